What follows belongs to an exercise in optimizing a design on an open flow for small area, a short achievable clock period and few clock cycles; a production flow would make more cautious choices.
Where RTL was checked, it was by simulation tests only, not by an equivalence proof against the original.
Order is by start time. A run may have started before the one above it ended, and the first run may already hold edits.
Some runs may be left out. An edit can pass the tests and still lose a function that they never use.
The RTL of run 3 was laid out without a check of its function.

--- flow/design.v ---
module rot_geom (
    input  wire        clk,
    input  wire        rst,         
    input  wire        start,
    input  wire        op,          
    input  wire [15:0] w,
    input  wire [15:0] h,
    input  wire [15:0] sin_q,       
    input  wire [15:0] cos_q,       
    output wire        busy,
    output wire        done,
    output reg  [7:0]  errcode,
    output reg  [31:0] res_a,       
    output reg  [31:0] res_b        
);
    localparam [2:0] S_IDLE = 3'd0,
                     S_PROD = 3'd1,
                     S_SETUP = 3'd2,
                     S_DIVA = 3'd3,
                     S_DIVB = 3'd4,
                     S_FIN  = 3'd5;
    reg [2:0] state;
    assign busy = (state != S_IDLE) && (state != S_FIN);
    assign done = (state == S_FIN);
    reg        op_q;
    reg [15:0] w_q, h_q, s_q, c_q;
    reg [31:0] p_wc, p_hs, p_ws, p_hc, p_sc, p_cc, p_ss;
    wire        w_long   = (w_q >= h_q);
    wire [15:0] long_d   = w_long ? w_q : h_q;
    wire [15:0] short_d  = w_long ? h_q : w_q;
    wire signed [33:0] den_s = $signed({2'b00, p_cc}) - $signed({2'b00, p_ss});
    wire [47:0] thin_lhs = {2'b00, short_d, 30'd0};
    wire [48:0] thin_rhs = {p_sc, 1'b0} * long_d;
    wire        thin     = ({1'b0, thin_lhs} <= thin_rhs) || (den_s == 34'sd0);
    wire signed [33:0] num_a_s = $signed({2'b00, p_wc}) - $signed({2'b00, p_hs});
    wire signed [33:0] num_b_s = $signed({2'b00, p_hc}) - $signed({2'b00, p_ws});
    wire [33:0] num_a_abs = num_a_s[33] ? -num_a_s : num_a_s;
    wire [33:0] num_b_abs = num_b_s[33] ? -num_b_s : num_b_s;
    wire [33:0] den_abs   = den_s[33] ? -den_s : den_s;
    wire [32:0] bw_sum = {1'b0, p_wc} + {1'b0, p_hs};
    wire [32:0] bh_sum = {1'b0, p_ws} + {1'b0, p_hc};
    reg [47:0] dv_num;       
    reg [47:0] dv_quo;
    reg [31:0] dv_den;
    reg [32:0] dv_rem;
    reg [5:0]  dv_cnt;
    reg        dv_neg;       
    reg [47:0] num_b_hold;
    reg [31:0] den_b_hold;
    reg        neg_b_hold;
    wire [32:0] dv_trial = {dv_rem[31:0], dv_num[47]};
    wire        dv_ge    = (dv_trial >= {1'b0, dv_den});
    wire [32:0] dv_next  = dv_ge ? (dv_trial - {1'b0, dv_den}) : dv_trial;
    wire [47:0] dv_qnext = {dv_quo[46:0], dv_ge};
    wire [47:0] dv_result = dv_qnext + {47'd0, dv_neg && (dv_next != 33'd0)};
    always @(posedge clk) begin
        if (rst) begin
            state   <= S_IDLE;
            errcode <= 8'h00;
            res_a   <= 32'd0;
            res_b   <= 32'd0;
        end else begin
            case (state)
                S_IDLE, S_FIN: begin
                    state <= S_IDLE;
                    if (start) begin
                        op_q <= op;
                        w_q  <= w;
                        h_q  <= h;
                        s_q  <= sin_q;
                        c_q  <= cos_q;
                        if (w == 16'd0 || h == 16'd0) begin
                            errcode <= 8'h32;
                            res_a   <= 32'd0;
                            res_b   <= 32'd0;
                            state   <= S_FIN;
                        end else begin
                            errcode <= 8'h00;
                            state   <= S_PROD;
                        end
                    end
                end
                S_PROD: begin
                    p_wc  <= w_q * c_q;
                    p_hs  <= h_q * s_q;
                    p_ws  <= w_q * s_q;
                    p_hc  <= h_q * c_q;
                    p_sc  <= s_q * c_q;
                    p_cc  <= c_q * c_q;
                    p_ss  <= s_q * s_q;
                    state <= S_SETUP;
                end
                S_SETUP: begin
                    if (!op_q) begin
                        res_a <= bw_sum[32:15];
                        res_b <= bh_sum[32:15];
                        state <= S_FIN;
                    end else if (thin) begin
                        if (s_q == 16'd0 && c_q == 16'd0) begin
                            res_a <= 32'd0;
                            res_b <= 32'd0;
                            state <= S_FIN;
                        end else begin
                            dv_num     <= {18'd0, short_d, 14'd0};
                            dv_den     <= {16'd0, w_long ? s_q : c_q};
                            dv_neg     <= 1'b0;
                            num_b_hold <= {18'd0, short_d, 14'd0};
                            den_b_hold <= {16'd0, w_long ? c_q : s_q};
                            neg_b_hold <= 1'b0;
                            dv_rem     <= 33'd0;
                            dv_quo     <= 48'd0;
                            dv_cnt     <= 6'd0;
                            state      <= S_DIVA;
                        end
                    end else begin
                        dv_num     <= {num_a_abs[32:0], 15'd0};
                        dv_den     <= den_abs[31:0];
                        dv_neg     <= num_a_s[33] ^ den_s[33];
                        num_b_hold <= {num_b_abs[32:0], 15'd0};
                        den_b_hold <= den_abs[31:0];
                        neg_b_hold <= num_b_s[33] ^ den_s[33];
                        dv_rem     <= 33'd0;
                        dv_quo     <= 48'd0;
                        dv_cnt     <= 6'd0;
                        state      <= S_DIVA;
                    end
                end
                S_DIVA, S_DIVB: begin
                    dv_rem <= dv_next;
                    dv_quo <= dv_qnext;
                    dv_num <= {dv_num[46:0], 1'b0};
                    dv_cnt <= dv_cnt + 6'd1;
                    if (dv_cnt == 6'd47) begin
                        if (state == S_DIVA) begin
                            res_a  <= dv_result[31:0];
                            dv_num <= num_b_hold;
                            dv_den <= den_b_hold;
                            dv_neg <= neg_b_hold;
                            dv_rem <= 33'd0;
                            dv_quo <= 48'd0;
                            dv_cnt <= 6'd0;
                            state  <= S_DIVB;
                        end else begin
                            res_b <= dv_result[31:0];
                            state <= S_FIN;
                        end
                    end
                end
                default: state <= S_IDLE;
            endcase
        end
    end
endmodule
--- flow/run.sh ---
#!/bin/bash
# synth_recipe.tcl (not shown) runs the flow's synth.tcl, then flattens the netlist and writes it again
# the make line also repeats each setting of config.mk as NAME=value (left out here)
make -C /OpenROAD-flow-scripts/flow DESIGN_CONFIG=/design/flow/config.mk WORK_HOME=/design/flow/orfs CLKGATE_MAP_FILE= SYNTH_SCRIPT=/design/flow/synth_recipe.tcl finish
--- flow/config.mk ---
export PLATFORM = sky130hd
export DESIGN_NAME = rot_geom
export DESIGN_NICKNAME = rot_geom
export VERILOG_FILES = /design/flow/design.v
export SDC_FILE = /design/flow/constraint.sdc
export NUM_CORES = 4
export LEC_CHECK = 0
export CAP_MARGIN = 20
export CORE_MARGIN = 2
export CORE_UTILIZATION = 40
export PLACE_DENSITY = 0.6
export SLEW_MARGIN = 20
--- flow/constraint.sdc ---
create_clock -name core_clock -period 13.0 [get_ports {clk}]
set_input_delay 2.6000 -clock core_clock [delete_from_list [all_inputs] [get_ports {clk}]]
set_output_delay 2.6000 -clock core_clock [all_outputs]
set_load 0.01 [all_outputs]
==> results.txt, run 1 <==
maximum clock frequency 0.0797 GHz; final worst-path cycle share 96.5%; Mapped Area 106000 um2; Worst path max stage delay 570 ps; Skew-Pair Late Insertion Delay 700 ps; number of synthesized flops with an enable pin 490; CP startpoint kind register; sequential fraction of the synthesis area 15.2%; vias in the first global route 81.7k; cts bufs inserted 70; Worst Setup End Kind register; H-tree depth 3; Die W 519 um; first-pass GRT wire length 498000 um; crit-path max FO 17; final net count 14.6k; synth unique cells 111; ranking of synthesized cells by area fa_1 (32%), edfxtp_1 (14%), ha_1 (13%); dpl cell area 112000 um2; DR pass1 iterations 6; # fillers 26.0k; slowest cell on the critical path or4_1; status finished clean; clk sink count 558; kind of critical path register to register; Final Hold Viols 0; Final min period 12540 ps; Port-buffer cells 136; synthesized netlist cell count 11.8k; asr flop ratio synth 0%; Relative slew margins 21.7%; clock skew 47.7 ps; final routed DRC violation total 0; CTS tree built; clock root buffer master clkbuf_16; die height 519 um; r2r worst-path depth 54; Synth area leader fa_1; Worst Hold Depth 2; top-count cell post-synth inv_1; Overflow after GRT 0; Post-DRT Antenna Nets 0; maximum root-to-sink buffer count 3; IO Count 142; average cell area after synthesis 8.98 um2; Initial Util 40.3%; top cells by count, synth inv_1 (2314), fa_1 (1720), nand2_1 (1596); Clock Pin Slew Worst Setup and Hold Paths 60 ps; post-route insts no fill 15.3k; Placed Instances 15.2k; Total GRT Usage 24.0%; Worst EP required 13420 ps; setup ws final 458 ps; Site Rows 188; area delta synth->final 8.16%; Primary FF master, synth edfxtp_1; per-cell routed wire length 21.4 um; Detailed Route Iter0 Violations 7150; final RePlAce weighted congestion 0.942; core area 263000 um2; top-area cell type share of the netlist area 32.5%; fin. max-slew vios 0; Synthesis Warnings 1; max_cap viols 0; share of cells above drive strength 1 4.88%; cell area after layout 115000 um2; hold crit path type register to register; DIE AREA 269000 um2; minimum hold slack 455 ps; Synth Register Bits 558; crit path DAT 12960 ps; worst slack, placed 121 ps; DR vias/cell 5.33; largest net degree at the start of global routing 93; Tightest Pin Transition 1160 ps; initial antenna violation count 15; WL final 327000 um; CP most frequent cell fa_1; top flop regs dv_num x34, num_b_hold x34; Finish-stage setup viols 0; via count 81.7k; CTS Hold Buffers Added 0; Post-DP HPWL 248000 um
==> area by class of cell <==
cell class,count,area [um2],area share (%)
Multi-Input combinational cell,8355,79300,69.2
Sequential cell,558,16100,14.0
Inverter,2333,8760,7.64
Tap cell,3515,4400,3.84
Timing Repair Buffer,421,3780,3.30
Clock buffer,90,1950,1.70
Clock inverter,37,377,0.329
Antenna cell,3,7.51,0.00655
==> cell usage in the layout (no fill, tap or decap), types with 15 or more instances in the layout <==
cell type           n
a211o_1            15
a211oi_1           79
a21o_1            125
a21oi_1           415
a31o_2             47
a31oi_1            50
and2_1            604
and3_1             79
buf_12             18
buf_4             259
clkbuf_16          75
clkdlybuf4s50_1   135
clkinv_1           19
dfxtp_1            68
edfxtp_1          490
fa_1             1720
ha_1             1067
inv_1            2314
mux2_2             20
mux2_4             17
mux2i_1            79
nand2_1          1595
nand2b_1           70
nand3_1           100
nand4_1            48
nor2_1            678
nor2b_1            57
nor3_1            112
nor4_1             42
o211ai_1           24
o21a_1             49
o21ai_0           247
o21bai_1           62
o22ai_1            20
o31ai_1            60
or2_2              25
or3_1              45
or4_1              16
xnor2_1           311
xor2_1            168
==> stage by stage <==
step	setup TNS, ps	util [%]
after CTS	0	43.4
after global placement	0	42.5
after detailed placement	0	42.5
after floorplan	-1510	-
final	0	43.6
after global routing	-4050	43.6
==> logic make-up (layout without fill, tap and decap cells) <==
group                      after synthesis  in the layout  synth area share, %
muxes                                  111            118                 1.10
AOI/OAI and AO/OA                     1416           1416                 8.74
xor gates and xnor gates               480            480                 3.97
buffers and inverters                 2900           2881                 10.4
DFF                                    558            558                 15.2
adders and majority gates             2790           2790                 45.1
and+or+nand+nor                       3546           3546                 15.5
other                                    1              8              0.00354
==> path summary, 6_finish.rpt <==
path | start | endpoint | slack [ps]
worst max-delay path | w_q[0] | dv_den[20] | 460
worst min-delay path | res_a[7] | res_a[7] | 450
worst max register to register | w_q[0] | dv_den[20] | 460
worst min register to register | res_a[7] | res_a[7] | 450
==> critical path, delay by kind of cell (launching register included) <==
kind,cells,cell delay (ps)
adder cells (fa/ha/maj),9,3820
AO/OA/AOI/OAI,18,3550
AND/OR/NAND/NOR,14,2500
buffers and inverters,11,1460
multiplexers,1,420
flip-flops,1,390
XOR/XNOR,1,80
==> per-layer routing <==
layer  up-vias  wire length (um)  global-route usage [%]
met4         0             11400                    7.22
met1     41173            139000                    33.3
met2      3093            147000                    37.8
met3       447             30200                    4.89
met5         -                 0                       0
li1      36956                 -                       -
==> what timing repair did <==
action	CTS	global route
setup buffers	0	21
setup endpoints to repair	0	403
gates resized for setup	0	36
Testbench counts, summed over its fixed seeds: cycles 120,680.
Power of run 1 is not shown: default switching activity piles up to over one toggle a cycle in this logic, so the estimate is an artifact.
==> run 2: changes to the inputs <==
==> flow/design.v (replaced) <==
module rg_div (
    input  wire        clk,
    input  wire        ld_r,       
    input  wire [30:0] ld_rv,
    input  wire        ld_neg,
    input  wire        ld_d,       
    input  wire [30:0] ld_dv,
    input  wire        ld_q,       
    input  wire [31:0] ld_qv,
    input  wire        f15,        
    input  wire        go,         
    input  wire        kill,
    output reg  [31:0] Q,
    output reg  [30:0] R,
    output reg         act,
    output wire        last
);
    reg [30:0] D;
    reg        neg;
    reg [5:0]  k;
    reg [4:0]  str;
    function [4:0] bitlen31;
        input [30:0] x;
        reg [31:0] v;
        reg [4:0]  n;
        begin
            v = {1'b0, x};
            n = 5'd0;
            if (v[31:16] != 16'd0) begin n[4] = 1'b1; v = {16'd0, v[31:16]}; end
            if (v[15:8]  != 8'd0)  begin n[3] = 1'b1; v = {8'd0, v[31:8]};   end
            if (v[7:4]   != 4'd0)  begin n[2] = 1'b1; v = {4'd0, v[31:4]};   end
            if (v[3:2]   != 2'd0)  begin n[1] = 1'b1; v = {2'd0, v[31:2]};   end
            if (v[1])              begin n[0] = 1'b1; v = {1'd0, v[31:1]};   end
            bitlen31 = n + {4'd0, (x != 31'd0)};
        end
    endfunction
    wire [4:0] blm = bitlen31(R);
    wire [4:0] bld = bitlen31(D);
    wire       fb  = (blm >= bld);                  
    wire [4:0] tr  = bld - blm - 5'd1;              
    wire [3:0] fm1 = f15 ? 4'd14 : 4'd13;
    wire [3:0] t   = (tr > {1'b0, fm1}) ? fm1 : tr[3:0];
    wire [45:0] shx = {R, {15{neg}}} << t;
    wire [30:0] r0  = shx[45:15];
    wire [5:0]  k0  = (f15 ? 6'd15 : 6'd14) - {2'd0, t};
    wire        b     = (str != 5'd0) ? Q[31] : neg;
    wire [31:0] trial = {R, b} - {1'b0, D};
    wire        qb    = ~trial[31];
    wire [30:0] rn    = qb ? trial[30:0] : {R[29:0], b};
    wire [30:0] qinc  = Q[30:0] + 31'd1;
    wire [31:0] qstep = {Q[30:0], qb};
    wire [31:0] qfin  = !neg ? qstep : (qb ? {qinc, 1'b0} : {Q[30:0], 1'b1});
    assign last = act && (k == 6'd1);
    always @(posedge clk) begin
        if (kill) begin
            act <= 1'b0;
        end else if (go) begin
            act <= 1'b1;
            if (fb) begin
                R   <= 31'd0;
                Q   <= {R, 1'b0};
                k   <= f15 ? 6'd46 : 6'd45;
                str <= 5'd31;
            end else begin
                R   <= r0;
                Q   <= 32'd0;
                k   <= k0;
                str <= 5'd0;
            end
        end else if (act) begin
            R   <= rn;
            Q   <= last ? qfin : qstep;
            k   <= k - 6'd1;
            str <= str - {4'd0, (str != 5'd0)};
            if (last) act <= 1'b0;
        end
        if (!go && !act) begin
            if (ld_r) begin R <= ld_rv; neg <= ld_neg; end
            if (ld_q) Q <= ld_qv;
        end
        if (ld_d) D <= ld_dv;
    end
endmodule
module rot_geom (
    input  wire        clk,
    input  wire        rst,         
    input  wire        start,
    input  wire        op,          
    input  wire [15:0] w,
    input  wire [15:0] h,
    input  wire [15:0] sin_q,       
    input  wire [15:0] cos_q,       
    output wire        busy,
    output wire        done,
    output wire [7:0]  errcode,
    output wire [31:0] res_a,       
    output wire [31:0] res_b        
);
    localparam [1:0] ST_IDLE = 2'd0, ST_MAC = 2'd1, ST_DIV = 2'd2, ST_DONE = 2'd3;
    reg [1:0]  st;
    reg [3:0]  ph;
    reg        op_q, err;
    reg [15:0] w_q, h_q, s_q, c_q;
    reg        wge, cgs, ceqs;        
    reg        amb;                   
    reg        goA, goB;
    assign busy    = (st == ST_MAC) || (st == ST_DIV);
    assign done    = (st == ST_DONE);
    assign errcode = err ? 8'h32 : 8'h00;
    wire accept = start && !busy;
    wire [15:0] L  = wge ? w_q : h_q;
    wire [15:0] Sh = wge ? h_q : w_q;
    wire [31:0] QA, QB;
    wire [30:0] RA, RB;
    wire        actA, actB, lastA, lastB;
    localparam [2:0] A_S = 3'd0, A_C = 3'd1, A_W = 3'd2, A_H = 3'd3, A_ZH = 3'd4, A_ZL = 3'd5;
    localparam [1:0] B_C = 2'd0, B_S = 2'd1, B_L = 2'd2;
    localparam [2:0] AD_0 = 3'd0, AD_RA = 3'd1, AD_RB = 3'd2, AD_D = 3'd3, AD_E = 3'd4, AD_SH = 3'd5;
    localparam [1:0] M_ADD = 2'd0, M_SUB = 2'd1, M_RSUB = 2'd2;
    localparam [2:0] DS_QA = 3'd0, DS_QB = 3'd1, DS_RA = 3'd2, DS_RB = 3'd3, DS_D = 3'd4,
                     DS_QAS = 3'd5, DS_QBS = 3'd6, DS_AMB = 3'd7;
    reg        p_v;
    reg [2:0]  p_a, p_ad, p_ds;
    reg [1:0]  p_b, p_m;
    wire [1:0] m_sub = cgs ? M_SUB : M_RSUB;
    always @* begin
        p_v = 1'b0; p_a = A_S; p_b = B_C; p_ad = AD_0; p_m = M_ADD; p_ds = DS_QA;
        if (st == ST_MAC) begin
            if (!op_q) begin
                case (ph)
                    4'd0: begin p_v = 1'b1; p_a = A_W; p_b = B_C; p_ds = DS_RA; end
                    4'd1: begin p_v = 1'b1; p_a = A_H; p_b = B_S; p_ad = AD_RA; p_ds = DS_QAS; end
                    4'd2: begin p_v = 1'b1; p_a = A_W; p_b = B_S; p_ds = DS_RB; end
                    4'd3: begin p_v = 1'b1; p_a = A_H; p_b = B_C; p_ad = AD_RB; p_ds = DS_QBS; end
                    default: ;
                endcase
            end else begin
                case (ph)
                    4'd0: begin p_v = 1'b1; p_a = A_S;  p_b = B_C; p_ds = DS_QA; end
                    4'd1: begin p_v = 1'b1; p_a = A_C;  p_b = B_C; p_ds = DS_D; end
                    4'd2: begin p_v = 1'b1; p_a = A_ZH; p_b = B_L; p_ad = AD_SH; p_m = M_SUB; p_ds = DS_QB; end
                    4'd3: begin p_v = 1'b1; p_a = A_S;  p_b = B_S; p_ad = AD_D;  p_m = m_sub; p_ds = DS_D; end
                    4'd4: begin p_v = 1'b1; p_a = A_W;  p_b = B_C; p_ds = DS_RA; end
                    4'd5: begin p_v = 1'b1; p_a = A_H;  p_b = B_S; p_ad = AD_RA; p_m = m_sub; p_ds = DS_RA; end
                    4'd6: begin p_v = 1'b1; p_a = A_H;  p_b = B_C; p_ds = DS_RB; end
                    4'd7: begin p_v = 1'b1; p_a = A_W;  p_b = B_S; p_ad = AD_RB; p_m = m_sub; p_ds = DS_RB; end
                    4'd8: begin p_v = amb;  p_a = A_ZL; p_b = B_L; p_ad = AD_E;  p_m = M_SUB; p_ds = DS_AMB; end
                    default: ;
                endcase
            end
        end
    end
    reg [15:0] mul_a, mul_b;
    always @* begin
        case (p_a)
            A_S:  mul_a = s_q;
            A_C:  mul_a = c_q;
            A_W:  mul_a = w_q;
            A_H:  mul_a = h_q;
            A_ZH: mul_a = QA[30:15];
            default: mul_a = {1'b0, QA[14:0]};
        endcase
        case (p_b)
            B_C: mul_b = c_q;
            B_S: mul_b = s_q;
            default: mul_b = L;
        endcase
    end
    wire [31:0] mul_s, mul_c;
    wire [255:0] pp;
    genvar gi, gj;
    generate for (gi = 0; gi < 16; gi = gi + 1) begin : g_pp
      for (gj = 0; gj < 16; gj = gj + 1) begin : g_ppj
        assign pp[gi*16+gj] = mul_a[gj] & mul_b[gi];
      end
    end endgenerate
    wire hs1 = pp[13] ^ pp[28];
    wire hc2 = pp[13] & pp[28];
    wire fs3 = pp[14] ^ pp[29] ^ pp[44];
    wire fc4 = (pp[14] & pp[29]) | (pp[14] & pp[44]) | (pp[29] & pp[44]);
    wire hs5 = pp[59] ^ pp[74];
    wire hc6 = pp[59] & pp[74];
    wire fs7 = pp[15] ^ pp[30] ^ pp[45];
    wire fc8 = (pp[15] & pp[30]) | (pp[15] & pp[45]) | (pp[30] & pp[45]);
    wire fs9 = pp[60] ^ pp[75] ^ pp[90];
    wire fc10 = (pp[60] & pp[75]) | (pp[60] & pp[90]) | (pp[75] & pp[90]);
    wire hs11 = pp[105] ^ pp[120];
    wire hc12 = pp[105] & pp[120];
    wire fs13 = pp[31] ^ pp[46] ^ pp[61];
    wire fc14 = (pp[31] & pp[46]) | (pp[31] & pp[61]) | (pp[46] & pp[61]);
    wire fs15 = pp[76] ^ pp[91] ^ pp[106];
    wire fc16 = (pp[76] & pp[91]) | (pp[76] & pp[106]) | (pp[91] & pp[106]);
    wire hs17 = pp[121] ^ pp[136];
    wire hc18 = pp[121] & pp[136];
    wire fs19 = pp[47] ^ pp[62] ^ pp[77];
    wire fc20 = (pp[47] & pp[62]) | (pp[47] & pp[77]) | (pp[62] & pp[77]);
    wire fs21 = pp[92] ^ pp[107] ^ pp[122];
    wire fc22 = (pp[92] & pp[107]) | (pp[92] & pp[122]) | (pp[107] & pp[122]);
    wire fs23 = pp[63] ^ pp[78] ^ pp[93];
    wire fc24 = (pp[63] & pp[78]) | (pp[63] & pp[93]) | (pp[78] & pp[93]);
    wire hs25 = pp[9] ^ pp[24];
    wire hc26 = pp[9] & pp[24];
    wire fs27 = pp[10] ^ pp[25] ^ pp[40];
    wire fc28 = (pp[10] & pp[25]) | (pp[10] & pp[40]) | (pp[25] & pp[40]);
    wire hs29 = pp[55] ^ pp[70];
    wire hc30 = pp[55] & pp[70];
    wire fs31 = pp[11] ^ pp[26] ^ pp[41];
    wire fc32 = (pp[11] & pp[26]) | (pp[11] & pp[41]) | (pp[26] & pp[41]);
    wire fs33 = pp[56] ^ pp[71] ^ pp[86];
    wire fc34 = (pp[56] & pp[71]) | (pp[56] & pp[86]) | (pp[71] & pp[86]);
    wire hs35 = pp[101] ^ pp[116];
    wire hc36 = pp[101] & pp[116];
    wire fs37 = pp[12] ^ pp[27] ^ pp[42];
    wire fc38 = (pp[12] & pp[27]) | (pp[12] & pp[42]) | (pp[27] & pp[42]);
    wire fs39 = pp[57] ^ pp[72] ^ pp[87];
    wire fc40 = (pp[57] & pp[72]) | (pp[57] & pp[87]) | (pp[72] & pp[87]);
    wire fs41 = pp[102] ^ pp[117] ^ pp[132];
    wire fc42 = (pp[102] & pp[117]) | (pp[102] & pp[132]) | (pp[117] & pp[132]);
    wire hs43 = pp[147] ^ pp[162];
    wire hc44 = pp[147] & pp[162];
    wire fs45 = hs1 ^ pp[43] ^ pp[58];
    wire fc46 = (hs1 & pp[43]) | (hs1 & pp[58]) | (pp[43] & pp[58]);
    wire fs47 = pp[73] ^ pp[88] ^ pp[103];
    wire fc48 = (pp[73] & pp[88]) | (pp[73] & pp[103]) | (pp[88] & pp[103]);
    wire fs49 = pp[118] ^ pp[133] ^ pp[148];
    wire fc50 = (pp[118] & pp[133]) | (pp[118] & pp[148]) | (pp[133] & pp[148]);
    wire fs51 = pp[163] ^ pp[178] ^ pp[193];
    wire fc52 = (pp[163] & pp[178]) | (pp[163] & pp[193]) | (pp[178] & pp[193]);
    wire fs53 = hc2 ^ fs3 ^ hs5;
    wire fc54 = (hc2 & fs3) | (hc2 & hs5) | (fs3 & hs5);
    wire fs55 = pp[89] ^ pp[104] ^ pp[119];
    wire fc56 = (pp[89] & pp[104]) | (pp[89] & pp[119]) | (pp[104] & pp[119]);
    wire fs57 = pp[134] ^ pp[149] ^ pp[164];
    wire fc58 = (pp[134] & pp[149]) | (pp[134] & pp[164]) | (pp[149] & pp[164]);
    wire fs59 = pp[179] ^ pp[194] ^ pp[209];
    wire fc60 = (pp[179] & pp[194]) | (pp[179] & pp[209]) | (pp[194] & pp[209]);
    wire fs61 = fc4 ^ hc6 ^ fs7;
    wire fc62 = (fc4 & hc6) | (fc4 & fs7) | (hc6 & fs7);
    wire fs63 = fs9 ^ hs11 ^ pp[135];
    wire fc64 = (fs9 & hs11) | (fs9 & pp[135]) | (hs11 & pp[135]);
    wire fs65 = pp[150] ^ pp[165] ^ pp[180];
    wire fc66 = (pp[150] & pp[165]) | (pp[150] & pp[180]) | (pp[165] & pp[180]);
    wire fs67 = pp[195] ^ pp[210] ^ pp[225];
    wire fc68 = (pp[195] & pp[210]) | (pp[195] & pp[225]) | (pp[210] & pp[225]);
    wire fs69 = fc8 ^ fc10 ^ hc12;
    wire fc70 = (fc8 & fc10) | (fc8 & hc12) | (fc10 & hc12);
    wire fs71 = fs13 ^ fs15 ^ hs17;
    wire fc72 = (fs13 & fs15) | (fs13 & hs17) | (fs15 & hs17);
    wire fs73 = pp[151] ^ pp[166] ^ pp[181];
    wire fc74 = (pp[151] & pp[166]) | (pp[151] & pp[181]) | (pp[166] & pp[181]);
    wire fs75 = pp[196] ^ pp[211] ^ pp[226];
    wire fc76 = (pp[196] & pp[211]) | (pp[196] & pp[226]) | (pp[211] & pp[226]);
    wire fs77 = fc14 ^ fc16 ^ hc18;
    wire fc78 = (fc14 & fc16) | (fc14 & hc18) | (fc16 & hc18);
    wire fs79 = fs19 ^ fs21 ^ pp[137];
    wire fc80 = (fs19 & fs21) | (fs19 & pp[137]) | (fs21 & pp[137]);
    wire fs81 = pp[152] ^ pp[167] ^ pp[182];
    wire fc82 = (pp[152] & pp[167]) | (pp[152] & pp[182]) | (pp[167] & pp[182]);
    wire fs83 = pp[197] ^ pp[212] ^ pp[227];
    wire fc84 = (pp[197] & pp[212]) | (pp[197] & pp[227]) | (pp[212] & pp[227]);
    wire fs85 = fc20 ^ fc22 ^ fs23;
    wire fc86 = (fc20 & fc22) | (fc20 & fs23) | (fc22 & fs23);
    wire fs87 = pp[108] ^ pp[123] ^ pp[138];
    wire fc88 = (pp[108] & pp[123]) | (pp[108] & pp[138]) | (pp[123] & pp[138]);
    wire fs89 = pp[153] ^ pp[168] ^ pp[183];
    wire fc90 = (pp[153] & pp[168]) | (pp[153] & pp[183]) | (pp[168] & pp[183]);
    wire fs91 = pp[198] ^ pp[213] ^ pp[228];
    wire fc92 = (pp[198] & pp[213]) | (pp[198] & pp[228]) | (pp[213] & pp[228]);
    wire fs93 = fc24 ^ pp[79] ^ pp[94];
    wire fc94 = (fc24 & pp[79]) | (fc24 & pp[94]) | (pp[79] & pp[94]);
    wire fs95 = pp[109] ^ pp[124] ^ pp[139];
    wire fc96 = (pp[109] & pp[124]) | (pp[109] & pp[139]) | (pp[124] & pp[139]);
    wire fs97 = pp[154] ^ pp[169] ^ pp[184];
    wire fc98 = (pp[154] & pp[169]) | (pp[154] & pp[184]) | (pp[169] & pp[184]);
    wire fs99 = pp[199] ^ pp[214] ^ pp[229];
    wire fc100 = (pp[199] & pp[214]) | (pp[199] & pp[229]) | (pp[214] & pp[229]);
    wire fs101 = pp[95] ^ pp[110] ^ pp[125];
    wire fc102 = (pp[95] & pp[110]) | (pp[95] & pp[125]) | (pp[110] & pp[125]);
    wire fs103 = pp[140] ^ pp[155] ^ pp[170];
    wire fc104 = (pp[140] & pp[155]) | (pp[140] & pp[170]) | (pp[155] & pp[170]);
    wire fs105 = pp[185] ^ pp[200] ^ pp[215];
    wire fc106 = (pp[185] & pp[200]) | (pp[185] & pp[215]) | (pp[200] & pp[215]);
    wire fs107 = pp[111] ^ pp[126] ^ pp[141];
    wire fc108 = (pp[111] & pp[126]) | (pp[111] & pp[141]) | (pp[126] & pp[141]);
    wire fs109 = pp[156] ^ pp[171] ^ pp[186];
    wire fc110 = (pp[156] & pp[171]) | (pp[156] & pp[186]) | (pp[171] & pp[186]);
    wire fs111 = pp[127] ^ pp[142] ^ pp[157];
    wire fc112 = (pp[127] & pp[142]) | (pp[127] & pp[157]) | (pp[142] & pp[157]);
    wire hs113 = pp[6] ^ pp[21];
    wire hc114 = pp[6] & pp[21];
    wire fs115 = pp[7] ^ pp[22] ^ pp[37];
    wire fc116 = (pp[7] & pp[22]) | (pp[7] & pp[37]) | (pp[22] & pp[37]);
    wire hs117 = pp[52] ^ pp[67];
    wire hc118 = pp[52] & pp[67];
    wire fs119 = pp[8] ^ pp[23] ^ pp[38];
    wire fc120 = (pp[8] & pp[23]) | (pp[8] & pp[38]) | (pp[23] & pp[38]);
    wire fs121 = pp[53] ^ pp[68] ^ pp[83];
    wire fc122 = (pp[53] & pp[68]) | (pp[53] & pp[83]) | (pp[68] & pp[83]);
    wire hs123 = pp[98] ^ pp[113];
    wire hc124 = pp[98] & pp[113];
    wire fs125 = hs25 ^ pp[39] ^ pp[54];
    wire fc126 = (hs25 & pp[39]) | (hs25 & pp[54]) | (pp[39] & pp[54]);
    wire fs127 = pp[69] ^ pp[84] ^ pp[99];
    wire fc128 = (pp[69] & pp[84]) | (pp[69] & pp[99]) | (pp[84] & pp[99]);
    wire fs129 = pp[114] ^ pp[129] ^ pp[144];
    wire fc130 = (pp[114] & pp[129]) | (pp[114] & pp[144]) | (pp[129] & pp[144]);
    wire fs131 = hc26 ^ fs27 ^ hs29;
    wire fc132 = (hc26 & fs27) | (hc26 & hs29) | (fs27 & hs29);
    wire fs133 = pp[85] ^ pp[100] ^ pp[115];
    wire fc134 = (pp[85] & pp[100]) | (pp[85] & pp[115]) | (pp[100] & pp[115]);
    wire fs135 = pp[130] ^ pp[145] ^ pp[160];
    wire fc136 = (pp[130] & pp[145]) | (pp[130] & pp[160]) | (pp[145] & pp[160]);
    wire fs137 = fc28 ^ hc30 ^ fs31;
    wire fc138 = (fc28 & hc30) | (fc28 & fs31) | (hc30 & fs31);
    wire fs139 = fs33 ^ hs35 ^ pp[131];
    wire fc140 = (fs33 & hs35) | (fs33 & pp[131]) | (hs35 & pp[131]);
    wire fs141 = pp[146] ^ pp[161] ^ pp[176];
    wire fc142 = (pp[146] & pp[161]) | (pp[146] & pp[176]) | (pp[161] & pp[176]);
    wire fs143 = fc32 ^ fc34 ^ hc36;
    wire fc144 = (fc32 & fc34) | (fc32 & hc36) | (fc34 & hc36);
    wire fs145 = fs37 ^ fs39 ^ fs41;
    wire fc146 = (fs37 & fs39) | (fs37 & fs41) | (fs39 & fs41);
    wire fs147 = hs43 ^ pp[177] ^ pp[192];
    wire fc148 = (hs43 & pp[177]) | (hs43 & pp[192]) | (pp[177] & pp[192]);
    wire fs149 = fc38 ^ fc40 ^ fc42;
    wire fc150 = (fc38 & fc40) | (fc38 & fc42) | (fc40 & fc42);
    wire fs151 = hc44 ^ fs45 ^ fs47;
    wire fc152 = (hc44 & fs45) | (hc44 & fs47) | (fs45 & fs47);
    wire fs153 = fs49 ^ fs51 ^ pp[208];
    wire fc154 = (fs49 & fs51) | (fs49 & pp[208]) | (fs51 & pp[208]);
    wire fs155 = fc46 ^ fc48 ^ fc50;
    wire fc156 = (fc46 & fc48) | (fc46 & fc50) | (fc48 & fc50);
    wire fs157 = fc52 ^ fs53 ^ fs55;
    wire fc158 = (fc52 & fs53) | (fc52 & fs55) | (fs53 & fs55);
    wire fs159 = fs57 ^ fs59 ^ pp[224];
    wire fc160 = (fs57 & fs59) | (fs57 & pp[224]) | (fs59 & pp[224]);
    wire fs161 = fc54 ^ fc56 ^ fc58;
    wire fc162 = (fc54 & fc56) | (fc54 & fc58) | (fc56 & fc58);
    wire fs163 = fc60 ^ fs61 ^ fs63;
    wire fc164 = (fc60 & fs61) | (fc60 & fs63) | (fs61 & fs63);
    wire fs165 = fs65 ^ fs67 ^ pp[240];
    wire fc166 = (fs65 & fs67) | (fs65 & pp[240]) | (fs67 & pp[240]);
    wire fs167 = fc62 ^ fc64 ^ fc66;
    wire fc168 = (fc62 & fc64) | (fc62 & fc66) | (fc64 & fc66);
    wire fs169 = fc68 ^ fs69 ^ fs71;
    wire fc170 = (fc68 & fs69) | (fc68 & fs71) | (fs69 & fs71);
    wire fs171 = fs73 ^ fs75 ^ pp[241];
    wire fc172 = (fs73 & fs75) | (fs73 & pp[241]) | (fs75 & pp[241]);
    wire fs173 = fc70 ^ fc72 ^ fc74;
    wire fc174 = (fc70 & fc72) | (fc70 & fc74) | (fc72 & fc74);
    wire fs175 = fc76 ^ fs77 ^ fs79;
    wire fc176 = (fc76 & fs77) | (fc76 & fs79) | (fs77 & fs79);
    wire fs177 = fs81 ^ fs83 ^ pp[242];
    wire fc178 = (fs81 & fs83) | (fs81 & pp[242]) | (fs83 & pp[242]);
    wire fs179 = fc78 ^ fc80 ^ fc82;
    wire fc180 = (fc78 & fc80) | (fc78 & fc82) | (fc80 & fc82);
    wire fs181 = fc84 ^ fs85 ^ fs87;
    wire fc182 = (fc84 & fs85) | (fc84 & fs87) | (fs85 & fs87);
    wire fs183 = fs89 ^ fs91 ^ pp[243];
    wire fc184 = (fs89 & fs91) | (fs89 & pp[243]) | (fs91 & pp[243]);
    wire fs185 = fc86 ^ fc88 ^ fc90;
    wire fc186 = (fc86 & fc88) | (fc86 & fc90) | (fc88 & fc90);
    wire fs187 = fc92 ^ fs93 ^ fs95;
    wire fc188 = (fc92 & fs93) | (fc92 & fs95) | (fs93 & fs95);
    wire fs189 = fs97 ^ fs99 ^ pp[244];
    wire fc190 = (fs97 & fs99) | (fs97 & pp[244]) | (fs99 & pp[244]);
    wire fs191 = fc94 ^ fc96 ^ fc98;
    wire fc192 = (fc94 & fc96) | (fc94 & fc98) | (fc96 & fc98);
    wire fs193 = fc100 ^ fs101 ^ fs103;
    wire fc194 = (fc100 & fs101) | (fc100 & fs103) | (fs101 & fs103);
    wire fs195 = fs105 ^ pp[230] ^ pp[245];
    wire fc196 = (fs105 & pp[230]) | (fs105 & pp[245]) | (pp[230] & pp[245]);
    wire fs197 = fc102 ^ fc104 ^ fc106;
    wire fc198 = (fc102 & fc104) | (fc102 & fc106) | (fc104 & fc106);
    wire fs199 = fs107 ^ fs109 ^ pp[201];
    wire fc200 = (fs107 & fs109) | (fs107 & pp[201]) | (fs109 & pp[201]);
    wire fs201 = pp[216] ^ pp[231] ^ pp[246];
    wire fc202 = (pp[216] & pp[231]) | (pp[216] & pp[246]) | (pp[231] & pp[246]);
    wire fs203 = fc108 ^ fc110 ^ fs111;
    wire fc204 = (fc108 & fc110) | (fc108 & fs111) | (fc110 & fs111);
    wire fs205 = pp[172] ^ pp[187] ^ pp[202];
    wire fc206 = (pp[172] & pp[187]) | (pp[172] & pp[202]) | (pp[187] & pp[202]);
    wire fs207 = pp[217] ^ pp[232] ^ pp[247];
    wire fc208 = (pp[217] & pp[232]) | (pp[217] & pp[247]) | (pp[232] & pp[247]);
    wire fs209 = fc112 ^ pp[143] ^ pp[158];
    wire fc210 = (fc112 & pp[143]) | (fc112 & pp[158]) | (pp[143] & pp[158]);
    wire fs211 = pp[173] ^ pp[188] ^ pp[203];
    wire fc212 = (pp[173] & pp[188]) | (pp[173] & pp[203]) | (pp[188] & pp[203]);
    wire fs213 = pp[218] ^ pp[233] ^ pp[248];
    wire fc214 = (pp[218] & pp[233]) | (pp[218] & pp[248]) | (pp[233] & pp[248]);
    wire fs215 = pp[159] ^ pp[174] ^ pp[189];
    wire fc216 = (pp[159] & pp[174]) | (pp[159] & pp[189]) | (pp[174] & pp[189]);
    wire fs217 = pp[204] ^ pp[219] ^ pp[234];
    wire fc218 = (pp[204] & pp[219]) | (pp[204] & pp[234]) | (pp[219] & pp[234]);
    wire fs219 = pp[175] ^ pp[190] ^ pp[205];
    wire fc220 = (pp[175] & pp[190]) | (pp[175] & pp[205]) | (pp[190] & pp[205]);
    wire hs221 = pp[4] ^ pp[19];
    wire hc222 = pp[4] & pp[19];
    wire fs223 = pp[5] ^ pp[20] ^ pp[35];
    wire fc224 = (pp[5] & pp[20]) | (pp[5] & pp[35]) | (pp[20] & pp[35]);
    wire hs225 = pp[50] ^ pp[65];
    wire hc226 = pp[50] & pp[65];
    wire fs227 = hs113 ^ pp[36] ^ pp[51];
    wire fc228 = (hs113 & pp[36]) | (hs113 & pp[51]) | (pp[36] & pp[51]);
    wire fs229 = pp[66] ^ pp[81] ^ pp[96];
    wire fc230 = (pp[66] & pp[81]) | (pp[66] & pp[96]) | (pp[81] & pp[96]);
    wire fs231 = hc114 ^ fs115 ^ hs117;
    wire fc232 = (hc114 & fs115) | (hc114 & hs117) | (fs115 & hs117);
    wire fs233 = pp[82] ^ pp[97] ^ pp[112];
    wire fc234 = (pp[82] & pp[97]) | (pp[82] & pp[112]) | (pp[97] & pp[112]);
    wire fs235 = fc116 ^ hc118 ^ fs119;
    wire fc236 = (fc116 & hc118) | (fc116 & fs119) | (hc118 & fs119);
    wire fs237 = fs121 ^ hs123 ^ pp[128];
    wire fc238 = (fs121 & hs123) | (fs121 & pp[128]) | (hs123 & pp[128]);
    wire fs239 = fc120 ^ fc122 ^ hc124;
    wire fc240 = (fc120 & fc122) | (fc120 & hc124) | (fc122 & hc124);
    wire fs241 = fs125 ^ fs127 ^ fs129;
    wire fc242 = (fs125 & fs127) | (fs125 & fs129) | (fs127 & fs129);
    wire fs243 = fc126 ^ fc128 ^ fc130;
    wire fc244 = (fc126 & fc128) | (fc126 & fc130) | (fc128 & fc130);
    wire fs245 = fs131 ^ fs133 ^ fs135;
    wire fc246 = (fs131 & fs133) | (fs131 & fs135) | (fs133 & fs135);
    wire fs247 = fc132 ^ fc134 ^ fc136;
    wire fc248 = (fc132 & fc134) | (fc132 & fc136) | (fc134 & fc136);
    wire fs249 = fs137 ^ fs139 ^ fs141;
    wire fc250 = (fs137 & fs139) | (fs137 & fs141) | (fs139 & fs141);
    wire fs251 = fc138 ^ fc140 ^ fc142;
    wire fc252 = (fc138 & fc140) | (fc138 & fc142) | (fc140 & fc142);
    wire fs253 = fs143 ^ fs145 ^ fs147;
    wire fc254 = (fs143 & fs145) | (fs143 & fs147) | (fs145 & fs147);
    wire fs255 = fc144 ^ fc146 ^ fc148;
    wire fc256 = (fc144 & fc146) | (fc144 & fc148) | (fc146 & fc148);
    wire fs257 = fs149 ^ fs151 ^ fs153;
    wire fc258 = (fs149 & fs151) | (fs149 & fs153) | (fs151 & fs153);
    wire fs259 = fc150 ^ fc152 ^ fc154;
    wire fc260 = (fc150 & fc152) | (fc150 & fc154) | (fc152 & fc154);
    wire fs261 = fs155 ^ fs157 ^ fs159;
    wire fc262 = (fs155 & fs157) | (fs155 & fs159) | (fs157 & fs159);
    wire fs263 = fc156 ^ fc158 ^ fc160;
    wire fc264 = (fc156 & fc158) | (fc156 & fc160) | (fc158 & fc160);
    wire fs265 = fs161 ^ fs163 ^ fs165;
    wire fc266 = (fs161 & fs163) | (fs161 & fs165) | (fs163 & fs165);
    wire fs267 = fc162 ^ fc164 ^ fc166;
    wire fc268 = (fc162 & fc164) | (fc162 & fc166) | (fc164 & fc166);
    wire fs269 = fs167 ^ fs169 ^ fs171;
    wire fc270 = (fs167 & fs169) | (fs167 & fs171) | (fs169 & fs171);
    wire fs271 = fc168 ^ fc170 ^ fc172;
    wire fc272 = (fc168 & fc170) | (fc168 & fc172) | (fc170 & fc172);
    wire fs273 = fs173 ^ fs175 ^ fs177;
    wire fc274 = (fs173 & fs175) | (fs173 & fs177) | (fs175 & fs177);
    wire fs275 = fc174 ^ fc176 ^ fc178;
    wire fc276 = (fc174 & fc176) | (fc174 & fc178) | (fc176 & fc178);
    wire fs277 = fs179 ^ fs181 ^ fs183;
    wire fc278 = (fs179 & fs181) | (fs179 & fs183) | (fs181 & fs183);
    wire fs279 = fc180 ^ fc182 ^ fc184;
    wire fc280 = (fc180 & fc182) | (fc180 & fc184) | (fc182 & fc184);
    wire fs281 = fs185 ^ fs187 ^ fs189;
    wire fc282 = (fs185 & fs187) | (fs185 & fs189) | (fs187 & fs189);
    wire fs283 = fc186 ^ fc188 ^ fc190;
    wire fc284 = (fc186 & fc188) | (fc186 & fc190) | (fc188 & fc190);
    wire fs285 = fs191 ^ fs193 ^ fs195;
    wire fc286 = (fs191 & fs193) | (fs191 & fs195) | (fs193 & fs195);
    wire fs287 = fc192 ^ fc194 ^ fc196;
    wire fc288 = (fc192 & fc194) | (fc192 & fc196) | (fc194 & fc196);
    wire fs289 = fs197 ^ fs199 ^ fs201;
    wire fc290 = (fs197 & fs199) | (fs197 & fs201) | (fs199 & fs201);
    wire fs291 = fc198 ^ fc200 ^ fc202;
    wire fc292 = (fc198 & fc200) | (fc198 & fc202) | (fc200 & fc202);
    wire fs293 = fs203 ^ fs205 ^ fs207;
    wire fc294 = (fs203 & fs205) | (fs203 & fs207) | (fs205 & fs207);
    wire fs295 = fc204 ^ fc206 ^ fc208;
    wire fc296 = (fc204 & fc206) | (fc204 & fc208) | (fc206 & fc208);
    wire fs297 = fs209 ^ fs211 ^ fs213;
    wire fc298 = (fs209 & fs211) | (fs209 & fs213) | (fs211 & fs213);
    wire fs299 = fc210 ^ fc212 ^ fc214;
    wire fc300 = (fc210 & fc212) | (fc210 & fc214) | (fc212 & fc214);
    wire fs301 = fs215 ^ fs217 ^ pp[249];
    wire fc302 = (fs215 & fs217) | (fs215 & pp[249]) | (fs217 & pp[249]);
    wire fs303 = fc216 ^ fc218 ^ fs219;
    wire fc304 = (fc216 & fc218) | (fc216 & fs219) | (fc218 & fs219);
    wire fs305 = pp[220] ^ pp[235] ^ pp[250];
    wire fc306 = (pp[220] & pp[235]) | (pp[220] & pp[250]) | (pp[235] & pp[250]);
    wire fs307 = fc220 ^ pp[191] ^ pp[206];
    wire fc308 = (fc220 & pp[191]) | (fc220 & pp[206]) | (pp[191] & pp[206]);
    wire fs309 = pp[221] ^ pp[236] ^ pp[251];
    wire fc310 = (pp[221] & pp[236]) | (pp[221] & pp[251]) | (pp[236] & pp[251]);
    wire fs311 = pp[207] ^ pp[222] ^ pp[237];
    wire fc312 = (pp[207] & pp[222]) | (pp[207] & pp[237]) | (pp[222] & pp[237]);
    wire hs313 = pp[3] ^ pp[18];
    wire hc314 = pp[3] & pp[18];
    wire fs315 = hs221 ^ pp[34] ^ pp[49];
    wire fc316 = (hs221 & pp[34]) | (hs221 & pp[49]) | (pp[34] & pp[49]);
    wire fs317 = hc222 ^ fs223 ^ hs225;
    wire fc318 = (hc222 & fs223) | (hc222 & hs225) | (fs223 & hs225);
    wire fs319 = fc224 ^ hc226 ^ fs227;
    wire fc320 = (fc224 & hc226) | (fc224 & fs227) | (hc226 & fs227);
    wire fs321 = fc228 ^ fc230 ^ fs231;
    wire fc322 = (fc228 & fc230) | (fc228 & fs231) | (fc230 & fs231);
    wire fs323 = fc232 ^ fc234 ^ fs235;
    wire fc324 = (fc232 & fc234) | (fc232 & fs235) | (fc234 & fs235);
    wire fs325 = fc236 ^ fc238 ^ fs239;
    wire fc326 = (fc236 & fc238) | (fc236 & fs239) | (fc238 & fs239);
    wire fs327 = fc240 ^ fc242 ^ fs243;
    wire fc328 = (fc240 & fc242) | (fc240 & fs243) | (fc242 & fs243);
    wire fs329 = fc244 ^ fc246 ^ fs247;
    wire fc330 = (fc244 & fc246) | (fc244 & fs247) | (fc246 & fs247);
    wire fs331 = fc248 ^ fc250 ^ fs251;
    wire fc332 = (fc248 & fc250) | (fc248 & fs251) | (fc250 & fs251);
    wire fs333 = fc252 ^ fc254 ^ fs255;
    wire fc334 = (fc252 & fc254) | (fc252 & fs255) | (fc254 & fs255);
    wire fs335 = fc256 ^ fc258 ^ fs259;
    wire fc336 = (fc256 & fc258) | (fc256 & fs259) | (fc258 & fs259);
    wire fs337 = fc260 ^ fc262 ^ fs263;
    wire fc338 = (fc260 & fc262) | (fc260 & fs263) | (fc262 & fs263);
    wire fs339 = fc264 ^ fc266 ^ fs267;
    wire fc340 = (fc264 & fc266) | (fc264 & fs267) | (fc266 & fs267);
    wire fs341 = fc268 ^ fc270 ^ fs271;
    wire fc342 = (fc268 & fc270) | (fc268 & fs271) | (fc270 & fs271);
    wire fs343 = fc272 ^ fc274 ^ fs275;
    wire fc344 = (fc272 & fc274) | (fc272 & fs275) | (fc274 & fs275);
    wire fs345 = fc276 ^ fc278 ^ fs279;
    wire fc346 = (fc276 & fc278) | (fc276 & fs279) | (fc278 & fs279);
    wire fs347 = fc280 ^ fc282 ^ fs283;
    wire fc348 = (fc280 & fc282) | (fc280 & fs283) | (fc282 & fs283);
    wire fs349 = fc284 ^ fc286 ^ fs287;
    wire fc350 = (fc284 & fc286) | (fc284 & fs287) | (fc286 & fs287);
    wire fs351 = fc288 ^ fc290 ^ fs291;
    wire fc352 = (fc288 & fc290) | (fc288 & fs291) | (fc290 & fs291);
    wire fs353 = fc292 ^ fc294 ^ fs295;
    wire fc354 = (fc292 & fc294) | (fc292 & fs295) | (fc294 & fs295);
    wire fs355 = fc296 ^ fc298 ^ fs299;
    wire fc356 = (fc296 & fc298) | (fc296 & fs299) | (fc298 & fs299);
    wire fs357 = fc300 ^ fc302 ^ fs303;
    wire fc358 = (fc300 & fc302) | (fc300 & fs303) | (fc302 & fs303);
    wire fs359 = fc304 ^ fc306 ^ fs307;
    wire fc360 = (fc304 & fc306) | (fc304 & fs307) | (fc306 & fs307);
    wire fs361 = fc308 ^ fc310 ^ fs311;
    wire fc362 = (fc308 & fc310) | (fc308 & fs311) | (fc310 & fs311);
    wire fs363 = fc312 ^ pp[223] ^ pp[238];
    wire fc364 = (fc312 & pp[223]) | (fc312 & pp[238]) | (pp[223] & pp[238]);
    wire hs365 = pp[2] ^ pp[17];
    wire hc366 = pp[2] & pp[17];
    wire fs367 = hs313 ^ pp[33] ^ pp[48];
    wire fc368 = (hs313 & pp[33]) | (hs313 & pp[48]) | (pp[33] & pp[48]);
    wire fs369 = hc314 ^ fs315 ^ pp[64];
    wire fc370 = (hc314 & fs315) | (hc314 & pp[64]) | (fs315 & pp[64]);
    wire fs371 = fc316 ^ fs317 ^ pp[80];
    wire fc372 = (fc316 & fs317) | (fc316 & pp[80]) | (fs317 & pp[80]);
    wire fs373 = fc318 ^ fs319 ^ fs229;
    wire fc374 = (fc318 & fs319) | (fc318 & fs229) | (fs319 & fs229);
    wire fs375 = fc320 ^ fs321 ^ fs233;
    wire fc376 = (fc320 & fs321) | (fc320 & fs233) | (fs321 & fs233);
    wire fs377 = fc322 ^ fs323 ^ fs237;
    wire fc378 = (fc322 & fs323) | (fc322 & fs237) | (fs323 & fs237);
    wire fs379 = fc324 ^ fs325 ^ fs241;
    wire fc380 = (fc324 & fs325) | (fc324 & fs241) | (fs325 & fs241);
    wire fs381 = fc326 ^ fs327 ^ fs245;
    wire fc382 = (fc326 & fs327) | (fc326 & fs245) | (fs327 & fs245);
    wire fs383 = fc328 ^ fs329 ^ fs249;
    wire fc384 = (fc328 & fs329) | (fc328 & fs249) | (fs329 & fs249);
    wire fs385 = fc330 ^ fs331 ^ fs253;
    wire fc386 = (fc330 & fs331) | (fc330 & fs253) | (fs331 & fs253);
    wire fs387 = fc332 ^ fs333 ^ fs257;
    wire fc388 = (fc332 & fs333) | (fc332 & fs257) | (fs333 & fs257);
    wire fs389 = fc334 ^ fs335 ^ fs261;
    wire fc390 = (fc334 & fs335) | (fc334 & fs261) | (fs335 & fs261);
    wire fs391 = fc336 ^ fs337 ^ fs265;
    wire fc392 = (fc336 & fs337) | (fc336 & fs265) | (fs337 & fs265);
    wire fs393 = fc338 ^ fs339 ^ fs269;
    wire fc394 = (fc338 & fs339) | (fc338 & fs269) | (fs339 & fs269);
    wire fs395 = fc340 ^ fs341 ^ fs273;
    wire fc396 = (fc340 & fs341) | (fc340 & fs273) | (fs341 & fs273);
    wire fs397 = fc342 ^ fs343 ^ fs277;
    wire fc398 = (fc342 & fs343) | (fc342 & fs277) | (fs343 & fs277);
    wire fs399 = fc344 ^ fs345 ^ fs281;
    wire fc400 = (fc344 & fs345) | (fc344 & fs281) | (fs345 & fs281);
    wire fs401 = fc346 ^ fs347 ^ fs285;
    wire fc402 = (fc346 & fs347) | (fc346 & fs285) | (fs347 & fs285);
    wire fs403 = fc348 ^ fs349 ^ fs289;
    wire fc404 = (fc348 & fs349) | (fc348 & fs289) | (fs349 & fs289);
    wire fs405 = fc350 ^ fs351 ^ fs293;
    wire fc406 = (fc350 & fs351) | (fc350 & fs293) | (fs351 & fs293);
    wire fs407 = fc352 ^ fs353 ^ fs297;
    wire fc408 = (fc352 & fs353) | (fc352 & fs297) | (fs353 & fs297);
    wire fs409 = fc354 ^ fs355 ^ fs301;
    wire fc410 = (fc354 & fs355) | (fc354 & fs301) | (fs355 & fs301);
    wire fs411 = fc356 ^ fs357 ^ fs305;
    wire fc412 = (fc356 & fs357) | (fc356 & fs305) | (fs357 & fs305);
    wire fs413 = fc358 ^ fs359 ^ fs309;
    wire fc414 = (fc358 & fs359) | (fc358 & fs309) | (fs359 & fs309);
    wire fs415 = fc360 ^ fs361 ^ pp[252];
    wire fc416 = (fc360 & fs361) | (fc360 & pp[252]) | (fs361 & pp[252]);
    wire fs417 = fc362 ^ fs363 ^ pp[253];
    wire fc418 = (fc362 & fs363) | (fc362 & pp[253]) | (fs363 & pp[253]);
    wire fs419 = fc364 ^ pp[239] ^ pp[254];
    wire fc420 = (fc364 & pp[239]) | (fc364 & pp[254]) | (pp[239] & pp[254]);
    assign mul_s[0] = pp[0];
    assign mul_c[0] = 1'b0;
    assign mul_s[1] = pp[1];
    assign mul_c[1] = pp[16];
    assign mul_s[2] = hs365;
    assign mul_c[2] = pp[32];
    assign mul_s[3] = hc366;
    assign mul_c[3] = fs367;
    assign mul_s[4] = fc368;
    assign mul_c[4] = fs369;
    assign mul_s[5] = fc370;
    assign mul_c[5] = fs371;
    assign mul_s[6] = fc372;
    assign mul_c[6] = fs373;
    assign mul_s[7] = fc374;
    assign mul_c[7] = fs375;
    assign mul_s[8] = fc376;
    assign mul_c[8] = fs377;
    assign mul_s[9] = fc378;
    assign mul_c[9] = fs379;
    assign mul_s[10] = fc380;
    assign mul_c[10] = fs381;
    assign mul_s[11] = fc382;
    assign mul_c[11] = fs383;
    assign mul_s[12] = fc384;
    assign mul_c[12] = fs385;
    assign mul_s[13] = fc386;
    assign mul_c[13] = fs387;
    assign mul_s[14] = fc388;
    assign mul_c[14] = fs389;
    assign mul_s[15] = fc390;
    assign mul_c[15] = fs391;
    assign mul_s[16] = fc392;
    assign mul_c[16] = fs393;
    assign mul_s[17] = fc394;
    assign mul_c[17] = fs395;
    assign mul_s[18] = fc396;
    assign mul_c[18] = fs397;
    assign mul_s[19] = fc398;
    assign mul_c[19] = fs399;
    assign mul_s[20] = fc400;
    assign mul_c[20] = fs401;
    assign mul_s[21] = fc402;
    assign mul_c[21] = fs403;
    assign mul_s[22] = fc404;
    assign mul_c[22] = fs405;
    assign mul_s[23] = fc406;
    assign mul_c[23] = fs407;
    assign mul_s[24] = fc408;
    assign mul_c[24] = fs409;
    assign mul_s[25] = fc410;
    assign mul_c[25] = fs411;
    assign mul_s[26] = fc412;
    assign mul_c[26] = fs413;
    assign mul_s[27] = fc414;
    assign mul_c[27] = fs415;
    assign mul_s[28] = fc416;
    assign mul_c[28] = fs417;
    assign mul_s[29] = fc418;
    assign mul_c[29] = fs419;
    assign mul_s[30] = fc420;
    assign mul_c[30] = pp[255];
    assign mul_s[31] = 1'b0;
    assign mul_c[31] = 1'b0;
    reg [31:0] ms, mc;
    reg        s2_v;
    reg [2:0]  s2_ad, s2_ds;
    reg [1:0]  s2_m;
    reg        thin_kill;    
    reg [30:0] DA;           
    reg [31:0] addend;
    always @* begin
        case (s2_ad)
            AD_RA: addend = {1'b0, RA};
            AD_RB: addend = {1'b0, RB};
            AD_D:  addend = {1'b0, DA};
            AD_E:  addend = {QB[16:0], 15'd0};
            AD_SH: addend = {2'b00, Sh, 14'd0};
            default: addend = 32'd0;
        endcase
    end
    wire        inv_a = (s2_m != M_ADD);
    wire        inv_x = (s2_m == M_SUB);
    wire [33:0] c_a = {2'b00, addend} ^ {34{inv_a}};
    wire [33:0] c_p = {2'b00, ms};
    wire [33:0] c_q2 = {2'b00, mc};
    wire [33:0] cs_s = c_a ^ c_p ^ c_q2;
    wire [33:0] cs_c = (c_a & c_p) | (c_a & c_q2) | (c_p & c_q2);
    wire [33:0] x_raw = cs_s + {cs_c[32:0], (s2_m == M_RSUB)};
    wire [33:0] X = x_raw ^ {34{inv_x}};
    wire        xneg = X[33];
    wire [30:0] xmag = X[30:0] ^ {31{xneg}};      
    wire s2_go = s2_v && !thin_kill;
    wire wr_qa  = s2_go && (s2_ds == DS_QA  || s2_ds == DS_QAS);
    wire wr_qb  = s2_go && (s2_ds == DS_QB  || s2_ds == DS_QBS);
    wire wr_ra  = s2_go && (s2_ds == DS_RA);
    wire wr_rb  = s2_go && (s2_ds == DS_RB);
    wire wr_d   = s2_go && (s2_ds == DS_D);
    wire [31:0] qa_v = (s2_ds == DS_QAS) ? {14'd0, X[32:15]} : X[31:0];
    wire [31:0] qb_v = (s2_ds == DS_QBS) ? {14'd0, X[32:15]} : X[31:0];
    wire amb_thin = (X[33] || (X[32:0] == 33'd0));    
    wire        e_le0   = QB[31] || (QB == 32'd0);
    wire        e_ge_l  = !QB[31] && (QB[30:16] != 15'd0 || QB[15:0] >= L);
    wire        thin_now = ceqs || e_le0;
    wire        irect_mac = (st == ST_MAC) && op_q;
    wire        thin_ld0  = irect_mac && (ph == 4'd4) && thin_now;
    reg         thin2;       
    wire        thin_ld1  = irect_mac && (ph == 4'd10) && thin2;
    wire        thin_ld   = thin_ld0 || thin_ld1;
    wire [15:0] dA_thin = wge ? s_q : c_q;
    wire [15:0] dB_thin = wge ? c_q : s_q;
    reg f15;
    wire clr_q = accept;    
    rg_div u_da (
        .clk(clk),
        .ld_r(thin_ld || wr_ra), .ld_rv(thin_ld ? {15'd0, Sh} : xmag), .ld_neg(thin_ld ? 1'b0 : xneg),
        .ld_d(thin_ld || wr_d),  .ld_dv(thin_ld ? {15'd0, dA_thin} : X[30:0]),
        .ld_q(clr_q || wr_qa),   .ld_qv(clr_q ? 32'd0 : qa_v),
        .f15(f15), .go(goA), .kill(rst || accept),
        .Q(QA), .R(RA), .act(actA), .last(lastA)
    );
    rg_div u_db (
        .clk(clk),
        .ld_r(thin_ld || wr_rb), .ld_rv(thin_ld ? {15'd0, Sh} : xmag), .ld_neg(thin_ld ? 1'b0 : xneg),
        .ld_d(thin_ld || wr_d),  .ld_dv(thin_ld ? {15'd0, dB_thin} : X[30:0]),
        .ld_q(clr_q || wr_qb),   .ld_qv(clr_q ? 32'd0 : qb_v),
        .f15(f15), .go(goB), .kill(rst || accept),
        .Q(QB), .R(RB), .act(actB), .last(lastB)
    );
    assign res_a = QA;
    assign res_b = QB;
    wire div_fin = !goA && !goB && (!actA || lastA) && (!actB || lastB);
    always @(posedge clk) begin
        wge  <= (w_q >= h_q);
        cgs  <= (c_q > s_q);
        ceqs <= (c_q == s_q);
        if (thin_ld || wr_d) DA <= thin_ld ? {15'd0, dA_thin} : X[30:0];
        ms    <= mul_s;
        mc    <= mul_c;
        s2_v  <= p_v && !thin_ld0;
        s2_ad <= p_ad;
        s2_m  <= p_m;
        s2_ds <= p_ds;
        thin_kill <= 1'b0;
        goA <= 1'b0;
        goB <= 1'b0;
        if (s2_go && s2_ds == DS_AMB) thin2 <= amb_thin;
        if (rst) begin
            st   <= ST_IDLE;
            s2_v <= 1'b0;
        end else begin
            case (st)
                ST_IDLE, ST_DONE: begin
                    st <= ST_IDLE;
                    if (start) begin
                        op_q <= op;
                        w_q  <= w;
                        h_q  <= h;
                        s_q  <= sin_q;
                        c_q  <= cos_q;
                        ph   <= 4'd0;
                        err  <= (w == 16'd0) || (h == 16'd0);
                        if (w == 16'd0 || h == 16'd0 || (op && sin_q == 16'd0 && cos_q == 16'd0))
                            st <= ST_DONE;
                        else
                            st <= ST_MAC;
                    end
                end
                ST_MAC: begin
                    ph <= ph + 4'd1;
                    if (!op_q) begin
                        if (ph == 4'd4) st <= ST_DONE;
                    end else begin
                        if (ph == 4'd4) begin
                            amb <= !thin_now && !e_ge_l;
                            f15 <= !thin_now;
                            if (thin_now) begin
                                goA <= 1'b1;
                                goB <= 1'b1;
                                st  <= ST_DIV;
                            end
                        end
                        if (ph == 4'd6 && !amb) goA <= 1'b1;
                        if (ph == 4'd8 && !amb) begin
                            goB <= 1'b1;
                            st  <= ST_DIV;
                        end
                        if (ph == 4'd10) begin
                            f15 <= !thin2;
                            goA <= 1'b1;
                            goB <= 1'b1;
                            st  <= ST_DIV;
                        end
                    end
                end
                ST_DIV: begin
                    if (div_fin) st <= ST_DONE;
                end
                default: st <= ST_IDLE;
            endcase
        end
    end
endmodule
==> run 2 against run 1 <==
Still clean. Utilization increased by 1.3 points. Fmax increased by 28%. Flip-flop and latch count decreased by 209. Register-to-register slack improved by 2800 ps. Synthesized cell count decreased by 58%. Clock skew increased by 29 ps. Global-route usage increased by 10 points. Critical path type unchanged.
==> results.txt, run 2 <==
status finished clean; per-cell routed wire length 28.8 um (+35%); sequential fraction of the synthesis area 21.0% (+5.8 points); kind of critical path register to register; top cells by count, synth nor2_1 (537), inv_1 (521), a21oi_1 (358); Total GRT Usage 34.4% (+10 points); crit-path max FO 24 (+7); die height 321 um (-38%); vias in the first global route 38.0k (-53%); max_cap viols 0 (unchanged); mux contribution to synthesized area 7.86% (+6.8 points); RSZ-0062 raised after global routing no; clock root buffer master clkbuf_16; clk sink count 349 (-37%); DR vias/cell 6.44 (+21%); Final min period 9780 ps (-2760 ps); maximum clock frequency 0.102 GHz (+28%); Overflow after GRT 0 (unchanged); area delta synth->final 11.5%; ranking of synthesized cells by area fa_1 (11%), edfxtp_1 (11%), dfxtp_1 (10%); top-count cell post-synth nor2_1; Post-DP HPWL 138000 um (-44%); CTS Hold Buffers Added 0 (unchanged); Final Hold Viols 0 (unchanged); Synth area leader fa_1; Port-buffer cells 136 (unchanged); cts bufs inserted 44 (-37%); Worst Setup End Kind register; cts repair resizes 0 (unchanged); setup TNS 0 ps (unchanged); average cell area after synthesis 8.04 um2 (-10%); synth unique cells 97 (-13%); Worst Hold Depth 1 (-1); final worst-path cycle share 75.2% (-21 points); register area 8430 um2 (-48%); WL final 183000 um (-44%); DR pass1 iterations 9 (+3); Mapped Area 40200 um2 (-62%); CTS tree built; Synthesis Warnings 2 (+1); share of cells above drive strength 1 9.17% (+4.3 points); commonest non-fill, non-tap cell in the layout nor2_1; final net count 5529 (-62%); Post-CTS Setup Bufs 0 (unchanged); number of synthesized flops with an enable pin 144 (-71%); IO Count 142 (unchanged); largest net degree at the start of global routing 91 (-2.2%); r2r worst-path depth 27 (-50%); Clock Pin Slew Worst Setup and Hold Paths 70 ps (about the same); via count 41.0k (-50%); clock skew 77.0 ps (+29.2 ps); Die W 321 um (-38%); CP startpoint kind register; Skew-Pair Late Insertion Delay 660 ps (-40 ps); Worst EP required 13540 ps (+120 ps); Tightest Pin Transition 1290 ps (+132 ps); top-area cell type share of the netlist area 11.5% (-21 points); DIE AREA 103000 um2 (-62%); asr flop ratio synth 0% (unchanged); most frequent cells in the layout nor2_1 (530), inv_1 (521), a21oi_1 (356); main combinational cell family by area after synthesis compound AO/OA/AOI/OAI gates; Relative slew margins 13.4% (-8.3 points); fraction of synthesized cell area in xor and xnor cells 5.66% (+1.7 points); H-tree depth 2 (-1); maximum root-to-sink buffer count 3 (unchanged); Initial Util 40.3% (about the same); first-pass GRT wire length 262000 um (-47%); Detailed Route Iter0 Violations 6227 (-13%); Adder-Cell Fraction of Synth Area 17.9% (-27 points); Finish-stage setup viols 0 (unchanged); Primary FF master, synth dfxtp_1; crit path DAT 10320 ps (-2640 ps); Synth Register Bits 349 (-37%); fin. max-slew vios 0 (unchanged); synthesized netlist cell count 4999 (-58%); Compound-Gate Fraction of Synth Area 22.0% (+13 points); Post-DRT Antenna Nets 0 (unchanged); # fillers 10.0k (-61%); final routed DRC violation total 0 (unchanged); area of the multi-input gates 28600 um2 (-64%); core area 99900 um2 (-62%); initial antenna violation count 5 (-10); top flop regs u_da.Q x32, u_db.Q x32; hold crit path type register to register; simple-gate area share of the yosys netlist 17.2% (+1.7 points); final RePlAce weighted congestion 1.04 (+10%); Site Rows 116 (-38%)
run 2: layout make-up:
cell class / count / area share (%)
diodes: 2 / 0.0112
clock buffers: 60 / 2.84
clock inverters: 21 / 0.491
multi-input cells: 3787 / 63.8
repair buffers: 314 / 6.04
inverters: 527 / 4.41
well taps: 1298 / 3.62
flip-flops and latches: 349 / 18.8
run 2: path summary, 6_finish.rpt:
check                   from  slack, ps    endpoint
setup / recovery  u_da.D[25]       3220  u_db.R[25]
hold / removal           cgs        450     s2_m[1]
setup reg to reg  u_da.D[25]       3220  u_db.R[25]
hold reg to reg          cgs        450     s2_m[1]
run 2: logic make-up (layout without fill, tap and decap cells):
| logic type | count (synthesis) | in the layout |
|---|---|---|
| flip-flops | 349 | 349 |
| buffers and inverters | 867 | 922 |
| AO/OA/AOI/OAI | 1360 | 1360 |
| AND/OR/NAND/NOR | 1457 | 1457 |
| adder cells (fa/ha/maj) | 438 | 438 |
| other | 1 | 7 |
| multiplexers | 267 | 267 |
| XOR/XNOR | 260 | 260 |
run 2: metrics by stage:
step / instance area, um2 / hold WS [ps] / setup slack [ps] / std cells / util [%]
floorplan: 40200 / 392 / 6090 / 5003 / -
global placement: 43300 / 432 / 3720 / 6274 / 43.4
detailed placement: 43300 / 433 / 3560 / 6274 / 43.4
CTS: 44800 / 443 / 3510 / 6355 / 44.9
global route: 44800 / 466 / 2640 / 6356 / 44.9
finish: 44800 / 453 / 3220 / 6358 / 44.9
run 2: routing by layer:
metal	global-route usage, %	wire [um]
met3	9.19	24400
met2	50.1	74900
met1	45.8	70700
met5	0	22
met4	19.5	12900
run 2: worst max-delay path: stages (launching register included):
cell       delay (ps)
edfxtp_1          420
or4_1             610
nor3_1            210
nand4_1           490
o21ai_1           840
o21ai_0           210
o2bb2ai_1         200
or3_1             470
o221ai_1          310
o21ai_1           120
a221o_1           300
ha_1              220
ha_1              380
inv_1             100
fa_1              910
inv_1             280
ha_1              360
nand2b_1           50
a221oi_1          340
and3_1            350
o21ai_2           140
nand2_2           490
inv_2             440
o21ai_0           370
mux2i_1           120
a2111o_1          460
nor3b_1           150
a221o_1           280
Testbench counts for the RTL of run 2, summed over its fixed seeds: cycles 25,864.
Power of run 2 is not shown: the default activity estimate is doubtful for this run.
==> run 3: changes to the inputs <==
==> flow/design.v (replaced) <==
module rg_div (
    input  wire        clk,
    input  wire        ld_r,       
    input  wire [30:0] ld_rv,
    input  wire        ld_neg,
    input  wire        ld_d,       
    input  wire [30:0] ld_dv,
    input  wire        ld_q,       
    input  wire [31:0] ld_qv,
    input  wire        go,         
    input  wire        al_fb,
    input  wire [30:0] al_r0,
    input  wire [5:0]  al_k0,
    input  wire        f15,
    input  wire        kill,
    output reg  [31:0] Q,
    output reg  [30:0] R,
    output reg  [30:0] D,
    output reg         neg,
    output reg         act,
    output wire        last
);
    reg [5:0]  k;
    reg [4:0]  str;
    wire        b     = (str != 5'd0) ? Q[31] : neg;
    wire [31:0] trial = {R, b} - {1'b0, D};
    wire        qb    = ~trial[31];
    wire [30:0] rn    = qb ? trial[30:0] : {R[29:0], b};
    wire [31:0] qstep = {Q[30:0], qb};
    wire [31:0] qfin  = qstep + {31'd0, neg};
    assign last = act && (k == 6'd1);
    always @(posedge clk) begin
        if (kill) begin
            act <= 1'b0;
        end else if (go) begin
            act <= 1'b1;
            if (al_fb) begin
                R   <= 31'd0;
                Q   <= {R, 1'b0};
                k   <= f15 ? 6'd46 : 6'd45;
                str <= 5'd31;
            end else begin
                R   <= al_r0;
                Q   <= 32'd0;
                k   <= al_k0;
                str <= 5'd0;
            end
        end else if (act) begin
            R   <= rn;
            Q   <= last ? qfin : qstep;
            k   <= k - 6'd1;
            str <= str - {4'd0, (str != 5'd0)};
            if (last) act <= 1'b0;
        end
        if (!go && !act) begin
            if (ld_r) begin R <= ld_rv; neg <= ld_neg; end
            if (ld_q) Q <= ld_qv;
        end
        if (ld_d) D <= ld_dv;
    end
endmodule
module rot_geom (
    input  wire        clk,
    input  wire        rst,         
    input  wire        start,
    input  wire        op,          
    input  wire [15:0] w,
    input  wire [15:0] h,
    input  wire [15:0] sin_q,       
    input  wire [15:0] cos_q,       
    output wire        busy,
    output wire        done,
    output wire [7:0]  errcode,
    output wire [31:0] res_a,       
    output wire [31:0] res_b        
);
    localparam [1:0] ST_IDLE = 2'd0, ST_MAC = 2'd1, ST_DIV = 2'd2, ST_DONE = 2'd3;
    reg [1:0]  st;
    reg [3:0]  ph;
    reg        op_q, err;
    reg [15:0] w_q, h_q, s_q, c_q;
    reg        wge, cgs, ceqs;        
    reg        amb;                   
    reg        thin2;                 
    reg        f15;
    reg        goA, goB;
    assign busy    = (st == ST_MAC) || (st == ST_DIV);
    assign done    = (st == ST_DONE);
    assign errcode = err ? 8'h32 : 8'h00;
    wire accept = start && !busy;
    wire [15:0] L  = wge ? w_q : h_q;
    wire [15:0] Sh = wge ? h_q : w_q;
    wire [31:0] QA, QB;
    wire [30:0] RA, RB, DA, DB;
    wire        negA, negB, actA, actB, lastA, lastB;
    localparam [2:0] A_S = 3'd0, A_C = 3'd1, A_W = 3'd2, A_H = 3'd3, A_ZH = 3'd4, A_ZL = 3'd5;
    localparam [1:0] B_C = 2'd0, B_S = 2'd1, B_L = 2'd2;
    localparam [2:0] AD_0 = 3'd0, AD_RA = 3'd1, AD_RB = 3'd2, AD_D = 3'd3, AD_E = 3'd4, AD_SH = 3'd5;
    localparam [1:0] M_ADD = 2'd0, M_SUB = 2'd1, M_RSUB = 2'd2;    
    localparam [2:0] DS_QA = 3'd0, DS_QB = 3'd1, DS_RA = 3'd2, DS_RB = 3'd3, DS_D = 3'd4,
                     DS_QAS = 3'd5, DS_QBS = 3'd6, DS_AMB = 3'd7;
    wire [1:0] m_sub = cgs ? M_SUB : M_RSUB;
    reg        n_v;
    reg [2:0]  n_a, n_ad, n_ds;
    reg [1:0]  n_b, n_m;
    wire [3:0] nph = ph + 4'd1;
    always @* begin
        n_v = 1'b0; n_a = A_S; n_b = B_C; n_ad = AD_0; n_m = M_ADD; n_ds = DS_QA;
        if (!op_q) begin
            case (nph)
                4'd1: begin n_v = 1'b1; n_a = A_W; n_b = B_S; n_ds = DS_RB; end
                4'd2: begin n_v = 1'b1; n_a = A_H; n_b = B_S; n_ad = AD_RA; n_ds = DS_QAS; end
                4'd3: begin n_v = 1'b1; n_a = A_H; n_b = B_C; n_ad = AD_RB; n_ds = DS_QBS; end
                default: ;
            endcase
        end else begin
            case (nph)
                4'd1: begin n_v = 1'b1; n_a = A_C;  n_b = B_C; n_ds = DS_D; end
                4'd2: begin n_v = 1'b1; n_a = A_ZH; n_b = B_L; n_ad = AD_SH; n_m = M_SUB; n_ds = DS_QB; end
                4'd3: begin n_v = 1'b1; n_a = A_S;  n_b = B_S; n_ad = AD_D;  n_m = m_sub; n_ds = DS_D; end
                4'd4: begin n_v = 1'b1; n_a = A_W;  n_b = B_C; n_ds = DS_RA; end
                4'd5: begin n_v = 1'b1; n_a = A_H;  n_b = B_C; n_ds = DS_RB; end
                4'd6: begin n_v = 1'b1; n_a = A_H;  n_b = B_S; n_ad = AD_RA; n_m = m_sub; n_ds = DS_RA; end
                4'd7: begin n_v = 1'b1; n_a = A_W;  n_b = B_S; n_ad = AD_RB; n_m = m_sub; n_ds = DS_RB; end
                4'd8: begin n_v = amb;  n_a = A_ZL; n_b = B_L; n_ad = AD_E;  n_m = M_SUB; n_ds = DS_AMB; end
                default: ;
            endcase
        end
    end
    wire [33:0] X;
    reg [15:0] mA, mB;
    reg        p1_v;
    reg [2:0]  p1_ad, p1_ds;
    reg [1:0]  p1_m;
    reg [15:0] na_v, nb_v;
    always @* begin
        case (n_a)
            A_S:  na_v = s_q;
            A_C:  na_v = c_q;
            A_W:  na_v = w_q;
            A_H:  na_v = h_q;
            A_ZH: na_v = X[30:15];
            default: na_v = {1'b0, QA[14:0]};
        endcase
        case (n_b)
            B_C: nb_v = c_q;
            B_S: nb_v = s_q;
            default: nb_v = L;
        endcase
    end
    reg [31:0] addend;
    always @* begin
        case (p1_ad)
            AD_RA: addend = {1'b0, RA};
            AD_RB: addend = {1'b0, RB};
            AD_D:  addend = {1'b0, DA};
            AD_E:  addend = {QB[16:0], 15'd0};
            AD_SH: addend = {2'b00, Sh, 14'd0};
            default: addend = 32'd0;
        endcase
    end
    wire        p1_inv = (p1_m != M_ADD);
    wire [15:0] mul_a = mA;
    wire [15:0] mul_b = mB;
    wire [33:0] mul_add = {2'b00, addend} ^ {34{p1_inv}};
    wire        mul_cin = (p1_m == M_RSUB);
    wire [33:0] mul_s, mul_c;
    wire [255:0] pp;
    genvar gi, gj;
    generate for (gi = 0; gi < 16; gi = gi + 1) begin : g_pp
      for (gj = 0; gj < 16; gj = gj + 1) begin : g_ppj
        assign pp[gi*16+gj] = mul_a[gj] & mul_b[gi];
      end
    end endgenerate
    wire hs1 = pp[12] ^ pp[27];
    wire hc2 = pp[12] & pp[27];
    wire fs3 = pp[13] ^ pp[28] ^ pp[43];
    wire fc4 = (pp[13] & pp[28]) | (pp[13] & pp[43]) | (pp[28] & pp[43]);
    wire hs5 = pp[58] ^ pp[73];
    wire hc6 = pp[58] & pp[73];
    wire fs7 = pp[14] ^ pp[29] ^ pp[44];
    wire fc8 = (pp[14] & pp[29]) | (pp[14] & pp[44]) | (pp[29] & pp[44]);
    wire fs9 = pp[59] ^ pp[74] ^ pp[89];
    wire fc10 = (pp[59] & pp[74]) | (pp[59] & pp[89]) | (pp[74] & pp[89]);
    wire hs11 = pp[104] ^ pp[119];
    wire hc12 = pp[104] & pp[119];
    wire fs13 = pp[15] ^ pp[30] ^ pp[45];
    wire fc14 = (pp[15] & pp[30]) | (pp[15] & pp[45]) | (pp[30] & pp[45]);
    wire fs15 = pp[60] ^ pp[75] ^ pp[90];
    wire fc16 = (pp[60] & pp[75]) | (pp[60] & pp[90]) | (pp[75] & pp[90]);
    wire fs17 = pp[105] ^ pp[120] ^ pp[135];
    wire fc18 = (pp[105] & pp[120]) | (pp[105] & pp[135]) | (pp[120] & pp[135]);
    wire hs19 = pp[150] ^ pp[165];
    wire hc20 = pp[150] & pp[165];
    wire fs21 = pp[31] ^ pp[46] ^ pp[61];
    wire fc22 = (pp[31] & pp[46]) | (pp[31] & pp[61]) | (pp[46] & pp[61]);
    wire fs23 = pp[76] ^ pp[91] ^ pp[106];
    wire fc24 = (pp[76] & pp[91]) | (pp[76] & pp[106]) | (pp[91] & pp[106]);
    wire fs25 = pp[121] ^ pp[136] ^ pp[151];
    wire fc26 = (pp[121] & pp[136]) | (pp[121] & pp[151]) | (pp[136] & pp[151]);
    wire hs27 = pp[166] ^ pp[181];
    wire hc28 = pp[166] & pp[181];
    wire fs29 = pp[47] ^ pp[62] ^ pp[77];
    wire fc30 = (pp[47] & pp[62]) | (pp[47] & pp[77]) | (pp[62] & pp[77]);
    wire fs31 = pp[92] ^ pp[107] ^ pp[122];
    wire fc32 = (pp[92] & pp[107]) | (pp[92] & pp[122]) | (pp[107] & pp[122]);
    wire fs33 = pp[137] ^ pp[152] ^ pp[167];
    wire fc34 = (pp[137] & pp[152]) | (pp[137] & pp[167]) | (pp[152] & pp[167]);
    wire fs35 = pp[63] ^ pp[78] ^ pp[93];
    wire fc36 = (pp[63] & pp[78]) | (pp[63] & pp[93]) | (pp[78] & pp[93]);
    wire fs37 = pp[108] ^ pp[123] ^ pp[138];
    wire fc38 = (pp[108] & pp[123]) | (pp[108] & pp[138]) | (pp[123] & pp[138]);
    wire fs39 = pp[79] ^ pp[94] ^ pp[109];
    wire fc40 = (pp[79] & pp[94]) | (pp[79] & pp[109]) | (pp[94] & pp[109]);
    wire hs41 = pp[8] ^ pp[23];
    wire hc42 = pp[8] & pp[23];
    wire fs43 = pp[9] ^ pp[24] ^ pp[39];
    wire fc44 = (pp[9] & pp[24]) | (pp[9] & pp[39]) | (pp[24] & pp[39]);
    wire hs45 = pp[54] ^ pp[69];
    wire hc46 = pp[54] & pp[69];
    wire fs47 = pp[10] ^ pp[25] ^ pp[40];
    wire fc48 = (pp[10] & pp[25]) | (pp[10] & pp[40]) | (pp[25] & pp[40]);
    wire fs49 = pp[55] ^ pp[70] ^ pp[85];
    wire fc50 = (pp[55] & pp[70]) | (pp[55] & pp[85]) | (pp[70] & pp[85]);
    wire hs51 = pp[100] ^ pp[115];
    wire hc52 = pp[100] & pp[115];
    wire fs53 = pp[11] ^ pp[26] ^ pp[41];
    wire fc54 = (pp[11] & pp[26]) | (pp[11] & pp[41]) | (pp[26] & pp[41]);
    wire fs55 = pp[56] ^ pp[71] ^ pp[86];
    wire fc56 = (pp[56] & pp[71]) | (pp[56] & pp[86]) | (pp[71] & pp[86]);
    wire fs57 = pp[101] ^ pp[116] ^ pp[131];
    wire fc58 = (pp[101] & pp[116]) | (pp[101] & pp[131]) | (pp[116] & pp[131]);
    wire hs59 = pp[146] ^ pp[161];
    wire hc60 = pp[146] & pp[161];
    wire fs61 = hs1 ^ pp[42] ^ pp[57];
    wire fc62 = (hs1 & pp[42]) | (hs1 & pp[57]) | (pp[42] & pp[57]);
    wire fs63 = pp[72] ^ pp[87] ^ pp[102];
    wire fc64 = (pp[72] & pp[87]) | (pp[72] & pp[102]) | (pp[87] & pp[102]);
    wire fs65 = pp[117] ^ pp[132] ^ pp[147];
    wire fc66 = (pp[117] & pp[132]) | (pp[117] & pp[147]) | (pp[132] & pp[147]);
    wire fs67 = pp[162] ^ pp[177] ^ pp[192];
    wire fc68 = (pp[162] & pp[177]) | (pp[162] & pp[192]) | (pp[177] & pp[192]);
    wire fs69 = hc2 ^ fs3 ^ hs5;
    wire fc70 = (hc2 & fs3) | (hc2 & hs5) | (fs3 & hs5);
    wire fs71 = pp[88] ^ pp[103] ^ pp[118];
    wire fc72 = (pp[88] & pp[103]) | (pp[88] & pp[118]) | (pp[103] & pp[118]);
    wire fs73 = pp[133] ^ pp[148] ^ pp[163];
    wire fc74 = (pp[133] & pp[148]) | (pp[133] & pp[163]) | (pp[148] & pp[163]);
    wire fs75 = pp[178] ^ pp[193] ^ pp[208];
    wire fc76 = (pp[178] & pp[193]) | (pp[178] & pp[208]) | (pp[193] & pp[208]);
    wire fs77 = fc4 ^ hc6 ^ fs7;
    wire fc78 = (fc4 & hc6) | (fc4 & fs7) | (hc6 & fs7);
    wire fs79 = fs9 ^ hs11 ^ pp[134];
    wire fc80 = (fs9 & hs11) | (fs9 & pp[134]) | (hs11 & pp[134]);
    wire fs81 = pp[149] ^ pp[164] ^ pp[179];
    wire fc82 = (pp[149] & pp[164]) | (pp[149] & pp[179]) | (pp[164] & pp[179]);
    wire fs83 = pp[194] ^ pp[209] ^ pp[224];
    wire fc84 = (pp[194] & pp[209]) | (pp[194] & pp[224]) | (pp[209] & pp[224]);
    wire fs85 = fc8 ^ fc10 ^ hc12;
    wire fc86 = (fc8 & fc10) | (fc8 & hc12) | (fc10 & hc12);
    wire fs87 = fs13 ^ fs15 ^ fs17;
    wire fc88 = (fs13 & fs15) | (fs13 & fs17) | (fs15 & fs17);
    wire fs89 = hs19 ^ pp[180] ^ pp[195];
    wire fc90 = (hs19 & pp[180]) | (hs19 & pp[195]) | (pp[180] & pp[195]);
    wire fs91 = pp[210] ^ pp[225] ^ pp[240];
    wire fc92 = (pp[210] & pp[225]) | (pp[210] & pp[240]) | (pp[225] & pp[240]);
    wire fs93 = fc14 ^ fc16 ^ fc18;
    wire fc94 = (fc14 & fc16) | (fc14 & fc18) | (fc16 & fc18);
    wire fs95 = hc20 ^ fs21 ^ fs23;
    wire fc96 = (hc20 & fs21) | (hc20 & fs23) | (fs21 & fs23);
    wire fs97 = fs25 ^ hs27 ^ pp[196];
    wire fc98 = (fs25 & hs27) | (fs25 & pp[196]) | (hs27 & pp[196]);
    wire fs99 = pp[211] ^ pp[226] ^ pp[241];
    wire fc100 = (pp[211] & pp[226]) | (pp[211] & pp[241]) | (pp[226] & pp[241]);
    wire fs101 = fc22 ^ fc24 ^ fc26;
    wire fc102 = (fc22 & fc24) | (fc22 & fc26) | (fc24 & fc26);
    wire fs103 = hc28 ^ fs29 ^ fs31;
    wire fc104 = (hc28 & fs29) | (hc28 & fs31) | (fs29 & fs31);
    wire fs105 = fs33 ^ pp[182] ^ pp[197];
    wire fc106 = (fs33 & pp[182]) | (fs33 & pp[197]) | (pp[182] & pp[197]);
    wire fs107 = pp[212] ^ pp[227] ^ pp[242];
    wire fc108 = (pp[212] & pp[227]) | (pp[212] & pp[242]) | (pp[227] & pp[242]);
    wire fs109 = fc30 ^ fc32 ^ fc34;
    wire fc110 = (fc30 & fc32) | (fc30 & fc34) | (fc32 & fc34);
    wire fs111 = fs35 ^ fs37 ^ pp[153];
    wire fc112 = (fs35 & fs37) | (fs35 & pp[153]) | (fs37 & pp[153]);
    wire fs113 = pp[168] ^ pp[183] ^ pp[198];
    wire fc114 = (pp[168] & pp[183]) | (pp[168] & pp[198]) | (pp[183] & pp[198]);
    wire fs115 = pp[213] ^ pp[228] ^ pp[243];
    wire fc116 = (pp[213] & pp[228]) | (pp[213] & pp[243]) | (pp[228] & pp[243]);
    wire fs117 = fc36 ^ fc38 ^ fs39;
    wire fc118 = (fc36 & fc38) | (fc36 & fs39) | (fc38 & fs39);
    wire fs119 = pp[124] ^ pp[139] ^ pp[154];
    wire fc120 = (pp[124] & pp[139]) | (pp[124] & pp[154]) | (pp[139] & pp[154]);
    wire fs121 = pp[169] ^ pp[184] ^ pp[199];
    wire fc122 = (pp[169] & pp[184]) | (pp[169] & pp[199]) | (pp[184] & pp[199]);
    wire fs123 = pp[214] ^ pp[229] ^ pp[244];
    wire fc124 = (pp[214] & pp[229]) | (pp[214] & pp[244]) | (pp[229] & pp[244]);
    wire fs125 = fc40 ^ pp[95] ^ pp[110];
    wire fc126 = (fc40 & pp[95]) | (fc40 & pp[110]) | (pp[95] & pp[110]);
    wire fs127 = pp[125] ^ pp[140] ^ pp[155];
    wire fc128 = (pp[125] & pp[140]) | (pp[125] & pp[155]) | (pp[140] & pp[155]);
    wire fs129 = pp[170] ^ pp[185] ^ pp[200];
    wire fc130 = (pp[170] & pp[185]) | (pp[170] & pp[200]) | (pp[185] & pp[200]);
    wire fs131 = pp[215] ^ pp[230] ^ pp[245];
    wire fc132 = (pp[215] & pp[230]) | (pp[215] & pp[245]) | (pp[230] & pp[245]);
    wire fs133 = pp[111] ^ pp[126] ^ pp[141];
    wire fc134 = (pp[111] & pp[126]) | (pp[111] & pp[141]) | (pp[126] & pp[141]);
    wire fs135 = pp[156] ^ pp[171] ^ pp[186];
    wire fc136 = (pp[156] & pp[171]) | (pp[156] & pp[186]) | (pp[171] & pp[186]);
    wire fs137 = pp[201] ^ pp[216] ^ pp[231];
    wire fc138 = (pp[201] & pp[216]) | (pp[201] & pp[231]) | (pp[216] & pp[231]);
    wire fs139 = pp[127] ^ pp[142] ^ pp[157];
    wire fc140 = (pp[127] & pp[142]) | (pp[127] & pp[157]) | (pp[142] & pp[157]);
    wire fs141 = pp[172] ^ pp[187] ^ pp[202];
    wire fc142 = (pp[172] & pp[187]) | (pp[172] & pp[202]) | (pp[187] & pp[202]);
    wire fs143 = pp[143] ^ pp[158] ^ pp[173];
    wire fc144 = (pp[143] & pp[158]) | (pp[143] & pp[173]) | (pp[158] & pp[173]);
    wire hs145 = pp[5] ^ pp[20];
    wire hc146 = pp[5] & pp[20];
    wire fs147 = pp[6] ^ pp[21] ^ pp[36];
    wire fc148 = (pp[6] & pp[21]) | (pp[6] & pp[36]) | (pp[21] & pp[36]);
    wire hs149 = pp[51] ^ pp[66];
    wire hc150 = pp[51] & pp[66];
    wire fs151 = pp[7] ^ pp[22] ^ pp[37];
    wire fc152 = (pp[7] & pp[22]) | (pp[7] & pp[37]) | (pp[22] & pp[37]);
    wire fs153 = pp[52] ^ pp[67] ^ pp[82];
    wire fc154 = (pp[52] & pp[67]) | (pp[52] & pp[82]) | (pp[67] & pp[82]);
    wire hs155 = pp[97] ^ pp[112];
    wire hc156 = pp[97] & pp[112];
    wire fs157 = hs41 ^ pp[38] ^ pp[53];
    wire fc158 = (hs41 & pp[38]) | (hs41 & pp[53]) | (pp[38] & pp[53]);
    wire fs159 = pp[68] ^ pp[83] ^ pp[98];
    wire fc160 = (pp[68] & pp[83]) | (pp[68] & pp[98]) | (pp[83] & pp[98]);
    wire fs161 = pp[113] ^ pp[128] ^ mul_add[8];
    wire fc162 = (pp[113] & pp[128]) | (pp[113] & mul_add[8]) | (pp[128] & mul_add[8]);
    wire fs163 = hc42 ^ fs43 ^ hs45;
    wire fc164 = (hc42 & fs43) | (hc42 & hs45) | (fs43 & hs45);
    wire fs165 = pp[84] ^ pp[99] ^ pp[114];
    wire fc166 = (pp[84] & pp[99]) | (pp[84] & pp[114]) | (pp[99] & pp[114]);
    wire fs167 = pp[129] ^ pp[144] ^ mul_add[9];
    wire fc168 = (pp[129] & pp[144]) | (pp[129] & mul_add[9]) | (pp[144] & mul_add[9]);
    wire fs169 = fc44 ^ hc46 ^ fs47;
    wire fc170 = (fc44 & hc46) | (fc44 & fs47) | (hc46 & fs47);
    wire fs171 = fs49 ^ hs51 ^ pp[130];
    wire fc172 = (fs49 & hs51) | (fs49 & pp[130]) | (hs51 & pp[130]);
    wire fs173 = pp[145] ^ pp[160] ^ mul_add[10];
    wire fc174 = (pp[145] & pp[160]) | (pp[145] & mul_add[10]) | (pp[160] & mul_add[10]);
    wire fs175 = fc48 ^ fc50 ^ hc52;
    wire fc176 = (fc48 & fc50) | (fc48 & hc52) | (fc50 & hc52);
    wire fs177 = fs53 ^ fs55 ^ fs57;
    wire fc178 = (fs53 & fs55) | (fs53 & fs57) | (fs55 & fs57);
    wire fs179 = hs59 ^ pp[176] ^ mul_add[11];
    wire fc180 = (hs59 & pp[176]) | (hs59 & mul_add[11]) | (pp[176] & mul_add[11]);
    wire fs181 = fc54 ^ fc56 ^ fc58;
    wire fc182 = (fc54 & fc56) | (fc54 & fc58) | (fc56 & fc58);
    wire fs183 = hc60 ^ fs61 ^ fs63;
    wire fc184 = (hc60 & fs61) | (hc60 & fs63) | (fs61 & fs63);
    wire fs185 = fs65 ^ fs67 ^ mul_add[12];
    wire fc186 = (fs65 & fs67) | (fs65 & mul_add[12]) | (fs67 & mul_add[12]);
    wire fs187 = fc62 ^ fc64 ^ fc66;
    wire fc188 = (fc62 & fc64) | (fc62 & fc66) | (fc64 & fc66);
    wire fs189 = fc68 ^ fs69 ^ fs71;
    wire fc190 = (fc68 & fs69) | (fc68 & fs71) | (fs69 & fs71);
    wire fs191 = fs73 ^ fs75 ^ mul_add[13];
    wire fc192 = (fs73 & fs75) | (fs73 & mul_add[13]) | (fs75 & mul_add[13]);
    wire fs193 = fc70 ^ fc72 ^ fc74;
    wire fc194 = (fc70 & fc72) | (fc70 & fc74) | (fc72 & fc74);
    wire fs195 = fc76 ^ fs77 ^ fs79;
    wire fc196 = (fc76 & fs77) | (fc76 & fs79) | (fs77 & fs79);
    wire fs197 = fs81 ^ fs83 ^ mul_add[14];
    wire fc198 = (fs81 & fs83) | (fs81 & mul_add[14]) | (fs83 & mul_add[14]);
    wire fs199 = fc78 ^ fc80 ^ fc82;
    wire fc200 = (fc78 & fc80) | (fc78 & fc82) | (fc80 & fc82);
    wire fs201 = fc84 ^ fs85 ^ fs87;
    wire fc202 = (fc84 & fs85) | (fc84 & fs87) | (fs85 & fs87);
    wire fs203 = fs89 ^ fs91 ^ mul_add[15];
    wire fc204 = (fs89 & fs91) | (fs89 & mul_add[15]) | (fs91 & mul_add[15]);
    wire fs205 = fc86 ^ fc88 ^ fc90;
    wire fc206 = (fc86 & fc88) | (fc86 & fc90) | (fc88 & fc90);
    wire fs207 = fc92 ^ fs93 ^ fs95;
    wire fc208 = (fc92 & fs93) | (fc92 & fs95) | (fs93 & fs95);
    wire fs209 = fs97 ^ fs99 ^ mul_add[16];
    wire fc210 = (fs97 & fs99) | (fs97 & mul_add[16]) | (fs99 & mul_add[16]);
    wire fs211 = fc94 ^ fc96 ^ fc98;
    wire fc212 = (fc94 & fc96) | (fc94 & fc98) | (fc96 & fc98);
    wire fs213 = fc100 ^ fs101 ^ fs103;
    wire fc214 = (fc100 & fs101) | (fc100 & fs103) | (fs101 & fs103);
    wire fs215 = fs105 ^ fs107 ^ mul_add[17];
    wire fc216 = (fs105 & fs107) | (fs105 & mul_add[17]) | (fs107 & mul_add[17]);
    wire fs217 = fc102 ^ fc104 ^ fc106;
    wire fc218 = (fc102 & fc104) | (fc102 & fc106) | (fc104 & fc106);
    wire fs219 = fc108 ^ fs109 ^ fs111;
    wire fc220 = (fc108 & fs109) | (fc108 & fs111) | (fs109 & fs111);
    wire fs221 = fs113 ^ fs115 ^ mul_add[18];
    wire fc222 = (fs113 & fs115) | (fs113 & mul_add[18]) | (fs115 & mul_add[18]);
    wire fs223 = fc110 ^ fc112 ^ fc114;
    wire fc224 = (fc110 & fc112) | (fc110 & fc114) | (fc112 & fc114);
    wire fs225 = fc116 ^ fs117 ^ fs119;
    wire fc226 = (fc116 & fs117) | (fc116 & fs119) | (fs117 & fs119);
    wire fs227 = fs121 ^ fs123 ^ mul_add[19];
    wire fc228 = (fs121 & fs123) | (fs121 & mul_add[19]) | (fs123 & mul_add[19]);
    wire fs229 = fc118 ^ fc120 ^ fc122;
    wire fc230 = (fc118 & fc120) | (fc118 & fc122) | (fc120 & fc122);
    wire fs231 = fc124 ^ fs125 ^ fs127;
    wire fc232 = (fc124 & fs125) | (fc124 & fs127) | (fs125 & fs127);
    wire fs233 = fs129 ^ fs131 ^ mul_add[20];
    wire fc234 = (fs129 & fs131) | (fs129 & mul_add[20]) | (fs131 & mul_add[20]);
    wire fs235 = fc126 ^ fc128 ^ fc130;
    wire fc236 = (fc126 & fc128) | (fc126 & fc130) | (fc128 & fc130);
    wire fs237 = fc132 ^ fs133 ^ fs135;
    wire fc238 = (fc132 & fs133) | (fc132 & fs135) | (fs133 & fs135);
    wire fs239 = fs137 ^ pp[246] ^ mul_add[21];
    wire fc240 = (fs137 & pp[246]) | (fs137 & mul_add[21]) | (pp[246] & mul_add[21]);
    wire fs241 = fc134 ^ fc136 ^ fc138;
    wire fc242 = (fc134 & fc136) | (fc134 & fc138) | (fc136 & fc138);
    wire fs243 = fs139 ^ fs141 ^ pp[217];
    wire fc244 = (fs139 & fs141) | (fs139 & pp[217]) | (fs141 & pp[217]);
    wire fs245 = pp[232] ^ pp[247] ^ mul_add[22];
    wire fc246 = (pp[232] & pp[247]) | (pp[232] & mul_add[22]) | (pp[247] & mul_add[22]);
    wire fs247 = fc140 ^ fc142 ^ fs143;
    wire fc248 = (fc140 & fc142) | (fc140 & fs143) | (fc142 & fs143);
    wire fs249 = pp[188] ^ pp[203] ^ pp[218];
    wire fc250 = (pp[188] & pp[203]) | (pp[188] & pp[218]) | (pp[203] & pp[218]);
    wire fs251 = pp[233] ^ pp[248] ^ mul_add[23];
    wire fc252 = (pp[233] & pp[248]) | (pp[233] & mul_add[23]) | (pp[248] & mul_add[23]);
    wire fs253 = fc144 ^ pp[159] ^ pp[174];
    wire fc254 = (fc144 & pp[159]) | (fc144 & pp[174]) | (pp[159] & pp[174]);
    wire fs255 = pp[189] ^ pp[204] ^ pp[219];
    wire fc256 = (pp[189] & pp[204]) | (pp[189] & pp[219]) | (pp[204] & pp[219]);
    wire fs257 = pp[234] ^ pp[249] ^ mul_add[24];
    wire fc258 = (pp[234] & pp[249]) | (pp[234] & mul_add[24]) | (pp[249] & mul_add[24]);
    wire fs259 = pp[175] ^ pp[190] ^ pp[205];
    wire fc260 = (pp[175] & pp[190]) | (pp[175] & pp[205]) | (pp[190] & pp[205]);
    wire fs261 = pp[220] ^ pp[235] ^ pp[250];
    wire fc262 = (pp[220] & pp[235]) | (pp[220] & pp[250]) | (pp[235] & pp[250]);
    wire fs263 = pp[191] ^ pp[206] ^ pp[221];
    wire fc264 = (pp[191] & pp[206]) | (pp[191] & pp[221]) | (pp[206] & pp[221]);
    wire hs265 = pp[3] ^ pp[18];
    wire hc266 = pp[3] & pp[18];
    wire fs267 = pp[4] ^ pp[19] ^ pp[34];
    wire fc268 = (pp[4] & pp[19]) | (pp[4] & pp[34]) | (pp[19] & pp[34]);
    wire hs269 = pp[49] ^ pp[64];
    wire hc270 = pp[49] & pp[64];
    wire fs271 = hs145 ^ pp[35] ^ pp[50];
    wire fc272 = (hs145 & pp[35]) | (hs145 & pp[50]) | (pp[35] & pp[50]);
    wire fs273 = pp[65] ^ pp[80] ^ mul_add[5];
    wire fc274 = (pp[65] & pp[80]) | (pp[65] & mul_add[5]) | (pp[80] & mul_add[5]);
    wire fs275 = hc146 ^ fs147 ^ hs149;
    wire fc276 = (hc146 & fs147) | (hc146 & hs149) | (fs147 & hs149);
    wire fs277 = pp[81] ^ pp[96] ^ mul_add[6];
    wire fc278 = (pp[81] & pp[96]) | (pp[81] & mul_add[6]) | (pp[96] & mul_add[6]);
    wire fs279 = fc148 ^ hc150 ^ fs151;
    wire fc280 = (fc148 & hc150) | (fc148 & fs151) | (hc150 & fs151);
    wire fs281 = fs153 ^ hs155 ^ mul_add[7];
    wire fc282 = (fs153 & hs155) | (fs153 & mul_add[7]) | (hs155 & mul_add[7]);
    wire fs283 = fc152 ^ fc154 ^ hc156;
    wire fc284 = (fc152 & fc154) | (fc152 & hc156) | (fc154 & hc156);
    wire fs285 = fs157 ^ fs159 ^ fs161;
    wire fc286 = (fs157 & fs159) | (fs157 & fs161) | (fs159 & fs161);
    wire fs287 = fc158 ^ fc160 ^ fc162;
    wire fc288 = (fc158 & fc160) | (fc158 & fc162) | (fc160 & fc162);
    wire fs289 = fs163 ^ fs165 ^ fs167;
    wire fc290 = (fs163 & fs165) | (fs163 & fs167) | (fs165 & fs167);
    wire fs291 = fc164 ^ fc166 ^ fc168;
    wire fc292 = (fc164 & fc166) | (fc164 & fc168) | (fc166 & fc168);
    wire fs293 = fs169 ^ fs171 ^ fs173;
    wire fc294 = (fs169 & fs171) | (fs169 & fs173) | (fs171 & fs173);
    wire fs295 = fc170 ^ fc172 ^ fc174;
    wire fc296 = (fc170 & fc172) | (fc170 & fc174) | (fc172 & fc174);
    wire fs297 = fs175 ^ fs177 ^ fs179;
    wire fc298 = (fs175 & fs177) | (fs175 & fs179) | (fs177 & fs179);
    wire fs299 = fc176 ^ fc178 ^ fc180;
    wire fc300 = (fc176 & fc178) | (fc176 & fc180) | (fc178 & fc180);
    wire fs301 = fs181 ^ fs183 ^ fs185;
    wire fc302 = (fs181 & fs183) | (fs181 & fs185) | (fs183 & fs185);
    wire fs303 = fc182 ^ fc184 ^ fc186;
    wire fc304 = (fc182 & fc184) | (fc182 & fc186) | (fc184 & fc186);
    wire fs305 = fs187 ^ fs189 ^ fs191;
    wire fc306 = (fs187 & fs189) | (fs187 & fs191) | (fs189 & fs191);
    wire fs307 = fc188 ^ fc190 ^ fc192;
    wire fc308 = (fc188 & fc190) | (fc188 & fc192) | (fc190 & fc192);
    wire fs309 = fs193 ^ fs195 ^ fs197;
    wire fc310 = (fs193 & fs195) | (fs193 & fs197) | (fs195 & fs197);
    wire fs311 = fc194 ^ fc196 ^ fc198;
    wire fc312 = (fc194 & fc196) | (fc194 & fc198) | (fc196 & fc198);
    wire fs313 = fs199 ^ fs201 ^ fs203;
    wire fc314 = (fs199 & fs201) | (fs199 & fs203) | (fs201 & fs203);
    wire fs315 = fc200 ^ fc202 ^ fc204;
    wire fc316 = (fc200 & fc202) | (fc200 & fc204) | (fc202 & fc204);
    wire fs317 = fs205 ^ fs207 ^ fs209;
    wire fc318 = (fs205 & fs207) | (fs205 & fs209) | (fs207 & fs209);
    wire fs319 = fc206 ^ fc208 ^ fc210;
    wire fc320 = (fc206 & fc208) | (fc206 & fc210) | (fc208 & fc210);
    wire fs321 = fs211 ^ fs213 ^ fs215;
    wire fc322 = (fs211 & fs213) | (fs211 & fs215) | (fs213 & fs215);
    wire fs323 = fc212 ^ fc214 ^ fc216;
    wire fc324 = (fc212 & fc214) | (fc212 & fc216) | (fc214 & fc216);
    wire fs325 = fs217 ^ fs219 ^ fs221;
    wire fc326 = (fs217 & fs219) | (fs217 & fs221) | (fs219 & fs221);
    wire fs327 = fc218 ^ fc220 ^ fc222;
    wire fc328 = (fc218 & fc220) | (fc218 & fc222) | (fc220 & fc222);
    wire fs329 = fs223 ^ fs225 ^ fs227;
    wire fc330 = (fs223 & fs225) | (fs223 & fs227) | (fs225 & fs227);
    wire fs331 = fc224 ^ fc226 ^ fc228;
    wire fc332 = (fc224 & fc226) | (fc224 & fc228) | (fc226 & fc228);
    wire fs333 = fs229 ^ fs231 ^ fs233;
    wire fc334 = (fs229 & fs231) | (fs229 & fs233) | (fs231 & fs233);
    wire fs335 = fc230 ^ fc232 ^ fc234;
    wire fc336 = (fc230 & fc232) | (fc230 & fc234) | (fc232 & fc234);
    wire fs337 = fs235 ^ fs237 ^ fs239;
    wire fc338 = (fs235 & fs237) | (fs235 & fs239) | (fs237 & fs239);
    wire fs339 = fc236 ^ fc238 ^ fc240;
    wire fc340 = (fc236 & fc238) | (fc236 & fc240) | (fc238 & fc240);
    wire fs341 = fs241 ^ fs243 ^ fs245;
    wire fc342 = (fs241 & fs243) | (fs241 & fs245) | (fs243 & fs245);
    wire fs343 = fc242 ^ fc244 ^ fc246;
    wire fc344 = (fc242 & fc244) | (fc242 & fc246) | (fc244 & fc246);
    wire fs345 = fs247 ^ fs249 ^ fs251;
    wire fc346 = (fs247 & fs249) | (fs247 & fs251) | (fs249 & fs251);
    wire fs347 = fc248 ^ fc250 ^ fc252;
    wire fc348 = (fc248 & fc250) | (fc248 & fc252) | (fc250 & fc252);
    wire fs349 = fs253 ^ fs255 ^ fs257;
    wire fc350 = (fs253 & fs255) | (fs253 & fs257) | (fs255 & fs257);
    wire fs351 = fc254 ^ fc256 ^ fc258;
    wire fc352 = (fc254 & fc256) | (fc254 & fc258) | (fc256 & fc258);
    wire fs353 = fs259 ^ fs261 ^ mul_add[25];
    wire fc354 = (fs259 & fs261) | (fs259 & mul_add[25]) | (fs261 & mul_add[25]);
    wire fs355 = fc260 ^ fc262 ^ fs263;
    wire fc356 = (fc260 & fc262) | (fc260 & fs263) | (fc262 & fs263);
    wire fs357 = pp[236] ^ pp[251] ^ mul_add[26];
    wire fc358 = (pp[236] & pp[251]) | (pp[236] & mul_add[26]) | (pp[251] & mul_add[26]);
    wire fs359 = fc264 ^ pp[207] ^ pp[222];
    wire fc360 = (fc264 & pp[207]) | (fc264 & pp[222]) | (pp[207] & pp[222]);
    wire fs361 = pp[237] ^ pp[252] ^ mul_add[27];
    wire fc362 = (pp[237] & pp[252]) | (pp[237] & mul_add[27]) | (pp[252] & mul_add[27]);
    wire fs363 = pp[223] ^ pp[238] ^ pp[253];
    wire fc364 = (pp[223] & pp[238]) | (pp[223] & pp[253]) | (pp[238] & pp[253]);
    wire hs365 = pp[2] ^ pp[17];
    wire hc366 = pp[2] & pp[17];
    wire fs367 = hs265 ^ pp[33] ^ pp[48];
    wire fc368 = (hs265 & pp[33]) | (hs265 & pp[48]) | (pp[33] & pp[48]);
    wire fs369 = hc266 ^ fs267 ^ hs269;
    wire fc370 = (hc266 & fs267) | (hc266 & hs269) | (fs267 & hs269);
    wire fs371 = fc268 ^ hc270 ^ fs271;
    wire fc372 = (fc268 & hc270) | (fc268 & fs271) | (hc270 & fs271);
    wire fs373 = fc272 ^ fc274 ^ fs275;
    wire fc374 = (fc272 & fc274) | (fc272 & fs275) | (fc274 & fs275);
    wire fs375 = fc276 ^ fc278 ^ fs279;
    wire fc376 = (fc276 & fc278) | (fc276 & fs279) | (fc278 & fs279);
    wire fs377 = fc280 ^ fc282 ^ fs283;
    wire fc378 = (fc280 & fc282) | (fc280 & fs283) | (fc282 & fs283);
    wire fs379 = fc284 ^ fc286 ^ fs287;
    wire fc380 = (fc284 & fc286) | (fc284 & fs287) | (fc286 & fs287);
    wire fs381 = fc288 ^ fc290 ^ fs291;
    wire fc382 = (fc288 & fc290) | (fc288 & fs291) | (fc290 & fs291);
    wire fs383 = fc292 ^ fc294 ^ fs295;
    wire fc384 = (fc292 & fc294) | (fc292 & fs295) | (fc294 & fs295);
    wire fs385 = fc296 ^ fc298 ^ fs299;
    wire fc386 = (fc296 & fc298) | (fc296 & fs299) | (fc298 & fs299);
    wire fs387 = fc300 ^ fc302 ^ fs303;
    wire fc388 = (fc300 & fc302) | (fc300 & fs303) | (fc302 & fs303);
    wire fs389 = fc304 ^ fc306 ^ fs307;
    wire fc390 = (fc304 & fc306) | (fc304 & fs307) | (fc306 & fs307);
    wire fs391 = fc308 ^ fc310 ^ fs311;
    wire fc392 = (fc308 & fc310) | (fc308 & fs311) | (fc310 & fs311);
    wire fs393 = fc312 ^ fc314 ^ fs315;
    wire fc394 = (fc312 & fc314) | (fc312 & fs315) | (fc314 & fs315);
    wire fs395 = fc316 ^ fc318 ^ fs319;
    wire fc396 = (fc316 & fc318) | (fc316 & fs319) | (fc318 & fs319);
    wire fs397 = fc320 ^ fc322 ^ fs323;
    wire fc398 = (fc320 & fc322) | (fc320 & fs323) | (fc322 & fs323);
    wire fs399 = fc324 ^ fc326 ^ fs327;
    wire fc400 = (fc324 & fc326) | (fc324 & fs327) | (fc326 & fs327);
    wire fs401 = fc328 ^ fc330 ^ fs331;
    wire fc402 = (fc328 & fc330) | (fc328 & fs331) | (fc330 & fs331);
    wire fs403 = fc332 ^ fc334 ^ fs335;
    wire fc404 = (fc332 & fc334) | (fc332 & fs335) | (fc334 & fs335);
    wire fs405 = fc336 ^ fc338 ^ fs339;
    wire fc406 = (fc336 & fc338) | (fc336 & fs339) | (fc338 & fs339);
    wire fs407 = fc340 ^ fc342 ^ fs343;
    wire fc408 = (fc340 & fc342) | (fc340 & fs343) | (fc342 & fs343);
    wire fs409 = fc344 ^ fc346 ^ fs347;
    wire fc410 = (fc344 & fc346) | (fc344 & fs347) | (fc346 & fs347);
    wire fs411 = fc348 ^ fc350 ^ fs351;
    wire fc412 = (fc348 & fc350) | (fc348 & fs351) | (fc350 & fs351);
    wire fs413 = fc352 ^ fc354 ^ fs355;
    wire fc414 = (fc352 & fc354) | (fc352 & fs355) | (fc354 & fs355);
    wire fs415 = fc356 ^ fc358 ^ fs359;
    wire fc416 = (fc356 & fc358) | (fc356 & fs359) | (fc358 & fs359);
    wire fs417 = fc360 ^ fc362 ^ fs363;
    wire fc418 = (fc360 & fc362) | (fc360 & fs363) | (fc362 & fs363);
    wire fs419 = fc364 ^ pp[239] ^ pp[254];
    wire fc420 = (fc364 & pp[239]) | (fc364 & pp[254]) | (pp[239] & pp[254]);
    wire hs421 = pp[0] ^ mul_add[0];
    wire hc422 = pp[0] & mul_add[0];
    wire fs423 = pp[1] ^ pp[16] ^ mul_add[1];
    wire fc424 = (pp[1] & pp[16]) | (pp[1] & mul_add[1]) | (pp[16] & mul_add[1]);
    wire fs425 = hs365 ^ pp[32] ^ mul_add[2];
    wire fc426 = (hs365 & pp[32]) | (hs365 & mul_add[2]) | (pp[32] & mul_add[2]);
    wire fs427 = hc366 ^ fs367 ^ mul_add[3];
    wire fc428 = (hc366 & fs367) | (hc366 & mul_add[3]) | (fs367 & mul_add[3]);
    wire fs429 = fc368 ^ fs369 ^ mul_add[4];
    wire fc430 = (fc368 & fs369) | (fc368 & mul_add[4]) | (fs369 & mul_add[4]);
    wire fs431 = fc370 ^ fs371 ^ fs273;
    wire fc432 = (fc370 & fs371) | (fc370 & fs273) | (fs371 & fs273);
    wire fs433 = fc372 ^ fs373 ^ fs277;
    wire fc434 = (fc372 & fs373) | (fc372 & fs277) | (fs373 & fs277);
    wire fs435 = fc374 ^ fs375 ^ fs281;
    wire fc436 = (fc374 & fs375) | (fc374 & fs281) | (fs375 & fs281);
    wire fs437 = fc376 ^ fs377 ^ fs285;
    wire fc438 = (fc376 & fs377) | (fc376 & fs285) | (fs377 & fs285);
    wire fs439 = fc378 ^ fs379 ^ fs289;
    wire fc440 = (fc378 & fs379) | (fc378 & fs289) | (fs379 & fs289);
    wire fs441 = fc380 ^ fs381 ^ fs293;
    wire fc442 = (fc380 & fs381) | (fc380 & fs293) | (fs381 & fs293);
    wire fs443 = fc382 ^ fs383 ^ fs297;
    wire fc444 = (fc382 & fs383) | (fc382 & fs297) | (fs383 & fs297);
    wire fs445 = fc384 ^ fs385 ^ fs301;
    wire fc446 = (fc384 & fs385) | (fc384 & fs301) | (fs385 & fs301);
    wire fs447 = fc386 ^ fs387 ^ fs305;
    wire fc448 = (fc386 & fs387) | (fc386 & fs305) | (fs387 & fs305);
    wire fs449 = fc388 ^ fs389 ^ fs309;
    wire fc450 = (fc388 & fs389) | (fc388 & fs309) | (fs389 & fs309);
    wire fs451 = fc390 ^ fs391 ^ fs313;
    wire fc452 = (fc390 & fs391) | (fc390 & fs313) | (fs391 & fs313);
    wire fs453 = fc392 ^ fs393 ^ fs317;
    wire fc454 = (fc392 & fs393) | (fc392 & fs317) | (fs393 & fs317);
    wire fs455 = fc394 ^ fs395 ^ fs321;
    wire fc456 = (fc394 & fs395) | (fc394 & fs321) | (fs395 & fs321);
    wire fs457 = fc396 ^ fs397 ^ fs325;
    wire fc458 = (fc396 & fs397) | (fc396 & fs325) | (fs397 & fs325);
    wire fs459 = fc398 ^ fs399 ^ fs329;
    wire fc460 = (fc398 & fs399) | (fc398 & fs329) | (fs399 & fs329);
    wire fs461 = fc400 ^ fs401 ^ fs333;
    wire fc462 = (fc400 & fs401) | (fc400 & fs333) | (fs401 & fs333);
    wire fs463 = fc402 ^ fs403 ^ fs337;
    wire fc464 = (fc402 & fs403) | (fc402 & fs337) | (fs403 & fs337);
    wire fs465 = fc404 ^ fs405 ^ fs341;
    wire fc466 = (fc404 & fs405) | (fc404 & fs341) | (fs405 & fs341);
    wire fs467 = fc406 ^ fs407 ^ fs345;
    wire fc468 = (fc406 & fs407) | (fc406 & fs345) | (fs407 & fs345);
    wire fs469 = fc408 ^ fs409 ^ fs349;
    wire fc470 = (fc408 & fs409) | (fc408 & fs349) | (fs409 & fs349);
    wire fs471 = fc410 ^ fs411 ^ fs353;
    wire fc472 = (fc410 & fs411) | (fc410 & fs353) | (fs411 & fs353);
    wire fs473 = fc412 ^ fs413 ^ fs357;
    wire fc474 = (fc412 & fs413) | (fc412 & fs357) | (fs413 & fs357);
    wire fs475 = fc414 ^ fs415 ^ fs361;
    wire fc476 = (fc414 & fs415) | (fc414 & fs361) | (fs415 & fs361);
    wire fs477 = fc416 ^ fs417 ^ mul_add[28];
    wire fc478 = (fc416 & fs417) | (fc416 & mul_add[28]) | (fs417 & mul_add[28]);
    wire fs479 = fc418 ^ fs419 ^ mul_add[29];
    wire fc480 = (fc418 & fs419) | (fc418 & mul_add[29]) | (fs419 & mul_add[29]);
    wire fs481 = fc420 ^ pp[255] ^ mul_add[30];
    wire fc482 = (fc420 & pp[255]) | (fc420 & mul_add[30]) | (pp[255] & mul_add[30]);
    assign mul_s[0] = hs421;
    assign mul_c[0] = mul_cin;
    assign mul_s[1] = hc422;
    assign mul_c[1] = fs423;
    assign mul_s[2] = fc424;
    assign mul_c[2] = fs425;
    assign mul_s[3] = fc426;
    assign mul_c[3] = fs427;
    assign mul_s[4] = fc428;
    assign mul_c[4] = fs429;
    assign mul_s[5] = fc430;
    assign mul_c[5] = fs431;
    assign mul_s[6] = fc432;
    assign mul_c[6] = fs433;
    assign mul_s[7] = fc434;
    assign mul_c[7] = fs435;
    assign mul_s[8] = fc436;
    assign mul_c[8] = fs437;
    assign mul_s[9] = fc438;
    assign mul_c[9] = fs439;
    assign mul_s[10] = fc440;
    assign mul_c[10] = fs441;
    assign mul_s[11] = fc442;
    assign mul_c[11] = fs443;
    assign mul_s[12] = fc444;
    assign mul_c[12] = fs445;
    assign mul_s[13] = fc446;
    assign mul_c[13] = fs447;
    assign mul_s[14] = fc448;
    assign mul_c[14] = fs449;
    assign mul_s[15] = fc450;
    assign mul_c[15] = fs451;
    assign mul_s[16] = fc452;
    assign mul_c[16] = fs453;
    assign mul_s[17] = fc454;
    assign mul_c[17] = fs455;
    assign mul_s[18] = fc456;
    assign mul_c[18] = fs457;
    assign mul_s[19] = fc458;
    assign mul_c[19] = fs459;
    assign mul_s[20] = fc460;
    assign mul_c[20] = fs461;
    assign mul_s[21] = fc462;
    assign mul_c[21] = fs463;
    assign mul_s[22] = fc464;
    assign mul_c[22] = fs465;
    assign mul_s[23] = fc466;
    assign mul_c[23] = fs467;
    assign mul_s[24] = fc468;
    assign mul_c[24] = fs469;
    assign mul_s[25] = fc470;
    assign mul_c[25] = fs471;
    assign mul_s[26] = fc472;
    assign mul_c[26] = fs473;
    assign mul_s[27] = fc474;
    assign mul_c[27] = fs475;
    assign mul_s[28] = fc476;
    assign mul_c[28] = fs477;
    assign mul_s[29] = fc478;
    assign mul_c[29] = fs479;
    assign mul_s[30] = fc480;
    assign mul_c[30] = fs481;
    assign mul_s[31] = fc482;
    assign mul_c[31] = mul_add[31];
    assign mul_s[32] = mul_add[32];
    assign mul_c[32] = 1'b0;
    assign mul_s[33] = mul_add[33];
    assign mul_c[33] = 1'b0;
    reg [33:0] ms, mc;
    reg        s2_v, s2_inv;
    reg [2:0]  s2_ds;
    assign X = (ms + mc) ^ {34{s2_inv}};
    wire        xneg = X[33];
    wire [30:0] xmag = X[30:0] ^ {31{xneg}};      
    wire wr_qa  = s2_v && (s2_ds == DS_QA  || s2_ds == DS_QAS);
    wire wr_qb  = s2_v && (s2_ds == DS_QB  || s2_ds == DS_QBS);
    wire wr_ra  = s2_v && (s2_ds == DS_RA);
    wire wr_rb  = s2_v && (s2_ds == DS_RB);
    wire wr_d   = s2_v && (s2_ds == DS_D);
    wire [31:0] qa_v = (s2_ds == DS_QAS) ? {14'd0, X[32:15]} : X[31:0];
    wire [31:0] qb_v = (s2_ds == DS_QBS) ? {14'd0, X[32:15]} : X[31:0];
    wire amb_thin = X[33] || (X[32:0] == 33'd0);    
    wire        e_le0    = QB[31] || (QB == 32'd0);
    wire        e_ge_l   = !QB[31] && (QB[30:16] != 15'd0 || QB[15:0] >= L);
    wire        thin_now = ceqs || e_le0;
    wire        irect_mac = (st == ST_MAC) && op_q;
    wire        thin_ld0  = irect_mac && (ph == 4'd4) && thin_now;
    wire        thin_ld1  = irect_mac && (ph == 4'd10) && thin2;
    wire        thin_ld   = thin_ld0 || thin_ld1;
    wire [15:0] dA_thin = wge ? s_q : c_q;
    wire [15:0] dB_thin = wge ? c_q : s_q;
    reg al_sel;           
    wire [30:0] al_m   = al_sel ? RB : RA;
    wire [30:0] al_d   = al_sel ? DB : DA;
    wire        al_neg = al_sel ? negB : negA;
    function [4:0] bitlen31;
        input [30:0] x;
        integer i;
        reg [4:0] n;
        begin
            n = 5'd0;
            for (i = 0; i < 31; i = i + 1)
                if (x[i]) n = i[4:0] + 5'd1;
            bitlen31 = n;
        end
    endfunction
    wire [4:0]  blm   = bitlen31(al_m);
    wire [4:0]  bld   = bitlen31(al_d);
    wire        al_fb = (blm >= bld);                  
    wire [4:0]  tr    = bld - blm - 5'd1;
    wire [3:0]  fm1   = f15 ? 4'd14 : 4'd13;
    wire [3:0]  t     = (tr > {1'b0, fm1}) ? fm1 : tr[3:0];
    wire [45:0] shx   = {al_m, {15{al_neg}}} << t;
    wire [30:0] al_r0 = shx[45:15];
    wire [5:0]  al_k0 = (f15 ? 6'd15 : 6'd14) - {2'd0, t};
    wire clr_q = accept;
    wire kill  = rst || accept;
    rg_div u_da (
        .clk(clk),
        .ld_r(thin_ld || wr_ra), .ld_rv(thin_ld ? {15'd0, Sh} : xmag), .ld_neg(thin_ld ? 1'b0 : xneg),
        .ld_d(thin_ld || wr_d),  .ld_dv(thin_ld ? {15'd0, dA_thin} : X[30:0]),
        .ld_q(clr_q || wr_qa),   .ld_qv(clr_q ? 32'd0 : qa_v),
        .go(goA), .al_fb(al_fb), .al_r0(al_r0), .al_k0(al_k0), .f15(f15), .kill(kill),
        .Q(QA), .R(RA), .D(DA), .neg(negA), .act(actA), .last(lastA)
    );
    rg_div u_db (
        .clk(clk),
        .ld_r(thin_ld || wr_rb), .ld_rv(thin_ld ? {15'd0, Sh} : xmag), .ld_neg(thin_ld ? 1'b0 : xneg),
        .ld_d(thin_ld || wr_d),  .ld_dv(thin_ld ? {15'd0, dB_thin} : X[30:0]),
        .ld_q(clr_q || wr_qb),   .ld_qv(clr_q ? 32'd0 : qb_v),
        .go(goB), .al_fb(al_fb), .al_r0(al_r0), .al_k0(al_k0), .f15(f15), .kill(kill),
        .Q(QB), .R(RB), .D(DB), .neg(negB), .act(actB), .last(lastB)
    );
    assign res_a = QA;
    assign res_b = QB;
    wire div_fin = !goA && !goB && (!actA || lastA) && (!actB || lastB);
    always @(posedge clk) begin
        wge  <= (w_q >= h_q);
        cgs  <= (c_q > s_q);
        ceqs <= (c_q == s_q);
        mA    <= na_v;
        mB    <= nb_v;
        p1_v  <= n_v && (st == ST_MAC) && !thin_ld0;
        p1_ad <= n_ad;
        p1_m  <= n_m;
        p1_ds <= n_ds;
        ms     <= mul_s;
        mc     <= mul_c;
        s2_v   <= p1_v && !thin_ld0;
        s2_inv <= (p1_m == M_SUB);
        s2_ds  <= p1_ds;
        goA <= 1'b0;
        goB <= 1'b0;
        if (s2_v && s2_ds == DS_AMB) thin2 <= amb_thin;
        if (rst) begin
            st   <= ST_IDLE;
            p1_v <= 1'b0;
            s2_v <= 1'b0;
        end else begin
            case (st)
                ST_IDLE, ST_DONE: begin
                    st <= ST_IDLE;
                    op_q <= op;
                    w_q  <= w;
                    h_q  <= h;
                    s_q  <= sin_q;
                    c_q  <= cos_q;
                    ph   <= 4'd0;
                    err  <= (w == 16'd0) || (h == 16'd0);
                    mA    <= op ? sin_q : w;
                    mB    <= cos_q;
                    p1_ad <= AD_0;
                    p1_m  <= M_ADD;
                    p1_ds <= op ? DS_QA : DS_RA;
                    p1_v  <= 1'b0;
                    if (start) begin
                        if (w == 16'd0 || h == 16'd0 || (op && sin_q == 16'd0 && cos_q == 16'd0)) begin
                            st   <= ST_DONE;
                            p1_v <= 1'b0;
                        end else begin
                            st   <= ST_MAC;
                            p1_v <= 1'b1;
                        end
                    end
                end
                ST_MAC: begin
                    ph <= ph + 4'd1;
                    if (!op_q) begin
                        if (ph == 4'd4) st <= ST_DONE;
                    end else begin
                        if (ph == 4'd4) begin
                            amb <= !thin_now && !e_ge_l;
                            f15 <= !thin_now;
                            if (thin_now) begin
                                goA    <= 1'b1;
                                al_sel <= 1'b0;
                                st     <= ST_DIV;
                            end
                        end
                        if (ph == 4'd7 && !amb) begin
                            goA    <= 1'b1;
                            al_sel <= 1'b0;
                        end
                        if (ph == 4'd8 && !amb) begin
                            goB    <= 1'b1;
                            al_sel <= 1'b1;
                            st     <= ST_DIV;
                        end
                        if (ph == 4'd10) begin
                            f15    <= !thin2;
                            goA    <= 1'b1;
                            al_sel <= 1'b0;
                            st     <= ST_DIV;
                        end
                    end
                end
                ST_DIV: begin
                    if (goA && !actB) begin
                        goB    <= (al_sel == 1'b0) && !goB;
                        al_sel <= 1'b1;
                    end
                    if (div_fin) st <= ST_DONE;
                end
                default: st <= ST_IDLE;
            endcase
        end
    end
endmodule
==> flow/flow/run.sh (new file) <==
#!/bin/bash
set -o pipefail
bash standard.sh SETUP_SLACK_MARGIN=${MARGIN:-8} finish > std_flow.log 2>&1
==> flow/standard.sh (new file) <==
#!/bin/bash
# synth_recipe.tcl (not shown) runs the flow's synth.tcl, then flattens the netlist and writes it again
# the make line also repeats each setting of config.mk as NAME=value (left out here)
make -C /OpenROAD-flow-scripts/flow DESIGN_CONFIG=/design/flow/config.mk WORK_HOME=/design/flow/orfs CLKGATE_MAP_FILE= SYNTH_SCRIPT=/design/flow/synth_recipe.tcl "${@:-finish}"
removed: flow/run.sh
==> run 3 against run 2 <==
Die area fell by 4.3%. Utilization up 4.3 points. Global-route usage rose by 4.2 points. Register-to-register slack better by 3900 ps. Clock skew is 42 ps lower. Sequential share of layout area is 1.0 points higher.
==> results.txt, run 3 <==
RSZ-0062 raised after global routing yes; CTS Hold Buffers Added 0 (unchanged); Worst Hold Depth 0 (-1); Synth Register Bits 391 (+12%); Relative slew margins 16.9% (+3.5 points); final worst-path cycle share 45.3% (-30 points); Synthesis Warnings 2 (unchanged); clock root buffer master clkbuf_16; Finish-stage setup viols 0 (unchanged); Final min period 5890 ps (-3880 ps); Site Rows 113 (-2.6%); hold crit path type register to register; met2 Track Usage GR 54.7% (+4.6 points); die height 314 um (-2.2%); top-area cell type share of the netlist area 12.8% (+1.4 points); M1 GR Usage 53.1% (+7.3 points); via count 39.8k (-2.9%); gr busiest metal met2; Layout Utilization 49.2% (+4.3 points); status finished clean; WL final 196000 um (+7.4%); Worst path max stage delay 620 ps (-290 ps); grt met3 use 12.1% (+3.0 points); Post-DP HPWL 145000 um (+4.9%); synthesized netlist cell count 4597 (-8.0%); asr flop ratio synth 0% (unchanged); Die W 314 um (-2.2%); CTS tree built; final net count 5304 (-4.1%); final routed DRC violation total 0 (unchanged); vias in the first global route 37.2k (-2.1%); first-pass GRT wire length 274000 um (+4.6%); fin. max-slew vios 0 (unchanged); Register-to-Register Setup Slack 7110 ps (+3880 ps); setup TNS 0 ps (unchanged); number of synthesized flops with an enable pin 145 (+0.69%); CP cell instances buf_6, buf_4, buf_16, mux2_2, o31ai_1, a21oi_1, o31ai_1, a31oi_1, or2_4, fa_2, inv_2, ha_4, nand2b_4, a221oi_4, nand3_4, nand3_4, nand2_8, inv_12, mux4_2, buf_4, nor2b_4, a2111oi_4, o221a_1, o22ai_1; Min-Delay Startpoint p1_ds[0]; Worst Setup End Kind register; average cell area after synthesis 8.37 um2 (+4.0%); top cells by count, synth nand2_1 (433), inv_1 (384), a21oi_1 (368); r2r worst-path depth 24 (-11%); synth unique cells 106 (+9.3%); largest net degree at the start of global routing 78 (-14%); area delta synth->final 21.8%; share of cells above drive strength 1 16.5% (+7.3 points); maximum clock frequency 0.170 GHz (+66%); cts bufs inserted 49 (+11%); Post-DRT Antenna Nets 0 (unchanged); Total GRT Usage 38.6% (+4.2 points); IO Count 142 (unchanged); per-cell routed wire length 32.0 um (+11%); Hold EP s2_ds[0]; Detailed Route Iter0 Violations 5931 (-4.8%); Overflow after GRT 0 (unchanged); max_cap viols 0 (unchanged); kind of critical path register to register; Port-buffer cells 136 (unchanged); crit-path max FO 35 (+46%); crit path DAT 6410 ps (-3910 ps); DR vias/cell 6.48 (+0.62%); Synth area leader dfxtp_1; DIE AREA 98600 um2 (-4.3%); CP top delay family compound AO/OA/AOI/OAI gates; Clock Pin Slew Worst Setup and Hold Paths 60 ps (about the same); maximum root-to-sink buffer count 3 (unchanged); Tightest Pin Transition 1240 ps (-51.7 ps); Mapped Area 38500 um2 (-4.3%); ranking of synthesized cells by area dfxtp_1 (13%), fa_1 (12%), edfxtp_1 (11%); sequential fraction of the synthesis area 24.1% (+3.2 points); most frequent cells in the layout nand2_1 (409), inv_1 (379), a21oi_1 (335); clock skew 35.4 ps (-41.6 ps); worst r2r src al_sel; final RePlAce weighted congestion 1.06 (+1.9%); clk sink count 391 (+12%); CP startpoint kind register; slowest cell on the critical path mux4_2; commonest non-fill, non-tap cell in the layout nand2_1; DR pass1 iterations 6 (-3); Primary FF master, synth dfxtp_1; H-tree depth 2 (unchanged); Skew-Pair Late Insertion Delay 670 ps (about the same); initial antenna violation count 22 (+17); Final Hold Viols 0 (unchanged); Worst EP required 13520 ps (-20 ps); top-count cell post-synth nand2_1; worst r2r dst u_da.R[17]; Top reg by flops ms; max FFs per register 33; core area 95200 um2 (-4.7%); CP bufs+invs 6 (+3); Initial Util 40.4% (+0.15 points)
-- run 3: timing repair --
| action | CTS | global route |
|---|---|---|
| gates cloned | 10 | 12 |
| endpoints found under the hold margin | 0 | 0 |
| endpoints found under the setup margin | 175 | 141 |
| resized for setup | 184 | 260 |
| setup buffers | 60 | 95 |
| pin swaps | 39 | 116 |
-- run 3: layer usage --
layer,up-vias,share of wire (%)
met5,-,0.086
met4,12,6.3
met3,630,13
met2,2864,40
met1,19441,40
li1,16819,-
-- run 3: how the worst max path moves through the flow --
stage | end | depth (start not counted) | slack [ps] | from
6_report | u_da.R[17] | 24 | 7110 | al_sel
3_5_place_dp | u_da.R[15] | 25 | 5370 | al_sel
3_3_place_gp | u_da.R[11] | 26 | 5390 | al_sel
5_1_grt | u_db.R[30] | 25 | 6880 | al_sel
2_1_floorplan | u_da.R[15] | 29 | 7890 | al_sel
4_1_cts | u_db.R[11] | 24 | 7240 | al_sel
-- run 3: cell type report --
| type | count | area [um2] |
|---|---|---|
| Fill cell | 9136 | 48300 |
| Multi-Input combinational cell | 3548 | 28500 |
| Sequential cell | 391 | 9290 |
| Timing Repair Buffer | 429 | 4090 |
| Tap cell | 1265 | 1580 |
| Inverter | 393 | 1560 |
| Clock buffer | 68 | 1380 |
| Clock inverter | 24 | 353 |
| Timing Repair inverter | 5 | 65.1 |
| Antenna cell | 10 | 25.0 |
-- run 3: cells by family (layout without fill, tap and decap cells) --
logic type	after synthesis	in the layout	share of synthesized area (%)
adder cells (fa/ha/maj)	419	419	18.1
AND/OR/NAND/NOR	1318	1321	16.4
AO/OA/AOI/OAI	1324	1325	22.3
XOR/XNOR	254	254	5.90
flip-flops	391	391	24.1
other	1	15	0.00975
multiplexers	224	224	6.38
buffers and inverters	666	919	6.73
-- run 3: worst register-to-register path, stage by stage (launching register included) --
cell,delay (ps)
edfxtp_1,440
buf_6,140
buf_4,160
buf_16,280
mux2_2,470
o31ai_1,310
a21oi_1,120
o31ai_1,210
a31oi_1,140
or2_4,270
fa_2,590
inv_2,60
ha_4,290
nand2b_4,60
a221oi_4,310
nand3_4,160
nand3_4,170
nand2_8,90
inv_12,90
mux4_2,620
buf_4,190
nor2b_4,130
a2111oi_4,200
o221a_1,220
o22ai_1,70
-- run 3: metrics by stage --
| step | instance area (um2) | std cells | hold slack, ps | setup slack (ps) |
|---|---|---|---|---|
| floorplan | 38600 | 4601 | 310 | 7890 |
| global placement | 41500 | 5854 | 314 | 5390 |
| detailed placement | 41500 | 5854 | 313 | 5370 |
| CTS | 44600 | 6016 | 327 | 7240 |
| global route | 46800 | 6125 | 333 | 6880 |
| finish | 46800 | 6133 | 325 | 7110 |
Power of run 3 is not shown: default switching activity piles up to over one toggle a cycle in this logic, so the estimate is an artifact.
==> run 4: changes to the inputs <==
--- a/flow/design.v
+++ b/flow/design.v
@@ -27,7 +27,8 @@
     wire        qb    = ~trial[31];
     wire [30:0] rn    = qb ? trial[30:0] : {R[29:0], b};
     wire [31:0] qstep = {Q[30:0], qb};
-    wire [31:0] qfin  = qstep + {31'd0, neg};
+    wire [30:0] qinc  = Q[30:0] + 31'd1;
+    wire [31:0] qfin  = !neg ? qstep : (qb ? {qinc, 1'b0} : {Q[30:0], 1'b1});
     assign last = act && (k == 6'd1);
     always @(posedge clk) begin
         if (kill) begin
@@ -84,10 +85,14 @@
     reg        thin2;                 
     reg        f15;
     reg        goA, goB;
-    assign busy    = (st == ST_MAC) || (st == ST_DIV);
-    assign done    = (st == ST_DONE);
+    reg [1:0]  st_nx;
+    reg        busy_o, done_o;        
+    wire       busy_i  = (st == ST_MAC) || (st == ST_DIV);
+    assign busy    = busy_o;
+    assign done    = done_o;
     assign errcode = err ? 8'h32 : 8'h00;
-    wire accept = start && !busy;
+    wire accept = start && !busy_i;
+    wire start_fin = (w == 16'd0) || (h == 16'd0) || (op && sin_q == 16'd0 && cos_q == 16'd0);
     wire [15:0] L  = wge ? w_q : h_q;
     wire [15:0] Sh = wge ? h_q : w_q;
     wire [31:0] QA, QB;
@@ -736,39 +741,76 @@
     wire [31:0] qa_v = (s2_ds == DS_QAS) ? {14'd0, X[32:15]} : X[31:0];
     wire [31:0] qb_v = (s2_ds == DS_QBS) ? {14'd0, X[32:15]} : X[31:0];
     wire amb_thin = X[33] || (X[32:0] == 33'd0);    
-    wire        e_le0    = QB[31] || (QB == 32'd0);
-    wire        e_ge_l   = !QB[31] && (QB[30:16] != 15'd0 || QB[15:0] >= L);
+    wire        e_le0    = X[33] || (X == 34'd0);
     wire        thin_now = ceqs || e_le0;
     wire        irect_mac = (st == ST_MAC) && op_q;
-    wire        thin_ld0  = irect_mac && (ph == 4'd4) && thin_now;
-    wire        thin_ld1  = irect_mac && (ph == 4'd10) && thin2;
-    wire        thin_ld   = thin_ld0 || thin_ld1;
+    wire        thin_ld0  = irect_mac && (ph == 4'd3) && thin_now;
+    wire        thin_ld   = irect_mac && ((ph == 4'd3) || (ph == 4'd10 && thin2));
     wire [15:0] dA_thin = wge ? s_q : c_q;
     wire [15:0] dB_thin = wge ? c_q : s_q;
-    reg al_sel;           
-    wire [30:0] al_m   = al_sel ? RB : RA;
-    wire [30:0] al_d   = al_sel ? DB : DA;
-    wire        al_neg = al_sel ? negB : negA;
     function [4:0] bitlen31;
         input [30:0] x;
+        reg [31:0] v;
+        reg [15:0] a2;  reg [31:0] p2;      
+        reg [7:0]  a4;  reg [15:0] p4;      
+        reg [3:0]  a8;  reg [11:0] p8;      
+        reg [1:0]  a16; reg [7:0]  p16;     
         integer i;
-        reg [4:0] n;
         begin
-            n = 5'd0;
-            for (i = 0; i < 31; i = i + 1)
-                if (x[i]) n = i[4:0] + 5'd1;
-            bitlen31 = n;
+            v = {1'b0, x};
+            for (i = 0; i < 16; i = i + 1) begin
+                a2[i] = v[2*i+1] | v[2*i];
+                p2[2*i +: 2] = {1'b0, v[2*i+1]};
+            end
+            for (i = 0; i < 8; i = i + 1) begin
+                a4[i] = a2[2*i+1] | a2[2*i];
+                p4[2*i +: 2] = a2[2*i+1] ? {1'b1, p2[4*i+2]} : {1'b0, p2[4*i]};
+            end
+            for (i = 0; i < 4; i = i + 1) begin
+                a8[i] = a4[2*i+1] | a4[2*i];
+                p8[3*i +: 3] = a4[2*i+1] ? {1'b1, p4[4*i+2 +: 2]} : {1'b0, p4[4*i +: 2]};
+            end
+            for (i = 0; i < 2; i = i + 1) begin
+                a16[i] = a8[2*i+1] | a8[2*i];
+                p16[4*i +: 4] = a8[2*i+1] ? {1'b1, p8[6*i+3 +: 3]} : {1'b0, p8[6*i +: 3]};
+            end
+            if (a16[1])      bitlen31 = {1'b1, p16[7:4]} + 5'd1;
+            else if (a16[0]) bitlen31 = {1'b0, p16[3:0]} + 5'd1;
+            else             bitlen31 = 5'd0;
+        end
+    endfunction
+    function [4:0] bitlen16;
+        input [15:0] x;
+        bitlen16 = bitlen31({15'd0, x});
+    endfunction
+    function [4:0] tcalc;             
+        input [4:0] bm, bd;
+        input       f;
+        reg   [4:0] tr;
+        reg   [3:0] fm1;
+        begin
+            tr  = bd - bm - 5'd1;
+            fm1 = f ? 4'd14 : 4'd13;
+            tcalc = {(bm >= bd), (tr > {1'b0, fm1}) ? fm1 : tr[3:0]};
         end
     endfunction
-    wire [4:0]  blm   = bitlen31(al_m);
-    wire [4:0]  bld   = bitlen31(al_d);
-    wire        al_fb = (blm >= bld);                  
-    wire [4:0]  tr    = bld - blm - 5'd1;
-    wire [3:0]  fm1   = f15 ? 4'd14 : 4'd13;
-    wire [3:0]  t     = (tr > {1'b0, fm1}) ? fm1 : tr[3:0];
-    wire [45:0] shx   = {al_m, {15{al_neg}}} << t;
-    wire [30:0] al_r0 = shx[45:15];
-    wire [5:0]  al_k0 = (f15 ? 6'd15 : 6'd14) - {2'd0, t};
+    reg  [4:0] blmA, blmB, bldN;      
+    wire [4:0] bl_x = bitlen31(xmag);
+    reg  [4:0] tA, tB;                
+    reg  [4:0] tA_thin, tB_thin;
+    always @(posedge clk) begin
+        tA_thin <= tcalc(bitlen16(Sh), bitlen16(dA_thin), 1'b0);
+        tB_thin <= tcalc(bitlen16(Sh), bitlen16(dB_thin), 1'b0);
+    end
+    reg al_sel;           
+    wire [30:0] al_m   = al_sel ? RB : RA;
+    wire        al_neg = al_sel ? negB : negA;
+    wire [4:0]  al_t   = al_sel ? tB : tA;
+    wire        al_fb  = al_t[4];
+    wire [3:0]  t      = al_t[3:0];
+    wire [45:0] shx    = {al_m, {15{al_neg}}} << t;
+    wire [30:0] al_r0  = shx[45:15];
+    wire [5:0]  al_k0  = (f15 ? 6'd15 : 6'd14) - {2'd0, t};
     wire clr_q = accept;
     wire kill  = rst || accept;
     rg_div u_da (
@@ -791,6 +833,7 @@
     assign res_b = QB;
     wire div_fin = !goA && !goB && (!actA || lastA) && (!actB || lastB);
     always @(posedge clk) begin
+        st_nx = st;
         wge  <= (w_q >= h_q);
         cgs  <= (c_q > s_q);
         ceqs <= (c_q == s_q);
@@ -807,34 +850,46 @@
         s2_ds  <= p1_ds;
         goA <= 1'b0;
         goB <= 1'b0;
+        if (!busy_i) begin
+            op_q <= op;
+            w_q  <= w;
+            h_q  <= h;
+            s_q  <= sin_q;
+            c_q  <= cos_q;
+            err  <= (w == 16'd0) || (h == 16'd0);
+            mA    <= op ? sin_q : w;
+            mB    <= cos_q;
+            p1_ad <= AD_0;
+            p1_m  <= M_ADD;
+            p1_ds <= op ? DS_QA : DS_RA;
+        end
         if (s2_v && s2_ds == DS_AMB) thin2 <= amb_thin;
+        if (wr_ra) blmA <= bl_x;
+        if (wr_rb) blmB <= bl_x;
+        if (wr_d)  bldN <= bl_x;
+        if (thin_ld) begin
+            tA <= tA_thin;
+            tB <= tB_thin;
+        end else if (f15) begin
+            tA <= tcalc(blmA, bldN, 1'b1);
+            tB <= tcalc(blmB, bldN, 1'b1);
+        end
         if (rst) begin
-            st   <= ST_IDLE;
+            st_nx   = ST_IDLE;
             p1_v <= 1'b0;
             s2_v <= 1'b0;
         end else begin
             case (st)
                 ST_IDLE, ST_DONE: begin
-                    st <= ST_IDLE;
-                    op_q <= op;
-                    w_q  <= w;
-                    h_q  <= h;
-                    s_q  <= sin_q;
-                    c_q  <= cos_q;
+                    st_nx = ST_IDLE;
                     ph   <= 4'd0;
-                    err  <= (w == 16'd0) || (h == 16'd0);
-                    mA    <= op ? sin_q : w;
-                    mB    <= cos_q;
-                    p1_ad <= AD_0;
-                    p1_m  <= M_ADD;
-                    p1_ds <= op ? DS_QA : DS_RA;
-                    p1_v  <= 1'b0;
+                    p1_v <= 1'b0;
                     if (start) begin
-                        if (w == 16'd0 || h == 16'd0 || (op && sin_q == 16'd0 && cos_q == 16'd0)) begin
-                            st   <= ST_DONE;
+                        if (start_fin) begin
+                            st_nx   = ST_DONE;
                             p1_v <= 1'b0;
                         end else begin
-                            st   <= ST_MAC;
+                            st_nx   = ST_MAC;
                             p1_v <= 1'b1;
                         end
                     end
@@ -842,31 +897,34 @@
                 ST_MAC: begin
                     ph <= ph + 4'd1;
                     if (!op_q) begin
-                        if (ph == 4'd4) st <= ST_DONE;
+                        if (ph == 4'd4) st_nx = ST_DONE;
                     end else begin
                         if (ph == 4'd4) begin
-                            amb <= !thin_now && !e_ge_l;
+                            amb <= !ceqs && !QB[31] && (QB != 32'd0) &&
+                                   (QB[30:16] == 15'd0) && (QB[15:0] < L);
+                        end
+                        if (ph == 4'd3) begin
                             f15 <= !thin_now;
                             if (thin_now) begin
                                 goA    <= 1'b1;
                                 al_sel <= 1'b0;
-                                st     <= ST_DIV;
+                                st_nx     = ST_DIV;
                             end
                         end
-                        if (ph == 4'd7 && !amb) begin
+                        if (ph == 4'd8 && !amb) begin
                             goA    <= 1'b1;
                             al_sel <= 1'b0;
                         end
-                        if (ph == 4'd8 && !amb) begin
+                        if (ph == 4'd9 && !amb) begin
                             goB    <= 1'b1;
                             al_sel <= 1'b1;
-                            st     <= ST_DIV;
+                            st_nx     = ST_DIV;
                         end
-                        if (ph == 4'd10) begin
+                        if (ph == 4'd10 && amb) begin
                             f15    <= !thin2;
                             goA    <= 1'b1;
                             al_sel <= 1'b0;
-                            st     <= ST_DIV;
+                            st_nx     = ST_DIV;
                         end
                     end
                 end
@@ -875,10 +933,27 @@
                         goB    <= (al_sel == 1'b0) && !goB;
                         al_sel <= 1'b1;
                     end
-                    if (div_fin) st <= ST_DONE;
+                    if (div_fin) st_nx = ST_DONE;
                 end
-                default: st <= ST_IDLE;
+                default: st_nx = ST_IDLE;
             endcase
         end
+        st     <= st_nx;
+        if (rst) begin
+            busy_o <= 1'b0;
+            done_o <= 1'b0;
+        end else if (!busy_i) begin
+            busy_o <= start && !start_fin;
+            done_o <= start && start_fin;
+        end else if (st == ST_MAC && !op_q) begin
+            busy_o <= (ph != 4'd4);
+            done_o <= (ph == 4'd4);
+        end else if (st == ST_DIV) begin
+            busy_o <= !div_fin;
+            done_o <= div_fin;
+        end else begin
+            busy_o <= 1'b1;
+            done_o <= 1'b0;
+        end
     end
 endmodule
==> flow/flow/run.sh (replaced) <==
#!/bin/bash
set -o pipefail
bash standard.sh SETUP_SLACK_MARGIN=9 TNS_END_PERCENT=10 finish > std_flow.log 2>&1
--- a/flow/config.mk
+++ b/flow/config.mk
@@ -5,8 +5,8 @@
 export SDC_FILE = /design/flow/constraint.sdc
 export NUM_CORES = 4
 export LEC_CHECK = 0
-export CAP_MARGIN = 20
+export CAP_MARGIN = 40
 export CORE_MARGIN = 2
 export CORE_UTILIZATION = 40
 export PLACE_DENSITY = 0.6
-export SLEW_MARGIN = 20
+export SLEW_MARGIN = 30
==> run 4 against run 3 <==
Critical path depth fell by 23. Still clean. Cell area rose by 5.3%. Sequential share of layout area rose by 1.3 points. Highest routed layer unchanged. Largest cell class unchanged. Clock skew fell by 14 ps.
==> results.txt, run 4 <==
IO Count 142 (unchanged); crit path from u_da.Q[0]; clock skew 21.4 ps (-13.9 ps); Mapped Area 41700 um2 (+8.3%); cts bufs inserted 51 (+4.1%); slowest cell on the critical path clkdlybuf4s50_1; largest net degree at the start of global routing 89 (+14%); average cell area after synthesis 8.22 um2 (-1.7%); CTS tree built; Post-DRT Antenna Nets 0 (unchanged); clock root buffer master clkbuf_16; per-cell routed wire length 29.0 um (-9.5%); crit path DAT 1690 ps (-4720 ps); RSZ-0062 raised after global routing yes; top-area cell type share of the netlist area 12.4% (-0.41 points); number of synthesized flops with an enable pin 170 (+17%); most frequent cells in the layout nand2_1 (477), a21oi_1 (453), inv_1 (422); maximum root-to-sink buffer count 3 (unchanged); asr flop ratio synth 0% (unchanged); max FFs per register 33 (unchanged); hold crit path type register to register; Port-buffer cells 136 (unchanged); maximum clock frequency 0.233 GHz (+37%); initial antenna violation count 16 (-27%); die height 327 um (+4.0%); Die W 327 um (+4.0%); via count 42.3k (+6.3%); Total GRT Usage 34.4% (-4.2 points); Final min period 4290 ps (-1600 ps); CP startpoint kind register; CP top delay family buffers and inverters; Hold EP s2_ds[1]; status finished clean; CP bufs+invs 1 (-5); Final Hold Viols 0 (unchanged); vias in the first global route 38.8k (+4.3%); crit-path max FO 2 (-94%); Overflow after GRT 0 (unchanged); H-tree depth 2 (unchanged); Worst Hold Depth 0 (unchanged); worst r2r dst mc[17]; Site Rows 118 (+4.4%); Synthesis Warnings 2 (unchanged); worst r2r src wge; Skew-Pair Late Insertion Delay 670 ps (about the same); synth unique cells 99 (-6.6%); sequential fraction of the synthesis area 24.7% (+0.53 points); final net count 5704 (+7.5%); Synth area leader dfxtp_1; commonest non-fill, non-tap cell in the layout nand2_1; first-pass GRT wire length 271000 um (-1.3%); Detailed Route Iter0 Violations 5810 (-2.0%); Relative slew margins 34.0% (+17 points); share of cells above drive strength 1 13.4% (-3.1 points); top cells by count, synth nand2_1 (485), a21oi_1 (473), inv_1 (429); final routed DRC violation total 0 (unchanged); clk sink count 428 (+9.5%); Post-DP HPWL 138000 um (-4.4%); DIE AREA 107000 um2 (+8.2%); synthesized netlist cell count 5066 (+10%); Tightest Pin Transition 984 ps (-257 ps); fin. max-slew vios 0 (unchanged); Initial Util 40.3% (-0.11 points); core area 103000 um2 (+8.6%); Finish-stage setup viols 0 (unchanged); final worst-path cycle share 33.0% (-12 points); area delta synth->final 18.4%; Synth Register Bits 428 (+9.5%); DR vias/cell 6.39 (-1.5%); Worst EP required 10400 ps (-3120 ps); setup TNS 0 ps (unchanged); Min-Delay Startpoint p1_ds[1]; Worst Setup End Kind output port; WL final 192000 um (-2.3%); CP cell instances clkdlybuf4s50_1; Register-to-Register Setup Slack 8800 ps (+1690 ps); r2r worst-path depth 11 (-54%); Clock Pin Slew Worst Setup and Hold Paths 70 ps (about the same); top-count cell post-synth nand2_1; Primary FF master, synth dfxtp_1; Worst path max stage delay 580 ps (-40 ps); ranking of synthesized cells by area dfxtp_1 (12%), edfxtp_1 (12%), fa_1 (11%); Top reg by flops ms; kind of critical path register to output port; max_cap viols 0 (unchanged); DR pass1 iterations 10 (+4); final RePlAce weighted congestion 1.04 (-2.1%)
run 4: cell count changes after synthesis, moves of 45 or more:
cell	before	now
a21oi_1	368	473
inv_1	384	429
nor2_1	298	346
a221oi_1	35	82
nand2_1	433	485
o22ai_1	118	27
clkbuf_1	199	258
o21ai_0	244	312
run 4: per-stage QoR:
stage	hold slack [ps]	utilization [%]	cell area, um2	instances	worst slack, ps
floorplan	310	-	41700	5070	8920
global placement	314	43.2	44600	6379	7120
detailed placement	313	43.3	44800	6393	7240
CTS	318	46.9	48500	6567	8730
global route	321	47.7	49300	6613	8700
finish	317	47.7	49300	6617	8710
run 4: worst reg2reg max path: stages, from the launching register on:
cell,delay [ps]
dfxtp_4,430
buf_12,150
mux2i_1,620
a211oi_1,180
a21oi_1,200
a21oi_2,180
xnor2_1,390
fa_1,510
fa_1,400
fa_1,510
inv_1,50
fa_1,440
run 4: cells by family (layout without fill, tap and decap cells):
family	count (synthesis)	after routing	synth area share [%]
and+or+nand+nor	1511	1512	17.4
AOI/OAI and AO/OA	1451	1452	22.6
buffers and inverters	764	925	7.09
adders and majority gates	446	446	17.6
DFF	428	428	24.7
xor gates and xnor gates	265	265	5.59
muxes	200	200	5.07
other	1	9	0.00900
run 4: layout make-up:
cell class / count / area, um2
well taps: 1380 / 1730
clock buffers: 78 / 1580
fillers: 10108 / 54000
inverters: 432 / 1640
repair buffers: 397 / 3950
multi-input cells: 3880 / 29700
flip-flops and latches: 428 / 10400
clock inverters: 18 / 230
diodes: 4 / 10.0
run 4: how the worst max path moves through the flow:
stage / to / depth (start not counted)
floorplan: u_db.Q[30] / 7
global placement: u_db.Q[27] / 9
detailed placement: u_db.Q[27] / 10
CTS: res_b[18] / 1
global route: blmB[2] / 17
finish: res_a[0] / 1
run 4: per-layer routing:
layer / part of all wire [%] / global-route usage (%) / up-vias
met2: 42 / 50.5 / 2869
met1: 38 / 44.1 / 20408
met5: 0.12 / 0.177 / -
met3: 13 / 10.8 / 781
li1: - / - / 18187
met4: 7.3 / 20.6 / 22
run 4: repair_timing:
item                       4_1_cts  5_1_grt
gates resized for setup        306      115
gates cloned                    11        7
pin swaps                       34       47
setup buffers                   67       34
hold buffers                     0        0
setup endpoints to repair      287      269
Testbench counts for the RTL of run 4, summed over its fixed seeds: cycles 26,260.
Power of run 4 is left out for the same reason.
==> run 5: changes to the inputs <==
--- a/flow/design.v
+++ b/flow/design.v
@@ -9,52 +9,77 @@
     input  wire [31:0] ld_qv,
     input  wire        go,         
     input  wire        al_fb,
+    input  wire [30:0] al_m,       
     input  wire [30:0] al_r0,
-    input  wire [5:0]  al_k0,
+    input  wire [2:0]  al_k0,      
     input  wire        f15,
     input  wire        kill,
     output reg  [31:0] Q,
-    output reg  [30:0] R,
+    output wire [30:0] R,
     output reg  [30:0] D,
     output reg         neg,
     output reg         act,
     output wire        last
 );
-    reg [5:0]  k;
-    reg [4:0]  str;
-    wire        b     = (str != 5'd0) ? Q[31] : neg;
-    wire [31:0] trial = {R, b} - {1'b0, D};
-    wire        qb    = ~trial[31];
-    wire [30:0] rn    = qb ? trial[30:0] : {R[29:0], b};
-    wire [31:0] qstep = {Q[30:0], qb};
-    wire [30:0] qinc  = Q[30:0] + 31'd1;
-    wire [31:0] qfin  = !neg ? qstep : (qb ? {qinc, 1'b0} : {Q[30:0], 1'b1});
-    assign last = act && (k == 6'd1);
+    reg [31:0] P;
+    reg [4:0]  k;           
+    reg [4:0]  str;         
+    reg        b1q, b2q;    
+    reg        incp;        
+    assign R = P[30:0];
+    wire        s1  = ~P[31];
+    wire [32:0] A1w = {P[30:0], b1q, s1} + {({1'b0, D} ^ {32{s1}}), s1};
+    wire [31:0] A1  = A1w[32:1];
+    wire        q1  = ~A1[31];
+    wire [32:0] A2w = {A1[30:0], b2q, 1'b1} + {~{1'b0, D}, 1'b1};
+    wire [31:0] A2s = A2w[32:1];
+    wire [31:0] A2a = {A1[30:0], b2q} + {1'b0, D};
+    wire [31:0] A2  = q1 ? A2s : A2a;
+    wire        q2  = ~A2[31];
+    wire        lastk = (k == 5'd1);
+    assign last = act && (incp || (lastk && !neg));
+    wire        strn  = (str > 5'd1);       
     always @(posedge clk) begin
         if (kill) begin
             act <= 1'b0;
         end else if (go) begin
-            act <= 1'b1;
+            act  <= 1'b1;
+            incp <= 1'b0;
             if (al_fb) begin
-                R   <= 31'd0;
-                Q   <= {R, 1'b0};
-                k   <= f15 ? 6'd46 : 6'd45;
-                str <= 5'd31;
+                P   <= 32'd0;
+                Q   <= f15 ? {al_m, neg} : {1'b0, al_m};
+                b1q <= f15 ? al_m[30] : 1'b0;
+                b2q <= f15 ? al_m[29] : al_m[30];
+                k   <= 5'd23;
+                str <= 5'd16;
             end else begin
-                R   <= al_r0;
+                P   <= {1'b0, al_r0};
                 Q   <= 32'd0;
-                k   <= al_k0;
+                b1q <= neg;
+                b2q <= neg;
+                k   <= {2'd0, al_k0};
                 str <= 5'd0;
             end
         end else if (act) begin
-            R   <= rn;
-            Q   <= last ? qfin : qstep;
-            k   <= k - 6'd1;
-            str <= str - {4'd0, (str != 5'd0)};
-            if (last) act <= 1'b0;
+            if (incp) begin
+                Q    <= Q + 32'd1;
+                act  <= 1'b0;
+                incp <= 1'b0;
+            end else begin
+                P   <= A2;
+                Q   <= {Q[29:0], q1, q2};
+                k   <= k - 5'd1;
+                str <= str - {4'd0, (str != 5'd0)};
+                b1q <= strn ? Q[29] : neg;
+                b2q <= strn ? Q[28] : neg;
+                if (lastk) begin
+                    act  <= neg;
+                    incp <= neg;
+                end
+            end
         end
         if (!go && !act) begin
-            if (ld_r) begin R <= ld_rv; neg <= ld_neg; end
+            if (ld_r) begin P <= {1'b0, ld_rv}; neg <= ld_neg; end
             if (ld_q) Q <= ld_qv;
         end
         if (ld_d) D <= ld_dv;
@@ -787,11 +812,13 @@
         input [4:0] bm, bd;
         input       f;
         reg   [4:0] tr;
-        reg   [3:0] fm1;
+        reg   [3:0] t0;
+        reg         adj;
         begin
             tr  = bd - bm - 5'd1;
-            fm1 = f ? 4'd14 : 4'd13;
-            tcalc = {(bm >= bd), (tr > {1'b0, fm1}) ? fm1 : tr[3:0]};
+            t0  = (tr > (f ? 5'd13 : 5'd12)) ? (f ? 4'd13 : 4'd12) : tr[3:0];
+            adj = t0[0] ^ f;
+            tcalc = {(bm >= bd) || (adj && t0 == 4'd0), t0 - {3'd0, adj}};
         end
     endfunction
     reg  [4:0] blmA, blmB, bldN;      
@@ -810,7 +837,8 @@
     wire [3:0]  t      = al_t[3:0];
     wire [45:0] shx    = {al_m, {15{al_neg}}} << t;
     wire [30:0] al_r0  = shx[45:15];
-    wire [5:0]  al_k0  = (f15 ? 6'd15 : 6'd14) - {2'd0, t};
+    wire [3:0]  kb     = (f15 ? 4'd15 : 4'd14) - t;
+    wire [2:0]  al_k0  = kb[3:1];
     wire clr_q = accept;
     wire kill  = rst || accept;
     rg_div u_da (
@@ -818,7 +846,7 @@
         .ld_r(thin_ld || wr_ra), .ld_rv(thin_ld ? {15'd0, Sh} : xmag), .ld_neg(thin_ld ? 1'b0 : xneg),
         .ld_d(thin_ld || wr_d),  .ld_dv(thin_ld ? {15'd0, dA_thin} : X[30:0]),
         .ld_q(clr_q || wr_qa),   .ld_qv(clr_q ? 32'd0 : qa_v),
-        .go(goA), .al_fb(al_fb), .al_r0(al_r0), .al_k0(al_k0), .f15(f15), .kill(kill),
+        .go(goA), .al_fb(al_fb), .al_m(al_m), .al_r0(al_r0), .al_k0(al_k0), .f15(f15), .kill(kill),
         .Q(QA), .R(RA), .D(DA), .neg(negA), .act(actA), .last(lastA)
     );
     rg_div u_db (
@@ -826,7 +854,7 @@
         .ld_r(thin_ld || wr_rb), .ld_rv(thin_ld ? {15'd0, Sh} : xmag), .ld_neg(thin_ld ? 1'b0 : xneg),
         .ld_d(thin_ld || wr_d),  .ld_dv(thin_ld ? {15'd0, dB_thin} : X[30:0]),
         .ld_q(clr_q || wr_qb),   .ld_qv(clr_q ? 32'd0 : qb_v),
-        .go(goB), .al_fb(al_fb), .al_r0(al_r0), .al_k0(al_k0), .f15(f15), .kill(kill),
+        .go(goB), .al_fb(al_fb), .al_m(al_m), .al_r0(al_r0), .al_k0(al_k0), .f15(f15), .kill(kill),
         .Q(QB), .R(RB), .D(DB), .neg(negB), .act(actB), .last(lastB)
     );
     assign res_a = QA;
==> run 5 against run 4 <==
Non-clock buffer count rose by 79. Still clean on timing, DRC and antenna. Highest routed layer unchanged. Utilization rose by 0.61 points. Via count rose by 14%. Register-to-register slack got worse by 1300 ps. Clock skew fell by 4.7 ps. Die area rose by 14%. Count of clock-buffer cells in the layout fell by 8.
==> results.txt, run 5 <==
status finished clean; cts bufs inserted 53 (+3.9%); CTS tree built; Worst Setup End Kind register; DIE AREA 122000 um2 (+14%); Detailed Route Iter0 Violations 6165 (+6.1%); Total GRT Usage 32.7% (-1.7 points); Worst EP required 13530 ps (+3130 ps); Final min period 5520 ps (+1230 ps); clock root buffer master clkbuf_16; most frequent cells in the layout a21oi_1 (535), nor2_1 (529), nand2_1 (517); asr flop ratio synth 0% (unchanged); die height 350 um (+7.0%); Top reg by flops ms; synthesized netlist cell count 5958 (+18%); final routed DRC violation total 0 (unchanged); # fillers 11.5k (+14%); clock skew 16.7 ps (-4.73 ps); Final Hold Viols 0 (unchanged); Primary FF master, synth dfxtp_1; via count 48.1k (+14%); initial antenna violation count 2 (-14); Tightest Pin Transition 986 ps (+2.69 ps); Port-buffer cells 136 (unchanged); synth unique cells 102 (+3.0%); final RePlAce weighted congestion 1.04 (+0.41%); average cell area after synthesis 8.02 um2 (-2.5%); largest net degree at the start of global routing 56 (-37%); CTS Hold Buffers Added 0 (unchanged); final net count 6799 (+19%); setup TNS 0 ps (unchanged); vias in the first global route 45.6k (+17%); CP startpoint kind register; maximum clock frequency 0.181 GHz (-22%); top-area cell type share of the netlist area 10.9% (-1.5 points); Synthesis Warnings 2 (unchanged); first-pass GRT wire length 301000 um (+11%); max_cap viols 0 (unchanged); final worst-path cycle share 42.4% (+9.4 points); Site Rows 126 (+6.8%); Overflow after GRT 0 (unchanged); DR pass1 iterations 7 (-3); top-count cell post-synth a21oi_1; Die W 350 um (+7.0%); sequential fraction of the synthesis area 21.7% (-3.0 points); Skew-Pair Late Insertion Delay 630 ps (-40 ps); crit path DAT 6050 ps (+4360 ps); core area 118000 um2 (+14%); number of synthesized flops with an enable pin 173 (+1.8%); Clock Pin Slew Worst Setup and Hold Paths 60 ps (about the same); Relative slew margins 32.4% (-1.6 points); IO Count 142 (unchanged); DR vias/cell 6.22 (-2.6%); ANT cells 0 (-4); Mapped Area 47800 um2 (+15%); max FFs per register 33 (unchanged); Synth area leader edfxtp_1; hold crit path type register to register; Post-DRT Antenna Nets 0 (unchanged); Synth Register Bits 431 (+0.70%); H-tree depth 2 (unchanged); Initial Util 40.4% (+0.093 points); per-cell routed wire length 26.8 um (-7.7%); crit-path max FO 6 (+4); ranking of synthesized cells by area edfxtp_1 (11%), dfxtp_1 (11%), fa_1 (9.8%); maximum root-to-sink buffer count 3 (unchanged); kind of critical path register to register; Post-DP HPWL 159000 um (+15%); commonest non-fill, non-tap cell in the layout a21oi_1; clk sink count 431 (+0.70%); WL final 207000 um (+7.8%); fin. max-slew vios 0 (unchanged); Finish-stage setup viols 0 (unchanged); RSZ-0062 raised after global routing yes; share of cells above drive strength 1 14.6% (+1.2 points); top cells by count, synth a21oi_1 (584), nor2_1 (542), nand2_1 (529); area delta synth->final 19.6%
[run 5: changes by cell type in the layout (fill, tap and decap cells not counted), moves of 34 or more]
| cell | previous run | this run |
|---|---|---|
| o21ai_0 | 293 | 239 |
| inv_1 | 422 | 499 |
| dfxtp_1 | 187 | 249 |
| xnor2_1 | 146 | 272 |
| clkdlybuf4s50_1 | 100 | 134 |
| nor2_1 | 332 | 529 |
| a21oi_1 | 453 | 535 |
| ha_1 | 197 | 303 |
| o22ai_1 | 24 | 72 |
| dlygate4sd2_1 | 34 | 0 |
| nand2_1 | 477 | 517 |
| xor2_1 | 101 | 59 |
| buf_4 | 184 | 275 |
[run 5: path summary, 6_finish.rpt]
check	start	to	slack, ps	cells past startpoint
worst max-delay path	u_db.P[31]	u_db.P[30]	7480	24
worst min-delay path	p1_ds[2]	s2_ds[2]	330	0
worst max register to register	u_db.P[31]	u_db.P[30]	7480	24
worst min register to register	p1_ds[2]	s2_ds[2]	330	0
[run 5: area by class of cell]
class                      count  area, um2  share of cell area, %
multi-input combinational   4675      36800                   64.4
clock buffer                  70       1530                   2.67
tap                         1536       1920                   3.36
sequential                   431      10400                   18.2
inverter                     513       1930                   3.38
clock inverter                30        256                  0.449
timing repair buffer         476       4340                   7.59
[run 5: cell families after synthesis]
kind of cell	synth area share, %
AO/OA/AOI/OAI	22.9
multiplexers	4.62
adder cells (fa/ha/maj)	18.9
AND/OR/NAND/NOR	17.8
XOR/XNOR	7.27
buffers and inverters	6.89
other	0.00785
flip-flops	21.7
[run 5: repair_timing]
item,in CTS,in global routing
gates cloned,1,5
setup buffers,120,76
resized for setup,251,234
endpoints found under the setup margin,291,302
pin swaps,135,114
[run 5: layer usage]
metal,vias to the layer above,GRT usage [%],wire length [um]
met1,23240,42.0,81200
li1,21425,-,-
met4,2,18.1,14200
met5,-,0,7
met3,617,7.22,22000
met2,2826,50.8,89500
[run 5: critical path, stage by stage (launching register included)]
cell       delay, ps
dfxtp_4          430
buf_12           160
xnor2_2          240
ha_4             250
and4_2           260
a221o_1          390
a31o_4           250
a2111oi_4        440
nor3b_2          120
nand2b_1         130
buf_6            110
nand2_4           60
xnor2_4          170
ha_4             290
inv_2             40
a21oi_2          140
o21ai_2           90
or4_4            530
a311oi_4         300
o31ai_4          100
a2111oi_4        320
a21oi_2           90
xnor2_2          250
nor2_1            70
o211ai_1         190
[run 5: stage by stage]
stage,instances,hold WS (ps),worst slack [ps],utilization [%],instance area (um2)
after floorplan,5962,310,8030,-,48100
after global placement,7389,312,6540,43.0,50800
after detailed placement,7418,312,6630,43.2,51100
after CTS,7639,325,7410,46.7,55200
after global routing,7731,332,7350,48.3,57100
final,7731,327,7480,48.3,57100
Testbench counts for the RTL of run 5, summed over its fixed seeds: cycles 20,186.
Power of run 5 is left out for the same reason.
==> run 6: changes to the inputs <==
--- a/flow/design.v
+++ b/flow/design.v
@@ -27,14 +27,16 @@
     reg        b1q, b2q;    
     reg        incp;        
     assign R = P[30:0];
-    wire        s1  = ~P[31];
-    wire [32:0] A1w = {P[30:0], b1q, s1} + {({1'b0, D} ^ {32{s1}}), s1};
-    wire [31:0] A1  = A1w[32:1];
-    wire        q1  = ~A1[31];
-    wire [32:0] A2w = {A1[30:0], b2q, 1'b1} + {~{1'b0, D}, 1'b1};
-    wire [31:0] A2s = A2w[32:1];
-    wire [31:0] A2a = {A1[30:0], b2q} + {1'b0, D};
-    wire [31:0] A2  = q1 ? A2s : A2a;
+    reg  [31:0] D3;                     
+    wire        s1  = ~P[31];           
+    wire [31:0] Dx  = {1'b0, D};
+    wire [32:0] A1w = {P[30:0], b1q, s1} + {(Dx ^ {32{s1}}), s1};
+    wire        q1  = ~A1w[32];
+    wire [31:0] Kh  = s1 ? ~D3 : Dx;    
+    wire [31:0] Kl  = s1 ? ~Dx : D3;    
+    wire [32:0] Ahw = {P[29:0], b1q, b2q, s1} + {Kh, s1};
+    wire [32:0] Alw = {P[29:0], b1q, b2q, s1} + {Kl, s1};
+    wire [31:0] A2  = (Ahw[32:1] & {32{q1}}) | (Alw[32:1] & {32{~q1}});
     wire        q2  = ~A2[31];
     wire        lastk = (k == 5'd1);
     assign last = act && (incp || (lastk && !neg));
@@ -83,6 +85,7 @@
             if (ld_q) Q <= ld_qv;
         end
         if (ld_d) D <= ld_dv;
+        D3 <= {1'b0, D} + {D, 1'b0};
     end
 endmodule
 module rot_geom (
@@ -832,7 +835,9 @@
     reg al_sel;           
     wire [30:0] al_m   = al_sel ? RB : RA;
     wire        al_neg = al_sel ? negB : negA;
-    wire [4:0]  al_t   = al_sel ? tB : tA;
+    wire [4:0]  tnA    = tcalc(blmA, bldN, 1'b1);
+    wire [4:0]  tnB    = tcalc(blmB, bldN, 1'b1);
+    wire [4:0]  al_t   = al_sel ? (f15 ? tnB : tB) : (f15 ? tnA : tA);
     wire        al_fb  = al_t[4];
     wire [3:0]  t      = al_t[3:0];
     wire [45:0] shx    = {al_m, {15{al_neg}}} << t;
@@ -898,9 +903,6 @@
         if (thin_ld) begin
             tA <= tA_thin;
             tB <= tB_thin;
-        end else if (f15) begin
-            tA <= tcalc(blmA, bldN, 1'b1);
-            tB <= tcalc(blmB, bldN, 1'b1);
         end
         if (rst) begin
             st_nx   = ST_IDLE;
@@ -939,11 +941,11 @@
                                 st_nx     = ST_DIV;
                             end
                         end
-                        if (ph == 4'd8 && !amb) begin
+                        if (ph == 4'd7 && !amb) begin
                             goA    <= 1'b1;
                             al_sel <= 1'b0;
                         end
-                        if (ph == 4'd9 && !amb) begin
+                        if (ph == 4'd8 && !amb) begin
                             goB    <= 1'b1;
                             al_sel <= 1'b1;
                             st_nx     = ST_DIV;
==> flow/flow/run.sh (replaced) <==
#!/bin/bash
# The standard layout, with
#  - repair_timing aiming at a shorter period than the clock (setup margin),
#    repairing only the worst endpoints so that the area stays small;
set -o pipefail
bash standard.sh SETUP_SLACK_MARGIN=9.3 TNS_END_PERCENT=10 \
    "BUFFER_PORTS_ARGS=-buffer_cell sky130_fd_sc_hd__buf_4" finish > std_flow.log 2>&1
==> run 6 against run 5 <==
Non-clock buffer count grew 27. Synthesized area is 7.1% higher. Wire length increased by 12%. Flip-flop and latch count up 63. Utilization is 0.24 points lower. Register-to-register slack gained 1000 ps. Cell area up 7.0%. Final cell count up 6.6%. Fmax grew 23%. First-iteration DRC count grew 4.4%. Critical path depth decreased by 6. Critical path type unchanged. Critical endpoint is now u_db.P[26]. Highest routed layer unchanged.
==> results.txt, run 6 <==
DR vias/cell 6.28 (+0.91%); core area 127000 um2 (+7.6%); slowest cell on the critical path mux4_2; Overflow after GRT 0 (unchanged); Synthesis Warnings 2 (unchanged); crit-path max FO 6 (unchanged); Placed Instances 7888 (+6.3%); CP startpoint kind register; Synth area leader dfxtp_1; clock skew 63.2 ps (+46.5 ps); initial antenna violation count 11 (+9); DIE AREA 131000 um2 (+7.0%); vias in the first global route 48.2k (+5.6%); IO Count 142 (unchanged); WL final 232000 um (+12%); setup TNS 0 ps (unchanged); Post-DP HPWL 171000 um (+7.7%); clock root buffer master clkbuf_16; sequential fraction of the synthesis area 22.7% (+1.0 points); number of synthesized flops with an enable pin 172 (-0.58%); Relative slew margins 29.2% (-3.2 points); CP cell instances ha_2, fa_2, a21o_1, a21oi_2, xnor2_2, or3b_4, ha_4, xnor2_1, mux4_2, buf_12, buf_12, mux2i_4, mux2i_2, a211o_1, buf_4, o221ai_1, a31oi_1, a21oi_1; Total GRT Usage 34.1% (+1.5 points); final RePlAce weighted congestion 1.03 (-1.1%); crit path from bldN[0]; H-tree depth 2 (unchanged); Detailed Route Iter0 Violations 6435 (+4.4%); cts bufs inserted 60 (+13%); post-route insts no fill 8244 (+6.6%); RSZ-0062 raised after global routing yes; worst r2r src bldN[0]; Worst EP required 13560 ps (+30 ps); per-cell routed wire length 28.1 um (+5.2%); CP most frequent cell buf_12; Worst path max stage delay 490 ps (-40 ps); hold crit path type register to register; max FFs per register 33 (unchanged); crit path DAT 5040 ps (-1010 ps); via count 51.8k (+7.6%); kind of critical path register to register; Min-Delay Startpoint p1_ds[2]; asr flop ratio synth 0% (unchanged); Synth Register Bits 494 (+15%); Top reg by flops ms; top cells by count, synth nand2_1 (615), a21oi_1 (526), nor2_1 (515); # fillers 12.3k (+6.9%); Skew-Pair Late Insertion Delay 740 ps (+110 ps); status finished clean; largest net degree at the start of global routing 74 (+32%); Finish-stage setup viols 0 (unchanged); max_cap viols 0 (unchanged); share of cells above drive strength 1 17.1% (+2.5 points); r2r worst-path depth 18 (-25%); area delta synth->final 19.6% (about the same); fin. max-slew vios 0 (unchanged); average cell area after synthesis 8.10 um2 (+1.0%); cell area after layout 61200 um2 (+7.0%); Tightest Pin Transition 1050 ps (+68.4 ps); Worst Setup End Kind register; Initial Util 40.2% (-0.19 points); final worst-path cycle share 34.5% (-8.0 points); CTS tree built; Primary FF master, synth dfxtp_1; DR pass1 iterations 8 (+1); top-count cell post-synth nand2_1; Mapped Area 51100 um2 (+7.1%); maximum clock frequency 0.223 GHz (+23%); Site Rows 131 (+4.0%); final net count 7211 (+6.1%); Post-DRT Antenna Nets 0 (unchanged); Port-buffer cells 136 (unchanged); Register-to-Register Setup Slack 8520 ps (+1040 ps); synth unique cells 103 (+0.98%); Worst Hold Depth 0 (unchanged); Die W 362 um (+3.4%); top-area cell type share of the netlist area 12.6% (+1.7 points); synthesized netlist cell count 6315 (+6.0%); ranking of synthesized cells by area dfxtp_1 (13%), edfxtp_1 (10%), ha_1 (9.4%); Final min period 4480 ps (-1040 ps); Final Hold Viols 0 (unchanged); final routed DRC violation total 0 (unchanged); minimum hold slack 327 ps (-0.247 ps); clk sink count 494 (+15%); die height 362 um (+3.4%); first-pass GRT wire length 331000 um (+10%); most frequent cells in the layout nand2_1 (598), nor2_1 (491), a21oi_1 (478); Clock Pin Slew Worst Setup and Hold Paths 60 ps (about the same); maximum root-to-sink buffer count 3 (unchanged); commonest non-fill, non-tap cell in the layout nand2_1; dpl cell area 54300 um2 (+6.2%)
## run 6: changes by cell type in the layout (fill, tap and decap cells not counted), moves of 21 or more
cell	previous run	this run
nor2_1	529	491
a222oi_1	32	2
dfxtp_1	249	284
dfxtp_4	3	24
nand2_1	517	598
a21oi_1	535	478
a21o_1	84	120
inv_1	499	436
buf_4	275	405
clkdlybuf4s50_1	134	0
ha_1	303	360
mux2i_1	119	182
o21ai_0	239	396
xor2_1	59	97
## run 6: layout make-up
| cell class | instances | area (um2) | share of cell area (%) |
|---|---|---|---|
| clock inverter | 33 | 347 | 0.567 |
| timing repair inverter | 2 | 17.5 | 0.0286 |
| timing repair buffer | 503 | 4710 | 7.71 |
| antenna | 9 | 22.5 | 0.0368 |
| multi-input combinational | 5010 | 38800 | 63.4 |
| tap | 1662 | 2080 | 3.40 |
| sequential | 494 | 11700 | 19.2 |
| clock buffer | 81 | 1760 | 2.88 |
| inverter | 450 | 1740 | 2.85 |
## run 6: worst max-delay path: cells and delay by family (launching register included)
kind	cells	cell delay, ps
mux	3	1040
compound gates	6	940
fa+ha+maj	3	770
buf+inv	3	480
flops	1	460
simple gates	1	390
xor+xnor	2	220
## run 6: what timing repair did
item / 4_1_cts / 5_1_grt
pin swaps: 128 / 65
hold endpoints to repair: 0 / 0
setup endpoints to repair: 384 / 370
gates resized for setup: 419 / 157
setup buffers: 158 / 45
cloned: 20 / 3
hold buffers: 0 / 0
## run 6: routing by layer
layer,wire [um],GRT usage [%],vias up
li1,-,-,22890
met4,17600,20.8,2
met1,90700,44.2,25036
met5,8,0,-
met2,97800,51.3,3138
met3,25900,8.36,704
## run 6: path summary, 6_finish.rpt
check                                   to
worst max-delay path            u_db.P[26]
worst min-delay path              s2_ds[2]
worst max register to register  u_db.P[26]
worst min register to register    s2_ds[2]
## run 6: through the flow
stage | utilization (%) | setup slack [ps]
after floorplan | - | 8990
after global placement | 42.5 | 7490
after detailed placement | 42.7 | 7360
after CTS | 47.2 | 8700
after global routing | 48.1 | 8510
final | 48.1 | 8520
## run 6: logic make-up (layout without fill, tap and decap cells)
logic type | Yosys count | in the layout | synth area share (%)
other | 1 | 15 | 0.00733
and+or+nand+nor | 1845 | 1845 | 16.7
buffers and inverters | 816 | 1069 | 6.12
xor gates and xnor gates | 397 | 397 | 6.94
AOI/OAI and AO/OA | 1871 | 1871 | 23.3
muxes | 269 | 269 | 5.59
DFF | 494 | 494 | 22.7
adders and majority gates | 622 | 622 | 18.7
Testbench counts for the RTL of run 6, summed over its fixed seeds: cycles 19,645.
Power of run 6 is left out for the same reason.
==> run 7: changes to the inputs <==
--- a/flow/design.v
+++ b/flow/design.v
@@ -9,83 +9,55 @@
     input  wire [31:0] ld_qv,
     input  wire        go,         
     input  wire        al_fb,
-    input  wire [30:0] al_m,       
     input  wire [30:0] al_r0,
-    input  wire [2:0]  al_k0,      
+    input  wire [5:0]  al_k0,
     input  wire        f15,
     input  wire        kill,
     output reg  [31:0] Q,
-    output wire [30:0] R,
+    output reg  [30:0] R,
     output reg  [30:0] D,
     output reg         neg,
     output reg         act,
     output wire        last
 );
-    reg [31:0] P;
-    reg [4:0]  k;           
-    reg [4:0]  str;         
-    reg        b1q, b2q;    
-    reg        incp;        
-    assign R = P[30:0];
-    reg  [31:0] D3;                     
-    wire        s1  = ~P[31];           
-    wire [31:0] Dx  = {1'b0, D};
-    wire [32:0] A1w = {P[30:0], b1q, s1} + {(Dx ^ {32{s1}}), s1};
-    wire        q1  = ~A1w[32];
-    wire [31:0] Kh  = s1 ? ~D3 : Dx;    
-    wire [31:0] Kl  = s1 ? ~Dx : D3;    
-    wire [32:0] Ahw = {P[29:0], b1q, b2q, s1} + {Kh, s1};
-    wire [32:0] Alw = {P[29:0], b1q, b2q, s1} + {Kl, s1};
-    wire [31:0] A2  = (Ahw[32:1] & {32{q1}}) | (Alw[32:1] & {32{~q1}});
-    wire        q2  = ~A2[31];
-    wire        lastk = (k == 5'd1);
-    assign last = act && (incp || (lastk && !neg));
-    wire        strn  = (str > 5'd1);       
+    reg [5:0]  k;
+    reg [4:0]  str;
+    wire        b     = (str != 5'd0) ? Q[31] : neg;
+    wire [31:0] trial = {R, b} - {1'b0, D};
+    wire        qb    = ~trial[31];
+    wire [30:0] rn    = qb ? trial[30:0] : {R[29:0], b};
+    wire [31:0] qstep = {Q[30:0], qb};
+    wire [30:0] qinc  = Q[30:0] + 31'd1;
+    wire [31:0] qfin  = !neg ? qstep : (qb ? {qinc, 1'b0} : {Q[30:0], 1'b1});
+    assign last = act && (k == 6'd1);
     always @(posedge clk) begin
         if (kill) begin
             act <= 1'b0;
         end else if (go) begin
-            act  <= 1'b1;
-            incp <= 1'b0;
+            act <= 1'b1;
             if (al_fb) begin
-                P   <= 32'd0;
-                Q   <= f15 ? {al_m, neg} : {1'b0, al_m};
-                b1q <= f15 ? al_m[30] : 1'b0;
-                b2q <= f15 ? al_m[29] : al_m[30];
-                k   <= 5'd23;
-                str <= 5'd16;
+                R   <= 31'd0;
+                Q   <= {R, 1'b0};
+                k   <= f15 ? 6'd46 : 6'd45;
+                str <= 5'd31;
             end else begin
-                P   <= {1'b0, al_r0};
+                R   <= al_r0;
                 Q   <= 32'd0;
-                b1q <= neg;
-                b2q <= neg;
-                k   <= {2'd0, al_k0};
+                k   <= al_k0;
                 str <= 5'd0;
             end
         end else if (act) begin
-            if (incp) begin
-                Q    <= Q + 32'd1;
-                act  <= 1'b0;
-                incp <= 1'b0;
-            end else begin
-                P   <= A2;
-                Q   <= {Q[29:0], q1, q2};
-                k   <= k - 5'd1;
-                str <= str - {4'd0, (str != 5'd0)};
-                b1q <= strn ? Q[29] : neg;
-                b2q <= strn ? Q[28] : neg;
-                if (lastk) begin
-                    act  <= neg;
-                    incp <= neg;
-                end
-            end
+            R   <= rn;
+            Q   <= last ? qfin : qstep;
+            k   <= k - 6'd1;
+            str <= str - {4'd0, (str != 5'd0)};
+            if (last) act <= 1'b0;
         end
         if (!go && !act) begin
-            if (ld_r) begin P <= {1'b0, ld_rv}; neg <= ld_neg; end
+            if (ld_r) begin R <= ld_rv; neg <= ld_neg; end
             if (ld_q) Q <= ld_qv;
         end
         if (ld_d) D <= ld_dv;
-        D3 <= {1'b0, D} + {D, 1'b0};
     end
 endmodule
 module rot_geom (
@@ -815,13 +787,11 @@
         input [4:0] bm, bd;
         input       f;
         reg   [4:0] tr;
-        reg   [3:0] t0;
-        reg         adj;
+        reg   [3:0] fm1;
         begin
             tr  = bd - bm - 5'd1;
-            t0  = (tr > (f ? 5'd13 : 5'd12)) ? (f ? 4'd13 : 4'd12) : tr[3:0];
-            adj = t0[0] ^ f;
-            tcalc = {(bm >= bd) || (adj && t0 == 4'd0), t0 - {3'd0, adj}};
+            fm1 = f ? 4'd14 : 4'd13;
+            tcalc = {(bm >= bd), (tr > {1'b0, fm1}) ? fm1 : tr[3:0]};
         end
     endfunction
     reg  [4:0] blmA, blmB, bldN;      
@@ -842,8 +812,7 @@
     wire [3:0]  t      = al_t[3:0];
     wire [45:0] shx    = {al_m, {15{al_neg}}} << t;
     wire [30:0] al_r0  = shx[45:15];
-    wire [3:0]  kb     = (f15 ? 4'd15 : 4'd14) - t;
-    wire [2:0]  al_k0  = kb[3:1];
+    wire [5:0]  al_k0  = (f15 ? 6'd15 : 6'd14) - {2'd0, t};
     wire clr_q = accept;
     wire kill  = rst || accept;
     rg_div u_da (
@@ -851,7 +820,7 @@
         .ld_r(thin_ld || wr_ra), .ld_rv(thin_ld ? {15'd0, Sh} : xmag), .ld_neg(thin_ld ? 1'b0 : xneg),
         .ld_d(thin_ld || wr_d),  .ld_dv(thin_ld ? {15'd0, dA_thin} : X[30:0]),
         .ld_q(clr_q || wr_qa),   .ld_qv(clr_q ? 32'd0 : qa_v),
-        .go(goA), .al_fb(al_fb), .al_m(al_m), .al_r0(al_r0), .al_k0(al_k0), .f15(f15), .kill(kill),
+        .go(goA), .al_fb(al_fb), .al_r0(al_r0), .al_k0(al_k0), .f15(f15), .kill(kill),
         .Q(QA), .R(RA), .D(DA), .neg(negA), .act(actA), .last(lastA)
     );
     rg_div u_db (
@@ -859,7 +828,7 @@
         .ld_r(thin_ld || wr_rb), .ld_rv(thin_ld ? {15'd0, Sh} : xmag), .ld_neg(thin_ld ? 1'b0 : xneg),
         .ld_d(thin_ld || wr_d),  .ld_dv(thin_ld ? {15'd0, dB_thin} : X[30:0]),
         .ld_q(clr_q || wr_qb),   .ld_qv(clr_q ? 32'd0 : qb_v),
-        .go(goB), .al_fb(al_fb), .al_m(al_m), .al_r0(al_r0), .al_k0(al_k0), .f15(f15), .kill(kill),
+        .go(goB), .al_fb(al_fb), .al_r0(al_r0), .al_k0(al_k0), .f15(f15), .kill(kill),
         .Q(QB), .R(RB), .D(DB), .neg(negB), .act(actB), .last(lastB)
     );
     assign res_a = QA;
==> run 7 against run 6 <==
Sequential share of layout area increased by 1.5 points. Synthesized area down 20%. Via count shrank 19%. Register-to-register slack is essentially flat. Wire length fell by 15%. Non-clock buffer count decreased by 34. Critical path depth grew 3. Utilization is 1.0 points higher. Setup slack got worse by 0.89 ps. Worst hold slack better by 1.7 ps. First-iteration DRC count down 2.5%. Final cell count shrank 21%.
==> results.txt, run 7 <==
DR vias/cell 6.43 (+2.4%); Synthesis Warnings 2 (unchanged); crit-path max FO 4 (-2); core area 102000 um2 (-20%); synth unique cells 93 (-9.7%); Relative slew margins 33.2% (+4.0 points); clock root buffer master clkbuf_16; CP top delay family compound AO/OA/AOI/OAI gates; Port-buffer cells 136 (unchanged); vias in the first global route 38.9k (-19%); RSZ-0062 raised after global routing yes; final routed DRC violation total 0 (unchanged); Skew-Pair Late Insertion Delay 660 ps (-80 ps); Synth Register Bits 428 (-13%); via count 42.0k (-19%); CTS tree built; Detailed Route Iter0 Violations 6273 (-2.5%); Final min period 4480 ps (+0.890 ps); sequential fraction of the synthesis area 25.0% (+2.3 points); number of synthesized flops with an enable pin 170 (-1.2%); Synth area leader dfxtp_1; final RePlAce weighted congestion 1.11 (+8.1%); CP most frequent cell buf_6; maximum clock frequency 0.223 GHz (about the same); kind of critical path register to register; status finished clean; Site Rows 117 (-11%); crit path DAT 5010 ps (-30 ps); slowest cell on the critical path xor2_2; first-pass GRT wire length 275000 um (-17%); Worst path max stage delay 560 ps (+70 ps); DR pass1 iterations 9 (+1); synthesized netlist cell count 4881 (-23%); most frequent cells in the layout inv_1 (419), nand2_1 (404), a21oi_1 (401); max_cap viols 0 (unchanged); area delta synth->final 21.5%; Mapped Area 41200 um2 (-20%); Tightest Pin Transition 976 ps (-78.5 ps); ranking of synthesized cells by area dfxtp_1 (13%), edfxtp_1 (12%), fa_1 (11%); Clock Pin Slew Worst Setup and Hold Paths 70 ps (about the same); Initial Util 40.4% (+0.18 points); largest net degree at the start of global routing 62 (-16%); Final Hold Viols 0 (unchanged); DIE AREA 105000 um2 (-19%); cts bufs inserted 52 (-13%); clk sink count 428 (-13%); share of cells above drive strength 1 19.1% (+2.0 points); maximum root-to-sink buffer count 3 (unchanged); Die W 325 um (-10%); Overflow after GRT 0 (unchanged); Total GRT Usage 35.3% (+1.1 points); Post-DP HPWL 141000 um (-18%); top-area cell type share of the netlist area 12.6% (-0.054 points); final net count 5625 (-22%); r2r worst-path depth 21 (+3); CP bufs+invs 5 (+2); Register-to-Register Setup Slack 8520 ps (about the same); Post-DRT Antenna Nets 0 (unchanged); commonest non-fill, non-tap cell in the layout inv_1; setup TNS 0 ps (unchanged); Finish-stage setup viols 0 (unchanged); top-count cell post-synth a21oi_1; per-cell routed wire length 30.1 um (+6.8%); WL final 196000 um (-15%); final worst-path cycle share 34.5% (about the same); critical path depth in cells 21 (+3); average cell area after synthesis 8.43 um2 (+4.1%); CP startpoint kind register; clock skew 31.9 ps (-31.3 ps); Worst Setup End Kind register; H-tree depth 2 (unchanged); hold crit path type register to register; Top reg by flops ms; Worst Hold Depth 0 (unchanged); initial antenna violation count 16 (+5); asr flop ratio synth 0% (unchanged); IO Count 142 (unchanged); CP cell instances ha_4, fa_2, a21o_1, a221oi_4, buf_6, nor2_4, or2_4, xor2_2, or4_4, buf_6, nor3_4, a21o_1, and2_4, o21a_1, ha_2, buf_6, mux2i_2, buf_4, a211oi_2, a311oi_2, buf_4; top cells by count, synth a21oi_1 (430), inv_1 (425), nand2_1 (418); fin. max-slew vios 0 (unchanged); Worst EP required 13520 ps (-40 ps); max FFs per register 33 (unchanged); die height 325 um (-10%); Primary FF master, synth dfxtp_1
-- run 7: cell count changes in the layout (fill, tap and decap cells not counted), moves of 26 or more --
cell and delta:
o22ai_1 -62, o21ai_0 -165, o211ai_1 -39, ha_1 -174, dfxtp_1 -51, a21o_1 -34
nand2_1 -194, a221oi_1 +35, xnor2_1 -120, o21ai_1 -26, nor2_1 -204, a21oi_1 -77
-- run 7: worst paths after layout --
check	startpoint	endpoint
worst min register to register	p1_ds[0]	s2_ds[0]
worst max register to register	mc[0]	bldN[2]
worst min-delay path	p1_ds[0]	s2_ds[0]
worst max-delay path	mc[0]	bldN[2]
-- run 7: cell type report --
type / instances / area [um2]
Antenna cell: 10 / 25.0
Clock buffer: 75 / 1530
Clock inverter: 23 / 216
Fill cell: 9702 / 51900
Inverter: 429 / 1660
Multi-Input combinational cell: 3727 / 30300
Sequential cell: 428 / 10300
Tap cell: 1368 / 1710
Timing Repair Buffer: 469 / 4170
Timing Repair inverter: 3 / 62.6
-- run 7: logic make-up after synthesis --
logic type	Yosys count	share of synthesized area, %
fa+ha+maj	447	17.8
other cells	1	0.00911
compound gates	1376	22.0
buf+inv	732	6.78
mux	247	6.42
xor+xnor	264	5.70
simple gates	1386	16.4
flops	428	25.0
-- run 7: layer usage --
layer	global-route usage, %	vias to the layer above	routed length, um
met5	1.18	-	470
met4	21.5	20	16500
met3	12.8	820	27200
met2	51.0	3113	79200
met1	44.6	20177	73100
li1	-	17871	-
-- run 7: metrics by stage --
step	std cells	hold slack [ps]	util, %	cell area (um2)	worst slack, ps
after floorplan	4885	310	-	41600	9030
after global placement	6194	314	43.2	44000	7580
after detailed placement	6211	313	43.4	44200	7580
after CTS	6446	327	47.5	48400	8560
after global routing	6523	343	49.1	50000	8410
final	6532	329	49.1	50000	8520
-- run 7: repair_timing --
action,in CTS,in global routing
resized for setup,291,204
endpoints found under the setup margin,323,309
pin swaps,97,64
setup buffers,129,66
gates cloned,8,6
hold buffers,0,0
Testbench counts for the RTL of run 7, summed over its fixed seeds: cycles 25,719.
Power of run 7 is left out for the same reason.
==> run 8: changes to the inputs <==
--- a/flow/design.v
+++ b/flow/design.v
@@ -794,20 +794,20 @@
             tcalc = {(bm >= bd), (tr > {1'b0, fm1}) ? fm1 : tr[3:0]};
         end
     endfunction
-    reg  [4:0] blmA, blmB, bldN;      
-    wire [4:0] bl_x = bitlen31(xmag);
+    reg  [4:0] bldN;                  
     reg  [4:0] tA, tB;                
-    reg  [4:0] tA_thin, tB_thin;
+    reg  [4:0] tA_thin, tB_thin, blSh, bldA, bldB;
     always @(posedge clk) begin
-        tA_thin <= tcalc(bitlen16(Sh), bitlen16(dA_thin), 1'b0);
-        tB_thin <= tcalc(bitlen16(Sh), bitlen16(dB_thin), 1'b0);
+        blSh    <= bitlen16(Sh);
+        bldA    <= bitlen16(dA_thin);
+        bldB    <= bitlen16(dB_thin);
+        tA_thin <= tcalc(blSh, bldA, 1'b0);
+        tB_thin <= tcalc(blSh, bldB, 1'b0);
     end
     reg al_sel;           
     wire [30:0] al_m   = al_sel ? RB : RA;
     wire        al_neg = al_sel ? negB : negA;
-    wire [4:0]  tnA    = tcalc(blmA, bldN, 1'b1);
-    wire [4:0]  tnB    = tcalc(blmB, bldN, 1'b1);
-    wire [4:0]  al_t   = al_sel ? (f15 ? tnB : tB) : (f15 ? tnA : tA);
+    wire [4:0]  al_t   = al_sel ? tB : tA;
     wire        al_fb  = al_t[4];
     wire [3:0]  t      = al_t[3:0];
     wire [45:0] shx    = {al_m, {15{al_neg}}} << t;
@@ -866,12 +866,13 @@
             p1_ds <= op ? DS_QA : DS_RA;
         end
         if (s2_v && s2_ds == DS_AMB) thin2 <= amb_thin;
-        if (wr_ra) blmA <= bl_x;
-        if (wr_rb) blmB <= bl_x;
-        if (wr_d)  bldN <= bl_x;
+        bldN <= bitlen31(DA);
         if (thin_ld) begin
             tA <= tA_thin;
             tB <= tB_thin;
+        end else if (f15) begin
+            tA <= tcalc(bitlen31(RA), bldN, 1'b1);
+            tB <= tcalc(bitlen31(RB), bldN, 1'b1);
         end
         if (rst) begin
             st_nx   = ST_IDLE;
@@ -910,11 +911,11 @@
                                 st_nx     = ST_DIV;
                             end
                         end
-                        if (ph == 4'd7 && !amb) begin
+                        if (ph == 4'd8 && !amb) begin
                             goA    <= 1'b1;
                             al_sel <= 1'b0;
                         end
-                        if (ph == 4'd8 && !amb) begin
+                        if (ph == 4'd9 && !amb) begin
                             goB    <= 1'b1;
                             al_sel <= 1'b1;
                             st_nx     = ST_DIV;
==> run 8 against run 7 <==
Non-clock buffer count down 18. Final cell count up 4.5%. Sequential share of layout area is 0.11 points lower. Critical path depth decreased by 8. Via count rose by 5.4%. Synthesized cell count up 6.5%.
==> results.txt, run 8 <==
DR pass1 iterations 12 (+3); Initial Util 40.2% (-0.22 points); top-area cell type share of the netlist area 13.2% (+0.65 points); sequential fraction of the synthesis area 24.2% (-0.72 points); Overflow after GRT 0 (unchanged); fraction of synthesized cell area in xor and xnor cells 5.10% (-0.60 points); crit path from u_db.D[28]; Final min period 4070 ps (-413 ps); Site Rows 119 (+1.7%); hold crit path type register to register; status finished clean; Die W 329 um (+1.2%); Mapped Area 42200 um2 (+2.5%); area delta synth->final 19.3%; per-cell routed wire length 29.9 um (-0.41%); synthesized netlist cell count 5197 (+6.5%); Worst EP required 13520 ps (about the same); maximum clock frequency 0.246 GHz (+10%); CP startpoint kind register; clock root buffer master clkbuf_16; IO Count 142 (unchanged); Synth Register Bits 433 (+1.2%); die height 329 um (+1.2%); fin. max-slew vios 0 (unchanged); crit path DAT 4590 ps (-420 ps); WL final 204000 um (+4.1%); Top reg by flops ms; DR vias/cell 6.49 (+0.87%); worst r2r src u_db.D[28]; clk sink count 433 (+1.2%); kind of critical path register to register; CTS Hold Buffers Added 0 (unchanged); Tightest Pin Transition 1050 ps (+69.0 ps); most frequent cells in the layout nand2_1 (476), inv_1 (432), a21oi_1 (416); final routed DRC violation total 0 (unchanged); register area 10300 um2 (about the same); largest net degree at the start of global routing 74 (+19%); Worst Setup End Kind register; Adder-Cell Fraction of Synth Area 17.5% (-0.34 points); Skew-Pair Late Insertion Delay 700 ps (+40 ps); crit-path max FO 6 (+2); core area 105000 um2 (+3.0%); top-count cell post-synth nand2_1; max FFs per register 33 (unchanged); top cells by count, synth nand2_1 (492), a21oi_1 (447), inv_1 (445); Min-Delay Startpoint p1_ds[2]; area of the multi-input gates 30400 um2 (+0.40%); Detailed Route Iter0 Violations 6598 (+5.2%); Port-buffer cells 136 (unchanged); synth unique cells 95 (+2.2%); Finish-stage setup viols 0 (unchanged); RSZ-0062 raised after global routing yes; share of cells above drive strength 1 17.8% (-1.3 points); max_cap viols 0 (unchanged); CTS tree built; number of synthesized flops with an enable pin 155 (-8.8%); Final Hold Viols 0 (unchanged); clock skew 51.4 ps (+19.5 ps); main combinational cell family by area after synthesis compound AO/OA/AOI/OAI gates; simple-gate area share of the yosys netlist 17.5% (+1.2 points); final net count 5877 (+4.5%); mux contribution to synthesized area 5.26% (-1.2 points); first-pass GRT wire length 287000 um (+4.5%); average cell area after synthesis 8.11 um2 (-3.8%); Synthesis Warnings 2 (unchanged); setup TNS 0 ps (unchanged); Primary FF master, synth dfxtp_1; final worst-path cycle share 31.3% (-3.2 points); ranking of synthesized cells by area dfxtp_1 (13%), edfxtp_1 (11%), fa_1 (11%); cts bufs inserted 56 (+7.7%); maximum root-to-sink buffer count 3 (unchanged); Total GRT Usage 36.4% (+1.1 points); Compound-Gate Fraction of Synth Area 23.0% (+1.0 points); initial antenna violation count 21 (+5); via count 44.3k (+5.4%); vias in the first global route 41.1k (+5.7%); Synth area leader dfxtp_1; Post-DP HPWL 147000 um (+4.4%); final RePlAce weighted congestion 1.04 (-6.4%); Relative slew margins 28.3% (-4.9 points); Post-DRT Antenna Nets 0 (unchanged); Clock Pin Slew Worst Setup and Hold Paths 60 ps (about the same); DIE AREA 108000 um2 (+2.4%); H-tree depth 2 (unchanged); commonest non-fill, non-tap cell in the layout nand2_1; # fillers 10.2k (+4.8%); asr flop ratio synth 0% (unchanged)
## run 8: cell count changes after synthesis, moves of 23 or more
cell      before  now
a211oi_1      63   96
a21o_1        87   64
a221oi_1     111   64
clkbuf_1     253  277
mux2i_1      202  171
nand2_1      418  492
nor2_1       307  372
o211ai_1      30   72
o21ai_0      266  311
## run 8: kinds of logic (layout without fill, tap and decap cells)
kind of cell / after synthesis / in the layout
compound gates: 1500 / 1501
fa+ha+maj: 450 / 450
flops: 433 / 433
simple gates: 1548 / 1550
xor+xnor: 244 / 244
mux: 216 / 216
other cells: 1 / 33
buf+inv: 805 / 1008
## run 8: metrics by stage
step                cells  cell area, um2  hold WS [ps]  utilization (%)  setup slack (ps)
floorplan            5201           42300           310                -              9050
global placement     6516           44700           315             42.6              7450
detailed placement   6529           45000           323             42.8              7380
CTS                  6720           48700           350             46.4              9000
global route         6808           50300           356             47.9              8810
finish               6826           50300           333             47.9              8930
## run 8: worst paths after layout
kind                endpoint  slack [ps]  cells after the start
setup / recovery  u_db.Q[17]        8930                     13
hold / removal      s2_ds[2]         330                      0
setup reg to reg  u_db.Q[17]        8930                     13
hold reg to reg     s2_ds[2]         330                      0
## run 8: critical path: stages, from the launching register on
cell and delay (ps):
edfxtp_1 420, inv_1 520, ha_1 430, a21o_1 210
a21o_1 170, a21oi_1 290, o211ai_1 250, a211oi_4 380
or4b_4 560, buf_4 160, buf_6 120, and2_0 140
o21ai_1 140, a31oi_1 100
## run 8: timing repair
| item | in CTS | in global routing |
|---|---|---|
| setup buffers | 72 | 68 |
| gates resized for setup | 271 | 205 |
| setup endpoints to repair | 295 | 269 |
| pin swaps | 72 | 79 |
| cloned | 13 | 4 |
## run 8: routing by layer
metal / global-route usage, % / share of wire [%]
met2: 52.3 / 41
met3: 12.3 / 13
met1: 45.2 / 37
met5: 2.09 / 0.23
met4: 26.1 / 8.7
## run 8: cell type report
type	count	share of cell area, %
multi-input cells	3966	60.5
flip-flops and latches	433	20.6
repair buffers	451	8.26
well taps	1391	3.46
inverters	450	3.43
clock buffers	70	3.04
clock inverters	36	0.636
diodes	28	0.139
repair inverters	1	0.0149
Testbench counts for the RTL of run 8, summed over its fixed seeds: cycles 26,260.
Power of run 8 is left out for the same reason.
==> run 9: changes to the inputs <==
--- a/flow/design.v
+++ b/flow/design.v
@@ -9,55 +9,83 @@
     input  wire [31:0] ld_qv,
     input  wire        go,         
     input  wire        al_fb,
+    input  wire [30:0] al_m,       
     input  wire [30:0] al_r0,
-    input  wire [5:0]  al_k0,
+    input  wire [2:0]  al_k0,      
     input  wire        f15,
     input  wire        kill,
     output reg  [31:0] Q,
-    output reg  [30:0] R,
+    output wire [30:0] R,
     output reg  [30:0] D,
     output reg         neg,
     output reg         act,
     output wire        last
 );
-    reg [5:0]  k;
-    reg [4:0]  str;
-    wire        b     = (str != 5'd0) ? Q[31] : neg;
-    wire [31:0] trial = {R, b} - {1'b0, D};
-    wire        qb    = ~trial[31];
-    wire [30:0] rn    = qb ? trial[30:0] : {R[29:0], b};
-    wire [31:0] qstep = {Q[30:0], qb};
-    wire [30:0] qinc  = Q[30:0] + 31'd1;
-    wire [31:0] qfin  = !neg ? qstep : (qb ? {qinc, 1'b0} : {Q[30:0], 1'b1});
-    assign last = act && (k == 6'd1);
+    reg [31:0] P;
+    reg [4:0]  k;           
+    reg [4:0]  str;         
+    reg        b1q, b2q;    
+    reg        incp;        
+    assign R = P[30:0];
+    reg  [31:0] D3;                     
+    wire        s1  = ~P[31];           
+    wire [31:0] Dx  = {1'b0, D};
+    wire [32:0] A1w = {P[30:0], b1q, s1} + {(Dx ^ {32{s1}}), s1};
+    wire        q1  = ~A1w[32];
+    wire [31:0] Kh  = s1 ? ~D3 : Dx;    
+    wire [31:0] Kl  = s1 ? ~Dx : D3;    
+    wire [32:0] Ahw = {P[29:0], b1q, b2q, s1} + {Kh, s1};
+    wire [32:0] Alw = {P[29:0], b1q, b2q, s1} + {Kl, s1};
+    wire [31:0] A2  = (Ahw[32:1] & {32{q1}}) | (Alw[32:1] & {32{~q1}});
+    wire        q2  = ~A2[31];
+    wire        lastk = (k == 5'd1);
+    assign last = act && (incp || (lastk && !neg));
+    wire        strn  = (str > 5'd1);       
     always @(posedge clk) begin
         if (kill) begin
             act <= 1'b0;
         end else if (go) begin
-            act <= 1'b1;
+            act  <= 1'b1;
+            incp <= 1'b0;
             if (al_fb) begin
-                R   <= 31'd0;
-                Q   <= {R, 1'b0};
-                k   <= f15 ? 6'd46 : 6'd45;
-                str <= 5'd31;
+                P   <= 32'd0;
+                Q   <= f15 ? {al_m, neg} : {1'b0, al_m};
+                b1q <= f15 ? al_m[30] : 1'b0;
+                b2q <= f15 ? al_m[29] : al_m[30];
+                k   <= 5'd23;
+                str <= 5'd16;
             end else begin
-                R   <= al_r0;
+                P   <= {1'b0, al_r0};
                 Q   <= 32'd0;
-                k   <= al_k0;
+                b1q <= neg;
+                b2q <= neg;
+                k   <= {2'd0, al_k0};
                 str <= 5'd0;
             end
         end else if (act) begin
-            R   <= rn;
-            Q   <= last ? qfin : qstep;
-            k   <= k - 6'd1;
-            str <= str - {4'd0, (str != 5'd0)};
-            if (last) act <= 1'b0;
+            if (incp) begin
+                Q    <= Q + 32'd1;
+                act  <= 1'b0;
+                incp <= 1'b0;
+            end else begin
+                P   <= A2;
+                Q   <= {Q[29:0], q1, q2};
+                k   <= k - 5'd1;
+                str <= str - {4'd0, (str != 5'd0)};
+                b1q <= strn ? Q[29] : neg;
+                b2q <= strn ? Q[28] : neg;
+                if (lastk) begin
+                    act  <= neg;
+                    incp <= neg;
+                end
+            end
         end
         if (!go && !act) begin
-            if (ld_r) begin R <= ld_rv; neg <= ld_neg; end
+            if (ld_r) begin P <= {1'b0, ld_rv}; neg <= ld_neg; end
             if (ld_q) Q <= ld_qv;
         end
         if (ld_d) D <= ld_dv;
+        D3 <= {1'b0, D} + {D, 1'b0};
     end
 endmodule
 module rot_geom (
@@ -786,12 +814,15 @@
     function [4:0] tcalc;             
         input [4:0] bm, bd;
         input       f;
-        reg   [4:0] tr;
-        reg   [3:0] fm1;
+        reg   [6:0] x;
         begin
-            tr  = bd - bm - 5'd1;
-            fm1 = f ? 4'd14 : 4'd13;
-            tcalc = {(bm >= bd), (tr > {1'b0, fm1}) ? fm1 : tr[3:0]};
+            x = {2'b00, bd} + {2'b11, ~bm} + (f ? 7'd127 : 7'd0);
+            if (x[6])
+                tcalc = 5'b10000;
+            else if (x[4:0] > (f ? 5'd13 : 5'd12))
+                tcalc = {1'b0, f ? 4'd13 : 4'd12};
+            else
+                tcalc = {1'b0, x[3:1], f};
         end
     endfunction
     reg  [4:0] bldN;                  
@@ -812,7 +843,8 @@
     wire [3:0]  t      = al_t[3:0];
     wire [45:0] shx    = {al_m, {15{al_neg}}} << t;
     wire [30:0] al_r0  = shx[45:15];
-    wire [5:0]  al_k0  = (f15 ? 6'd15 : 6'd14) - {2'd0, t};
+    wire [3:0]  kb     = (f15 ? 4'd15 : 4'd14) - t;
+    wire [2:0]  al_k0  = kb[3:1];
     wire clr_q = accept;
     wire kill  = rst || accept;
     rg_div u_da (
@@ -820,7 +852,7 @@
         .ld_r(thin_ld || wr_ra), .ld_rv(thin_ld ? {15'd0, Sh} : xmag), .ld_neg(thin_ld ? 1'b0 : xneg),
         .ld_d(thin_ld || wr_d),  .ld_dv(thin_ld ? {15'd0, dA_thin} : X[30:0]),
         .ld_q(clr_q || wr_qa),   .ld_qv(clr_q ? 32'd0 : qa_v),
-        .go(goA), .al_fb(al_fb), .al_r0(al_r0), .al_k0(al_k0), .f15(f15), .kill(kill),
+        .go(goA), .al_fb(al_fb), .al_m(al_m), .al_r0(al_r0), .al_k0(al_k0), .f15(f15), .kill(kill),
         .Q(QA), .R(RA), .D(DA), .neg(negA), .act(actA), .last(lastA)
     );
     rg_div u_db (
@@ -828,7 +860,7 @@
         .ld_r(thin_ld || wr_rb), .ld_rv(thin_ld ? {15'd0, Sh} : xmag), .ld_neg(thin_ld ? 1'b0 : xneg),
         .ld_d(thin_ld || wr_d),  .ld_dv(thin_ld ? {15'd0, dB_thin} : X[30:0]),
         .ld_q(clr_q || wr_qb),   .ld_qv(clr_q ? 32'd0 : qb_v),
-        .go(goB), .al_fb(al_fb), .al_r0(al_r0), .al_k0(al_k0), .f15(f15), .kill(kill),
+        .go(goB), .al_fb(al_fb), .al_m(al_m), .al_r0(al_r0), .al_k0(al_k0), .f15(f15), .kill(kill),
         .Q(QB), .R(RB), .D(DB), .neg(negB), .act(actB), .last(lastB)
     );
     assign res_a = QA;
==> run 9 against run 8 <==
Wire length is 13% higher. Count of clock-buffer cells in the layout is 24 higher. Synthesized cell count is 22% higher. Critical path type unchanged. Critical endpoint is now st[1].
==> results.txt, run 9 <==
status finished clean; final RePlAce weighted congestion 1.04 (-0.21%); crit path from mc[0]; CTS Hold Buffers Added 0 (unchanged); average cell area after synthesis 8.11 um2 (about the same); setup TNS 0 ps (unchanged); RSZ-0062 raised after global routing yes; fraction of synthesized cell area in xor and xnor cells 6.71% (+1.6 points); IO Count 142 (unchanged); Post-DP HPWL 170000 um (+15%); Final min period 4400 ps (+332 ps); final routed DRC violation total 0 (unchanged); max FFs per register 33 (unchanged); ranking of synthesized cells by area dfxtp_1 (13%), ha_1 (9.7%), edfxtp_1 (9.3%); DIE AREA 131000 um2 (+22%); Mapped Area 51400 um2 (+22%); CP startpoint kind register; most frequent cells in the layout nand2_1 (552), nor2_1 (510), a21oi_1 (465); Primary FF master, synth dfxtp_1; Clock Pin Slew Worst Setup and Hold Paths 60 ps (about the same); CTS tree built; maximum root-to-sink buffer count 3 (unchanged); vias in the first global route 49.0k (+19%); Final Hold Viols 0 (unchanged); synthesized netlist cell count 6345 (+22%); via count 52.0k (+17%); sequential fraction of the synthesis area 22.6% (-1.6 points); Overflow after GRT 0 (unchanged); core area 128000 um2 (+21%); r2r worst-path depth 14 (+1); register area 11800 um2 (+14%); first-pass GRT wire length 328000 um (+14%); Worst Hold Depth 0 (unchanged); Worst EP required 13570 ps (+50 ps); top cells by count, synth nand2_1 (570), nor2_1 (532), a21oi_1 (503); share of cells above drive strength 1 16.4% (-1.4 points); number of synthesized flops with an enable pin 159 (+2.6%); final net count 7273 (+24%); Top reg by flops ms; clock skew 36.8 ps (-14.7 ps); H-tree depth 3 (+1); Synthesis Warnings 2 (unchanged); Synth area leader dfxtp_1; top-area cell type share of the netlist area 13.3% (+0.11 points); initial antenna violation count 6 (-71%); Min-Delay Startpoint p1_ds[1]; area of the multi-input gates 38500 um2 (+26%); synth unique cells 100 (+5.3%); Tightest Pin Transition 981 ps (-63.7 ps); DR vias/cell 6.27 (-3.3%); Worst Setup End Kind register; mux contribution to synthesized area 5.49% (+0.23 points); clk sink count 501 (+16%); Total GRT Usage 33.5% (-2.8 points); clock root buffer master clkbuf_16; Site Rows 131 (+10%); Compound-Gate Fraction of Synth Area 23.6% (+0.60 points); WL final 230000 um (+13%); per-cell routed wire length 27.8 um (-7.3%); Die W 363 um (+10%); commonest non-fill, non-tap cell in the layout nand2_1; Initial Util 40.3% (+0.16 points); Adder-Cell Fraction of Synth Area 18.8% (+1.4 points); main combinational cell family by area after synthesis compound AO/OA/AOI/OAI gates; asr flop ratio synth 0% (unchanged); Register-to-Register Setup Slack 8600 ps (-330 ps); fin. max-slew vios 0 (unchanged); DR pass1 iterations 9 (-3); Detailed Route Iter0 Violations 6708 (+1.7%); top-count cell post-synth nand2_1; worst r2r dst st[1]; area delta synth->final 18.6%; Hold EP s2_ds[1]; die height 363 um (+10%); simple-gate area share of the yosys netlist 16.6% (-0.90 points); crit path DAT 4970 ps (+380 ps); final worst-path cycle share 33.9% (+2.6 points); cts bufs inserted 67 (+20%); Finish-stage setup viols 0 (unchanged); Port-buffer cells 136 (unchanged); largest net degree at the start of global routing 73 (-1.4%); worst r2r src mc[0]; kind of critical path register to register; max_cap viols 0 (unchanged); hold crit path type register to register; Synth Register Bits 501 (+16%); Skew-Pair Late Insertion Delay 690 ps (about the same); crit-path max FO 5 (-1); Relative slew margins 33.9% (+5.5 points); Post-DRT Antenna Nets 0 (unchanged); maximum clock frequency 0.227 GHz (-7.5%); # fillers 12.4k (+22%)
-- run 9: cell count changes in the layout (fill, tap and decap cells not counted), sizes merged, moves of 38 or more --
cell	before	now
a21o	64	132
a21oi	449	504
buf	435	489
dfxtp	278	342
ha	218	397
nand2	492	570
nor2	372	532
o21ai	319	483
o22ai	30	81
xnor2	159	268
xor2	85	123
-- run 9: critical path: stages (launching register included) --
cell and delay, ps:
dfxtp_4 360, ha_4 160, fa_2 380, a211o_1 360, a2111oi_4 470, o21ai_4 150, a21o_4 260, a31oi_4 250
a21oi_4 110, a221oi_2 300, mux2i_1 140, a221oi_2 540, o311a_4 340, a31oi_2 110, mux2_1 320
-- run 9: logic make-up after synthesis --
kind of cell             Yosys count
AO/OA/AOI/OAI                   1893
XOR/XNOR                         391
adder cells (fa/ha/maj)          633
buffers and inverters            827
flip-flops                       501
multiplexers                     274
other                              1
AND/OR/NAND/NOR                 1825
-- run 9: layout make-up --
class	count	area share, %
Antenna cell	1	0.00410
Timing Repair Buffer	507	7.57
Clock buffer	94	3.10
Inverter	473	2.95
Tap cell	1662	3.41
Sequential cell	501	19.4
Clock inverter	29	0.558
Multi-Input combinational cell	5022	63.0
-- run 9: timing repair --
item                                    4_1_cts  5_1_grt
cloned                                       13        5
gates resized for setup                     284      274
pin swaps                                   105       92
endpoints found under the setup margin      337      320
setup buffers                               135       89
-- run 9: per-stage QoR --
stage | hold slack (ps) | instances | worst slack (ps) | utilization (%) | area, um2
floorplan | 310 | 6349 | 9050 | - | 51700
global placement | 310 | 7885 | 7480 | 42.4 | 54100
detailed placement | 313 | 7914 | 7320 | 42.6 | 54400
global route | 329 | 8288 | 8550 | 47.8 | 61000
finish | 326 | 8289 | 8600 | 47.8 | 61000
CTS | 328 | 8185 | 8760 | 46.4 | 59200
-- run 9: worst max path at each step --
| stage | cells past startpoint | to | slack, ps |
|---|---|---|---|
| 2_1_floorplan | 14 | al_sel | 9050 |
| 3_3_place_gp | 15 | u_da.Q[0] | 7480 |
| 3_5_place_dp | 15 | u_da.Q[0] | 7320 |
| 4_1_cts | 10 | mc[14] | 8760 |
| 5_1_grt | 16 | p1_v | 8550 |
| 6_report | 14 | st[1] | 8600 |
-- run 9: routing by layer --
metal  vias up  track usage [%]  wire, um
met5         -                0        29
met3       758             8.57     24700
met2      3024             50.6     97500
met1     25200             42.1     88600
met4         4             22.7     19200
li1      23023                -         -
Testbench counts for the RTL of run 9, summed over its fixed seeds: cycles 20,186.
Power of run 9 is not shown: the default activity estimate is doubtful for this run.
==> run 10: changes to the inputs <==
--- a/flow/design.v
+++ b/flow/design.v
@@ -9,83 +9,55 @@
     input  wire [31:0] ld_qv,
     input  wire        go,         
     input  wire        al_fb,
-    input  wire [30:0] al_m,       
     input  wire [30:0] al_r0,
-    input  wire [2:0]  al_k0,      
+    input  wire [5:0]  al_k0,
     input  wire        f15,
     input  wire        kill,
     output reg  [31:0] Q,
-    output wire [30:0] R,
+    output reg  [30:0] R,
     output reg  [30:0] D,
     output reg         neg,
     output reg         act,
     output wire        last
 );
-    reg [31:0] P;
-    reg [4:0]  k;           
-    reg [4:0]  str;         
-    reg        b1q, b2q;    
-    reg        incp;        
-    assign R = P[30:0];
-    reg  [31:0] D3;                     
-    wire        s1  = ~P[31];           
-    wire [31:0] Dx  = {1'b0, D};
-    wire [32:0] A1w = {P[30:0], b1q, s1} + {(Dx ^ {32{s1}}), s1};
-    wire        q1  = ~A1w[32];
-    wire [31:0] Kh  = s1 ? ~D3 : Dx;    
-    wire [31:0] Kl  = s1 ? ~Dx : D3;    
-    wire [32:0] Ahw = {P[29:0], b1q, b2q, s1} + {Kh, s1};
-    wire [32:0] Alw = {P[29:0], b1q, b2q, s1} + {Kl, s1};
-    wire [31:0] A2  = (Ahw[32:1] & {32{q1}}) | (Alw[32:1] & {32{~q1}});
-    wire        q2  = ~A2[31];
-    wire        lastk = (k == 5'd1);
-    assign last = act && (incp || (lastk && !neg));
-    wire        strn  = (str > 5'd1);       
+    reg [5:0]  k;
+    reg [4:0]  str;
+    wire        b     = (str != 5'd0) ? Q[31] : neg;
+    wire [31:0] trial = {R, b} - {1'b0, D};
+    wire        qb    = ~trial[31];
+    wire [30:0] rn    = qb ? trial[30:0] : {R[29:0], b};
+    wire [31:0] qstep = {Q[30:0], qb};
+    wire [30:0] qinc  = Q[30:0] + 31'd1;
+    wire [31:0] qfin  = !neg ? qstep : (qb ? {qinc, 1'b0} : {Q[30:0], 1'b1});
+    assign last = act && (k == 6'd1);
     always @(posedge clk) begin
         if (kill) begin
             act <= 1'b0;
         end else if (go) begin
-            act  <= 1'b1;
-            incp <= 1'b0;
+            act <= 1'b1;
             if (al_fb) begin
-                P   <= 32'd0;
-                Q   <= f15 ? {al_m, neg} : {1'b0, al_m};
-                b1q <= f15 ? al_m[30] : 1'b0;
-                b2q <= f15 ? al_m[29] : al_m[30];
-                k   <= 5'd23;
-                str <= 5'd16;
+                R   <= 31'd0;
+                Q   <= {R, 1'b0};
+                k   <= f15 ? 6'd46 : 6'd45;
+                str <= 5'd31;
             end else begin
-                P   <= {1'b0, al_r0};
+                R   <= al_r0;
                 Q   <= 32'd0;
-                b1q <= neg;
-                b2q <= neg;
-                k   <= {2'd0, al_k0};
+                k   <= al_k0;
                 str <= 5'd0;
             end
         end else if (act) begin
-            if (incp) begin
-                Q    <= Q + 32'd1;
-                act  <= 1'b0;
-                incp <= 1'b0;
-            end else begin
-                P   <= A2;
-                Q   <= {Q[29:0], q1, q2};
-                k   <= k - 5'd1;
-                str <= str - {4'd0, (str != 5'd0)};
-                b1q <= strn ? Q[29] : neg;
-                b2q <= strn ? Q[28] : neg;
-                if (lastk) begin
-                    act  <= neg;
-                    incp <= neg;
-                end
-            end
+            R   <= rn;
+            Q   <= last ? qfin : qstep;
+            k   <= k - 6'd1;
+            str <= str - {4'd0, (str != 5'd0)};
+            if (last) act <= 1'b0;
         end
         if (!go && !act) begin
-            if (ld_r) begin P <= {1'b0, ld_rv}; neg <= ld_neg; end
+            if (ld_r) begin R <= ld_rv; neg <= ld_neg; end
             if (ld_q) Q <= ld_qv;
         end
         if (ld_d) D <= ld_dv;
-        D3 <= {1'b0, D} + {D, 1'b0};
     end
 endmodule
 module rot_geom (
@@ -769,7 +741,8 @@
     wire [31:0] qa_v = (s2_ds == DS_QAS) ? {14'd0, X[32:15]} : X[31:0];
     wire [31:0] qb_v = (s2_ds == DS_QBS) ? {14'd0, X[32:15]} : X[31:0];
     wire amb_thin = X[33] || (X[32:0] == 33'd0);    
-    wire        e_le0    = X[33] || (X == 34'd0);
+    wire [34:0] e_chk    = {ms, 1'b1} + {mc, 1'b1};
+    wire        e_le0    = !e_chk[34];
     wire        thin_now = ceqs || e_le0;
     wire        irect_mac = (st == ST_MAC) && op_q;
     wire        thin_ld0  = irect_mac && (ph == 4'd3) && thin_now;
@@ -814,15 +787,12 @@
     function [4:0] tcalc;             
         input [4:0] bm, bd;
         input       f;
-        reg   [6:0] x;
+        reg   [4:0] tr;
+        reg   [3:0] fm1;
         begin
-            x = {2'b00, bd} + {2'b11, ~bm} + (f ? 7'd127 : 7'd0);
-            if (x[6])
-                tcalc = 5'b10000;
-            else if (x[4:0] > (f ? 5'd13 : 5'd12))
-                tcalc = {1'b0, f ? 4'd13 : 4'd12};
-            else
-                tcalc = {1'b0, x[3:1], f};
+            tr  = bd - bm - 5'd1;
+            fm1 = f ? 4'd14 : 4'd13;
+            tcalc = {(bm >= bd), (tr > {1'b0, fm1}) ? fm1 : tr[3:0]};
         end
     endfunction
     reg  [4:0] bldN;                  
@@ -843,8 +813,7 @@
     wire [3:0]  t      = al_t[3:0];
     wire [45:0] shx    = {al_m, {15{al_neg}}} << t;
     wire [30:0] al_r0  = shx[45:15];
-    wire [3:0]  kb     = (f15 ? 4'd15 : 4'd14) - t;
-    wire [2:0]  al_k0  = kb[3:1];
+    wire [5:0]  al_k0  = (f15 ? 6'd15 : 6'd14) - {2'd0, t};
     wire clr_q = accept;
     wire kill  = rst || accept;
     rg_div u_da (
@@ -852,7 +821,7 @@
         .ld_r(thin_ld || wr_ra), .ld_rv(thin_ld ? {15'd0, Sh} : xmag), .ld_neg(thin_ld ? 1'b0 : xneg),
         .ld_d(thin_ld || wr_d),  .ld_dv(thin_ld ? {15'd0, dA_thin} : X[30:0]),
         .ld_q(clr_q || wr_qa),   .ld_qv(clr_q ? 32'd0 : qa_v),
-        .go(goA), .al_fb(al_fb), .al_m(al_m), .al_r0(al_r0), .al_k0(al_k0), .f15(f15), .kill(kill),
+        .go(goA), .al_fb(al_fb), .al_r0(al_r0), .al_k0(al_k0), .f15(f15), .kill(kill),
         .Q(QA), .R(RA), .D(DA), .neg(negA), .act(actA), .last(lastA)
     );
     rg_div u_db (
@@ -860,7 +829,7 @@
         .ld_r(thin_ld || wr_rb), .ld_rv(thin_ld ? {15'd0, Sh} : xmag), .ld_neg(thin_ld ? 1'b0 : xneg),
         .ld_d(thin_ld || wr_d),  .ld_dv(thin_ld ? {15'd0, dB_thin} : X[30:0]),
         .ld_q(clr_q || wr_qb),   .ld_qv(clr_q ? 32'd0 : qb_v),
-        .go(goB), .al_fb(al_fb), .al_m(al_m), .al_r0(al_r0), .al_k0(al_k0), .f15(f15), .kill(kill),
+        .go(goB), .al_fb(al_fb), .al_r0(al_r0), .al_k0(al_k0), .f15(f15), .kill(kill),
         .Q(QB), .R(RB), .D(DB), .neg(negB), .act(actB), .last(lastB)
     );
     assign res_a = QA;
==> run 10 against run 9 <==
Die area is 19% lower. Critical path type unchanged. Global-route usage is 2.2 points higher. Sequential share of layout area is 1.5 points higher. Cell area is 18% lower. Flip-flop and latch count is 68 lower. First-iteration DRC count is 0.13% lower. Fmax is 5.8% higher. Register-to-register slack better by 240 ps. Worst hold slack better by 5.3 ps. Synthesized area is 19% lower.
==> results.txt, run 10 <==
clock skew 70.4 ps (+33.7 ps); Layout Utilization 48.3% (+0.48 points); first-pass GRT wire length 282000 um (-14%); maximum root-to-sink buffer count 3 (unchanged); Register-to-Register Setup Slack 8840 ps (+240 ps); WL final 199000 um (-13%); crit path DAT 4710 ps (-260 ps); H-tree depth 2 (-1); kind of critical path register to register; cell area after layout 50100 um2 (-18%); final worst-path cycle share 32.0% (-1.9 points); Final Hold Viols 0 (unchanged); commonest non-fill, non-tap cell in the layout nand2_1; average cell area after synthesis 8.20 um2 (+1.2%); Synthesis Warnings 2 (unchanged); setup TNS 0 ps (unchanged); Total GRT Usage 35.7% (+2.2 points); hold crit path type register to register; synthesized netlist cell count 5098 (-20%); Site Rows 118 (-9.9%); top-area cell type share of the netlist area 13.3% (about the same); asr flop ratio synth 0% (unchanged); DR vias/cell 6.46 (+2.9%); Worst Setup End Kind register; per-cell routed wire length 29.6 um (+6.8%); DIE AREA 107000 um2 (-19%); Min-Delay Startpoint p1_ds[0]; clk sink count 433 (-14%); Detailed Route Iter0 Violations 6699 (-0.13%); post-route insts no fill 6716 (-19%); register area 10500 um2 (-11%); Top reg by flops ms; number of synthesized flops with an enable pin 155 (-2.5%); Port-buffer cells 136 (unchanged); Synth area leader dfxtp_1; Post-DRT Antenna Nets 0 (unchanged); r2r worst-path depth 10 (-4); status finished clean; final net count 5803 (-20%); max_cap viols 0 (unchanged); maximum clock frequency 0.240 GHz (+5.8%); Synth Register Bits 433 (-14%); # fillers 9995 (-20%); Skew-Pair Late Insertion Delay 680 ps (about the same); DR pass1 iterations 7 (-2); Primary FF master, synth dfxtp_1; Placed Instances 6404 (-19%); largest net degree at the start of global routing 78 (+6.8%); Mapped Area 41800 um2 (-19%); cts bufs inserted 52 (-22%); final routed DRC violation total 0 (unchanged); worst r2r dst mc[11]; area delta synth->final 19.8%; dpl cell area 44500 um2 (-18%); core area 104000 um2 (-19%); top cells by count, synth nand2_1 (496), inv_1 (438), a21oi_1 (426); ranking of synthesized cells by area dfxtp_1 (13%), edfxtp_1 (11%), fa_1 (11%); share of cells above drive strength 1 18.9% (+2.5 points); Final min period 4160 ps (-242 ps); Post-DP HPWL 143000 um (-16%); final RePlAce weighted congestion 1.06 (+2.3%); die height 327 um (-9.7%); IO Count 142 (unchanged); Overflow after GRT 0 (unchanged); fin. max-slew vios 0 (unchanged); synth unique cells 98 (-2.0%); vias in the first global route 40.6k (-17%); Relative slew margins 27.4% (-6.4 points); top-count cell post-synth nand2_1; CTS tree built; most frequent cells in the layout nand2_1 (478), inv_1 (430), buf_4 (400); area of the multi-input gates 30200 um2 (-22%); worst r2r src u_da.R[10]; Worst EP required 13550 ps (-20 ps); max FFs per register 33 (unchanged); Initial Util 40.3% (about the same); Finish-stage setup viols 0 (unchanged); Hold EP s2_ds[0]; Tightest Pin Transition 1080 ps (+103 ps); Worst Hold Depth 0 (unchanged); via count 43.4k (-17%); crit-path max FO 8 (+3); Clock Pin Slew Worst Setup and Hold Paths 70 ps (about the same); initial antenna violation count 10 (+4); RSZ-0062 raised after global routing yes; sequential fraction of the synthesis area 24.4% (+1.8 points); Die W 327 um (-9.7%); CP startpoint kind register; clock root buffer master clkbuf_16
[run 10: metal layers]
metal / global-route usage, % / vias to the layer above / share of wire [%]
met5: 0 / - / 0.030
met3: 10.6 / 835 / 13
met2: 52.4 / 3270 / 42
met4: 25.5 / 8 / 8.7
li1: - / 18378 / -
met1: 44.7 / 20864 / 37
[run 10: how the worst max path moves through the flow]
stage,start,to,slack [ps]
finish,u_da.R[10],mc[11],8840
global route,u_db.str[1],u_db.Q[11],8900
CTS,err,errcode[5],9090
detailed placement,start,u_da.Q[5],7370
global placement,start,u_da.Q[16],7430
floorplan,start,u_da.Q[15],8990
[run 10: stage by stage]
step	hold slack, ps	setup WS [ps]
detailed placement	314	7370
finish	331	8840
CTS	328	9090
floorplan	310	8990
global placement	312	7430
global route	339	8900
[run 10: worst max-delay path, cell delays in order, from the launching register on]
cell,delay [ps]
dfxtp_2,550
inv_1,230
o21ai_0,550
a22oi_1,150
nor2_1,420
xnor2_1,240
fa_1,480
fa_1,400
fa_1,510
inv_1,50
fa_1,450
[run 10: cell families (layout without fill, tap and decap cells)]
family                   count (synthesis)  in the layout  share of synthesized area [%]
other                                    1             15                        0.00897
buffers and inverters                  793           1013                           7.31
flip-flops                             433            433                           24.4
XOR/XNOR                               245            245                           5.17
adder cells (fa/ha/maj)                453            453                           17.7
multiplexers                           245            245                           6.32
AO/OA/AOI/OAI                         1404           1405                           21.5
AND/OR/NAND/NOR                       1524           1527                           17.5
[run 10: area by class of cell]
cell class	instances	area share, %
multi-input combinational	3880	60.2
clock buffer	62	2.77
clock inverter	36	0.947
tap	1380	3.45
timing repair buffer	474	8.32
antenna	10	0.0500
inverter	441	3.33
sequential	433	20.9
[run 10: what timing repair did]
| item | in CTS | in global routing |
|---|---|---|
| hold buffers | 0 | 0 |
| setup buffers | 133 | 49 |
| setup endpoints to repair | 286 | 272 |
| pin swaps | 82 | 94 |
| gates resized for setup | 345 | 178 |
| cloned | 13 | 3 |
Testbench counts for the RTL of run 10, summed over its fixed seeds: cycles 26,260.
Power of run 10 is left out: the tool's default activity adds up to more than one toggle a clock period on the data nets, which glitch-free logic cannot reach.
==> run 11: changes to the inputs <==
--- a/flow/design.v
+++ b/flow/design.v
@@ -9,55 +9,83 @@
     input  wire [31:0] ld_qv,
     input  wire        go,         
     input  wire        al_fb,
+    input  wire [30:0] al_m,       
     input  wire [30:0] al_r0,
-    input  wire [5:0]  al_k0,
+    input  wire [2:0]  al_k0,      
     input  wire        f15,
     input  wire        kill,
     output reg  [31:0] Q,
-    output reg  [30:0] R,
+    output wire [30:0] R,
     output reg  [30:0] D,
     output reg         neg,
     output reg         act,
     output wire        last
 );
-    reg [5:0]  k;
-    reg [4:0]  str;
-    wire        b     = (str != 5'd0) ? Q[31] : neg;
-    wire [31:0] trial = {R, b} - {1'b0, D};
-    wire        qb    = ~trial[31];
-    wire [30:0] rn    = qb ? trial[30:0] : {R[29:0], b};
-    wire [31:0] qstep = {Q[30:0], qb};
-    wire [30:0] qinc  = Q[30:0] + 31'd1;
-    wire [31:0] qfin  = !neg ? qstep : (qb ? {qinc, 1'b0} : {Q[30:0], 1'b1});
-    assign last = act && (k == 6'd1);
+    reg [31:0] P;
+    reg [4:0]  k;           
+    reg [4:0]  str;         
+    reg        b1q, b2q;    
+    reg        incp;        
+    assign R = P[30:0];
+    reg  [31:0] D3;                     
+    wire        s1  = ~P[31];           
+    wire [31:0] Dx  = {1'b0, D};
+    wire [32:0] A1w = {P[30:0], b1q, s1} + {(Dx ^ {32{s1}}), s1};
+    wire        q1  = ~A1w[32];
+    wire [31:0] Kh  = s1 ? ~D3 : Dx;    
+    wire [31:0] Kl  = s1 ? ~Dx : D3;    
+    wire [32:0] Ahw = {P[29:0], b1q, b2q, s1} + {Kh, s1};
+    wire [32:0] Alw = {P[29:0], b1q, b2q, s1} + {Kl, s1};
+    wire [31:0] A2  = (Ahw[32:1] & {32{q1}}) | (Alw[32:1] & {32{~q1}});
+    wire        q2  = ~A2[31];
+    wire        lastk = (k == 5'd1);
+    assign last = act && (incp || (lastk && !neg));
+    wire        strn  = (str > 5'd1);       
     always @(posedge clk) begin
         if (kill) begin
             act <= 1'b0;
         end else if (go) begin
-            act <= 1'b1;
+            act  <= 1'b1;
+            incp <= 1'b0;
             if (al_fb) begin
-                R   <= 31'd0;
-                Q   <= {R, 1'b0};
-                k   <= f15 ? 6'd46 : 6'd45;
-                str <= 5'd31;
+                P   <= 32'd0;
+                Q   <= f15 ? {al_m, neg} : {1'b0, al_m};
+                b1q <= f15 ? al_m[30] : 1'b0;
+                b2q <= f15 ? al_m[29] : al_m[30];
+                k   <= 5'd23;
+                str <= 5'd16;
             end else begin
-                R   <= al_r0;
+                P   <= {1'b0, al_r0};
                 Q   <= 32'd0;
-                k   <= al_k0;
+                b1q <= neg;
+                b2q <= neg;
+                k   <= {2'd0, al_k0};
                 str <= 5'd0;
             end
         end else if (act) begin
-            R   <= rn;
-            Q   <= last ? qfin : qstep;
-            k   <= k - 6'd1;
-            str <= str - {4'd0, (str != 5'd0)};
-            if (last) act <= 1'b0;
+            if (incp) begin
+                Q    <= Q + 32'd1;
+                act  <= 1'b0;
+                incp <= 1'b0;
+            end else begin
+                P   <= A2;
+                Q   <= {Q[29:0], q1, q2};
+                k   <= k - 5'd1;
+                str <= str - {4'd0, (str != 5'd0)};
+                b1q <= strn ? Q[29] : neg;
+                b2q <= strn ? Q[28] : neg;
+                if (lastk) begin
+                    act  <= neg;
+                    incp <= neg;
+                end
+            end
         end
         if (!go && !act) begin
-            if (ld_r) begin R <= ld_rv; neg <= ld_neg; end
+            if (ld_r) begin P <= {1'b0, ld_rv}; neg <= ld_neg; end
             if (ld_q) Q <= ld_qv;
         end
         if (ld_d) D <= ld_dv;
+        D3 <= {1'b0, D} + {D, 1'b0};
     end
 endmodule
 module rot_geom (
@@ -787,12 +815,15 @@
     function [4:0] tcalc;             
         input [4:0] bm, bd;
         input       f;
-        reg   [4:0] tr;
-        reg   [3:0] fm1;
+        reg   [6:0] x;
         begin
-            tr  = bd - bm - 5'd1;
-            fm1 = f ? 4'd14 : 4'd13;
-            tcalc = {(bm >= bd), (tr > {1'b0, fm1}) ? fm1 : tr[3:0]};
+            x = {2'b00, bd} + {2'b11, ~bm} + (f ? 7'd127 : 7'd0);
+            if (x[6])
+                tcalc = 5'b10000;
+            else if (x[4:0] > (f ? 5'd13 : 5'd12))
+                tcalc = {1'b0, f ? 4'd13 : 4'd12};
+            else
+                tcalc = {1'b0, x[3:1], f};
         end
     endfunction
     reg  [4:0] bldN;                  
@@ -813,7 +844,8 @@
     wire [3:0]  t      = al_t[3:0];
     wire [45:0] shx    = {al_m, {15{al_neg}}} << t;
     wire [30:0] al_r0  = shx[45:15];
-    wire [5:0]  al_k0  = (f15 ? 6'd15 : 6'd14) - {2'd0, t};
+    wire [3:0]  kb     = (f15 ? 4'd15 : 4'd14) - t;
+    wire [2:0]  al_k0  = kb[3:1];
     wire clr_q = accept;
     wire kill  = rst || accept;
     rg_div u_da (
@@ -821,7 +853,7 @@
         .ld_r(thin_ld || wr_ra), .ld_rv(thin_ld ? {15'd0, Sh} : xmag), .ld_neg(thin_ld ? 1'b0 : xneg),
         .ld_d(thin_ld || wr_d),  .ld_dv(thin_ld ? {15'd0, dA_thin} : X[30:0]),
         .ld_q(clr_q || wr_qa),   .ld_qv(clr_q ? 32'd0 : qa_v),
-        .go(goA), .al_fb(al_fb), .al_r0(al_r0), .al_k0(al_k0), .f15(f15), .kill(kill),
+        .go(goA), .al_fb(al_fb), .al_m(al_m), .al_r0(al_r0), .al_k0(al_k0), .f15(f15), .kill(kill),
         .Q(QA), .R(RA), .D(DA), .neg(negA), .act(actA), .last(lastA)
     );
     rg_div u_db (
@@ -829,7 +861,7 @@
         .ld_r(thin_ld || wr_rb), .ld_rv(thin_ld ? {15'd0, Sh} : xmag), .ld_neg(thin_ld ? 1'b0 : xneg),
         .ld_d(thin_ld || wr_d),  .ld_dv(thin_ld ? {15'd0, dB_thin} : X[30:0]),
         .ld_q(clr_q || wr_qb),   .ld_qv(clr_q ? 32'd0 : qb_v),
-        .go(goB), .al_fb(al_fb), .al_r0(al_r0), .al_k0(al_k0), .f15(f15), .kill(kill),
+        .go(goB), .al_fb(al_fb), .al_m(al_m), .al_r0(al_r0), .al_k0(al_k0), .f15(f15), .kill(kill),
         .Q(QB), .R(RB), .D(DB), .neg(negB), .act(actB), .last(lastB)
     );
     assign res_a = QA;
==> run 11 against run 10 <==
Still clean on timing, DRC and antenna. First-iteration DRC count increased by 16%. Utilization decreased by 0.14 points. Synthesized cell count increased by 28%. Flip-flop and latch count increased by 68. Final cell count increased by 27%.
==> results.txt, run 11 <==
DIE AREA 134000 um2 (+25%); crit-path max FO 2 (-6); Worst EP required 10400 ps (-3150 ps); ranking of synthesized cells by area dfxtp_1 (13%), ha_1 (9.5%), edfxtp_1 (9.1%); kind of critical path register to output port; Overflow after GRT 0 (unchanged); most frequent cells in the layout nand2_1 (646), a21oi_1 (539), nor2_1 (478); Site Rows 132 (+12%); cts bufs inserted 61 (+17%); CP top delay family flip-flops; first-pass GRT wire length 360000 um (+28%); Worst Setup End Kind output port; IO Count 142 (unchanged); area of the multi-input gates 39300 um2 (+30%); # fillers 12.7k (+28%); H-tree depth 2 (unchanged); register area 11900 um2 (+14%); Worst Hold Depth 0 (unchanged); synthesized netlist cell count 6525 (+28%); Initial Util 40.4% (+0.042 points); M1 GR Usage 45.9% (+1.1 points); status finished clean; top-area cell type share of the netlist area 13.1% (-0.25 points); CP cell instances buf_4; Synth Register Bits 501 (+16%); maximum clock frequency 0.251 GHz (+4.5%); Total GRT Usage 36.4% (+0.68 points); Finish-stage setup viols 0 (unchanged); share of cells above drive strength 1 16.8% (-2.0 points); Detailed Route Iter0 Violations 7799 (+16%); DR pass1 iterations 10 (+3); critical path depth in cells 1 (-9); maximum root-to-sink buffer count 3 (unchanged); Skew-Pair Late Insertion Delay 760 ps (+80 ps); Tightest Pin Transition 1010 ps (-72.8 ps); Synthesis Warnings 2 (unchanged); per-cell routed wire length 29.9 um (+0.98%); Post-DP HPWL 188000 um (+32%); commonest non-fill, non-tap cell in the layout nand2_1; max FFs per register 33 (unchanged); Synth area leader dfxtp_1; top-count cell post-synth nand2_1; average cell area after synthesis 8.03 um2 (-2.0%); crit path DAT 1380 ps (-3330 ps); setup TNS 0 ps (unchanged); largest net degree at the start of global routing 71 (-9.0%); max_cap viols 0 (unchanged); Clock Pin Slew Worst Setup and Hold Paths 70 ps (about the same); fin. max-slew vios 0 (unchanged); area delta synth->final 19.3%; core area 130000 um2 (+25%); number of synthesized flops with an enable pin 159 (+2.6%); Final min period 3980 ps (-180 ps); Relative slew margins 32.2% (+4.8 points); final RePlAce weighted congestion 1.05 (-1.1%); DR vias/cell 6.34 (-1.8%); asr flop ratio synth 0% (unchanged); CTS tree built; initial antenna violation count 19 (+9); clock root buffer master clkbuf_16; slowest cell on the critical path dfxtp_1; hold crit path type register to register; final worst-path cycle share 30.6% (-1.4 points); die height 366 um (+12%); Mapped Area 52400 um2 (+25%); synth unique cells 100 (+2.0%); Port-buffer cells 136 (unchanged); Primary FF master, synth dfxtp_1; Die W 366 um (+12%); CP startpoint kind register; clk sink count 501 (+16%); clock skew 73.8 ps (+3.38 ps); gr busiest metal met2; via count 54.2k (+25%); Top reg by flops ms; top cells by count, synth nand2_1 (660), a21oi_1 (571), nor2_1 (501); grt met3 use 9.52% (-1.1 points); Final Hold Viols 0 (unchanged); RSZ-0062 raised after global routing yes; final routed DRC violation total 0 (unchanged); Worst path max stage delay 470 ps (-80 ps); vias in the first global route 50.7k (+25%); CP bufs+invs 1 (-1); r2r worst-path depth 12 (+2); sequential fraction of the synthesis area 22.2% (-2.3 points); final net count 7446 (+28%); met2 Track Usage GR 53.6% (+1.2 points); WL final 256000 um (+29%); Post-DRT Antenna Nets 0 (unchanged)
## run 11: layout make-up
type / instances / area share [%]
clock inverter: 31 / 0.672
inverter: 447 / 2.73
tap: 1742 / 3.48
clock buffer: 85 / 2.85
timing repair buffer: 537 / 8.23
sequential: 501 / 19.1
antenna: 14 / 0.0560
multi-input combinational: 5196 / 62.9
## run 11: repair_timing
| item | CTS | global route |
|---|---|---|
| hold buffers | 0 | 0 |
| gates cloned | 8 | 10 |
| setup buffers | 118 | 105 |
| pin swaps | 20 | 96 |
| gates resized for setup | 369 | 245 |
| endpoints found under the setup margin | 304 | 258 |
## run 11: through the flow
step           hold slack, ps  std cells  utilization, %  area (um2)  setup WS (ps)
6_report                  335       8553            48.2       62600           9020
5_1_grt                   344       8540            48.2       62500           9040
4_1_cts                   337       8413            46.4       60300           9040
3_5_place_dp              322       8171            42.8       55500           7560
3_3_place_gp              330       8146            42.5       55200           7540
2_1_floorplan             310       6529               -       52400           8650
## run 11: layer usage
layer,part of all wire [%],wire length (um),vias up
met5,0.071,183,-
met4,8.9,22900,14
met3,11,27900,917
met2,42,107000,3426
met1,38,98500,26073
li1,-,-,23785
## run 11: cell families (layout without fill, tap and decap cells)
logic type,Yosys count,after routing,share of synthesized area (%)
XOR/XNOR,396,396,6.72
multiplexers,287,287,5.62
flip-flops,501,501,22.2
buffers and inverters,832,1100,6.12
AO/OA/AOI/OAI,1914,1914,23.2
other,1,19,0.00715
adder cells (fa/ha/maj),634,634,18.5
AND/OR/NAND/NOR,1960,1960,17.6
## run 11: worst paths after layout
path | from | end | slack [ps]
min | p1_ds[0] | s2_ds[0] | 340
max reg2reg | wge | mc[20] | 9060
max | u_db.Q[15] | res_b[15] | 9020
min reg2reg | p1_ds[0] | s2_ds[0] | 340
Testbench counts for the RTL of run 11, summed over its fixed seeds: cycles 20,186.
Power of run 11 is left out for the same reason.
==> run 12: changes to the inputs <==
==> flow/flow/run.sh (replaced) <==
#!/bin/bash
# The standard layout, with
#  - repair_timing aiming at a shorter period than the clock (setup margin),
#    repairing only the worst endpoints so that the area stays small;
set -o pipefail
bash standard.sh SETUP_SLACK_MARGIN=9.0 TNS_END_PERCENT=10 \
    "BUFFER_PORTS_ARGS=-buffer_cell sky130_fd_sc_hd__buf_4" finish > std_flow.log 2>&1
==> run 12 against run 11 <==
Count of clock-buffer cells in the layout stayed put. Synthesized cell count did not move. Setup slack got worse by 280 ps. Still clean. Cell area down 4.9%. Synthesized area unchanged. Clock skew fell by 16 ps. Global-route usage down 1.3 points. Worst hold slack barely moved. Non-clock buffer count fell by 180.
==> results.txt, run 12 <==
status finished clean; max FFs per register 33 (unchanged); average cell area after synthesis 8.03 um2 (unchanged); DIE AREA 134000 um2 (unchanged); CP bufs+invs 1 (unchanged); Detailed Route Iter0 Violations 7217 (-7.5%); maximum clock frequency 0.235 GHz (-6.5%); Skew-Pair Late Insertion Delay 750 ps (about the same); top-count cell post-synth nand2_1; slowest cell on the critical path dfxtp_1; Worst Setup End Kind output port; most frequent cells in the layout nand2_1 (652), a21oi_1 (554), nor2_1 (487); CTS tree built; dpl cell area 55500 um2 (unchanged); clk sink count 501 (unchanged); final RePlAce weighted congestion 1.05 (unchanged); Post-DP HPWL 188000 um (unchanged); Clock Pin Slew Worst Setup and Hold Paths 60 ps (about the same); Final Hold Viols 0 (unchanged); Die W 366 um (unchanged); synthesized netlist cell count 6525 (unchanged); setup TNS 0 ps (unchanged); via count 52.8k (-2.6%); fin. max-slew vios 0 (unchanged); area delta synth->final 13.5%; first-pass GRT wire length 350000 um (-3.0%); final net count 7266 (-2.4%); crit path DAT 1660 ps (+280 ps); Synth area leader dfxtp_1; Relative slew margins 29.3% (-3.0 points); number of synthesized flops with an enable pin 159 (unchanged); Primary FF master, synth dfxtp_1; clock root buffer master clkbuf_16; per-cell routed wire length 29.3 um (-2.1%); cts bufs inserted 61 (unchanged); top-area cell type share of the netlist area 13.1% (unchanged); DR vias/cell 6.31 (-0.47%); Site Rows 132 (unchanged); final worst-path cycle share 32.8% (+2.1 points); max_cap viols 0 (unchanged); clock skew 57.9 ps (-15.9 ps); Total GRT Usage 35.1% (-1.3 points); Post-DRT Antenna Nets 0 (unchanged); ranking of synthesized cells by area dfxtp_1 (13%), ha_1 (9.5%), edfxtp_1 (9.1%); synth unique cells 100 (unchanged); Tightest Pin Transition 1060 ps (+48.9 ps); final routed DRC violation total 0 (unchanged); commonest non-fill, non-tap cell in the layout nand2_1; H-tree depth 2 (unchanged); cell area after layout 59500 um2 (-4.9%); Top reg by flops ms; sequential fraction of the synthesis area 22.2% (unchanged); Synthesis Warnings 2 (unchanged); CTS Hold Buffers Added 0 (unchanged); top cells by count, synth nand2_1 (660), a21oi_1 (571), nor2_1 (501); kind of critical path register to output port; Worst EP required 10400 ps (about the same); initial antenna violation count 14 (-5); CP cell instances buf_4; asr flop ratio synth 0% (unchanged); RSZ-0062 raised after global routing yes; Finish-stage setup viols 0 (unchanged); DR pass1 iterations 7 (-3); Final min period 4260 ps (+279 ps); CP top delay family flip-flops; CP startpoint kind register; crit-path max FO 9 (+7); core area 130000 um2 (unchanged); Mapped Area 52400 um2 (unchanged); vias in the first global route 49.7k (-1.9%); die height 366 um (unchanged); maximum root-to-sink buffer count 3 (unchanged); share of cells above drive strength 1 11.4% (-5.4 points); Synth Register Bits 501 (unchanged); Initial Util 40.4% (unchanged); IO Count 142 (unchanged); Overflow after GRT 0 (unchanged); largest net degree at the start of global routing 71 (unchanged); hold crit path type register to register; Port-buffer cells 136 (unchanged); WL final 245000 um (-4.2%); Worst path max stage delay 700 ps (+230 ps)
run 12: worst register-to-register path: stages, from the launching register on:
cell      delay [ps]
dfxtp_4          390
clkbuf_4         230
buf_4            150
mux2i_4          380
a211oi_1         140
a21oi_1          330
a21oi_2          160
xnor2_2          360
fa_1             510
fa_1             400
fa_1             510
inv_1             50
fa_1             440
run 12: layout make-up:
cell class | instances | area (um2)
diodes | 10 | 25.0
clock buffers | 85 | 1790
clock inverters | 31 | 420
fillers | 13006 | 70300
inverters | 447 | 1690
multi-input cells | 5196 | 38400
flip-flops and latches | 501 | 11700
well taps | 1742 | 2180
repair buffers | 357 | 3240
run 12: cell families after synthesis:
family | Yosys count | synth area share [%]
AND/OR/NAND/NOR | 1960 | 17.6
AO/OA/AOI/OAI | 1914 | 23.2
buffers and inverters | 832 | 6.12
adder cells (fa/ha/maj) | 634 | 18.5
flip-flops | 501 | 22.2
XOR/XNOR | 396 | 6.72
multiplexers | 287 | 5.62
other | 1 | 0.00715
run 12: path summary, 6_finish.rpt:
path                  start       end  cells after the start  slack (ps)
hold / removal     p1_ds[0]  s2_ds[0]                      0         330
hold reg to reg    p1_ds[0]  s2_ds[0]                      0         330
setup / recovery  u_da.Q[2]  res_a[2]                      1        8740
setup reg to reg        wge    mc[16]                     12        8790
run 12: per-stage QoR:
stage	hold slack, ps	std cells	worst slack (ps)	utilization (%)
2_1_floorplan	310	6529	8650	-
3_3_place_gp	330	8146	7540	42.5
3_5_place_dp	322	8171	7560	42.8
4_1_cts	337	8304	8780	44.9
5_1_grt	344	8359	8750	45.8
6_report	335	8369	8740	45.8
run 12: repair_timing:
action,in CTS,in global routing
gates resized for setup,125,110
setup buffers,17,41
pin swaps,2,16
setup endpoints to repair,240,212
gates cloned,0,5
run 12: metal layers:
layer	routed length, um	track usage [%]	share of wire [%]
met4	21200	25.4	8.6
met3	24400	7.34	10
met2	103000	52.2	42
met1	96400	45.0	39
met5	21	0	0.0086
Power of run 12 is left out for the same reason.
==> run 13: changes to the inputs <==
==> flow/flow/run.sh (replaced) <==
#!/bin/bash
# The standard layout, with
#  - repair_timing aiming at a shorter period than the clock (setup margin),
#    repairing only the worst endpoints so that the area stays small;
set -o pipefail
bash standard.sh SETUP_SLACK_MARGIN=8.7 TNS_END_PERCENT=5 \
    "BUFFER_PORTS_ARGS=-buffer_cell sky130_fd_sc_hd__buf_4" finish > std_flow.log 2>&1
==> run 13 against run 12 <==
Still clean on timing, DRC and antenna. Flip-flop and latch count unchanged. Wire length decreased by 1.0%. Fmax shrank 4.7%. First-iteration DRC count is 3.3% lower. Setup slack worse by 210 ps. Non-clock buffer count is 42 lower. Clock skew rose by 12 ps. Count of clock-buffer cells in the layout did not move. Final cell count shrank 0.53%. Critical path depth is 10 higher. Synthesized area unchanged. Sequential share of layout area up 0.24 points. Largest cell class unchanged.
==> results.txt, run 13 <==
max FFs per register 33 (unchanged); Placed Instances 8171 (unchanged); Synth area leader dfxtp_1; cts bufs inserted 61 (unchanged); post-route insts no fill 8325 (-0.53%); Top reg by flops ms; Finish-stage setup viols 0 (unchanged); final RePlAce weighted congestion 1.05 (unchanged); number of synthesized flops with an enable pin 159 (unchanged); Final min period 4470 ps (+209 ps); Initial Util 40.4% (unchanged); Overflow after GRT 0 (unchanged); Final Hold Viols 0 (unchanged); Worst Setup End Kind register; IO Count 142 (unchanged); first-pass GRT wire length 348000 um (-0.60%); Tightest Pin Transition 1030 ps (-33.5 ps); synthesized netlist cell count 6525 (unchanged); DIE AREA 134000 um2 (unchanged); CP startpoint kind register; Register-to-Register Setup Slack 8530 ps (-260 ps); H-tree depth 2 (unchanged); Worst EP required 13580 ps (+3180 ps); commonest non-fill, non-tap cell in the layout nand2_1; Synthesis Warnings 2 (unchanged); Worst path max stage delay 510 ps (-190 ps); Skew-Pair Late Insertion Delay 760 ps (about the same); maximum clock frequency 0.224 GHz (-4.7%); worst r2r dst mc[11]; vias in the first global route 49.5k (-0.42%); slowest cell on the critical path a22oi_1; largest net degree at the start of global routing 71 (unchanged); top cells by count, synth nand2_1 (660), a21oi_1 (571), nor2_1 (501); asr flop ratio synth 0% (unchanged); setup TNS 0 ps (unchanged); per-cell routed wire length 29.2 um (-0.50%); core area 130000 um2 (unchanged); Mapped Area 52400 um2 (unchanged); DR vias/cell 6.30 (-0.21%); CP top delay family adder cells; top-count cell post-synth nand2_1; CTS tree built; Primary FF master, synth dfxtp_1; clk sink count 501 (unchanged); sequential fraction of the synthesis area 22.2% (unchanged); clock skew 69.5 ps (+11.6 ps); critical path depth in cells 11 (+10); Die W 366 um (unchanged); Port-buffer cells 136 (unchanged); via count 52.4k (-0.74%); crit path DAT 5050 ps (+3390 ps); average cell area after synthesis 8.03 um2 (unchanged); Post-DP HPWL 188000 um (unchanged); Site Rows 132 (unchanged); CP bufs+invs 3 (+2); area delta synth->final 11.5%; worst r2r src p1_ad[0]; Detailed Route Iter0 Violations 6976 (-3.3%); r2r worst-path depth 11 (-1); status finished clean; Clock Pin Slew Worst Setup and Hold Paths 60 ps (about the same); clock root buffer master clkbuf_16; kind of critical path register to register; Synth Register Bits 501 (unchanged); CP most frequent cell fa_1; crit path capture mc[11]; CP cell instances buf_4, nor2b_1, buf_4, a22oi_1, nor2_1, xnor2_1, fa_1, fa_1, fa_1, inv_1, fa_1; RSZ-0062 raised after global routing yes; top-area cell type share of the netlist area 13.1% (unchanged); DR pass1 iterations 9 (+2); final routed DRC violation total 0 (unchanged); fin. max-slew vios 0 (unchanged); crit path from p1_ad[0]; die height 366 um (unchanged); synth unique cells 100 (unchanged); WL final 243000 um (-1.0%); hold crit path type register to register; Post-DRT Antenna Nets 0 (unchanged); initial antenna violation count 11 (-3); maximum root-to-sink buffer count 3 (unchanged); Relative slew margins 31.5% (+2.2 points); crit-path max FO 50 (+41); final worst-path cycle share 34.4% (+1.6 points); ranking of synthesized cells by area dfxtp_1 (13%), ha_1 (9.5%), edfxtp_1 (9.1%); Total GRT Usage 34.9% (-0.22 points); final net count 7224 (-0.58%); share of cells above drive strength 1 9.70% (-1.7 points); most frequent cells in the layout nand2_1 (655), a21oi_1 (559), nor2_1 (491); max_cap viols 0 (unchanged)
==> run 13: cell counts after synthesis <==
No cell type changed its count.
==> run 13: final cells by class <==
cell class	instances	area, um2
sequential	501	11700
fill	13095	71400
inverter	447	1680
timing repair buffer	315	2590
multi-input combinational	5196	38100
clock buffer	85	1790
tap	1742	2180
clock inverter	31	420
antenna	8	20.0
==> run 13: per-layer routing <==
layer / GRT usage, % / wire, um
met1: 44.8 / 96000
met2: 52.4 / 103000
met5: 0 / 58
met3: 7.06 / 23800
met4: 24.4 / 20100
==> run 13: logic make-up (layout without fill, tap and decap cells) <==
| logic type | Yosys count | count (layout) | share of synthesized area, % |
|---|---|---|---|
| other cells | 1 | 13 | 0.00715 |
| flops | 501 | 501 | 22.2 |
| fa+ha+maj | 634 | 634 | 18.5 |
| buf+inv | 832 | 878 | 6.12 |
| xor+xnor | 396 | 396 | 6.72 |
| compound gates | 1914 | 1914 | 23.2 |
| mux | 287 | 287 | 5.62 |
| simple gates | 1960 | 1960 | 17.6 |
==> run 13: worst min-delay path by stage <==
stage                     startpoint        to  slack (ps)  cells past startpoint
after floorplan             p1_ds[0]  s2_ds[0]         310                      0
after global placement      p1_ds[0]  s2_ds[0]         330                      0
after detailed placement    p1_ds[0]  s2_ds[0]         320                      0
after CTS                   p1_ds[0]  s2_ds[0]         340                      0
after global routing        p1_ds[0]  s2_ds[0]         340                      0
final                       p1_ds[0]  s2_ds[0]         330                      0
==> run 13: stage by stage <==
step / setup slack (ps) / instance area [um2] / hold WS (ps) / utilization [%]
global placement: 7540 / 55200 / 330 / 42.5
detailed placement: 7560 / 55500 / 322 / 42.8
CTS: 8530 / 57900 / 337 / 44.6
global route: 8510 / 58400 / 344 / 45.0
floorplan: 8650 / 52400 / 310 / -
finish: 8530 / 58400 / 335 / 45.0
==> run 13: timing repair <==
action / in CTS / in global routing
hold buffers: 0 / 0
setup buffers: 1 / 21
pin swaps: 0 / 3
hold endpoints to repair: 0 / 0
cloned: 0 / 0
gates resized for setup: 39 / 50
endpoints found under the setup margin: 138 / 121
Power of run 13 is left out for the same reason.

==> re-timing with driven ports <==
No port has a modelled driver above. Below, the same layouts with a new extraction and two added sets of constraints.
Step 1 sets driving cells, clkbuf_16 on the clock port and buf_2 on the other inputs (assumed; they add their load-dependent delay and slew).
Step 2 times the ports against the registers' clock, not the clock port: input delays grow and output delays shrink by t, the midpoint of the rising clock arrivals with the driver on.
Three values: ideal ports, drivers, drivers and shift; two values: the first two.
| run | shift t [ns] | setup WS [ns] | worst setup path at the end | clock arrival spread, ns |
|---|---|---|---|---|
| run 1 | 0.752 | 0.458 / 0.458 / 0.458 | register to register | 0.048 / 0.047 |
| run 2 | 0.698 | 3.223 / 3.223 / 3.223 | register to register | 0.077 / 0.077 |
| run 3 | 0.718 | 7.105 / 7.105 / 7.105 | register to register | 0.035 / 0.035 |
| run 4 | 0.724 | 8.708 / 8.640 / 8.172 | input to register | 0.023 / 0.023 |
| run 5 | 0.695 | 7.482 / 7.482 / 7.482 | register to register | 0.017 / 0.016 |
| run 6 | 0.788 | 8.519 / 8.519 / 7.997 | input to register | 0.063 / 0.063 |
| run 7 | 0.722 | 8.518 / 8.484 / 7.990 | input to register | 0.032 / 0.032 |
| run 8 | 0.746 | 8.931 / 8.864 / 8.292 | input to register | 0.051 / 0.051 |
| run 9 | 0.748 | 8.599 / 8.598 / 8.006 | input to register | 0.039 / 0.038 |
| run 10 | 0.711 | 8.841 / 8.841 / 8.266 | input to register | 0.071 / 0.072 |
| run 11 | 0.801 | 9.021 / 8.944 / 8.364 | input to register | 0.075 / 0.075 |
| run 12 | 0.798 | 8.742 / 8.662 / 8.208 | input to register | 0.059 / 0.059 |
| run 13 | 0.800 | 8.534 / 8.534 / 7.877 | input to register | 0.070 / 0.070 |
After both steps every run listed still meets setup and hold.
